From an optimization exercise on the open Yosys and OpenROAD flow, aimed at small area, a short achievable clock period and few clock cycles; shortcuts taken in it are not production practice. Function was checked by simulation only, so behaviour that the tests miss may differ from the original. Runs are listed by start time; runs that overlapped did not see each other's results, and the first one shown may already differ from the original design. The series may have gaps, and a smaller design here may also do less where the tests do not look. No activity file was given, so power comes from the tool's default toggle rates.

===== design/flow/config.mk =====
export PLATFORM = sky130hd
export DESIGN_NAME = pkt_engine
export DESIGN_NICKNAME = pkt_engine
export VERILOG_FILES = /design/flow/design.v
export SDC_FILE = /design/flow/constraint.sdc
export NUM_CORES = 4
export LEC_CHECK = 0
export CAP_MARGIN = 20
export CORE_MARGIN = 2
export CORE_UTILIZATION = 30
export PLACE_DENSITY = 0.5
export SETUP_SLACK_MARGIN = 0.3
export SLEW_MARGIN = 20

===== design/flow/design.v =====
module pkt_engine (
    input  wire        clk,
    input  wire        rst,           
    input  wire        bus_valid,
    input  wire        bus_write,
    input  wire [15:0] bus_addr,
    input  wire [1:0]  bus_size,      
    input  wire [31:0] bus_wdata,
    output wire        bus_ready,
    output reg  [31:0] bus_rdata,
    input  wire [31:0] now,
    output wire        sink_valid,
    output wire [7:0]  sink_data,
    output wire        sink_last
);
    localparam integer BUF_CAP = 64;
    localparam integer HDR     = 12;
    localparam integer MAXLEN  = BUF_CAP - HDR;
    localparam [7:0]   PREAMBLE_BYTE = 8'hAA;
    localparam [7:0]   START_BYTE    = 8'h7E;
    localparam         RESTAMP_ON_RESEND = 1'b0;
    localparam [3:0] OP_INIT = 4'h1, OP_SEND = 4'h2, OP_CHECK = 4'h3, OP_POLL = 4'h4;
    localparam [1:0] E_OK = 2'd0, E_BADOP = 2'd1, E_NOINIT = 2'd2, E_BADARG = 2'd3;
    localparam [3:0] O_NEW = 4'd0, O_DUP = 4'd1, O_PRE = 4'd2, O_START = 4'd3,
                     O_DEST = 4'd4, O_SRC = 4'd5, O_SEQ = 4'd6, O_LEN = 4'd7,
                     O_CSUM = 4'd8;
    localparam [2:0] S_IDLE = 3'd0, S_EXEC = 3'd1, S_SUM = 3'd2, S_FIN = 3'd3, S_EMIT = 3'd4;
    reg [2:0]  state;
    reg [31:0] cmd_q;
    reg [31:0] now_q;
    reg [31:0] delay_cfg;
    reg        init_done;
    reg        role;           
    reg        ack_pending;
    reg [1:0]  cmd_err;
    reg [31:0] result;
    reg [7:0]  local_addr;
    reg [7:0]  peer_addr;
    reg [31:0] max_delay;
    reg [15:0] tx_seq;
    reg [15:0] rx_seq;
    reg [31:0] t_send;
    reg [31:0] retry;
    reg [7:0]  last_dest;
    reg [15:0] tx_len;
    reg [32*11-1:0] stats;     
    reg [10:0] stat_inc;       
    wire       stat_clr;       
    reg [8*BUF_CAP-1:0] txb;   
    reg [8*BUF_CAP-1:0] rxb;   
    reg        sum_rx;         
    reg [5:0]  sum_word;       
    reg [6:0]  sum_bytes;      
    reg [15:0] acc;            
    reg [6:0]  emit_idx;
    reg [6:0]  emit_len;
    integer i, k, r, w;
    function [7:0] tx_byte(input [6:0] idx);
        tx_byte = txb[8*idx +: 8];
    endfunction
    function [7:0] rx_byte(input [6:0] idx);
        rx_byte = rxb[8*idx +: 8];
    endfunction
    function [15:0] next_seq(input [15:0] s);
        next_seq = (s == 16'hFFFF) ? 16'h0001 : s + 16'h0001;
    endfunction
    wire idle      = (state == S_IDLE);
    assign bus_ready = idle;
    wire xfer      = bus_valid & idle;
    wire [11:0] woff = bus_addr[11:0];
    wire in_regs   = (bus_addr[15:12] == 4'h0);
    wire in_tx     = (bus_addr[15:12] == 4'h1);
    wire in_rx     = (bus_addr[15:12] == 4'h2);
    wire reg_ok    = in_regs & (bus_size == 2'd2) & (bus_addr[1:0] == 2'b00);
    wire win_ok    = (bus_size == 2'd0) |
                     ((bus_size == 2'd1) & (bus_addr[0] == 1'b0)) |
                     ((bus_size == 2'd2) & (bus_addr[1:0] == 2'b00));
    wire [2:0] nbytes = (bus_size == 2'd0) ? 3'd1 : (bus_size == 2'd1) ? 3'd2 : 3'd4;
    wire wr_cmd    = xfer & bus_write & reg_ok & (bus_addr[11:0] == 12'h000);
    wire wr_delay  = xfer & bus_write & reg_ok & (bus_addr[11:0] == 12'h00C);
    wire wr_tx     = xfer & bus_write & in_tx & win_ok;
    wire wr_rx     = xfer & bus_write & in_rx & win_ok;
    reg [31:0] reg_rdata;
    reg [31:0] win_rdata;
    reg [12:0] rd_idx;
    always @(*) begin
        reg_rdata = 32'd0;
        if (reg_ok) begin
            case (bus_addr[11:0])
                12'h000: reg_rdata = cmd_q;
                12'h004: reg_rdata = {22'd0, cmd_err, 5'd0, ack_pending, role, init_done};
                12'h008: reg_rdata = result;
                12'h00C: reg_rdata = delay_cfg;
                12'h010: reg_rdata = {24'd0, local_addr};
                12'h014: reg_rdata = {24'd0, peer_addr};
                12'h018: reg_rdata = max_delay;
                12'h01C: reg_rdata = {16'd0, tx_seq};
                12'h020: reg_rdata = {16'd0, rx_seq};
                12'h024: reg_rdata = t_send;
                12'h028: reg_rdata = retry;
                12'h02C: reg_rdata = {24'd0, last_dest};
                12'h030: reg_rdata = {16'd0, tx_len};
                12'h034: reg_rdata = {START_BYTE, PREAMBLE_BYTE, BUF_CAP[15:0]};
                12'h038: reg_rdata = {31'd0, RESTAMP_ON_RESEND};
                12'h040: reg_rdata = stats[32*0 +: 32];
                12'h044: reg_rdata = stats[32*1 +: 32];
                12'h048: reg_rdata = stats[32*2 +: 32];
                12'h04C: reg_rdata = stats[32*3 +: 32];
                12'h050: reg_rdata = stats[32*4 +: 32];
                12'h054: reg_rdata = stats[32*5 +: 32];
                12'h058: reg_rdata = stats[32*6 +: 32];
                12'h05C: reg_rdata = stats[32*7 +: 32];
                12'h060: reg_rdata = stats[32*8 +: 32];
                12'h064: reg_rdata = stats[32*9 +: 32];
                12'h068: reg_rdata = stats[32*10 +: 32];
                default: reg_rdata = 32'd0;
            endcase
        end
    end
    always @(*) begin
        win_rdata = 32'd0;
        rd_idx    = 13'd0;
        if ((in_tx | in_rx) & win_ok) begin
            for (r = 0; r < 4; r = r + 1) begin
                rd_idx = {1'b0, woff} + r[12:0];
                if (r[2:0] < nbytes && rd_idx < BUF_CAP[12:0])
                    win_rdata[8*r +: 8] = in_tx ? tx_byte(rd_idx[6:0]) : rx_byte(rd_idx[6:0]);
            end
        end
    end
    reg [BUF_CAP-1:0]   wr_hit;
    reg [8*BUF_CAP-1:0] wr_bytes;
    reg [11:0]          wr_rel;
    always @(*) begin
        for (w = 0; w < BUF_CAP; w = w + 1) begin
            wr_rel = w[11:0] - woff;
            wr_hit[w] = (wr_rel < {9'd0, nbytes});
            wr_bytes[8*w +: 8] = bus_wdata[8*wr_rel[1:0] +: 8];
        end
    end
    always @(*) begin
        if (in_regs)
            bus_rdata = reg_rdata;
        else
            bus_rdata = win_rdata;
    end
    wire [3:0]  op      = cmd_q[3:0];
    wire [15:0] cmd_len = cmd_q[31:16];
    wire [7:0]  cmd_dst = cmd_q[15:8];
    wire [7:0]  rx_dest = rx_byte(7'd6);
    wire [7:0]  rx_src  = rx_byte(7'd7);
    wire [15:0] rx_fseq = {rx_byte(7'd9), rx_byte(7'd8)};
    wire [15:0] rx_flen = {rx_byte(7'd11), rx_byte(7'd10)};
    wire [15:0] rx_fcs  = {rx_byte(7'd5), rx_byte(7'd4)};
    reg        chk_fail;
    reg [3:0]  chk_code;
    always @(*) begin
        chk_fail = 1'b1;
        if (rx_byte(7'd0) != PREAMBLE_BYTE || rx_byte(7'd1) != PREAMBLE_BYTE ||
            rx_byte(7'd2) != PREAMBLE_BYTE)
            chk_code = O_PRE;
        else if (rx_byte(7'd3) != START_BYTE)
            chk_code = O_START;
        else if (rx_dest != local_addr)
            chk_code = O_DEST;
        else if (!role && rx_src != last_dest)
            chk_code = O_SRC;
        else if (!role && rx_fseq != tx_seq)
            chk_code = O_SEQ;
        else if (role && rx_src != peer_addr)
            chk_code = O_SRC;
        else if (rx_flen < 16'd1 || rx_flen > MAXLEN[15:0])
            chk_code = O_LEN;
        else begin
            chk_code = O_NEW;
            chk_fail = 1'b0;
        end
    end
    wire [31:0] elapsed = now_q - t_send;
    wire        timeout = ack_pending && (elapsed >= max_delay);
    wire [6:0]  sum_off  = 7'd8 + {sum_word, 1'b0};
    wire [7:0]  sum_lo   = sum_rx ? rx_byte(sum_off) : tx_byte(sum_off);
    wire [7:0]  sum_hi_r = sum_rx ? rx_byte(sum_off + 7'd1) : tx_byte(sum_off + 7'd1);
    wire        sum_odd  = ({sum_word, 1'b0} + 7'd1 >= sum_bytes);
    wire [15:0] sum_w    = {sum_odd ? 8'd0 : sum_hi_r, sum_lo};
    wire [16:0] sum_add  = {1'b0, acc} + {1'b0, sum_w};
    wire [15:0] acc_next = sum_add[15:0] + {15'd0, sum_add[16]};
    wire        sum_done = ({sum_word, 1'b0} + 7'd2 >= sum_bytes);
    wire [15:0] csum     = ~acc;
    assign sink_valid = (state == S_EMIT);
    assign sink_data  = tx_byte(emit_idx);
    assign sink_last  = (state == S_EMIT) && (emit_idx == emit_len - 7'd1);
    reg [15:0] send_seq;
    reg [7:0]  send_dst;
    always @(*) begin
        if (!role) begin
            send_seq = next_seq(tx_seq);
            send_dst = cmd_dst;
        end else begin
            send_seq = rx_seq;
            send_dst = peer_addr;
        end
    end
    wire cmd_ok = (op == OP_INIT) || ((op == OP_SEND || op == OP_CHECK || op == OP_POLL) && init_done);
    assign stat_clr = (state == S_EXEC) && (op == OP_INIT);
    always @(*) begin
        stat_inc = 11'd0;
        if (state == S_EXEC && cmd_ok) begin
            case (op)
                OP_SEND:  if (cmd_len >= 16'd1 && cmd_len <= MAXLEN[15:0]) stat_inc[0] = 1'b1;
                OP_CHECK: if (chk_fail) stat_inc[chk_code + 4'd2] = 1'b1;
                OP_POLL:  if (timeout) stat_inc[1] = 1'b1;
                default: ;
            endcase
        end
        if (state == S_FIN && sum_rx) begin
            if (rx_fcs != csum)
                stat_inc[10] = 1'b1;
            else if (role && rx_fseq == rx_seq) begin
                stat_inc[3] = 1'b1;
                stat_inc[1] = 1'b1;
            end else
                stat_inc[2] = 1'b1;
        end
    end
    always @(posedge clk) begin
        for (k = 0; k < 11; k = k + 1) begin
            if (rst || stat_clr)
                stats[32*k +: 32] <= 32'd0;
            else if (stat_inc[k])
                stats[32*k +: 32] <= stats[32*k +: 32] + 32'd1;
        end
    end
    always @(posedge clk) begin
        if (rst) begin
            state       <= S_IDLE;
            cmd_q       <= 32'd0;
            now_q       <= 32'd0;
            delay_cfg   <= 32'd0;
            init_done   <= 1'b0;
            role        <= 1'b0;
            ack_pending <= 1'b0;
            cmd_err     <= E_OK;
            result      <= 32'd0;
            local_addr  <= 8'd0;
            peer_addr   <= 8'd0;
            max_delay   <= 32'd0;
            tx_seq      <= 16'd0;
            rx_seq      <= 16'd0;
            t_send      <= 32'd0;
            retry       <= 32'd0;
            last_dest   <= 8'd0;
            tx_len      <= 16'd0;
            for (i = 0; i < 11; i = i + 1)
            sum_rx      <= 1'b0;
            sum_word    <= 6'd0;
            sum_bytes   <= 7'd0;
            acc         <= 16'd0;
            emit_idx    <= 7'd0;
            emit_len    <= 7'd0;
        end else begin
            case (state)
            S_IDLE: begin
                if (wr_cmd) begin
                    cmd_q <= bus_wdata;
                    now_q <= now;
                    state <= S_EXEC;
                end
                if (wr_delay)
                    delay_cfg <= bus_wdata;
                for (i = 0; i < BUF_CAP; i = i + 1) begin
                    if (wr_tx && wr_hit[i])
                        txb[8*i +: 8] <= wr_bytes[8*i +: 8];
                    if (wr_rx && wr_hit[i])
                        rxb[8*i +: 8] <= wr_bytes[8*i +: 8];
                end
            end
            S_EXEC: begin
                state <= S_IDLE;
                if (op != OP_INIT && op != OP_SEND && op != OP_CHECK && op != OP_POLL) begin
                    cmd_err <= E_BADOP;
                end else if (op != OP_INIT && !init_done) begin
                    cmd_err <= E_NOINIT;
                end else begin
                    case (op)
                    OP_INIT: begin
                        role        <= cmd_q[4];
                        local_addr  <= cmd_q[15:8];
                        peer_addr   <= cmd_q[23:16];
                        max_delay   <= delay_cfg;
                        txb         <= {(8*BUF_CAP){1'b0}};
                        rxb         <= {(8*BUF_CAP){1'b0}};
                        tx_seq      <= 16'd0;
                        rx_seq      <= 16'd0;
                        ack_pending <= 1'b0;
                        t_send      <= 32'd0;
                        retry       <= 32'd0;
                        last_dest   <= 8'd0;
                        tx_len      <= 16'd0;
                        for (i = 0; i < 11; i = i + 1)
                        init_done   <= 1'b1;
                        result      <= 32'd0;
                        cmd_err     <= E_OK;
                    end
                    OP_SEND: begin
                        if (cmd_len < 16'd1 || cmd_len > MAXLEN[15:0]) begin
                            cmd_err <= E_BADARG;
                        end else begin
                            txb[8*0 +: 8]  <= PREAMBLE_BYTE;
                            txb[8*1 +: 8]  <= PREAMBLE_BYTE;
                            txb[8*2 +: 8]  <= PREAMBLE_BYTE;
                            txb[8*3 +: 8]  <= START_BYTE;
                            txb[8*6 +: 8]  <= send_dst;
                            txb[8*7 +: 8]  <= local_addr;
                            txb[8*8 +: 8]  <= send_seq[7:0];
                            txb[8*9 +: 8]  <= send_seq[15:8];
                            txb[8*10 +: 8] <= cmd_len[7:0];
                            txb[8*11 +: 8] <= cmd_len[15:8];
                            if (!role) begin
                                tx_seq      <= send_seq;
                                ack_pending <= 1'b1;
                                t_send      <= now_q;
                                last_dest   <= cmd_dst;
                            end
                            tx_len    <= cmd_len;
                            result    <= 32'd0;
                            cmd_err   <= E_OK;
                            sum_rx    <= 1'b0;
                            sum_word  <= 6'd0;
                            sum_bytes <= cmd_len[6:0] + 7'd4;
                            acc       <= 16'd0;
                            state     <= S_SUM;
                        end
                    end
                    OP_CHECK: begin
                        cmd_err <= E_OK;
                        if (chk_fail) begin
                            result <= {28'd0, chk_code};
                        end else begin
                            sum_rx    <= 1'b1;
                            sum_word  <= 6'd0;
                            sum_bytes <= rx_flen[6:0] + 7'd4;
                            acc       <= 16'd0;
                            state     <= S_SUM;
                        end
                    end
                    OP_POLL: begin
                        cmd_err <= E_OK;
                        if (timeout) begin
                            retry    <= retry + 32'd1;
                            result   <= retry + 32'd1;
                            if (RESTAMP_ON_RESEND)
                                t_send <= now_q;
                            emit_idx <= 7'd0;
                            emit_len <= tx_len[6:0] + 7'd12;
                            state    <= S_EMIT;
                        end else begin
                            result   <= retry;
                        end
                    end
                    default: ;
                    endcase
                end
            end
            S_SUM: begin
                acc      <= acc_next;
                sum_word <= sum_word + 6'd1;
                if (sum_done)
                    state <= S_FIN;
            end
            S_FIN: begin
                state <= S_IDLE;
                if (!sum_rx) begin
                    txb[8*4 +: 8] <= csum[7:0];
                    txb[8*5 +: 8] <= csum[15:8];
                    emit_idx      <= 7'd0;
                    emit_len      <= tx_len[6:0] + 7'd12;
                    state         <= S_EMIT;
                end else if (rx_fcs != csum) begin
                    result  <= {28'd0, O_CSUM};
                end else if (role && rx_fseq == rx_seq) begin
                    result   <= {28'd0, O_DUP};
                    emit_idx <= 7'd0;
                    emit_len <= tx_len[6:0] + 7'd12;
                    state    <= S_EMIT;
                end else begin
                    result  <= {28'd0, O_NEW};
                    if (!role) begin
                        ack_pending <= 1'b0;
                        retry       <= 32'd0;
                    end else begin
                        rx_seq <= rx_fseq;
                    end
                end
            end
            S_EMIT: begin
                emit_idx <= emit_idx + 7'd1;
                if (emit_idx == emit_len - 7'd1)
                    state <= S_IDLE;
            end
            default: state <= S_IDLE;
            endcase
        end
    end
endmodule

===== design/flow/constraint.sdc =====
create_clock -name core_clock -period 12.0 [get_ports {clk}]
set_input_delay 2.4000 -clock core_clock [delete_from_list [all_inputs] [get_ports {clk}]]
set_output_delay 2.4000 -clock core_clock [all_outputs]
set_load 0.01 [all_outputs]

===== design/flow/run.sh =====
#!/bin/bash
# synth_recipe.tcl (not shown) runs the flow's synth.tcl, then flattens the netlist and writes it again
# the make line also repeats each setting of config.mk as NAME=value (left out here)
make -C /OpenROAD-flow-scripts/flow DESIGN_CONFIG=/design/flow/config.mk WORK_HOME=/design/flow/orfs CLKGATE_MAP_FILE= SYNTH_SCRIPT=/design/flow/synth_recipe.tcl finish

==> results of run 1 <==
[worst min-delay path by stage]
stage	cells after the start	slack, ps	end
6_report	2	450	cmd_q[6]
5_1_grt	2	470	cmd_q[6]
4_1_cts	2	460	cmd_q[6]
3_5_place_dp	2	440	result[15]
3_3_place_gp	2	440	result[31]
2_1_floorplan	2	430	result[4]
[kinds of logic (layout without fill, tap and decap cells)]
logic type,Yosys count,in the layout
AND/OR/NAND/NOR,2782,2782
AO/OA/AOI/OAI,1932,1932
XOR/XNOR,452,452
other,0,27
multiplexers,1954,1954
buffers and inverters,974,1063
flip-flops,1724,1724
adder cells (fa/ha/maj),151,151
[layout by cell type (no fill, tap or decap), drive strengths merged, types with 62 or more instances in the layout]
cell type      synthesis  layout
mux4                 830     830
edfxtp              1024    1024
clkdlybuf4s50          0     118
a31oi                 65      65
o31ai                 75      75
nor4                  73      73
nor3                 130     130
dfxtp                700     700
xor2                 226     226
mux2i               1122    1122
xnor2                226     226
and2                 108     108
nand2                910     910
nand4                193     193
ha                   149     149
inv                  193     201
or3                  147     147
nor2                 571     571
or4                   64      64
a21o                  62      62
buf                  181     386
nand3                235     235
nor2b                 71      71
clkbuf               597     270
a22oi                258     258
and3                 102     102
clkinv                 3      63
o21ai                346     346
a21oi                709     709
[metal layers]
layer	GRT usage, %	up-vias	part of all wire (%)
li1	-	38522	-
met5	0	-	0.017
met3	8.00	1603	11
met1	37.9	49442	37
met2	44.9	6947	43
met4	20.1	16	8.2
[stage by stage]
| step | cell area, µm² | utilization [%] |
|---|---|---|
| 2_1_floorplan | 110000 | - |
| 3_3_place_gp | 118000 | 32.4 |
| 3_5_place_dp | 119000 | 32.5 |
| 4_1_cts | 125000 | 34.2 |
| 5_1_grt | 125000 | 34.2 |
| 6_report | 125000 | 34.3 |
[power by group]
group          total, mW  switching (mW)  internal, mW
logic               1.73            1.19         0.545
clock network       6.28            2.73          3.55
registers           6.33       0.0000165          6.33
total               14.3            3.91          10.4
[cell type report]
| cell class | instances | area, µm² | area share (%) |
|---|---|---|---|
| Multi-Input combinational cell | 7271 | 62600 | 50.0 |
| Inverter | 196 | 763 | 0.610 |
| Tap cell | 4816 | 6030 | 4.82 |
| Sequential cell | 1724 | 44800 | 35.8 |
| Antenna cell | 27 | 67.6 | 0.0540 |
| Clock buffer | 269 | 5470 | 4.37 |
| Clock inverter | 93 | 996 | 0.796 |
| Timing Repair Buffer | 505 | 4440 | 3.55 |
[worst max-delay path, stage by stage]
cell and delay [ps]:
clkdlybuf4s50_1 1200, buf_4 310, ha_1 360, nand2_1 420, nor4_2 330, buf_4 560, a22oi_1 420, nand4_1 400
a2111oi_2 140, buf_4 190, o22ai_1 660, clkdlybuf4s50_1 690
==> impl_results.html, run 1 <==
<table>
<tr><th>Metric</th><th>Value</th></tr>
<tr><th colspan="2">Status</th></tr>
<tr><td>Outcome</td><td>timing/DRC/antenna clean</td></tr>
<tr><th colspan="2">Global route</th></tr>
<tr><td>GRT Resource Usage Total</td><td>30.0%</td></tr>
<tr><td>Via count of the first global-routing pass</td><td>89510</td></tr>
<tr><td>Global-route wire length before repair</td><td>777 mm</td></tr>
<tr><td>Number of antenna violations at the first check in global routing</td><td>51</td></tr>
<tr><td>Pin count of the biggest net entering global routing</td><td>214</td></tr>
<tr><td>GRT overflow</td><td>0</td></tr>
<tr><th colspan="2">CTS</th></tr>
<tr><td>Num CTS Buffers</td><td>200</td></tr>
<tr><td>Clock latency (worst-skew pair)</td><td>930 ps</td></tr>
<tr><td>Sinks on Clock Net</td><td>1724</td></tr>
<tr><td>Max H-tree Level</td><td>4</td></tr>
<tr><td># resized after CTS</td><td>0</td></tr>
<tr><td>Clock root buffer master</td><td>clkbuf_16</td></tr>
<tr><td>TritonCTS clock tree</td><td>done</td></tr>
<tr><td>Clock transition at the registers of the reported paths</td><td>70 ps</td></tr>
<tr><td>Setup bufs post-CTS</td><td>0</td></tr>
<tr><td>Longest Clk Path Bufs</td><td>4</td></tr>
<tr><td>Hold-fix buffer count after cts</td><td>0</td></tr>
<tr><th colspan="2">Route</th></tr>
<tr><td>Detailed-route DRC error count</td><td>0</td></tr>
<tr><td>Per-cell via count in the routed design</td><td>6.48</td></tr>
<tr><td>Total via count after detailed routing</td><td>96530</td></tr>
<tr><td>Count of TritonRoute iterations in the first routing pass</td><td>9</td></tr>
<tr><td>Number of design-rule violations left by the first detailed-router iteration</td><td>14898</td></tr>
<tr><td>Routed wire length per instance</td><td>38.8 µm</td></tr>
<tr><td>Post-route ant nets</td><td>0</td></tr>
<tr><td>Total detailed-routing wirelength</td><td>577 mm</td></tr>
<tr><th colspan="2">Synth</th></tr>
<tr><td>Synthesized area per cell</td><td>11.0 µm²</td></tr>
<tr><td>Post-synthesis cell count</td><td>9969</td></tr>
<tr><td>EDFF count, synth</td><td>1024</td></tr>
<tr><td>Fraction of synthesized cell area in xor and xnor cells</td><td>3.61%</td></tr>
<tr><td>Total nets after synthesis</td><td>10206</td></tr>
<tr><td>Fraction of synthesis flops using an asynchronous set or reset pin</td><td>0%</td></tr>
<tr><td>Simple-gate share of the synthesized area</td><td>12.4%</td></tr>
<tr><td>Main combinational cell family by area after synthesis</td><td>multiplexers</td></tr>
<tr><td>Number of register bits inferred by synthesis</td><td>1724</td></tr>
<tr><td>Area share of fa/ha/maj cells after synthesis</td><td>1.73%</td></tr>
<tr><td>Mux share of post-synthesis cell area</td><td>27.2%</td></tr>
<tr><td>Compound-gate portion of the synthesized area</td><td>11.0%</td></tr>
<tr><td>Distinct cell type count of the synthesized netlist</td><td>86</td></tr>
<tr><td>Share of the synthesized area in the top cell type</td><td>28.0%</td></tr>
<tr><td>Yosys synthesis warning count</td><td>1</td></tr>
<tr><td>Most repeated cell in the gate-level netlist after synthesis</td><td>mux2i_1</td></tr>
<tr><td>Cell area after synthesis</td><td>110000 µm²</td></tr>
<tr><td>Leading cell types by total area after synthesis</td><td>edfxtp_1, mux4_2, dfxtp_1</td></tr>
<tr><td>Top cells by count, synth</td><td>mux2i_1, edfxtp_1, nand2_1</td></tr>
<tr><td>Share of the yosys chip area belonging to registers</td><td>40.7%</td></tr>
<tr><td>Commonest register cell after synthesis</td><td>edfxtp_1</td></tr>
<tr><td>Synth area leader</td><td>edfxtp_1</td></tr>
<tr><th colspan="2">Cells and area</th></tr>
<tr><td>Final nets</td><td>10135</td></tr>
<tr><td>Fraction of final layout cells with drive strength greater than 1</td><td>17.6%</td></tr>
<tr><td>Layout filler cell count</td><td>35985</td></tr>
<tr><td>Layout overhead on the synthesized area</td><td>13.8%</td></tr>
<tr><td>Post-route non-filler standard cell count</td><td>14901</td></tr>
<tr><td>Largest registers</td><td>rxb x512, txb x512, stats x352</td></tr>
<tr><th colspan="2">Floorplan</th></tr>
<tr><td>Area of the core</td><td>365000 µm²</td></tr>
<tr><td>Die outline width</td><td>609 µm</td></tr>
<tr><td>Top-level port count</td><td>129</td></tr>
<tr><td>Starting Density</td><td>30.1%</td></tr>
<tr><td>Die boundary height</td><td>609 µm</td></tr>
<tr><td>Die footprint</td><td>371000 µm²</td></tr>
<tr><td>Standard-cell row count</td><td>222</td></tr>
<tr><th colspan="2">Timing</th></tr>
<tr><td>Fmax</td><td>0.0945 GHz</td></tr>
<tr><td>Pins Over Slew Limit</td><td>0</td></tr>
<tr><td>Final setup fails</td><td>0</td></tr>
<tr><td>Slack of the critical path</td><td>1420 ps</td></tr>
<tr><td>Clock tree skew after final layout</td><td>82.6 ps</td></tr>
<tr><td>Final Hold Viols</td><td>0</td></tr>
<tr><td>Slew @ Worst Pin</td><td>1280 ps</td></tr>
<tr><td>RSZ-0062 raised after global routing</td><td>false</td></tr>
<tr><td>Post-route worst hold slack</td><td>455 ps</td></tr>
<tr><td>Relative slew slack</td><td>14.2%</td></tr>
<tr><td>Final sum of negative setup slack</td><td>0 ps</td></tr>
<tr><td>Tmin final</td><td>10580 ps</td></tr>
<tr><td>Share of the cycle needed by the critical path after routing</td><td>88.2%</td></tr>
<tr><th colspan="2">Hold path</th></tr>
<tr><td>Worst min-delay path startpoint</td><td>cmd_q[6]</td></tr>
<tr><td>Type of the tightest min-delay check</td><td>reg -&gt; reg</td></tr>
<tr><th colspan="2">Critical path</th></tr>
<tr><td>Number of cells on the worst reg-to-reg path</td><td>22</td></tr>
<tr><td>Category of the worst setup path launch point</td><td>primary input</td></tr>
<tr><td>Capture instance of the worst register-to-register path</td><td>acc[15]</td></tr>
<tr><td>CP required</td><td>9600 ps</td></tr>
<tr><td>Kind of critical path</td><td>in -&gt; out</td></tr>
<tr><td>Capturing instance or port of the critical path</td><td>bus_rdata[13]</td></tr>
<tr><td>Largest fanout of any net on the critical path</td><td>32</td></tr>
<tr><td>Crit path launch</td><td>bus_addr[2]</td></tr>
<tr><td>Crit Reg-Reg Startpoint</td><td>sum_rx</td></tr>
<tr><td>Minimum setup slack among reg-to-reg paths</td><td>4200 ps</td></tr>
<tr><td>CP Data Arrival Time</td><td>8180 ps</td></tr>
<tr><td>Worst setup EP type</td><td>primary output</td></tr>
<tr><th colspan="2">Place</th></tr>
<tr><td>GPL Wtd Cong</td><td>1.03</td></tr>
<tr><td>Dpl cells</td><td>14510</td></tr>
<tr><td>IO buf count</td><td>128</td></tr>
<tr><td>Total half-perimeter wirelength after legalization and detailed placement</td><td>426 mm</td></tr>
<tr><td>Pre-CTS WS</td><td>1570 ps</td></tr>
<tr><th colspan="2">Power and ir drop</th></tr>
<tr><td>Leakage power</td><td>39.7 nW</td></tr>
<tr><td>Pwr Density</td><td>115 nW/µm²</td></tr>
<tr><td>VDD IR max</td><td>0.132 mV</td></tr>
<tr><td>Overall power of the completed layout</td><td>14.3 mW</td></tr>
<tr><th colspan="2">Run</th></tr>
<tr><td>Reported max-cap violation count</td><td>0</td></tr>
</table>
Testbench counts, summed over its fixed seeds: cycles 53,172.
==> inputs of run 2 (changes only) <==
==> design/flow/design.v (replaced) <==
module pkt_engine (
    input  wire        clk,
    input  wire        rst,           
    input  wire        bus_valid,
    input  wire        bus_write,
    input  wire [15:0] bus_addr,
    input  wire [1:0]  bus_size,      
    input  wire [31:0] bus_wdata,
    output wire        bus_ready,
    output reg  [31:0] bus_rdata,
    input  wire [31:0] now,
    output wire        sink_valid,
    output wire [7:0]  sink_data,
    output wire        sink_last
);
    localparam [7:0]   PREAMBLE_BYTE = 8'hAA;
    localparam [7:0]   START_BYTE    = 8'h7E;
    localparam [2:0] S_IDLE = 3'd0, S_WALK = 3'd1, S_FOLD = 3'd2, S_POLL = 3'd3, S_INIT = 3'd4;
    reg [2:0]  state;
    reg        w_ok;           
    reg        r_ok;           
    reg [31:0] cmd_q;
    reg [31:0] delay_cfg;
    reg        init_done;
    reg        role;           
    reg        ack_pending;
    reg [1:0]  cmd_err;
    reg        res_retry;      
    reg [3:0]  res_code;       
    reg [7:0]  local_addr;
    reg [7:0]  peer_addr;
    reg [31:0] max_delay;
    reg [15:0] tx_seq;
    reg [15:0] rx_seq;
    reg [31:0] t_send;
    reg [31:0] retry;
    reg [7:0]  last_dest;
    reg [5:0]  tx_len;         
    reg [32*11-1:0] stats;    
    reg [511:0] txb;           
    reg [511:0] rxb;           
    reg        walk_rx;        
    reg [1:0]  step;           
    reg [1:0]  step_last;
    reg [6:0]  lim;            
    reg [20:0] acc;            
    reg        sink_v, sink_l;
    reg [7:0]  sink_d;
    reg        e_active;       
    reg        e_send;         
    reg        csum_done;      
    reg [5:0]  p;              
    assign sink_valid = sink_v;
    assign sink_data  = sink_d;
    assign sink_last  = sink_l;
    integer i, k;
    wire busy = (state != S_IDLE) | e_active;
    assign bus_ready = bus_write ? w_ok : r_ok;
    wire xfer_w    = bus_valid & bus_write & w_ok;
    wire xfer_r    = bus_valid & ~bus_write & ~r_ok & ~busy;
    wire in_regs   = (bus_addr[15:12] == 4'h0);
    wire in_tx     = (bus_addr[15:12] == 4'h1);
    wire in_rx     = (bus_addr[15:12] == 4'h2);
    wire reg_ok    = in_regs & (bus_size == 2'd2) & (bus_addr[1:0] == 2'b00) & (bus_addr[11:7] == 5'd0);
    wire win_ok    = (bus_size == 2'd0) |
                     ((bus_size == 2'd1) & (bus_addr[0] == 1'b0)) |
                     ((bus_size == 2'd2) & (bus_addr[1:0] == 2'b00));
    wire win_in    = win_ok & (bus_addr[11:6] == 6'd0);
    wire wr_cmd    = xfer_w & reg_ok & (bus_addr[6:2] == 5'd0);
    wire wr_delay  = xfer_w & reg_ok & (bus_addr[6:2] == 5'd3);
    wire wr_tx     = xfer_w & in_tx & win_in;
    wire wr_rx     = xfer_w & in_rx & win_in;
    reg [63:0] hit;
    always @(*) begin
        for (i = 0; i < 64; i = i + 1) begin
            case (bus_size)
                2'd0:    hit[i] = (bus_addr[5:0] == i[5:0]);
                2'd1:    hit[i] = (bus_addr[5:1] == i[5:1]);
                default: hit[i] = (bus_addr[5:2] == i[5:2]);
            endcase
        end
    end
    wire [7:0] lane0 = bus_wdata[7:0];
    wire [7:0] lane1 = (bus_size == 2'd0) ? bus_wdata[7:0] : bus_wdata[15:8];
    wire [7:0] lane2 = (bus_size == 2'd2) ? bus_wdata[23:16] : bus_wdata[7:0];
    wire [7:0] lane3 = (bus_size == 2'd0) ? bus_wdata[7:0] :
                       (bus_size == 2'd1) ? bus_wdata[15:8] : bus_wdata[31:24];
    wire [3:0]  wop    = bus_wdata[3:0];
    wire [15:0] wlen   = bus_wdata[31:16];
    wire        op_ok  = (wop == 4'd1) | (wop == 4'd2) | (wop == 4'd3) | (wop == 4'd4);
    wire        len_ok = (wlen != 16'd0) & (wlen <= 16'd52);
    wire c_init  = wr_cmd & (wop == 4'd1);
    wire c_send  = wr_cmd & (wop == 4'd2) & init_done & len_ok;
    wire c_check = wr_cmd & (wop == 4'd3) & init_done;
    wire c_poll  = wr_cmd & (wop == 4'd4) & init_done;
    wire [1:0] c_err = ~op_ok ? 2'd1 : (~init_done & (wop != 4'd1)) ? 2'd2 :
                       ((wop == 4'd2) & ~len_ok) ? 2'd3 : 2'd0;
    wire [15:0] seq_inc  = (tx_seq == 16'hFFFF) ? 16'h0001 : tx_seq + 16'h0001;
    wire [15:0] send_seq = role ? rx_seq : seq_inc;
    wire [7:0]  send_dst = role ? peer_addr : bus_wdata[15:8];
    wire [31:0] elapsed = now - t_send;
    wire        timeout = ack_pending & (elapsed >= max_delay);
    wire [15:0] rx_fseq = {rxb[72 +: 8], rxb[64 +: 8]};
    wire [15:0] rx_flen = {rxb[88 +: 8], rxb[80 +: 8]};
    wire [15:0] rx_fcs  = {rxb[40 +: 8], rxb[32 +: 8]};
    reg        chk_fail;
    reg [3:0]  chk_code;
    always @(*) begin
        chk_fail = 1'b1;
        if (rxb[0 +: 8] != PREAMBLE_BYTE || rxb[8 +: 8] != PREAMBLE_BYTE || rxb[16 +: 8] != PREAMBLE_BYTE)
            chk_code = 4'd2;
        else if (rxb[24 +: 8] != START_BYTE)
            chk_code = 4'd3;
        else if (rxb[48 +: 8] != local_addr)
            chk_code = 4'd4;
        else if (!role && rxb[56 +: 8] != last_dest)
            chk_code = 4'd5;
        else if (!role && rx_fseq != tx_seq)
            chk_code = 4'd6;
        else if (role && rxb[56 +: 8] != peer_addr)
            chk_code = 4'd5;
        else if (rx_flen == 16'd0 || rx_flen > 16'd52)
            chk_code = 4'd7;
        else begin
            chk_code = 4'd0;
            chk_fail = 1'b0;
        end
    end
    wire       walking = (state == S_WALK);
    wire [1:0] m_hi = busy ? (walking ? step : p[5:4]) : bus_addr[5:4];
    wire [1:0] m_lo = busy ? p[3:2] : bus_addr[3:2];
    wire       m_rx = busy ? (walking & walk_rx) : bus_addr[13];
    wire [31:0] l1 [0:3];
    genvar g;
    generate
        for (g = 0; g < 4; g = g + 1) begin : g_l1
            reg [31:0] t, r;
            always @(*) begin
                case (m_hi)
                    2'd0: begin t = txb[32*g +: 32];      r = rxb[32*g +: 32];      end
                    2'd1: begin t = txb[32*(4+g) +: 32];  r = rxb[32*(4+g) +: 32];  end
                    2'd2: begin t = txb[32*(8+g) +: 32];  r = rxb[32*(8+g) +: 32];  end
                    default: begin t = txb[32*(12+g) +: 32]; r = rxb[32*(12+g) +: 32]; end
                endcase
            end
            assign l1[g] = m_rx ? r : t;
        end
    endgenerate
    wire [31:0] l2 = l1[m_lo];
    reg  [15:0] bmask;         
    reg  [20:0] wv [0:7];
    always @(*) begin
        for (i = 0; i < 16; i = i + 1)
            bmask[i] = ({step, i[3:0]} >= 6'd8) & ({1'b0, step, i[3:0]} < lim);
        for (i = 0; i < 4; i = i + 1) begin
            wv[2*i]   = {5'd0, l1[i][15:8]  & {8{bmask[4*i+1]}}, l1[i][7:0]   & {8{bmask[4*i]}}};
            wv[2*i+1] = {5'd0, l1[i][31:24] & {8{bmask[4*i+3]}}, l1[i][23:16] & {8{bmask[4*i+2]}}};
        end
    end
    wire [20:0] acc_in = (step == 2'd0) ? 21'd0 : acc;
    wire [20:0] s1 = acc_in ^ wv[0] ^ wv[1];
    wire [20:0] c1 = ((acc_in & wv[0]) | (acc_in & wv[1]) | (wv[0] & wv[1])) << 1;
    wire [20:0] s2 = wv[2] ^ wv[3] ^ wv[4];
    wire [20:0] c2 = ((wv[2] & wv[3]) | (wv[2] & wv[4]) | (wv[3] & wv[4])) << 1;
    wire [20:0] s3 = wv[5] ^ wv[6] ^ wv[7];
    wire [20:0] c3 = ((wv[5] & wv[6]) | (wv[5] & wv[7]) | (wv[6] & wv[7])) << 1;
    wire [20:0] s4 = s1 ^ c1 ^ s2;
    wire [20:0] c4 = ((s1 & c1) | (s1 & s2) | (c1 & s2)) << 1;
    wire [20:0] s5 = c2 ^ s3 ^ c3;
    wire [20:0] c5 = ((c2 & s3) | (c2 & c3) | (s3 & c3)) << 1;
    wire [20:0] s6 = s4 ^ c4 ^ s5;
    wire [20:0] c6 = ((s4 & c4) | (s4 & s5) | (c4 & s5)) << 1;
    wire [20:0] s7 = s6 ^ c6 ^ c5;
    wire [20:0] c7 = ((s6 & c6) | (s6 & c5) | (c6 & c5)) << 1;
    wire [20:0] acc_next = s7 + c7;
    wire [16:0] f1   = {1'b0, acc[15:0]} + {12'd0, acc[20:16]};
    wire [15:0] f2   = f1[15:0] + {15'd0, f1[16]};
    wire [15:0] csum = ~f2;
    wire fold_send  = (state == S_FOLD) & ~walk_rx;
    wire fold_check = (state == S_FOLD) & walk_rx;
    wire csum_bad   = (rx_fcs != csum);
    wire is_dup     = role & (rx_fseq == rx_seq);
    wire       poll_go  = (state == S_POLL);    
    wire       emit_go  = poll_go | (fold_check & ~csum_bad & is_dup);
    wire [7:0] mux_byte = l2[8*p[1:0] +: 8];
    wire       p_const  = e_send & (p[5:2] == 4'd0);
    wire       can_load = ~e_send | p_const | fold_send | csum_done;
    wire [7:0] src_byte = p_const ? ((p[1:0] == 2'd3) ? START_BYTE : PREAMBLE_BYTE) :
                          fold_send ? csum[7:0] : mux_byte;
    wire       p_last   = ({1'b0, p} == {1'b0, tx_len} + 7'd11);
    reg [10:0] stat_inc;
    always @(*) begin
        stat_inc = 11'd0;
        if (c_send) stat_inc[0] = 1'b1;
        if (c_check & chk_fail) stat_inc[chk_code + 4'd2] = 1'b1;
        if (poll_go) stat_inc[1] = 1'b1;
        if (fold_check) begin
            if (csum_bad)
                stat_inc[10] = 1'b1;
            else if (is_dup) begin
                stat_inc[3] = 1'b1;
                stat_inc[1] = 1'b1;
            end else
                stat_inc[2] = 1'b1;
        end
    end
    wire stat_clr = (state == S_INIT);
    always @(posedge clk) begin
        for (k = 0; k < 11; k = k + 1) begin
            if (rst || stat_clr)
                stats[32*k +: 32] <= 32'd0;
            else if (stat_inc[k])
                stats[32*k +: 32] <= stats[32*k +: 32] + 32'd1;
        end
    end
    wire init_clr = (state == S_INIT);
    wire [7:0] ld0 = init_clr ? 8'd0 : lane0;
    wire [7:0] ld1 = init_clr ? 8'd0 : lane1;
    wire [7:0] ld2 = init_clr ? 8'd0 : lane2;
    wire [7:0] ld3 = init_clr ? 8'd0 : lane3;
    reg [7:0] hdr [0:11];
    always @(*) begin
        hdr[0]  = PREAMBLE_BYTE;
        hdr[1]  = PREAMBLE_BYTE;
        hdr[2]  = PREAMBLE_BYTE;
        hdr[3]  = START_BYTE;
        hdr[4]  = csum[7:0];
        hdr[5]  = csum[15:8];
        hdr[6]  = send_dst;
        hdr[7]  = local_addr;
        hdr[8]  = send_seq[7:0];
        hdr[9]  = send_seq[15:8];
        hdr[10] = wlen[7:0];
        hdr[11] = wlen[15:8];
    end
    always @(posedge clk) begin
        for (i = 0; i < 64; i = i + 1) begin
            if (i < 12 && (i == 4 || i == 5 ? fold_send : c_send))
                txb[8*i +: 8] <= hdr[i];
            else if (init_clr || (wr_tx && hit[i]))
                txb[8*i +: 8] <= (i % 4 == 0) ? ld0 : (i % 4 == 1) ? ld1 : (i % 4 == 2) ? ld2 : ld3;
            if (init_clr || (wr_rx && hit[i]))
                rxb[8*i +: 8] <= (i % 4 == 0) ? ld0 : (i % 4 == 1) ? ld1 : (i % 4 == 2) ? ld2 : ld3;
        end
    end
    reg [31:0] reg_rdata;
    always @(*) begin
        reg_rdata = 32'd0;
        case (bus_addr[6:2])
            5'd0:  reg_rdata = cmd_q;
            5'd1:  reg_rdata = {22'd0, cmd_err, 5'd0, ack_pending, role, init_done};
            5'd2:  reg_rdata = res_retry ? retry : {28'd0, res_code};
            5'd3:  reg_rdata = delay_cfg;
            5'd4:  reg_rdata = {24'd0, local_addr};
            5'd5:  reg_rdata = {24'd0, peer_addr};
            5'd6:  reg_rdata = max_delay;
            5'd7:  reg_rdata = {16'd0, tx_seq};
            5'd8:  reg_rdata = {16'd0, rx_seq};
            5'd9:  reg_rdata = t_send;
            5'd10: reg_rdata = retry;
            5'd11: reg_rdata = {24'd0, last_dest};
            5'd12: reg_rdata = {26'd0, tx_len};
            5'd13: reg_rdata = 32'h7EAA0040;
            5'd16: reg_rdata = stats[0 +: 32];
            5'd17: reg_rdata = stats[32 +: 32];
            5'd18: reg_rdata = stats[64 +: 32];
            5'd19: reg_rdata = stats[96 +: 32];
            5'd20: reg_rdata = stats[128 +: 32];
            5'd21: reg_rdata = stats[160 +: 32];
            5'd22: reg_rdata = stats[192 +: 32];
            5'd23: reg_rdata = stats[224 +: 32];
            5'd24: reg_rdata = stats[256 +: 32];
            5'd25: reg_rdata = stats[288 +: 32];
            5'd26: reg_rdata = stats[320 +: 32];
            default: reg_rdata = 32'd0;
        endcase
    end
    reg [31:0] win_rdata;
    always @(*) begin
        case (bus_size)
            2'd0:    win_rdata = {24'd0, l2[8*bus_addr[1:0] +: 8]};
            2'd1:    win_rdata = {16'd0, bus_addr[1] ? l2[31:16] : l2[15:0]};
            default: win_rdata = l2;
        endcase
    end
    always @(posedge clk) begin
        if (xfer_r)
            bus_rdata <= reg_ok ? reg_rdata :
                         ((in_tx | in_rx) & win_in) ? win_rdata : 32'd0;
    end
    always @(posedge clk) begin
        if (rst) begin
            state       <= S_IDLE;
            w_ok        <= 1'b1;
            r_ok        <= 1'b0;
            cmd_q       <= 32'd0;
            delay_cfg   <= 32'd0;
            init_done   <= 1'b0;
            role        <= 1'b0;
            ack_pending <= 1'b0;
            cmd_err     <= 2'd0;
            res_retry   <= 1'b0;
            res_code    <= 4'd0;
            local_addr  <= 8'd0;
            peer_addr   <= 8'd0;
            max_delay   <= 32'd0;
            tx_seq      <= 16'd0;
            rx_seq      <= 16'd0;
            t_send      <= 32'd0;
            retry       <= 32'd0;
            last_dest   <= 8'd0;
            tx_len      <= 6'd0;
            walk_rx     <= 1'b0;
            step        <= 2'd0;
            step_last   <= 2'd0;
            lim         <= 7'd0;
            acc         <= 21'd0;
            sink_v      <= 1'b0;
            sink_l      <= 1'b0;
            sink_d      <= 8'd0;
            e_active    <= 1'b0;
            e_send      <= 1'b0;
            csum_done   <= 1'b0;
            p           <= 6'd0;
        end else begin
            w_ok <= ~busy & ~sink_v & ~wr_cmd;
            r_ok <= xfer_r;
            if (wr_delay)
                delay_cfg <= bus_wdata;
            if (wr_cmd) begin
                cmd_q   <= bus_wdata;
                cmd_err <= c_err;
            end
            if (c_init)
                state <= S_INIT;
            if (state == S_INIT) begin
                state       <= S_IDLE;
                role        <= cmd_q[4];
                local_addr  <= cmd_q[15:8];
                peer_addr   <= cmd_q[23:16];
                max_delay   <= delay_cfg;
                tx_seq      <= 16'd0;
                rx_seq      <= 16'd0;
                ack_pending <= 1'b0;
                t_send      <= 32'd0;
                retry       <= 32'd0;
                last_dest   <= 8'd0;
                tx_len      <= 6'd0;
                init_done   <= 1'b1;
                res_retry   <= 1'b0;
                res_code    <= 4'd0;
            end
            if (c_send) begin
                if (!role) begin
                    tx_seq      <= seq_inc;
                    ack_pending <= 1'b1;
                    t_send      <= now;
                    last_dest   <= bus_wdata[15:8];
                end
                tx_len    <= wlen[5:0];
                res_retry <= 1'b0;
                res_code  <= 4'd0;
                state     <= S_WALK;
                walk_rx   <= 1'b0;
                step      <= 2'd0;
                step_last <= (wlen[5:0] + 6'd11) >> 4;
                lim       <= {1'b0, wlen[5:0]} + 7'd12;
                csum_done <= 1'b0;
            end
            if (c_check) begin
                if (chk_fail) begin
                    res_retry <= 1'b0;
                    res_code  <= chk_code;
                end else begin
                    state     <= S_WALK;
                    walk_rx   <= 1'b1;
                    step      <= 2'd0;
                    step_last <= (rx_flen[5:0] + 6'd11) >> 4;
                    lim       <= {1'b0, rx_flen[5:0]} + 7'd12;
                end
            end
            if (c_poll) begin
                res_retry <= 1'b1;
                if (timeout) begin
                    retry <= retry + 32'd1;
                    state <= S_POLL;
                end
            end
            if (state == S_POLL)
                state <= S_IDLE;
            if (walking) begin
                acc  <= acc_next;
                step <= step + 2'd1;
                if (step == step_last)
                    state <= S_FOLD;
            end
            if (state == S_FOLD) begin
                state <= S_IDLE;
                if (!walk_rx) begin
                    csum_done <= 1'b1;
                end else begin
                    res_retry <= 1'b0;
                    if (csum_bad)
                        res_code <= 4'd8;
                    else if (is_dup)
                        res_code <= 4'd1;
                    else begin
                        res_code <= 4'd0;
                        if (!role) begin
                            ack_pending <= 1'b0;
                            retry       <= 32'd0;
                        end else
                            rx_seq <= rx_fseq;
                    end
                end
            end
            if (c_send) begin
                sink_v   <= 1'b1;
                sink_d   <= PREAMBLE_BYTE;
                sink_l   <= 1'b0;
                p        <= 6'd1;
                e_active <= 1'b1;
                e_send   <= 1'b1;
            end else if (emit_go) begin
                sink_v   <= 1'b1;
                sink_d   <= mux_byte;
                sink_l   <= 1'b0;
                p        <= 6'd1;
                e_active <= 1'b1;
                e_send   <= 1'b0;
            end else if (e_active && can_load) begin
                sink_v <= 1'b1;
                sink_d <= src_byte;
                sink_l <= p_last;
                if (p_last) begin
                    p        <= 6'd0;
                    e_active <= 1'b0;
                end else
                    p <= p + 6'd1;
            end else
                sink_v <= 1'b0;
        end
    end
endmodule
==> run 2 against run 1 <==
  * Highest routed layer unchanged
  * Critical path type is now in -> reg
  * Non-clock buffer count shrank 6
  * Critical path depth grew 17
  * Synthesized area shrank 23%
  * First-iteration DRC count shrank 34%
  * Fmax grew 0.86%
  * Still clean on timing, DRC and antenna
  * Register-to-register slack lost 1900 ps
  * Cell area shrank 21%
  * Clock-buffer cell count grew 8
==> impl_results.html, run 2 <==
<table>
<tr><th>Metric</th><th>Value</th></tr>
<tr><th colspan="2">Floorplan</th></tr>
<tr><td>Top-level port count</td><td>129</td></tr>
<tr><td>Starting Density</td><td>30.1%</td></tr>
<tr><td>Standard-cell row count</td><td>195</td></tr>
<tr><td>Die outline width</td><td>536 µm</td></tr>
<tr><td>Die footprint</td><td>288000 µm²</td></tr>
<tr><td>Area of the core</td><td>282000 µm²</td></tr>
<tr><td>Die boundary height</td><td>536 µm</td></tr>
<tr><th colspan="2">Critical path</th></tr>
<tr><td>CP required</td><td>12710 ps</td></tr>
<tr><td>Critical-path top delay cell</td><td>nor2_1</td></tr>
<tr><td>Capture instance of the worst register-to-register path</td><td>acc[20]</td></tr>
<tr><td>Kind of critical path</td><td>in -&gt; reg</td></tr>
<tr><td>Crit path launch</td><td>bus_addr[4]</td></tr>
<tr><td>Minimum setup slack among reg-to-reg paths</td><td>2260 ps</td></tr>
<tr><td>Largest fanout of any net on the critical path</td><td>62</td></tr>
<tr><td>Category of the worst setup path launch point</td><td>primary input</td></tr>
<tr><td>CP Data Arrival Time</td><td>11200 ps</td></tr>
<tr><td>CP max stage delay</td><td>970 ps</td></tr>
<tr><td>Crit Reg-Reg Startpoint</td><td>state[0]</td></tr>
<tr><td>Worst setup EP type</td><td>flip-flop</td></tr>
<tr><td>Number of cells on the worst reg-to-reg path</td><td>27</td></tr>
<tr><td>Capturing instance or port of the critical path</td><td>acc[20]</td></tr>
<tr><td>Most Frequent Cell on Critical Path</td><td>fa_1</td></tr>
<tr><th colspan="2">Global route</th></tr>
<tr><td>GRT overflow</td><td>0</td></tr>
<tr><td>Met1 usage in global routing</td><td>34.7%</td></tr>
<tr><td>GRT Resource Usage Total</td><td>27.5%</td></tr>
<tr><td>Via count of the first global-routing pass</td><td>68638</td></tr>
<tr><td>Routing usage on met3</td><td>5.21%</td></tr>
<tr><td>Pin count of the biggest net entering global routing</td><td>141</td></tr>
<tr><td>Global-route wire length before repair</td><td>560 mm</td></tr>
<tr><td>Global routing's busiest layer</td><td>met2</td></tr>
<tr><td>Number of antenna violations at the first check in global routing</td><td>29</td></tr>
<tr><td>GRT met2 Usage</td><td>42.7%</td></tr>
<tr><th colspan="2">Synth</th></tr>
<tr><td>Share of the synthesized area in the top cell type</td><td>36.2%</td></tr>
<tr><td>Top cells by count, synth</td><td>nand2_1, edfxtp_1, a21oi_1</td></tr>
<tr><td>Commonest register cell after synthesis</td><td>edfxtp_1</td></tr>
<tr><td>Share of the yosys chip area belonging to registers</td><td>52.0%</td></tr>
<tr><td>Leading cell types by total area after synthesis</td><td>edfxtp_1, dfxtp_1, nand2_1</td></tr>
<tr><td>Post-synthesis cell count</td><td>8480</td></tr>
<tr><td>Most repeated cell in the gate-level netlist after synthesis</td><td>nand2_1</td></tr>
<tr><td>Distinct cell type count of the synthesized netlist</td><td>93</td></tr>
<tr><td>EDFF count, synth</td><td>1024</td></tr>
<tr><td>Yosys synthesis warning count</td><td>3</td></tr>
<tr><td>Cell area after synthesis</td><td>85000 µm²</td></tr>
<tr><td>Number of register bits inferred by synthesis</td><td>1697</td></tr>
<tr><td>Total nets after synthesis</td><td>8807</td></tr>
<tr><td>Synth area leader</td><td>edfxtp_1</td></tr>
<tr><td>Synthesized area per cell</td><td>10.0 µm²</td></tr>
<tr><td>Fraction of synthesis flops using an asynchronous set or reset pin</td><td>0%</td></tr>
<tr><th colspan="2">Power and ir drop</th></tr>
<tr><td>Power dissipated by switching net loads</td><td>3.38 mW</td></tr>
<tr><td>Pwr Density</td><td>135 nW/µm²</td></tr>
<tr><td>Cell internal pwr</td><td>10.0 mW</td></tr>
<tr><td>Clock power frac</td><td>45.8%</td></tr>
<tr><td>Leakage power</td><td>33.6 nW</td></tr>
<tr><td>Sequential power share</td><td>46.3%</td></tr>
<tr><td>Comb power frac</td><td>7.9%</td></tr>
<tr><td>Switching portion of total power</td><td>25.2%</td></tr>
<tr><td>VDD IR max</td><td>0.118 mV</td></tr>
<tr><th colspan="2">CTS</th></tr>
<tr><td>Clock latency (worst-skew pair)</td><td>920 ps</td></tr>
<tr><td># resized after CTS</td><td>0</td></tr>
<tr><td>Num CTS Buffers</td><td>195</td></tr>
<tr><td>Clock transition at the registers of the reported paths</td><td>60 ps</td></tr>
<tr><td>Max H-tree Level</td><td>4</td></tr>
<tr><td>TritonCTS clock tree</td><td>done</td></tr>
<tr><td>Hold-fix buffer count after cts</td><td>0</td></tr>
<tr><td>Sinks on Clock Net</td><td>1697</td></tr>
<tr><td>Clock root buffer master</td><td>clkbuf_16</td></tr>
<tr><td>Setup bufs post-CTS</td><td>0</td></tr>
<tr><td>Longest Clk Path Bufs</td><td>4</td></tr>
<tr><th colspan="2">Timing</th></tr>
<tr><td>Relative slew slack</td><td>11.2%</td></tr>
<tr><td>Fmax</td><td>0.0953 GHz</td></tr>
<tr><td>Share of the cycle needed by the critical path after routing</td><td>87.5%</td></tr>
<tr><td>Pins Over Slew Limit</td><td>0</td></tr>
<tr><td>Final sum of negative setup slack</td><td>0 ps</td></tr>
<tr><td>Clock tree skew after final layout</td><td>89.5 ps</td></tr>
<tr><td>RSZ-0062 raised after global routing</td><td>false</td></tr>
<tr><td>Final setup fails</td><td>0</td></tr>
<tr><td>Final Hold Viols</td><td>0</td></tr>
<tr><td>Tmin final</td><td>10490 ps</td></tr>
<tr><td>Post-route worst hold slack</td><td>458 ps</td></tr>
<tr><td>Slew @ Worst Pin</td><td>1320 ps</td></tr>
<tr><th colspan="2">Place</th></tr>
<tr><td>GPL Wtd Cong</td><td>1.00</td></tr>
<tr><td>IO buf count</td><td>128</td></tr>
<tr><td>Total half-perimeter wirelength after legalization and detailed placement</td><td>301 mm</td></tr>
<tr><th colspan="2">Route</th></tr>
<tr><td>Total detailed-routing wirelength</td><td>409 mm</td></tr>
<tr><td>Count of TritonRoute iterations in the first routing pass</td><td>7</td></tr>
<tr><td>Number of design-rule violations left by the first detailed-router iteration</td><td>9875</td></tr>
<tr><td>Per-cell via count in the routed design</td><td>5.83</td></tr>
<tr><td>Total via count after detailed routing</td><td>73191</td></tr>
<tr><td>Detailed-route DRC error count</td><td>0</td></tr>
<tr><td>Post-route ant nets</td><td>0</td></tr>
<tr><td>Routed wire length per instance</td><td>32.6 µm</td></tr>
<tr><th colspan="2">Cells and area</th></tr>
<tr><td>Final nets</td><td>8954</td></tr>
<tr><td>Largest registers</td><td>rxb x512, txb x512, stats x352</td></tr>
<tr><td>Commonest non-fill, non-tap cell in the layout</td><td>nand2_1</td></tr>
<tr><td>Fraction of final layout cells with drive strength greater than 1</td><td>10.3%</td></tr>
<tr><td>Top library cells by usage in the layout, fill and taps aside</td><td>nand2_1, edfxtp_1, a21oi_1</td></tr>
<tr><td>Layout overhead on the synthesized area</td><td>16.1%</td></tr>
<tr><th colspan="2">Hold path</th></tr>
<tr><td>Worst min-delay path startpoint</td><td>max_delay[20]</td></tr>
<tr><td>Type of the tightest min-delay check</td><td>reg -&gt; reg</td></tr>
<tr><th colspan="2">Status</th></tr>
<tr><td>Outcome</td><td>timing/DRC/antenna clean</td></tr>
<tr><th colspan="2">Run</th></tr>
<tr><td>Reported max-cap violation count</td><td>0</td></tr>
</table>
## run 2: cell types whose count changed in the layout (fill, tap and decap cells not counted), sizes merged, moves of 64 or more
cell	change
nor2	+117
mux2	+64
fa	+111
mux2i	-986
nand2	+235
mux4	-823
nand4	-65
o21ai	+141
a22oi	-120
## run 2: critical path: cells and delay by family
| kind | cells | cell delay (ps) |
|---|---|---|
| fa+ha+maj | 6 | 2570 |
| compound gates | 13 | 3030 |
| buf+inv | 3 | 1230 |
| mux | 1 | 180 |
| simple gates | 6 | 1730 |
## run 2: worst min path at each step
| stage | depth (start not counted) | to | slack (ps) |
|---|---|---|---|
| CTS | 2 | max_delay[11] | 460 |
| floorplan | 2 | cmd_err[1] | 430 |
| global route | 2 | max_delay[11] | 490 |
| finish | 2 | max_delay[20] | 460 |
| global placement | 2 | cmd_q[6] | 440 |
| detailed placement | 2 | cmd_err[1] | 450 |
## run 2: power by group through the flow
stage	logic (mW)	clock network, mW	registers [mW]
after floorplan	0.462	0	6.32
final	1.05	6.12	6.20
after global placement	1.02	0	6.32
after detailed placement	1.02	0	6.32
after global routing	1.08	6.41	6.19
after CTS	1.02	6.19	6.20
## run 2: layout make-up
cell class | instances | area [µm²]
antenna | 18 | 45.0
sequential | 1697 | 44200
tap | 3743 | 4680
fill | 28539 | 183000
multi-input combinational | 5985 | 38200
timing repair buffer | 499 | 4200
clock inverter | 81 | 848
inverter | 249 | 935
clock buffer | 277 | 5550
## run 2: cell families (layout without fill, tap and decap cells)
family	Yosys count	after routing	share of synthesized area, %
flops	1697	1697	52.0
simple gates	2931	2931	15.9
fa+ha+maj	241	241	4.55
compound gates	2167	2167	16.7
other cells	0	18	0
buf+inv	798	1106	3.59
xor+xnor	437	437	4.59
mux	209	209	2.66
## run 2: metrics by stage
step	std cells	power, mW	instance area, µm²	utilization (%)	setup slack, ps
after floorplan	8480	6.79	85000	-	1910
after global placement	12169	7.34	92100	32.7	675
after detailed placement	12172	7.34	92200	32.7	777
after CTS	12530	13.4	98600	35.0	1670
after global routing	12534	13.7	98700	35.0	1210
final	12549	13.4	98700	35.0	1510
## run 2: routing by layer
| layer | part of all wire, % | routed length, µm |
|---|---|---|
| met2 | 45 | 182000 |
| met1 | 39 | 159000 |
| met4 | 7.8 | 31800 |
| met3 | 8.8 | 35800 |
| met5 | 0.0095 | 39 |
Testbench counts for the RTL of run 2, summed over its fixed seeds: cycles 39,768.
==> inputs of run 3 (changes only) <==
--- a/design/flow/design.v
+++ b/design/flow/design.v
@@ -21,2 +21,7 @@
     reg        r_ok;           
+    reg        rd_pend;        
+    reg [5:0]  ra_off;         
+    reg        ra_rx;
+    reg [1:0]  ra_size;
+    reg [31:0] elapsed_q;      
     reg [31:0] cmd_q;
@@ -45,3 +50,3 @@
     reg [6:0]  lim;            
-    reg [20:0] acc;            
+    reg [15:0] acc_s, acc_c;   
     reg        sink_v, sink_l;
@@ -59,3 +64,3 @@
     wire xfer_w    = bus_valid & bus_write & w_ok;
-    wire xfer_r    = bus_valid & ~bus_write & ~r_ok & ~busy;
+    wire xfer_r    = bus_valid & ~bus_write & ~r_ok & ~rd_pend & ~busy;
     wire in_regs   = (bus_addr[15:12] == 4'h0);
@@ -100,4 +105,3 @@
     wire [7:0]  send_dst = role ? peer_addr : bus_wdata[15:8];
-    wire [31:0] elapsed = now - t_send;
-    wire        timeout = ack_pending & (elapsed >= max_delay);
+    wire        timeout = ack_pending & (elapsed_q >= max_delay);
     wire [15:0] rx_fseq = {rxb[72 +: 8], rxb[64 +: 8]};
@@ -129,5 +133,5 @@
     wire       walking = (state == S_WALK);
-    wire [1:0] m_hi = busy ? (walking ? step : p[5:4]) : bus_addr[5:4];
-    wire [1:0] m_lo = busy ? p[3:2] : bus_addr[3:2];
-    wire       m_rx = busy ? (walking & walk_rx) : bus_addr[13];
+    wire [1:0] m_hi = busy ? (walking ? step : p[5:4]) : ra_off[5:4];
+    wire [1:0] m_lo = busy ? p[3:2] : ra_off[3:2];
+    wire       m_rx = busy ? (walking & walk_rx) : ra_rx;
     wire [31:0] l1 [0:3];
@@ -150,3 +154,3 @@
     reg  [15:0] bmask;         
-    reg  [20:0] wv [0:7];
+    reg  [15:0] wv [0:7];
     always @(*) begin
@@ -155,25 +159,26 @@
         for (i = 0; i < 4; i = i + 1) begin
-            wv[2*i]   = {5'd0, l1[i][15:8]  & {8{bmask[4*i+1]}}, l1[i][7:0]   & {8{bmask[4*i]}}};
-            wv[2*i+1] = {5'd0, l1[i][31:24] & {8{bmask[4*i+3]}}, l1[i][23:16] & {8{bmask[4*i+2]}}};
+            wv[2*i]   = {l1[i][15:8]  & {8{bmask[4*i+1]}}, l1[i][7:0]   & {8{bmask[4*i]}}};
+            wv[2*i+1] = {l1[i][31:24] & {8{bmask[4*i+3]}}, l1[i][23:16] & {8{bmask[4*i+2]}}};
         end
     end
-    wire [20:0] acc_in = (step == 2'd0) ? 21'd0 : acc;
-    wire [20:0] s1 = acc_in ^ wv[0] ^ wv[1];
-    wire [20:0] c1 = ((acc_in & wv[0]) | (acc_in & wv[1]) | (wv[0] & wv[1])) << 1;
-    wire [20:0] s2 = wv[2] ^ wv[3] ^ wv[4];
-    wire [20:0] c2 = ((wv[2] & wv[3]) | (wv[2] & wv[4]) | (wv[3] & wv[4])) << 1;
-    wire [20:0] s3 = wv[5] ^ wv[6] ^ wv[7];
-    wire [20:0] c3 = ((wv[5] & wv[6]) | (wv[5] & wv[7]) | (wv[6] & wv[7])) << 1;
-    wire [20:0] s4 = s1 ^ c1 ^ s2;
-    wire [20:0] c4 = ((s1 & c1) | (s1 & s2) | (c1 & s2)) << 1;
-    wire [20:0] s5 = c2 ^ s3 ^ c3;
-    wire [20:0] c5 = ((c2 & s3) | (c2 & c3) | (s3 & c3)) << 1;
-    wire [20:0] s6 = s4 ^ c4 ^ s5;
-    wire [20:0] c6 = ((s4 & c4) | (s4 & s5) | (c4 & s5)) << 1;
-    wire [20:0] s7 = s6 ^ c6 ^ c5;
-    wire [20:0] c7 = ((s6 & c6) | (s6 & c5) | (c6 & c5)) << 1;
-    wire [20:0] acc_next = s7 + c7;
-    wire [16:0] f1   = {1'b0, acc[15:0]} + {12'd0, acc[20:16]};
-    wire [15:0] f2   = f1[15:0] + {15'd0, f1[16]};
-    wire [15:0] csum = ~f2;
+    wire [15:0] as_in = (step == 2'd0) ? 16'd0 : acc_s;
+    wire [15:0] ac_in = (step == 2'd0) ? 16'd0 : acc_c;
+    function [31:0] csa(input [15:0] x, input [15:0] y, input [15:0] z);
+        reg [15:0] mj;
+        begin
+            mj = (x & y) | (x & z) | (y & z);
+            csa = {mj[14:0], mj[15], x ^ y ^ z};
+        end
+    endfunction
+    wire [31:0] r1 = csa(as_in, ac_in, wv[0]);
+    wire [31:0] r2 = csa(wv[1], wv[2], wv[3]);
+    wire [31:0] r3 = csa(wv[4], wv[5], wv[6]);
+    wire [31:0] r4 = csa(r1[15:0], r1[31:16], r2[15:0]);
+    wire [31:0] r5 = csa(r2[31:16], r3[15:0], r3[31:16]);
+    wire [31:0] r6 = csa(r4[15:0], r4[31:16], r5[15:0]);
+    wire [31:0] r7 = csa(r5[31:16], wv[7], r6[15:0]);
+    wire [31:0] r8 = csa(r6[31:16], r7[15:0], r7[31:16]);
+    wire [16:0] e0   = {1'b0, acc_s} + {1'b0, acc_c};
+    wire [15:0] e1   = acc_s + acc_c + 16'd1;
+    wire [15:0] csum = ~(e0[16] ? e1 : e0[15:0]);
     wire fold_send  = (state == S_FOLD) & ~walk_rx;
@@ -182,3 +187,3 @@
     wire is_dup     = role & (rx_fseq == rx_seq);
-    wire       poll_go  = (state == S_POLL);    
+    wire       poll_go  = (state == S_POLL) & timeout;    
     wire       emit_go  = poll_go | (fold_check & ~csum_bad & is_dup);
@@ -279,5 +284,5 @@
     always @(*) begin
-        case (bus_size)
-            2'd0:    win_rdata = {24'd0, l2[8*bus_addr[1:0] +: 8]};
-            2'd1:    win_rdata = {16'd0, bus_addr[1] ? l2[31:16] : l2[15:0]};
+        case (ra_size)
+            2'd0:    win_rdata = {24'd0, l2[8*ra_off[1:0] +: 8]};
+            2'd1:    win_rdata = {16'd0, ra_off[1] ? l2[31:16] : l2[15:0]};
             default: win_rdata = l2;
@@ -285,6 +290,8 @@
     end
+    wire rd_win = (in_tx | in_rx) & win_in;
     always @(posedge clk) begin
         if (xfer_r)
-            bus_rdata <= reg_ok ? reg_rdata :
-                         ((in_tx | in_rx) & win_in) ? win_rdata : 32'd0;
+            bus_rdata <= reg_ok ? reg_rdata : 32'd0;
+        else if (rd_pend)
+            bus_rdata <= win_rdata;
     end
@@ -316,3 +323,9 @@
             lim         <= 7'd0;
-            acc         <= 21'd0;
+            acc_s       <= 16'd0;
+            acc_c       <= 16'd0;
+            rd_pend     <= 1'b0;
+            ra_off      <= 6'd0;
+            ra_rx       <= 1'b0;
+            ra_size     <= 2'd0;
+            elapsed_q   <= 32'd0;
             sink_v      <= 1'b0;
@@ -326,3 +339,9 @@
             w_ok <= ~busy & ~sink_v & ~wr_cmd;
-            r_ok <= xfer_r;
+            r_ok    <= (xfer_r & ~rd_win) | rd_pend;
+            rd_pend <= xfer_r & rd_win;
+            if (xfer_r) begin
+                ra_off  <= bus_addr[5:0];
+                ra_rx   <= in_rx;
+                ra_size <= bus_size;
+            end
             if (wr_delay)
@@ -383,7 +402,7 @@
                 res_retry <= 1'b1;
-                if (timeout) begin
-                    retry <= retry + 32'd1;
-                    state <= S_POLL;
-                end
+                elapsed_q <= now - t_send;
+                state     <= S_POLL;
             end
+            if (poll_go)
+                retry <= retry + 32'd1;
             if (state == S_POLL)
@@ -391,3 +410,4 @@
             if (walking) begin
-                acc  <= acc_next;
+                acc_s <= r8[15:0];
+                acc_c <= r8[31:16];
                 step <= step + 2'd1;
--- a/design/flow/config.mk
+++ b/design/flow/config.mk
@@ -9,5 +9,5 @@
 export CORE_MARGIN = 2
-export CORE_UTILIZATION = 30
-export PLACE_DENSITY = 0.5
-export SETUP_SLACK_MARGIN = 0.3
+export CORE_UTILIZATION = 45
+export PLACE_DENSITY = 0.6
+export SETUP_SLACK_MARGIN = 5
 export SLEW_MARGIN = 20
==> run 3 against run 2 <==
  * Sequential power up 3%
  * Sequential share of layout area up 1.0 points
  * Clock power down 3%
  * Worst setup slack better by 3500 ps
  * Critical endpoint is now bus_rdata[15]
  * Largest cell class unchanged
==> impl_results.html, run 3 <==
<table>
<tr><th>Metric</th><th>Value</th></tr>
<tr><th colspan="2">Status</th></tr>
<tr><td>Outcome</td><td>timing/DRC/antenna clean</td></tr>
<tr><th colspan="2">Global route</th></tr>
<tr><td>Number of antenna violations at the first check in global routing</td><td>23</td></tr>
<tr><td>Via count of the first global-routing pass</td><td>69588</td></tr>
<tr><td>Global-route wire length before repair</td><td>528 mm</td></tr>
<tr><td>Pin count of the biggest net entering global routing</td><td>206</td></tr>
<tr><td>GRT Resource Usage Total</td><td>37.4%</td></tr>
<tr><td>GRT overflow</td><td>0</td></tr>
<tr><th colspan="2">Power and ir drop</th></tr>
<tr><td>Comb power frac</td><td>6.4%</td></tr>
<tr><td>Cell internal pwr</td><td>9.96 mW</td></tr>
<tr><td>Power dissipated by switching net loads</td><td>3.23 mW</td></tr>
<tr><td>Pwr Density</td><td>133 nW/µm²</td></tr>
<tr><td>Clock power frac</td><td>45.2%</td></tr>
<tr><td>Switching portion of total power</td><td>24.5%</td></tr>
<tr><td>Sequential power share</td><td>48.4%</td></tr>
<tr><td>VDD IR max</td><td>0.112 mV</td></tr>
<tr><td>Leakage power</td><td>34.2 nW</td></tr>
<tr><th colspan="2">Place</th></tr>
<tr><td>Total half-perimeter wirelength after legalization and detailed placement</td><td>276 mm</td></tr>
<tr><td>Placed standard-cell area</td><td>92200 µm²</td></tr>
<tr><td>Pre-CTS WS</td><td>3030 ps</td></tr>
<tr><td>IO buf count</td><td>128</td></tr>
<tr><td>GPL Wtd Cong</td><td>1.02</td></tr>
<tr><th colspan="2">Synth</th></tr>
<tr><td>Top cells by count, synth</td><td>nand2_1, edfxtp_1, dfxtp_1</td></tr>
<tr><td>Commonest register cell after synthesis</td><td>edfxtp_1</td></tr>
<tr><td>Distinct cell type count of the synthesized netlist</td><td>92</td></tr>
<tr><td>Number of register bits inferred by synthesis</td><td>1750</td></tr>
<tr><td>Yosys synthesis warning count</td><td>3</td></tr>
<tr><td>Total nets after synthesis</td><td>9419</td></tr>
<tr><td>EDFF count, synth</td><td>1024</td></tr>
<tr><td>Post-synthesis cell count</td><td>9090</td></tr>
<tr><td>Synth area leader</td><td>edfxtp_1</td></tr>
<tr><td>Most repeated cell in the gate-level netlist after synthesis</td><td>nand2_1</td></tr>
<tr><td>Share of the synthesized area in the top cell type</td><td>35.1%</td></tr>
<tr><td>Fraction of synthesis flops using an asynchronous set or reset pin</td><td>0%</td></tr>
<tr><td>Leading cell types by total area after synthesis</td><td>edfxtp_1, dfxtp_1, nand2_1</td></tr>
<tr><td>Share of the yosys chip area belonging to registers</td><td>51.7%</td></tr>
<tr><td>Cell area after synthesis</td><td>87700 µm²</td></tr>
<tr><td>Synthesized area per cell</td><td>9.64 µm²</td></tr>
<tr><th colspan="2">Critical path</th></tr>
<tr><td>Category of the worst setup path launch point</td><td>primary input</td></tr>
<tr><td>CP Data Arrival Time</td><td>7520 ps</td></tr>
<tr><td>Kind of critical path</td><td>in -&gt; reg</td></tr>
<tr><td>Number of cells on the worst reg-to-reg path</td><td>18</td></tr>
<tr><td>CP required</td><td>12520 ps</td></tr>
<tr><td>Worst setup EP type</td><td>flip-flop</td></tr>
<tr><td>Largest fanout of any net on the critical path</td><td>18</td></tr>
<tr><th colspan="2">Timing</th></tr>
<tr><td>Tmin final</td><td>7000 ps</td></tr>
<tr><td>Final setup fails</td><td>0</td></tr>
<tr><td>Pins Over Slew Limit</td><td>0</td></tr>
<tr><td>Final Hold Viols</td><td>0</td></tr>
<tr><td>RSZ-0062 raised after global routing</td><td>false</td></tr>
<tr><td>Slew @ Worst Pin</td><td>1410 ps</td></tr>
<tr><td>Fmax</td><td>0.143 GHz</td></tr>
<tr><td>Relative slew slack</td><td>6.33%</td></tr>
<tr><td>Share of the cycle needed by the critical path after routing</td><td>58.3%</td></tr>
<tr><td>Slack of the critical path</td><td>5000 ps</td></tr>
<tr><td>Clock tree skew after final layout</td><td>37.0 ps</td></tr>
<tr><td>Final sum of negative setup slack</td><td>0 ps</td></tr>
<tr><th colspan="2">CTS</th></tr>
<tr><td>Longest Clk Path Bufs</td><td>3</td></tr>
<tr><td>Max H-tree Level</td><td>4</td></tr>
<tr><td>Clock transition at the registers of the reported paths</td><td>60 ps</td></tr>
<tr><td>TritonCTS clock tree</td><td>done</td></tr>
<tr><td>Clock latency (worst-skew pair)</td><td>890 ps</td></tr>
<tr><td>Sinks on Clock Net</td><td>1750</td></tr>
<tr><td>Num CTS Buffers</td><td>188</td></tr>
<tr><td>Hold-fix buffer count after cts</td><td>0</td></tr>
<tr><td>Clock root buffer master</td><td>clkbuf_16</td></tr>
<tr><th colspan="2">Cells and area</th></tr>
<tr><td>Post-route core utilization</td><td>50.9%</td></tr>
<tr><td>Largest registers</td><td>rxb x512, txb x512, stats x352</td></tr>
<tr><td>Layout overhead on the synthesized area</td><td>12.8%</td></tr>
<tr><td>Top library cells by usage in the layout, fill and taps aside</td><td>nand2_1, edfxtp_1, dfxtp_1</td></tr>
<tr><td>Layout Cell Area excl Fill</td><td>98900 µm²</td></tr>
<tr><td>Commonest non-fill, non-tap cell in the layout</td><td>nand2_1</td></tr>
<tr><td>Fraction of final layout cells with drive strength greater than 1</td><td>8.30%</td></tr>
<tr><td>Final nets</td><td>9407</td></tr>
<tr><th colspan="2">Floorplan</th></tr>
<tr><td>Standard-cell row count</td><td>162</td></tr>
<tr><td>Area of the core</td><td>194000 µm²</td></tr>
<tr><td>Die outline width</td><td>445 µm</td></tr>
<tr><td>Die footprint</td><td>198000 µm²</td></tr>
<tr><td>Top-level port count</td><td>129</td></tr>
<tr><td>Die boundary height</td><td>445 µm</td></tr>
<tr><td>Starting Density</td><td>45.1%</td></tr>
<tr><th colspan="2">Route</th></tr>
<tr><td>Total via count after detailed routing</td><td>75146</td></tr>
<tr><td>Detailed-route DRC error count</td><td>0</td></tr>
<tr><td>Routed wire length per instance</td><td>32.1 µm</td></tr>
<tr><td>Number of design-rule violations left by the first detailed-router iteration</td><td>10215</td></tr>
<tr><td>Per-cell via count in the routed design</td><td>6.37</td></tr>
<tr><td>Count of TritonRoute iterations in the first routing pass</td><td>8</td></tr>
<tr><td>Total detailed-routing wirelength</td><td>379 mm</td></tr>
<tr><td>Post-route ant nets</td><td>0</td></tr>
<tr><th colspan="2">Run</th></tr>
<tr><td>Reported max-cap violation count</td><td>0</td></tr>
<tr><th colspan="2">Hold path</th></tr>
<tr><td>Hold Path Stages</td><td>2</td></tr>
<tr><td>Type of the tightest min-delay check</td><td>reg -&gt; reg</td></tr>
</table>
run 3: cell count changes after synthesis, moves of 53 or more:
cell	previous run	this run
nand4_1	128	187
a21oi_1	708	518
a211oi_1	66	163
dfxtp_1	673	726
nand3_1	298	637
nand2_1	1145	1579
and3_1	115	223
o21ai_0	479	372
run 3: cells by family after synthesis:
group	Yosys count	synth area share, %
adders and majority gates	243	4.59
xor gates and xnor gates	361	3.61
buffers and inverters	864	3.75
AOI/OAI and AO/OA	1750	12.8
muxes	194	2.76
and+or+nand+nor	3928	20.8
DFF	1750	51.7
run 3: path summary, 6_finish.rpt:
check,from,to,slack (ps)
hold reg to reg,cmd_q[2],cmd_q[2],460
setup reg to reg,state[0],acc_s[11],5100
setup / recovery,bus_addr[2],bus_rdata[15],5000
hold / removal,cmd_q[2],cmd_q[2],460
run 3: area by class of cell:
cell class	instances	area, µm²
antenna	11	27.5
clock inverter	94	998
inverter	265	995
sequential	1750	45300
fill	17708	95300
clock buffer	256	5230
timing repair buffer	394	3500
tap	2542	3180
multi-input combinational	6479	39600
run 3: power groups by stage:
| stage | Combinational, mW | Clock, mW | Sequential (mW) |
|---|---|---|---|
| 2_1_floorplan | 0.377 | 0 | 6.51 |
| 3_3_place_gp | 0.798 | 0 | 6.51 |
| 3_5_place_dp | 0.805 | 0 | 6.51 |
| 4_1_cts | 0.814 | 6.00 | 6.38 |
| 5_1_grt | 0.863 | 6.22 | 6.38 |
| 6_report | 0.843 | 5.96 | 6.38 |
run 3: layer usage:
metal / GRT usage [%] / vias to the layer above / share of wire, %
li1: - / 32774 / -
met1: 46.6 / 37008 / 37
met2: 56.6 / 4308 / 44
met3: 8.57 / 1046 / 10
met4: 28.1 / 10 / 8.9
met5: 0 / - / 0.018
run 3: timing repair:
item | in CTS | in global routing
gates cloned | 4 | 0
setup buffers | 6 | 8
pin swaps | 3 | 6
resized for setup | 25 | 16
setup endpoints to repair | 287 | 103
run 3: critical path, cell delays in order:
cell,delay (ps)
clkdlybuf4s50_1,1030
nor2b_1,380
nand2_1,210
buf_4,320
nor2_1,250
buf_4,310
a22o_1,300
a221oi_1,1090
nand4_1,540
nor2_1,420
o22ai_1,230
run 3: metrics by stage:
step	hold slack [ps]	power, mW	instances
floorplan	431	6.89	9090
finish	456	13.2	11791
detailed placement	449	7.31	11406
CTS	457	13.2	11766
global route	477	13.5	11785
global placement	442	7.31	11406
Testbench counts for the RTL of run 3, summed over its fixed seeds: cycles 39,907.
==> inputs of run 4 (changes only) <==
==> design/flow/flow/run.sh (new file) <==
#!/bin/bash
# The standard layout (standard.sh: ORFS synthesis to the final layout),
# with repair_timing asked for a larger setup margin, so that it keeps sizing
# and buffering paths that already meet the clock period.
set -euo pipefail
bash standard.sh SETUP_SLACK_MARGIN=6.5 finish > standard_flow.log 2>&1
==> design/flow/standard.sh (new file) <==
#!/bin/bash
# synth_recipe.tcl (not shown) runs the flow's synth.tcl, then flattens the netlist and writes it again
# the make line also repeats each setting of config.mk as NAME=value (left out here)
make -C /OpenROAD-flow-scripts/flow DESIGN_CONFIG=/design/flow/config.mk WORK_HOME=/design/flow/orfs CLKGATE_MAP_FILE= SYNTH_SCRIPT=/design/flow/synth_recipe.tcl "${@:-finish}"
--- a/design/flow/config.mk
+++ b/design/flow/config.mk
@@ -11,3 +11,2 @@
 export PLACE_DENSITY = 0.6
-export SETUP_SLACK_MARGIN = 5
 export SLEW_MARGIN = 20
removed: design/flow/run.sh
==> run 4 against run 3 <==
  * Hold slack worse by 3.5 ps
  * Critical path depth grew 9
  * Core utilization rose by 3.7 points
  * Non-clock buffer count grew 362
  * Combinational power up 27%
  * Worst setup slack better by 1200 ps
  * Via count is 4.6% higher
  * Final cell count up 3.2%
  * Cell area rose by 7.2%
  * Critical endpoint is now acc_s[9]
  * Sequential power barely moved
  * Power grew 1.7%
  * Largest cell class unchanged
  * Global-route usage is 2.9 points higher
==> impl_results.html, run 4 <==
<table>
<tr><th>Metric</th><th>Value</th></tr>
<tr><th colspan="2">CTS</th></tr>
<tr><td>Max H-tree Level</td><td>4</td></tr>
<tr><td>TritonCTS clock tree</td><td>done</td></tr>
<tr><td>Clock latency (worst-skew pair)</td><td>910 ps</td></tr>
<tr><td>Sinks on Clock Net</td><td>1750</td></tr>
<tr><td>Longest Clk Path Bufs</td><td>3</td></tr>
<tr><td>Clock root buffer master</td><td>clkbuf_16</td></tr>
<tr><td>Hold-fix buffer count after cts</td><td>0</td></tr>
<tr><td>Clock transition at the registers of the reported paths</td><td>60 ps</td></tr>
<tr><td>Num CTS Buffers</td><td>189</td></tr>
<tr><th colspan="2">Route</th></tr>
<tr><td>Per-cell via count in the routed design</td><td>6.46</td></tr>
<tr><td>Number of design-rule violations left by the first detailed-router iteration</td><td>11671</td></tr>
<tr><td>Total via count after detailed routing</td><td>78600</td></tr>
<tr><td>Total detailed-routing wirelength</td><td>412 mm</td></tr>
<tr><td>Count of TritonRoute iterations in the first routing pass</td><td>18</td></tr>
<tr><td>Detailed-route DRC error count</td><td>0</td></tr>
<tr><td>Routed wire length per instance</td><td>33.9 µm</td></tr>
<tr><td>Post-route ant nets</td><td>0</td></tr>
<tr><th colspan="2">Floorplan</th></tr>
<tr><td>Top-level port count</td><td>129</td></tr>
<tr><td>Die footprint</td><td>198000 µm²</td></tr>
<tr><td>Die outline width</td><td>445 µm</td></tr>
<tr><td>Standard-cell row count</td><td>162</td></tr>
<tr><td>Die boundary height</td><td>445 µm</td></tr>
<tr><td>Area of the core</td><td>194000 µm²</td></tr>
<tr><td>Starting Density</td><td>45.1%</td></tr>
<tr><th colspan="2">Synth</th></tr>
<tr><td>Post-synthesis cell count</td><td>9090</td></tr>
<tr><td>Share of the yosys chip area belonging to registers</td><td>51.7%</td></tr>
<tr><td>Leading cell types by total area after synthesis</td><td>edfxtp_1, dfxtp_1, nand2_1</td></tr>
<tr><td>Distinct cell type count of the synthesized netlist</td><td>92</td></tr>
<tr><td>Top cells by count, synth</td><td>nand2_1, edfxtp_1, dfxtp_1</td></tr>
<tr><td>Total nets after synthesis</td><td>9419</td></tr>
<tr><td>Most repeated cell in the gate-level netlist after synthesis</td><td>nand2_1</td></tr>
<tr><td>Cell area after synthesis</td><td>87700 µm²</td></tr>
<tr><td>Number of register bits inferred by synthesis</td><td>1750</td></tr>
<tr><td>Share of the synthesized area in the top cell type</td><td>35.1%</td></tr>
<tr><td>Synth area leader</td><td>edfxtp_1</td></tr>
<tr><td>Fraction of synthesis flops using an asynchronous set or reset pin</td><td>0%</td></tr>
<tr><td>Commonest register cell after synthesis</td><td>edfxtp_1</td></tr>
<tr><td>Synthesized area per cell</td><td>9.64 µm²</td></tr>
<tr><td>EDFF count, synth</td><td>1024</td></tr>
<tr><td>Yosys synthesis warning count</td><td>3</td></tr>
<tr><th colspan="2">Global route</th></tr>
<tr><td>Via count of the first global-routing pass</td><td>71951</td></tr>
<tr><td>GRT overflow</td><td>0</td></tr>
<tr><td>Global-route wire length before repair</td><td>563 mm</td></tr>
<tr><td>GRT met2 Usage</td><td>59.9%</td></tr>
<tr><td>Routing usage on met3</td><td>9.78%</td></tr>
<tr><td>GRT Resource Usage Total</td><td>40.3%</td></tr>
<tr><td>Pin count of the biggest net entering global routing</td><td>202</td></tr>
<tr><td>Met1 usage in global routing</td><td>49.5%</td></tr>
<tr><td>Number of antenna violations at the first check in global routing</td><td>25</td></tr>
<tr><td>Global routing's busiest layer</td><td>met2</td></tr>
<tr><th colspan="2">Timing</th></tr>
<tr><td>Post-route worst hold slack</td><td>452 ps</td></tr>
<tr><td>Final sum of negative setup slack</td><td>0 ps</td></tr>
<tr><td>Clock tree skew after final layout</td><td>39.7 ps</td></tr>
<tr><td>RSZ-0062 raised after global routing</td><td>true</td></tr>
<tr><td>Tmin final</td><td>5810 ps</td></tr>
<tr><td>Pins Over Slew Limit</td><td>0</td></tr>
<tr><td>Slew @ Worst Pin</td><td>1370 ps</td></tr>
<tr><td>Final setup fails</td><td>0</td></tr>
<tr><td>Fmax</td><td>0.172 GHz</td></tr>
<tr><td>Final Hold Viols</td><td>0</td></tr>
<tr><td>Slack of the critical path</td><td>6190 ps</td></tr>
<tr><td>Share of the cycle needed by the critical path after routing</td><td>48.4%</td></tr>
<tr><td>Relative slew slack</td><td>8.47%</td></tr>
<tr><th colspan="2">Place</th></tr>
<tr><td>IO buf count</td><td>128</td></tr>
<tr><td>Dpl cells</td><td>11397</td></tr>
<tr><td>Pre-CTS WS</td><td>3750 ps</td></tr>
<tr><td>GPL Wtd Cong</td><td>1.03</td></tr>
<tr><td>Total half-perimeter wirelength after legalization and detailed placement</td><td>280 mm</td></tr>
<tr><td>Placed standard-cell area</td><td>92200 µm²</td></tr>
<tr><th colspan="2">Cells and area</th></tr>
<tr><td>Fraction of final layout cells with drive strength greater than 1</td><td>15.5%</td></tr>
<tr><td>Area taken by multi-input logic gates</td><td>41600 µm²</td></tr>
<tr><td>Layout filler cell count</td><td>17084</td></tr>
<tr><td>Layout overhead on the synthesized area</td><td>20.9%</td></tr>
<tr><td>Post-route core utilization</td><td>54.6%</td></tr>
<tr><td>Final nets</td><td>9774</td></tr>
<tr><td>Commonest non-fill, non-tap cell in the layout</td><td>nand2_1</td></tr>
<tr><td>Layout Cell Area excl Fill</td><td>106000 µm²</td></tr>
<tr><td>Top library cells by usage in the layout, fill and taps aside</td><td>nand2_1, edfxtp_1, dfxtp_1</td></tr>
<tr><td>Largest registers</td><td>rxb x512, txb x512, stats x352</td></tr>
<tr><td>Post-route non-filler standard cell count</td><td>12165</td></tr>
<tr><td>Area occupied by registers</td><td>45300 µm²</td></tr>
<tr><th colspan="2">Power and ir drop</th></tr>
<tr><td>Sequential power share</td><td>47.6%</td></tr>
<tr><td>Comb power frac</td><td>7.9%</td></tr>
<tr><td>VDD IR max</td><td>0.125 mV</td></tr>
<tr><td>Power dissipated by switching net loads</td><td>3.34 mW</td></tr>
<tr><td>Overall power of the completed layout</td><td>13.4 mW</td></tr>
<tr><td>Cell internal pwr</td><td>10.1 mW</td></tr>
<tr><td>Switching portion of total power</td><td>24.9%</td></tr>
<tr><td>Leakage power</td><td>37.3 nW</td></tr>
<tr><td>Clock power frac</td><td>44.5%</td></tr>
<tr><td>Pwr Density</td><td>127 nW/µm²</td></tr>
<tr><th colspan="2">Critical path</th></tr>
<tr><td>Largest fanout of any net on the critical path</td><td>8</td></tr>
<tr><td>Number of cells on the worst reg-to-reg path</td><td>20</td></tr>
<tr><td>Minimum setup slack among reg-to-reg paths</td><td>6190 ps</td></tr>
<tr><td>Worst setup EP type</td><td>flip-flop</td></tr>
<tr><td>Capture instance of the worst register-to-register path</td><td>acc_s[9]</td></tr>
<tr><td>CP required</td><td>12820 ps</td></tr>
<tr><td>Category of the worst setup path launch point</td><td>flip-flop</td></tr>
<tr><td>CP Data Arrival Time</td><td>6630 ps</td></tr>
<tr><td>Crit Reg-Reg Startpoint</td><td>state[2]</td></tr>
<tr><td>Kind of critical path</td><td>reg -&gt; reg</td></tr>
<tr><th colspan="2">Hold path</th></tr>
<tr><td>Hold Path Stages</td><td>2</td></tr>
<tr><td>Terminating pin of the worst hold path</td><td>ra_off[0]</td></tr>
<tr><td>Type of the tightest min-delay check</td><td>reg -&gt; reg</td></tr>
<tr><td>Worst min-delay path startpoint</td><td>ra_off[0]</td></tr>
<tr><th colspan="2">Run</th></tr>
<tr><td>Reported max-cap violation count</td><td>0</td></tr>
<tr><th colspan="2">Status</th></tr>
<tr><td>Outcome</td><td>timing/DRC/antenna clean</td></tr>
</table>
[run 4: worst max-delay path by stage]
stage / startpoint / end / slack, ps / cells past startpoint
floorplan: bus_addr[3] / stats[63] / 6460 / 15
global placement: bus_addr[15] / stats[237] / 3110 / 14
detailed placement: bus_addr[4] / stats[237] / 3750 / 14
CTS: state[0] / acc_s[13] / 6280 / 22
global route: state[2] / acc_s[0] / 6110 / 21
finish: state[2] / acc_s[9] / 6190 / 20
[run 4: power groups by stage]
stage               logic, mW  clock network (mW)  registers [mW]
detailed placement      0.811                   0            6.51
floorplan               0.378                   0            6.51
CTS                     0.972                5.98            6.38
global route             1.08                6.22            6.38
finish                   1.07                5.97            6.38
global placement        0.805                   0            6.51
[run 4: cells by family after synthesis]
group | share of synthesized area, %
DFF | 51.7
buffers and inverters | 3.75
and+or+nand+nor | 20.8
xor gates and xnor gates | 3.61
muxes | 2.76
AOI/OAI and AO/OA | 12.8
adders and majority gates | 4.59
[run 4: worst max-delay path, cell delays in order (launching register included)]
cell and delay [ps]:
dfxtp_4 370, or4_4 590, o211ai_1 190, buf_6 170
buf_16 110, buf_4 110, buf_12 140, buf_16 160
and3_1 170, a211oi_1 50, or4_4 720, nor2_4 150
fa_1 430, fa_1 520, inv_2 50, fa_1 540
inv_2 40, fa_1 490, fa_2 540, nand2_2 50
a21oi_2 120
[run 4: cell type report]
| class | count | area share [%] |
|---|---|---|
| diodes | 17 | 0.0401 |
| clock buffers | 262 | 4.91 |
| clock inverters | 90 | 0.985 |
| inverters | 265 | 0.942 |
| multi-input cells | 6483 | 39.2 |
| flip-flops and latches | 1750 | 42.7 |
| well taps | 2542 | 3.00 |
| repair buffers | 756 | 8.16 |
[run 4: metal layers]
metal | vias up | part of all wire (%)
met5 | - | 0.034
met4 | 20 | 10
met3 | 1322 | 10
met2 | 4966 | 43
met1 | 38737 | 36
li1 | 33555 | -
[run 4: timing repair]
item	CTS	global route
pin swaps	190	129
endpoints found under the hold margin	0	0
setup endpoints to repair	1015	736
cloned	56	13
setup buffers	244	82
resized for setup	483	279
==> inputs of run 5 (changes only) <==
--- a/design/flow/design.v
+++ b/design/flow/design.v
@@ -17,4 +17,6 @@
     localparam [7:0]   START_BYTE    = 8'h7E;
-    localparam [2:0] S_IDLE = 3'd0, S_WALK = 3'd1, S_FOLD = 3'd2, S_POLL = 3'd3, S_INIT = 3'd4;
-    reg [2:0]  state;
+    reg        st_walk;        
+    reg        st_fold;        
+    reg        st_poll;        
+    reg        st_init;        
     reg        w_ok;           
@@ -22,4 +24,4 @@
     reg        rd_pend;        
+    reg        rd_tx;          
     reg [5:0]  ra_off;         
-    reg        ra_rx;
     reg [1:0]  ra_size;
@@ -61,4 +63,6 @@
     integer i, k;
-    wire busy = (state != S_IDLE) | e_active;
-    assign bus_ready = bus_write ? w_ok : r_ok;
+    reg        stat_pend;      
+    reg [10:0] stat_inc_q;
+    wire busy = st_walk | st_fold | st_poll | st_init | e_active | stat_pend;
+    assign bus_ready = r_ok | (bus_write & w_ok);
     wire xfer_w    = bus_valid & bus_write & w_ok;
@@ -132,6 +136,7 @@
     end
-    wire       walking = (state == S_WALK);
-    wire [1:0] m_hi = busy ? (walking ? step : p[5:4]) : ra_off[5:4];
-    wire [1:0] m_lo = busy ? p[3:2] : ra_off[3:2];
-    wire       m_rx = busy ? (walking & walk_rx) : ra_rx;
+    wire       walking = st_walk;
+    wire       spec = ~busy & ~rd_pend;
+    wire [1:0] m_hi = step | p[5:4] | ra_off[5:4];
+    wire [1:0] m_lo = p[3:2] | ra_off[3:2];
+    wire       m_rx = ~(e_active | st_poll | st_fold | (st_walk & ~walk_rx) | rd_tx);
     wire [31:0] l1 [0:3];
@@ -155,5 +160,6 @@
     reg  [15:0] wv [0:7];
+    wire [6:0] lim_in = walking ? lim : {1'b0, rx_flen[5:0]} + 7'd12;
     always @(*) begin
         for (i = 0; i < 16; i = i + 1)
-            bmask[i] = ({step, i[3:0]} >= 6'd8) & ({1'b0, step, i[3:0]} < lim);
+            bmask[i] = ({step, i[3:0]} >= 6'd8) & ({1'b0, step, i[3:0]} < lim_in);
         for (i = 0; i < 4; i = i + 1) begin
@@ -183,7 +189,7 @@
     wire [15:0] csum = ~(e0[16] ? e1 : e0[15:0]);
-    wire fold_send  = (state == S_FOLD) & ~walk_rx;
-    wire fold_check = (state == S_FOLD) & walk_rx;
+    wire fold_send  = st_fold & ~walk_rx;
+    wire fold_check = st_fold & walk_rx;
     wire csum_bad   = (rx_fcs != csum);
     wire is_dup     = role & (rx_fseq == rx_seq);
-    wire       poll_go  = (state == S_POLL) & timeout;    
+    wire       poll_go  = st_poll & timeout;    
     wire       emit_go  = poll_go | (fold_check & ~csum_bad & is_dup);
@@ -195,7 +201,9 @@
     wire       p_last   = ({1'b0, p} == {1'b0, tx_len} + 7'd11);
+    reg [10:0] stat_cmd;       
     reg [10:0] stat_inc;
     always @(*) begin
-        stat_inc = 11'd0;
-        if (c_send) stat_inc[0] = 1'b1;
-        if (c_check & chk_fail) stat_inc[chk_code + 4'd2] = 1'b1;
+        stat_cmd = 11'd0;
+        if (c_send) stat_cmd[0] = 1'b1;
+        if (c_check & chk_fail) stat_cmd[chk_code + 4'd2] = 1'b1;
+        stat_inc = stat_inc_q;
         if (poll_go) stat_inc[1] = 1'b1;
@@ -211,4 +219,11 @@
     end
-    wire stat_clr = (state == S_INIT);
+    wire stat_clr = st_init;
     always @(posedge clk) begin
+        if (rst) begin
+            stat_pend  <= 1'b0;
+            stat_inc_q <= 11'd0;
+        end else begin
+            stat_pend  <= |stat_cmd;
+            stat_inc_q <= stat_cmd;
+        end
         for (k = 0; k < 11; k = k + 1) begin
@@ -220,3 +235,3 @@
     end
-    wire init_clr = (state == S_INIT);
+    wire init_clr = st_init;
     wire [7:0] ld0 = init_clr ? 8'd0 : lane0;
@@ -299,3 +314,7 @@
         if (rst) begin
-            state       <= S_IDLE;
+            st_walk     <= 1'b0;
+            st_fold     <= 1'b0;
+            st_poll     <= 1'b0;
+            st_init     <= 1'b0;
+            rd_tx       <= 1'b0;
             w_ok        <= 1'b1;
@@ -327,3 +346,2 @@
             ra_off      <= 6'd0;
-            ra_rx       <= 1'b0;
             ra_size     <= 2'd0;
@@ -341,7 +359,8 @@
             rd_pend <= xfer_r & rd_win;
-            if (xfer_r) begin
+            rd_tx   <= xfer_r & rd_win & in_tx;
+            if (xfer_r & rd_win) begin
                 ra_off  <= bus_addr[5:0];
-                ra_rx   <= in_rx;
                 ra_size <= bus_size;
-            end
+            end else
+                ra_off  <= 6'd0;
             if (wr_delay)
@@ -353,5 +372,5 @@
             if (c_init)
-                state <= S_INIT;
-            if (state == S_INIT) begin
-                state       <= S_IDLE;
+                st_init <= 1'b1;
+            if (st_init) begin
+                st_init     <= 1'b0;
                 role        <= cmd_q[4];
@@ -381,3 +400,3 @@
                 res_code  <= 4'd0;
-                state     <= S_WALK;
+                st_walk   <= 1'b1;
                 walk_rx   <= 1'b0;
@@ -393,5 +412,9 @@
                 end else begin
-                    state     <= S_WALK;
                     walk_rx   <= 1'b1;
-                    step      <= 2'd0;
+                    if (rx_flen[5:4] == 2'd0 && rx_flen[3:0] <= 4'd4) begin
+                        st_fold <= 1'b1;
+                    end else begin
+                        st_walk <= 1'b1;
+                        step    <= 2'd1;
+                    end
                     step_last <= (rx_flen[5:0] + 6'd11) >> 4;
@@ -403,3 +426,3 @@
                 elapsed_q <= now - t_send;
-                state     <= S_POLL;
+                st_poll   <= 1'b1;
             end
@@ -407,13 +430,18 @@
                 retry <= retry + 32'd1;
-            if (state == S_POLL)
-                state <= S_IDLE;
-            if (walking) begin
+            if (st_poll)
+                st_poll <= 1'b0;
+            if (walking || spec) begin
                 acc_s <= r8[15:0];
                 acc_c <= r8[31:16];
-                step <= step + 2'd1;
-                if (step == step_last)
-                    state <= S_FOLD;
             end
-            if (state == S_FOLD) begin
-                state <= S_IDLE;
+            if (walking) begin
+                if (step == step_last) begin
+                    st_walk <= 1'b0;
+                    st_fold <= 1'b1;
+                    step    <= 2'd0;
+                end else
+                    step <= step + 2'd1;
+            end
+            if (st_fold) begin
+                st_fold <= 1'b0;
                 if (!walk_rx) begin
--- a/design/flow/flow/run.sh
+++ b/design/flow/flow/run.sh
@@ -5,2 +5,2 @@
 set -euo pipefail
-bash standard.sh SETUP_SLACK_MARGIN=6.5 finish > standard_flow.log 2>&1
+bash standard.sh SETUP_SLACK_MARGIN=7 finish > standard_flow.log 2>&1
==> run 5 against run 4 <==
  * Still clean
  * Sequential cell count up 13
  * Die area up 0.31%
  * Sequential share of layout area up 1.2 points
  * Sequential power up 0.6%
  * First-iteration DRC count down 2.5%
  * Routed wire length down 8.7%
  * Core utilization down 1.3 points
  * Register-to-register slack better by 420 ps
  * Critical path depth up 1
  * Critical endpoint is now acc_s[10]
  * Largest cell class unchanged
  * Highest routed layer unchanged
==> impl_results.html, run 5 <==
<table>
<tr><th>Metric</th><th>Value</th></tr>
<tr><th colspan="2">Critical path</th></tr>
<tr><td>Largest fanout of any net on the critical path</td><td>6</td></tr>
<tr><td>Category of the worst setup path launch point</td><td>flip-flop</td></tr>
<tr><td>CP Data Arrival Time</td><td>6160 ps</td></tr>
<tr><td>Family with the most delay on the worst path</td><td>adder cells</td></tr>
<tr><td>Worst setup EP type</td><td>flip-flop</td></tr>
<tr><td>CP required</td><td>12770 ps</td></tr>
<tr><td>Crit path cell chain</td><td>buf_6, o21ai_4, xnor2_4, mux2i_4, ha_4, nor2b_2, o21ai_4, buf_6, o21ai_4, buf_12, buf_12, nor2_4, fa_2, fa_1, inv_1, fa_1, inv_2, fa_1, fa_2, nand2_1, a21oi_1</td></tr>
<tr><td>Kind of critical path</td><td>reg -&gt; reg</td></tr>
<tr><td>Count of buffering cells on the critical path with inverters included</td><td>6</td></tr>
<tr><td>CP max stage delay</td><td>570 ps</td></tr>
<tr><td>Critical-path top delay cell</td><td>fa_2</td></tr>
<tr><th colspan="2">CTS</th></tr>
<tr><td>Max H-tree Level</td><td>4</td></tr>
<tr><td>Clock transition at the registers of the reported paths</td><td>60 ps</td></tr>
<tr><td>Num CTS Buffers</td><td>191</td></tr>
<tr><td>TritonCTS clock tree</td><td>done</td></tr>
<tr><td>Longest Clk Path Bufs</td><td>3</td></tr>
<tr><td>Sinks on Clock Net</td><td>1763</td></tr>
<tr><td>Clock latency (worst-skew pair)</td><td>860 ps</td></tr>
<tr><td>Hold-fix buffer count after cts</td><td>0</td></tr>
<tr><td>Clock root buffer master</td><td>clkbuf_16</td></tr>
<tr><th colspan="2">Timing</th></tr>
<tr><td>Relative slew slack</td><td>10.1%</td></tr>
<tr><td>Final setup fails</td><td>0</td></tr>
<tr><td>RSZ-0062 raised after global routing</td><td>true</td></tr>
<tr><td>Clock tree skew after final layout</td><td>42.4 ps</td></tr>
<tr><td>Final Hold Viols</td><td>0</td></tr>
<tr><td>Final sum of negative setup slack</td><td>0 ps</td></tr>
<tr><td>Pins Over Slew Limit</td><td>0</td></tr>
<tr><td>Fmax</td><td>0.186 GHz</td></tr>
<tr><td>Share of the cycle needed by the critical path after routing</td><td>44.9%</td></tr>
<tr><td>Tmin final</td><td>5390 ps</td></tr>
<tr><td>Slew @ Worst Pin</td><td>1340 ps</td></tr>
<tr><th colspan="2">Floorplan</th></tr>
<tr><td>Die boundary height</td><td>446 µm</td></tr>
<tr><td>Top-level port count</td><td>129</td></tr>
<tr><td>Standard-cell row count</td><td>162</td></tr>
<tr><td>Die outline width</td><td>446 µm</td></tr>
<tr><td>Area of the core</td><td>195000 µm²</td></tr>
<tr><td>Starting Density</td><td>45.2%</td></tr>
<tr><td>Die footprint</td><td>199000 µm²</td></tr>
<tr><th colspan="2">Synth</th></tr>
<tr><td>Share of the synthesized area in the top cell type</td><td>35.0%</td></tr>
<tr><td>Leading cell types by total area after synthesis</td><td>edfxtp_1, dfxtp_1, nand2_1</td></tr>
<tr><td>Share of the yosys chip area belonging to registers</td><td>51.8%</td></tr>
<tr><td>Commonest register cell after synthesis</td><td>edfxtp_1</td></tr>
<tr><td>Cell area after synthesis</td><td>87900 µm²</td></tr>
<tr><td>Distinct cell type count of the synthesized netlist</td><td>100</td></tr>
<tr><td>Fraction of synthesis flops using an asynchronous set or reset pin</td><td>0%</td></tr>
<tr><td>Total nets after synthesis</td><td>9479</td></tr>
<tr><td>Synthesized area per cell</td><td>9.61 µm²</td></tr>
<tr><td>Yosys synthesis warning count</td><td>3</td></tr>
<tr><td>Synth area leader</td><td>edfxtp_1</td></tr>
<tr><td>Number of register bits inferred by synthesis</td><td>1763</td></tr>
<tr><td>Top cells by count, synth</td><td>nand2_1, edfxtp_1, nor2_1</td></tr>
<tr><td>Most repeated cell in the gate-level netlist after synthesis</td><td>nand2_1</td></tr>
<tr><td>Post-synthesis cell count</td><td>9149</td></tr>
<tr><td>EDFF count, synth</td><td>1024</td></tr>
<tr><th colspan="2">Route</th></tr>
<tr><td>Number of design-rule violations left by the first detailed-router iteration</td><td>11381</td></tr>
<tr><td>Count of TritonRoute iterations in the first routing pass</td><td>9</td></tr>
<tr><td>Routed wire length per instance</td><td>31.5 µm</td></tr>
<tr><td>Per-cell via count in the routed design</td><td>6.36</td></tr>
<tr><td>Total via count after detailed routing</td><td>76052</td></tr>
<tr><td>Detailed-route DRC error count</td><td>0</td></tr>
<tr><td>Total detailed-routing wirelength</td><td>376 mm</td></tr>
<tr><td>Post-route ant nets</td><td>0</td></tr>
<tr><th colspan="2">Global route</th></tr>
<tr><td>Global-route wire length before repair</td><td>529 mm</td></tr>
<tr><td>Via count of the first global-routing pass</td><td>71105</td></tr>
<tr><td>GRT overflow</td><td>0</td></tr>
<tr><td>GRT Resource Usage Total</td><td>37.0%</td></tr>
<tr><td>Pin count of the biggest net entering global routing</td><td>195</td></tr>
<tr><td>Number of antenna violations at the first check in global routing</td><td>21</td></tr>
<tr><th colspan="2">Cells and area</th></tr>
<tr><td>Layout filler cell count</td><td>17368</td></tr>
<tr><td>Fraction of final layout cells with drive strength greater than 1</td><td>12.4%</td></tr>
<tr><td>Layout Cell Area excl Fill</td><td>104000 µm²</td></tr>
<tr><td>Top library cells by usage in the layout, fill and taps aside</td><td>nand2_1, edfxtp_1, dfxtp_1</td></tr>
<tr><td>Final nets</td><td>9560</td></tr>
<tr><td>Commonest non-fill, non-tap cell in the layout</td><td>nand2_1</td></tr>
<tr><td>Largest registers</td><td>rxb x512, txb x512, stats x352</td></tr>
<tr><td>Layout overhead on the synthesized area</td><td>17.8%</td></tr>
<tr><th colspan="2">Hold path</th></tr>
<tr><td>Type of the tightest min-delay check</td><td>reg -&gt; reg</td></tr>
<tr><th colspan="2">Place</th></tr>
<tr><td>Total half-perimeter wirelength after legalization and detailed placement</td><td>255 mm</td></tr>
<tr><td>Placed standard-cell area</td><td>91900 µm²</td></tr>
<tr><td>GPL Wtd Cong</td><td>1.05</td></tr>
<tr><td>IO buf count</td><td>128</td></tr>
<tr><th colspan="2">Status</th></tr>
<tr><td>Outcome</td><td>timing/DRC/antenna clean</td></tr>
<tr><th colspan="2">Power and ir drop</th></tr>
<tr><td>VDD IR max</td><td>0.157 mV</td></tr>
<tr><td>Pwr Density</td><td>127 nW/µm²</td></tr>
<tr><td>Leakage power</td><td>37.4 nW</td></tr>
<tr><th colspan="2">Run</th></tr>
<tr><td>Reported max-cap violation count</td><td>0</td></tr>
</table>
## run 5: cell count changes after synthesis, sizes merged, moves of 57 or more
cell,previous run,this run
o21ai,392,236
nor2,689,817
a31oi,19,149
a21o,50,167
a311oi,6,120
nand4,187,115
nand2,1580,1801
a22oi,177,120
a211oi,163,44
a21oi,519,581
nand3,637,463
## run 5: routing by layer
layer / GRT usage (%) / wire length (µm)
met2: 55.1 / 162000
met5: 0 / 82
met4: 26.4 / 32500
met1: 47.1 / 141000
met3: 8.94 / 40800
## run 5: repair_timing
item,4_1_cts,5_1_grt
pin swaps,142,56
setup endpoints to repair,1309,721
gates resized for setup,484,90
cloned,41,4
setup buffers,110,24
hold endpoints to repair,0,0
## run 5: worst paths after layout
| check | startpoint | slack (ps) | endpoint | cells after the start |
|---|---|---|---|---|
| setup / recovery | rxb[83] | 6610 | acc_s[10] | 21 |
| setup reg to reg | rxb[83] | 6610 | acc_s[10] | 21 |
| hold / removal | cmd_q[7] | 460 | cmd_q[7] | 2 |
| hold reg to reg | cmd_q[7] | 460 | cmd_q[7] | 2 |
## run 5: cell type report
class	count	area, µm²	share of cell area (%)
timing repair buffer	465	5660	5.46
clock buffer	248	5330	5.14
inverter	250	940	0.907
multi-input combinational	6559	41700	40.2
antenna	20	50.0	0.0483
clock inverter	105	1220	1.18
sequential	1763	45600	44.0
tap	2542	3180	3.07
## run 5: power breakdown
group	switching, mW	total, mW	internal [mW]
combinational	0.394	0.515	0.121
sequential	0.00566	6.42	6.42
clock	2.60	6.23	3.63
## run 5: through the flow
stage / power (mW) / hold WS [ps] / cells / worst slack [ps] / util, %
floorplan: 6.77 / 434 / 9149 / 6970 / -
global placement: 7.04 / 441 / 11397 / 4920 / 47.2
detailed placement: 7.04 / 449 / 11397 / 4940 / 47.2
CTS: 13.2 / 457 / 11901 / 6720 / 52.9
global route: 13.4 / 478 / 11941 / 6510 / 53.2
finish: 13.2 / 458 / 11952 / 6610 / 53.3
## run 5: cells by family after synthesis
| logic type | count (synthesis) | share of synthesized area, % |
|---|---|---|
| DFF | 1763 | 51.8 |
| AOI/OAI and AO/OA | 1762 | 13.2 |
| xor gates and xnor gates | 412 | 4.13 |
| muxes | 158 | 2.15 |
| adders and majority gates | 244 | 4.59 |
| and+or+nand+nor | 3979 | 20.5 |
| buffers and inverters | 831 | 3.64 |
## run 5: worst reg2reg max path, cell delays in order, from the launching register on
cell,delay (ps)
edfxtp_1,420
buf_6,150
o21ai_4,200
xnor2_4,110
mux2i_4,280
ha_4,280
nor2b_2,170
o21ai_4,230
buf_6,150
o21ai_4,50
buf_12,150
buf_12,130
nor2_4,110
fa_2,460
fa_1,540
inv_1,50
fa_1,520
inv_2,50
fa_1,510
fa_2,570
nand2_1,50
a21oi_1,140
Testbench counts for the RTL of run 5, summed over its fixed seeds: cycles 39,491.
==> inputs of run 6 (changes only) <==
--- a/design/flow/flow/run.sh
+++ b/design/flow/flow/run.sh
@@ -5,2 +5,2 @@
 set -euo pipefail
-bash standard.sh SETUP_SLACK_MARGIN=7 finish > standard_flow.log 2>&1
+bash standard.sh SETUP_SLACK_MARGIN=7.5 finish > standard_flow.log 2>&1
==> run 6 against run 5 <==
  * Sequential share of layout area fell by 0.75 points
  * Synthesized area is the same
  * Largest power group unchanged
  * Highest routed layer unchanged
  * Cell area is 1.8% higher
==> impl_results.html, run 6 <==
<table>
<tr><th>Metric</th><th>Value</th></tr>
<tr><th colspan="2">Status</th></tr>
<tr><td>Outcome</td><td>timing/DRC/antenna clean</td></tr>
<tr><th colspan="2">Timing</th></tr>
<tr><td>Relative slew slack</td><td>10.1%</td></tr>
<tr><td>RSZ-0062 raised after global routing</td><td>true</td></tr>
<tr><td>Pins Over Slew Limit</td><td>0</td></tr>
<tr><td>Slack of the critical path</td><td>6670 ps</td></tr>
<tr><td>Final Hold Viols</td><td>0</td></tr>
<tr><td>Tmin final</td><td>5330 ps</td></tr>
<tr><td>Final sum of negative setup slack</td><td>0 ps</td></tr>
<tr><td>Slew @ Worst Pin</td><td>1330 ps</td></tr>
<tr><td>Clock tree skew after final layout</td><td>41.3 ps</td></tr>
<tr><td>Fmax</td><td>0.188 GHz</td></tr>
<tr><td>Share of the cycle needed by the critical path after routing</td><td>44.4%</td></tr>
<tr><td>Final setup fails</td><td>0</td></tr>
<tr><th colspan="2">Critical path</th></tr>
<tr><td>Largest fanout of any net on the critical path</td><td>8</td></tr>
<tr><td>Most Frequent Cell on Critical Path</td><td>fa_1</td></tr>
<tr><td>Family with the most delay on the worst path</td><td>adder cells</td></tr>
<tr><td>CP required</td><td>12810 ps</td></tr>
<tr><td>Worst setup EP type</td><td>flip-flop</td></tr>
<tr><td>Critical-path top delay cell</td><td>fa_1</td></tr>
<tr><td>Crit path cell chain</td><td>inv_2, ha_4, xor2_4, o21ai_4, buf_12, ha_4, nand3_2, or2_4, nand2b_4, o21ai_4, buf_12, nor2_4, fa_1, fa_1, inv_1, fa_1, inv_1, fa_1, fa_2, nand2_1, a21oi_1</td></tr>
<tr><td>Kind of critical path</td><td>reg -&gt; reg</td></tr>
<tr><td>Category of the worst setup path launch point</td><td>flip-flop</td></tr>
<tr><td>Count of buffering cells on the critical path with inverters included</td><td>5</td></tr>
<tr><td>CP Data Arrival Time</td><td>6130 ps</td></tr>
<tr><td>CP max stage delay</td><td>560 ps</td></tr>
<tr><th colspan="2">Power and ir drop</th></tr>
<tr><td>VDD IR max</td><td>0.132 mV</td></tr>
<tr><td>Power dissipated by switching net loads</td><td>3.05 mW</td></tr>
<tr><td>Clock power frac</td><td>46.2%</td></tr>
<tr><td>Comb power frac</td><td>4.5%</td></tr>
<tr><td>Pwr Density</td><td>123 nW/µm²</td></tr>
<tr><td>Leakage power</td><td>37.9 nW</td></tr>
<tr><td>Overall power of the completed layout</td><td>13.0 mW</td></tr>
<tr><td>Switching portion of total power</td><td>23.5%</td></tr>
<tr><td>Sequential power share</td><td>49.3%</td></tr>
<tr><td>Cell internal pwr</td><td>9.97 mW</td></tr>
<tr><th colspan="2">Synth</th></tr>
<tr><td>Cell area after synthesis</td><td>87900 µm²</td></tr>
<tr><td>Yosys synthesis warning count</td><td>3</td></tr>
<tr><td>EDFF count, synth</td><td>1024</td></tr>
<tr><td>Top cells by count, synth</td><td>nand2_1, edfxtp_1, nor2_1</td></tr>
<tr><td>Share of the yosys chip area belonging to registers</td><td>51.8%</td></tr>
<tr><td>Synthesized area per cell</td><td>9.61 µm²</td></tr>
<tr><td>Synth area leader</td><td>edfxtp_1</td></tr>
<tr><td>Leading cell types by total area after synthesis</td><td>edfxtp_1, dfxtp_1, nand2_1</td></tr>
<tr><td>Distinct cell type count of the synthesized netlist</td><td>100</td></tr>
<tr><td>Commonest register cell after synthesis</td><td>edfxtp_1</td></tr>
<tr><td>Most repeated cell in the gate-level netlist after synthesis</td><td>nand2_1</td></tr>
<tr><td>Total nets after synthesis</td><td>9479</td></tr>
<tr><td>Post-synthesis cell count</td><td>9149</td></tr>
<tr><td>Fraction of synthesis flops using an asynchronous set or reset pin</td><td>0%</td></tr>
<tr><td>Number of register bits inferred by synthesis</td><td>1763</td></tr>
<tr><td>Share of the synthesized area in the top cell type</td><td>35.0%</td></tr>
<tr><th colspan="2">Floorplan</th></tr>
<tr><td>Area of the core</td><td>195000 µm²</td></tr>
<tr><td>Top-level port count</td><td>129</td></tr>
<tr><td>Die footprint</td><td>199000 µm²</td></tr>
<tr><td>Die boundary height</td><td>446 µm</td></tr>
<tr><td>Standard-cell row count</td><td>162</td></tr>
<tr><td>Starting Density</td><td>45.2%</td></tr>
<tr><td>Die outline width</td><td>446 µm</td></tr>
<tr><th colspan="2">CTS</th></tr>
<tr><td>TritonCTS clock tree</td><td>done</td></tr>
<tr><td>Max H-tree Level</td><td>4</td></tr>
<tr><td>Longest Clk Path Bufs</td><td>3</td></tr>
<tr><td>Num CTS Buffers</td><td>192</td></tr>
<tr><td>Sinks on Clock Net</td><td>1763</td></tr>
<tr><td>Clock root buffer master</td><td>clkbuf_16</td></tr>
<tr><td>Clock transition at the registers of the reported paths</td><td>60 ps</td></tr>
<tr><td>Clock latency (worst-skew pair)</td><td>900 ps</td></tr>
<tr><th colspan="2">Global route</th></tr>
<tr><td>Global-route wire length before repair</td><td>533 mm</td></tr>
<tr><td>Number of antenna violations at the first check in global routing</td><td>34</td></tr>
<tr><td>Via count of the first global-routing pass</td><td>70430</td></tr>
<tr><td>Pin count of the biggest net entering global routing</td><td>195</td></tr>
<tr><td>GRT Resource Usage Total</td><td>37.5%</td></tr>
<tr><td>GRT overflow</td><td>0</td></tr>
<tr><th colspan="2">Cells and area</th></tr>
<tr><td>Largest registers</td><td>rxb x512, txb x512, stats x352</td></tr>
<tr><td>Area taken by multi-input logic gates</td><td>43000 µm²</td></tr>
<tr><td>Layout filler cell count</td><td>17043</td></tr>
<tr><td>Final nets</td><td>9623</td></tr>
<tr><td>Fraction of final layout cells with drive strength greater than 1</td><td>15.2%</td></tr>
<tr><td>Post-route core utilization</td><td>54.2%</td></tr>
<tr><td>Commonest non-fill, non-tap cell in the layout</td><td>nand2_1</td></tr>
<tr><td>Layout overhead on the synthesized area</td><td>19.9%</td></tr>
<tr><td>Area occupied by registers</td><td>45600 µm²</td></tr>
<tr><td>Top library cells by usage in the layout, fill and taps aside</td><td>nand2_1, edfxtp_1, dfxtp_1</td></tr>
<tr><th colspan="2">Place</th></tr>
<tr><td>GPL Wtd Cong</td><td>1.03</td></tr>
<tr><td>IO buf count</td><td>128</td></tr>
<tr><td>Total half-perimeter wirelength after legalization and detailed placement</td><td>261 mm</td></tr>
<tr><td>Pre-CTS WS</td><td>4540 ps</td></tr>
<tr><th colspan="2">Hold path</th></tr>
<tr><td>Type of the tightest min-delay check</td><td>reg -&gt; reg</td></tr>
<tr><th colspan="2">Route</th></tr>
<tr><td>Detailed-route DRC error count</td><td>0</td></tr>
<tr><td>Per-cell via count in the routed design</td><td>6.39</td></tr>
<tr><td>Count of TritonRoute iterations in the first routing pass</td><td>9</td></tr>
<tr><td>Total via count after detailed routing</td><td>76785</td></tr>
<tr><td>Total detailed-routing wirelength</td><td>385 mm</td></tr>
<tr><td>Number of design-rule violations left by the first detailed-router iteration</td><td>11450</td></tr>
<tr><td>Routed wire length per instance</td><td>32.0 µm</td></tr>
<tr><td>Post-route ant nets</td><td>0</td></tr>
<tr><th colspan="2">Run</th></tr>
<tr><td>Reported max-cap violation count</td><td>0</td></tr>
</table>
-- run 6: logic make-up after synthesis --
family                   synth area share (%)
AND/OR/NAND/NOR                          20.5
multiplexers                             2.15
AO/OA/AOI/OAI                            13.2
buffers and inverters                    3.64
adder cells (fa/ha/maj)                  4.59
XOR/XNOR                                 4.13
flip-flops                               51.8
-- run 6: power groups by stage --
| stage | Sequential [mW] | Combinational [mW] | Clock [mW] |
|---|---|---|---|
| 2_1_floorplan | 6.55 | 0.225 | 0 |
| 3_3_place_gp | 6.55 | 0.501 | 0 |
| 3_5_place_dp | 6.55 | 0.504 | 0 |
| 4_1_cts | 6.42 | 0.538 | 6.03 |
| 5_1_grt | 6.42 | 0.589 | 6.27 |
| 6_report | 6.42 | 0.579 | 6.02 |
-- run 6: path summary, 6_finish.rpt --
check,from,end,slack [ps],depth (start not counted)
worst min register to register,cmd_q[0],cmd_q[0],460,2
worst max register to register,rxb[83],acc_s[9],6670,21
worst max-delay path,rxb[83],acc_s[9],6670,21
worst min-delay path,cmd_q[0],cmd_q[0],460,2
-- run 6: repair_timing --
item	in CTS	in global routing
endpoints found under the hold margin	0	0
hold buffers	0	0
pin swaps	136	96
resized for setup	643	180
setup buffers	133	52
cloned	45	11
endpoints found under the setup margin	1520	1296
-- run 6: layout make-up --
| cell class | count | area share, % |
|---|---|---|
| flip-flops and latches | 1763 | 43.2 |
| multi-input cells | 6564 | 40.8 |
| repair buffers | 521 | 6.04 |
| clock buffers | 269 | 5.23 |
| well taps | 2542 | 3.02 |
| inverters | 250 | 0.903 |
| clock inverters | 92 | 0.755 |
| diodes | 19 | 0.0451 |
| repair inverters | 1 | 0.00712 |
-- run 6: per-stage QoR --
stage               std cells  hold WS [ps]  cell area, µm²
floorplan                9149           434           89100
global placement        11399           445           92400
detailed placement      11399           449           92400
CTS                     11938           457          104000
global route            12011           476          105000
finish                  12021           460          105000
-- run 6: layer usage --
| layer | global-route usage [%] | wire length [µm] |
|---|---|---|
| met1 | 48.4 | 144000 |
| met4 | 25.5 | 32200 |
| met2 | 55.2 | 164000 |
| met3 | 9.71 | 44700 |
| met5 | 0 | 99 |
-- run 6: worst register-to-register path, stage by stage, from the launching register on --
cell	delay, ps
edfxtp_1	440
inv_2	110
ha_4	160
xor2_4	190
o21ai_4	90
buf_12	140
ha_4	270
nand3_2	60
or2_4	290
nand2b_4	230
o21ai_4	200
buf_12	160
nor2_4	40
fa_1	460
fa_1	560
inv_1	70
fa_1	490
inv_1	50
fa_1	470
fa_2	540
nand2_1	50
a21oi_1	170
==> inputs of run 7 (changes only) <==
--- a/design/flow/design.v
+++ b/design/flow/design.v
@@ -27,3 +27,3 @@
     reg [1:0]  ra_size;
-    reg [31:0] elapsed_q;      
+    reg [31:0] now_q;          
     reg [31:0] cmd_q;
@@ -109,3 +109,4 @@
     wire [7:0]  send_dst = role ? peer_addr : bus_wdata[15:8];
-    wire        timeout = ack_pending & (elapsed_q >= max_delay);
+    wire [31:0] elapsed = now_q - t_send;
+    wire        timeout = ack_pending & (elapsed >= max_delay);
     wire [15:0] rx_fseq = {rxb[72 +: 8], rxb[64 +: 8]};
@@ -160,6 +161,7 @@
     reg  [15:0] wv [0:7];
-    wire [6:0] lim_in = walking ? lim : {1'b0, rx_flen[5:0]} + 7'd12;
+    wire [5:0] rxl = rx_flen[5:0];
+    wire [15:0] bmask_spec = {|rxl[5:2], (|rxl[5:2]) | (&rxl[1:0]), |rxl[5:1], 5'b11111, 8'd0};
     always @(*) begin
         for (i = 0; i < 16; i = i + 1)
-            bmask[i] = ({step, i[3:0]} >= 6'd8) & ({1'b0, step, i[3:0]} < lim_in);
+            bmask[i] = walking ? (({step, i[3:0]} >= 6'd8) & ({1'b0, step, i[3:0]} < lim)) : bmask_spec[i];
         for (i = 0; i < 4; i = i + 1) begin
@@ -347,3 +349,3 @@
             ra_size     <= 2'd0;
-            elapsed_q   <= 32'd0;
+            now_q       <= 32'd0;
             sink_v      <= 1'b0;
@@ -425,3 +427,3 @@
                 res_retry <= 1'b1;
-                elapsed_q <= now - t_send;
+                now_q     <= now;
                 st_poll   <= 1'b1;
==> design/flow/flow/run.sh (replaced) <==
#!/bin/bash
# The standard layout (standard.sh: ORFS synthesis to the final layout),
# with repair_timing asked for a larger setup margin, so that it keeps sizing
# and buffering paths that already meet the clock period, and clock tree
# synthesis without dummy loads.
set -euo pipefail
bash standard.sh SETUP_SLACK_MARGIN=6.9 \
  "CTS_ARGS=-sink_clustering_enable -repair_clock_nets -dont_use_dummy_load -buf_list sky130_fd_sc_hd__clkbuf_8" \
  finish > standard_flow.log 2>&1
--- a/design/flow/config.mk
+++ b/design/flow/config.mk
@@ -10,2 +10,3 @@
 export CORE_UTILIZATION = 45
+export CTS_BUF_LIST = sky130_fd_sc_hd__clkbuf_8
 export PLACE_DENSITY = 0.6
==> run 7 against run 6 <==
  * Sequential share of layout area increased by 0.28 points
  * Worst setup slack got worse by 290 ps
  * Sequential cell count unchanged
  * Global-route usage increased by 0.18 points
  * Sequential power about the same
  * Final cell count increased by 2.8%
  * Synthesized area increased by 0.68%
==> impl_results.html, run 7 <==
<table>
<tr><th>Metric</th><th>Value</th></tr>
<tr><th colspan="2">Synth</th></tr>
<tr><td>Most repeated cell in the gate-level netlist after synthesis</td><td>nand2_1</td></tr>
<tr><td>Yosys synthesis warning count</td><td>3</td></tr>
<tr><td>Compound-gate portion of the synthesized area</td><td>12.6%</td></tr>
<tr><td>Share of the yosys chip area belonging to registers</td><td>51.4%</td></tr>
<tr><td>EDFF count, synth</td><td>1024</td></tr>
<tr><td>Synth area leader</td><td>edfxtp_1</td></tr>
<tr><td>Number of register bits inferred by synthesis</td><td>1763</td></tr>
<tr><td>Total nets after synthesis</td><td>9689</td></tr>
<tr><td>Main combinational cell family by area after synthesis</td><td>simple AND/OR/NAND/NOR gates</td></tr>
<tr><td>Mux share of post-synthesis cell area</td><td>2.41%</td></tr>
<tr><td>Fraction of synthesized cell area in xor and xnor cells</td><td>3.81%</td></tr>
<tr><td>Leading cell types by total area after synthesis</td><td>edfxtp_1, dfxtp_1, nand2_1</td></tr>
<tr><td>Top cells by count, synth</td><td>nand2_1, edfxtp_1, dfxtp_1</td></tr>
<tr><td>Fraction of synthesis flops using an asynchronous set or reset pin</td><td>0%</td></tr>
<tr><td>Share of the synthesized area in the top cell type</td><td>34.7%</td></tr>
<tr><td>Post-synthesis cell count</td><td>9359</td></tr>
<tr><td>Simple-gate share of the synthesized area</td><td>21.4%</td></tr>
<tr><td>Commonest register cell after synthesis</td><td>edfxtp_1</td></tr>
<tr><td>Cell area after synthesis</td><td>88500 µm²</td></tr>
<tr><td>Synthesized area per cell</td><td>9.46 µm²</td></tr>
<tr><td>Area share of fa/ha/maj cells after synthesis</td><td>4.56%</td></tr>
<tr><td>Distinct cell type count of the synthesized netlist</td><td>96</td></tr>
<tr><th colspan="2">Power and ir drop</th></tr>
<tr><td>Cell internal pwr</td><td>8.90 mW</td></tr>
<tr><td>Comb power frac</td><td>4.1%</td></tr>
<tr><td>Pwr Density</td><td>111 nW/µm²</td></tr>
<tr><td>Leakage power</td><td>38.1 nW</td></tr>
<tr><td>Switching portion of total power</td><td>23.6%</td></tr>
<tr><td>Clock power frac</td><td>40.7%</td></tr>
<tr><td>VDD IR max</td><td>0.0890 mV</td></tr>
<tr><td>Sequential power share</td><td>55.1%</td></tr>
<tr><td>Power dissipated by switching net loads</td><td>2.75 mW</td></tr>
<tr><th colspan="2">Timing</th></tr>
<tr><td>Post-route worst hold slack</td><td>454 ps</td></tr>
<tr><td>Slew @ Worst Pin</td><td>1370 ps</td></tr>
<tr><td>Relative slew slack</td><td>7.15%</td></tr>
<tr><td>Fmax</td><td>0.178 GHz</td></tr>
<tr><td>Tmin final</td><td>5620 ps</td></tr>
<tr><td>Share of the cycle needed by the critical path after routing</td><td>46.8%</td></tr>
<tr><td>Final sum of negative setup slack</td><td>0 ps</td></tr>
<tr><td>Clock tree skew after final layout</td><td>129 ps</td></tr>
<tr><td>RSZ-0062 raised after global routing</td><td>true</td></tr>
<tr><td>Final setup fails</td><td>0</td></tr>
<tr><td>Final Hold Viols</td><td>0</td></tr>
<tr><td>Pins Over Slew Limit</td><td>0</td></tr>
<tr><th colspan="2">CTS</th></tr>
<tr><td>Num CTS Buffers</td><td>324</td></tr>
<tr><td>Longest Clk Path Bufs</td><td>4</td></tr>
<tr><td>Hold-fix buffer count after cts</td><td>0</td></tr>
<tr><td>Sinks on Clock Net</td><td>1763</td></tr>
<tr><td>Max H-tree Level</td><td>5</td></tr>
<tr><td>Clock transition at the registers of the reported paths</td><td>60 ps</td></tr>
<tr><td>Clock root buffer master</td><td>clkbuf_8</td></tr>
<tr><td>Clock latency (worst-skew pair)</td><td>1130 ps</td></tr>
<tr><td>TritonCTS clock tree</td><td>done</td></tr>
<tr><th colspan="2">Cells and area</th></tr>
<tr><td>Layout filler cell count</td><td>17238</td></tr>
<tr><td>Top library cells by usage in the layout, fill and taps aside</td><td>nand2_1, edfxtp_1, dfxtp_1</td></tr>
<tr><td>Fraction of final layout cells with drive strength greater than 1</td><td>15.0%</td></tr>
<tr><td>Final nets</td><td>10051</td></tr>
<tr><td>Layout overhead on the synthesized area</td><td>18.4%</td></tr>
<tr><td>Largest registers</td><td>rxb x512, txb x512, stats x352</td></tr>
<tr><td>Post-route non-filler standard cell count</td><td>12362</td></tr>
<tr><td>Commonest non-fill, non-tap cell in the layout</td><td>nand2_1</td></tr>
<tr><th colspan="2">Route</th></tr>
<tr><td>Number of design-rule violations left by the first detailed-router iteration</td><td>12379</td></tr>
<tr><td>Routed wire length per instance</td><td>32.2 µm</td></tr>
<tr><td>Post-route ant nets</td><td>0</td></tr>
<tr><td>Count of TritonRoute iterations in the first routing pass</td><td>7</td></tr>
<tr><td>Total detailed-routing wirelength</td><td>397 mm</td></tr>
<tr><td>Total via count after detailed routing</td><td>79713</td></tr>
<tr><td>Per-cell via count in the routed design</td><td>6.45</td></tr>
<tr><td>Detailed-route DRC error count</td><td>0</td></tr>
<tr><th colspan="2">Critical path</th></tr>
<tr><td>Largest fanout of any net on the critical path</td><td>4</td></tr>
<tr><td>CP Data Arrival Time</td><td>6660 ps</td></tr>
<tr><td>Category of the worst setup path launch point</td><td>flip-flop</td></tr>
<tr><td>Critical-path top delay cell</td><td>or4_4</td></tr>
<tr><td>CP required</td><td>13040 ps</td></tr>
<tr><td>Kind of critical path</td><td>reg -&gt; reg</td></tr>
<tr><td>CP max stage delay</td><td>470 ps</td></tr>
<tr><td>Most Frequent Cell on Critical Path</td><td>a21oi_2</td></tr>
<tr><td>Worst setup EP type</td><td>flip-flop</td></tr>
<tr><th colspan="2">Hold path</th></tr>
<tr><td>Type of the tightest min-delay check</td><td>reg -&gt; reg</td></tr>
<tr><th colspan="2">Place</th></tr>
<tr><td>Total half-perimeter wirelength after legalization and detailed placement</td><td>259 mm</td></tr>
<tr><td>IO buf count</td><td>128</td></tr>
<tr><td>GPL Wtd Cong</td><td>1.03</td></tr>
<tr><td>Dpl cells</td><td>11713</td></tr>
<tr><th colspan="2">Global route</th></tr>
<tr><td>Global-route wire length before repair</td><td>537 mm</td></tr>
<tr><td>GRT Resource Usage Total</td><td>37.7%</td></tr>
<tr><td>GRT overflow</td><td>0</td></tr>
<tr><td>Pin count of the biggest net entering global routing</td><td>183</td></tr>
<tr><td>Via count of the first global-routing pass</td><td>71579</td></tr>
<tr><td>Number of antenna violations at the first check in global routing</td><td>24</td></tr>
<tr><th colspan="2">Floorplan</th></tr>
<tr><td>Die footprint</td><td>200000 µm²</td></tr>
<tr><td>Standard-cell row count</td><td>162</td></tr>
<tr><td>Die boundary height</td><td>448 µm</td></tr>
<tr><td>Starting Density</td><td>45.4%</td></tr>
<tr><td>Area of the core</td><td>195000 µm²</td></tr>
<tr><td>Top-level port count</td><td>129</td></tr>
<tr><td>Die outline width</td><td>448 µm</td></tr>
<tr><th colspan="2">Status</th></tr>
<tr><td>Outcome</td><td>timing/DRC/antenna clean</td></tr>
<tr><th colspan="2">Run</th></tr>
<tr><td>Reported max-cap violation count</td><td>0</td></tr>
</table>
## run 7: changes by cell type after synthesis, moves of 59 or more
cell      delta
and3_1      -59
a311oi_1    -62
o21ai_0     +87
nand3_1    +214
a31oi_1     -73
nand2_1    +108
nor2_1     -114
## run 7: critical path, delay by kind of cell (launching register included)
kind            cells  cell delay, ps
compound gates     13            2490
xor+xnor            1              80
fa+ha+maj           2             520
buf+inv             5             780
flops               1             350
simple gates        6            1340
## run 7: final timing paths
check / slack [ps] / end / cells after the start / startpoint
setup reg to reg: 6380 / retry[16] / 27 / t_send[1]
hold / removal: 450 / now_q[0] / 2 / now_q[0]
hold reg to reg: 450 / now_q[0] / 2 / now_q[0]
setup / recovery: 6380 / retry[16] / 27 / t_send[1]
## run 7: through the flow
step / worst slack, ps / instance area, µm² / total power [mW] / util (%)
after floorplan: 6820 / 88600 / 6.74 / -
after global placement: 4200 / 92700 / 7.00 / 47.5
after detailed placement: 4410 / 92800 / 7.00 / 47.5
after CTS: 6510 / 101000 / 11.6 / 51.9
after global routing: 6230 / 105000 / 11.9 / 53.7
final: 6380 / 105000 / 11.7 / 53.7
## run 7: per-layer routing
metal,routed length (µm),up-vias,global-route usage [%]
met4,29700,10,23.6
li1,-,33829,-
met1,151000,39101,50.3
met2,166000,5654,54.1
met5,58,-,0.0244
met3,50700,1119,10.1
## run 7: cell families (layout without fill, tap and decap cells)
group,Yosys count,count (layout)
AO/OA/AOI/OAI,1730,1730
XOR/XNOR,382,382
adder cells (fa/ha/maj),244,244
buffers and inverters,885,1230
flip-flops,1763,1763
multiplexers,182,182
other,0,19
AND/OR/NAND/NOR,4173,4188
## run 7: layout make-up
| class | instances | area, µm² | area share, % |
|---|---|---|---|
| sequential | 1763 | 45600 | 43.5 |
| multi-input combinational | 6726 | 42900 | 40.9 |
| timing repair buffer | 608 | 7400 | 7.06 |
| clock buffer | 324 | 4460 | 4.25 |
| tap | 2624 | 3280 | 3.13 |
| inverter | 298 | 1120 | 1.07 |
| antenna | 19 | 47.5 | 0.0454 |
## run 7: timing repair
item | in CTS | in global routing
gates cloned | 53 | 29
gates resized for setup | 498 | 392
hold endpoints to repair | 0 | 0
setup buffers | 97 | 127
endpoints found under the setup margin | 749 | 290
pin swaps | 131 | 173
## run 7: power by group through the flow
stage / Sequential (mW) / Combinational [mW] / Clock [mW]
4_1_cts: 6.43 / 0.453 / 4.74
3_5_place_dp: 6.55 / 0.449 / 0
6_report: 6.43 / 0.480 / 4.75
3_3_place_gp: 6.55 / 0.444 / 0
5_1_grt: 6.42 / 0.482 / 4.99
2_1_floorplan: 6.55 / 0.183 / 0
Testbench counts for the RTL of run 7, summed over its fixed seeds: cycles 39,491.
==> inputs of run 8 (changes only) <==
--- a/design/flow/design.v
+++ b/design/flow/design.v
@@ -27,3 +27,3 @@
     reg [1:0]  ra_size;
-    reg [31:0] now_q;          
+    reg [31:0] elapsed_q;      
     reg [31:0] cmd_q;
@@ -109,4 +109,3 @@
     wire [7:0]  send_dst = role ? peer_addr : bus_wdata[15:8];
-    wire [31:0] elapsed = now_q - t_send;
-    wire        timeout = ack_pending & (elapsed >= max_delay);
+    wire        timeout = ack_pending & (elapsed_q >= max_delay);
     wire [15:0] rx_fseq = {rxb[72 +: 8], rxb[64 +: 8]};
@@ -349,3 +348,3 @@
             ra_size     <= 2'd0;
-            now_q       <= 32'd0;
+            elapsed_q   <= 32'd0;
             sink_v      <= 1'b0;
@@ -427,3 +426,3 @@
                 res_retry <= 1'b1;
-                now_q     <= now;
+                elapsed_q <= now - t_send;
                 st_poll   <= 1'b1;
--- a/design/flow/flow/run.sh
+++ b/design/flow/flow/run.sh
@@ -7,3 +7,3 @@
 bash standard.sh SETUP_SLACK_MARGIN=6.9 \
-  "CTS_ARGS=-sink_clustering_enable -repair_clock_nets -dont_use_dummy_load -buf_list sky130_fd_sc_hd__clkbuf_8" \
+  "CTS_ARGS=-sink_clustering_enable -repair_clock_nets -dont_use_dummy_load" \
   finish > standard_flow.log 2>&1
--- a/design/flow/config.mk
+++ b/design/flow/config.mk
@@ -10,3 +10,2 @@
 export CORE_UTILIZATION = 45
-export CTS_BUF_LIST = sky130_fd_sc_hd__clkbuf_8
 export PLACE_DENSITY = 0.6
==> run 8 against run 7 <==
  * Clock-buffer cell count is 135 lower
  * Via count is 3.1% lower
  * Global-route usage is 1.3 points lower
  * Worst setup slack better by 360 ps
  * Core utilization hardly changed
  * Hold slack better by 5.5 ps
  * Power is 3.0% higher
  * Critical endpoint is now bus_rdata[30]
  * Sequential power hardly changed
  * Synthesized cell count is 0.48% lower
==> impl_results.html, run 8 <==
<table>
<tr><th>Metric</th><th>Value</th></tr>
<tr><th colspan="2">Global route</th></tr>
<tr><td>Via count of the first global-routing pass</td><td>69619</td></tr>
<tr><td>GRT Resource Usage Total</td><td>36.3%</td></tr>
<tr><td>Pin count of the biggest net entering global routing</td><td>212</td></tr>
<tr><td>Number of antenna violations at the first check in global routing</td><td>30</td></tr>
<tr><td>Global-route wire length before repair</td><td>518 mm</td></tr>
<tr><td>GRT overflow</td><td>0</td></tr>
<tr><th colspan="2">Timing</th></tr>
<tr><td>Slack of the critical path</td><td>6740 ps</td></tr>
<tr><td>Relative slew slack</td><td>13.2%</td></tr>
<tr><td>Slew @ Worst Pin</td><td>1300 ps</td></tr>
<tr><td>Final Hold Viols</td><td>0</td></tr>
<tr><td>Fmax</td><td>0.190 GHz</td></tr>
<tr><td>RSZ-0062 raised after global routing</td><td>true</td></tr>
<tr><td>Final setup fails</td><td>0</td></tr>
<tr><td>Share of the cycle needed by the critical path after routing</td><td>43.8%</td></tr>
<tr><td>Clock tree skew after final layout</td><td>97.3 ps</td></tr>
<tr><td>Final sum of negative setup slack</td><td>0 ps</td></tr>
<tr><td>Pins Over Slew Limit</td><td>0</td></tr>
<tr><td>Tmin final</td><td>5260 ps</td></tr>
<tr><th colspan="2">Synth</th></tr>
<tr><td>Share of the synthesized area in the top cell type</td><td>34.9%</td></tr>
<tr><td>Synthesized area per cell</td><td>9.46 µm²</td></tr>
<tr><td>Number of register bits inferred by synthesis</td><td>1763</td></tr>
<tr><td>Share of the yosys chip area belonging to registers</td><td>51.7%</td></tr>
<tr><td>Commonest register cell after synthesis</td><td>edfxtp_1</td></tr>
<tr><td>EDFF count, synth</td><td>1024</td></tr>
<tr><td>Yosys synthesis warning count</td><td>3</td></tr>
<tr><td>Cell area after synthesis</td><td>88200 µm²</td></tr>
<tr><td>Most repeated cell in the gate-level netlist after synthesis</td><td>nand2_1</td></tr>
<tr><td>Fraction of synthesis flops using an asynchronous set or reset pin</td><td>0%</td></tr>
<tr><td>Distinct cell type count of the synthesized netlist</td><td>107</td></tr>
<tr><td>Total nets after synthesis</td><td>9644</td></tr>
<tr><td>Post-synthesis cell count</td><td>9314</td></tr>
<tr><td>Top cells by count, synth</td><td>nand2_1, edfxtp_1, nor2_1</td></tr>
<tr><td>Synth area leader</td><td>edfxtp_1</td></tr>
<tr><td>Leading cell types by total area after synthesis</td><td>edfxtp_1, dfxtp_1, nand2_1</td></tr>
<tr><th colspan="2">Place</th></tr>
<tr><td>Pre-CTS WS</td><td>3540 ps</td></tr>
<tr><td>GPL Wtd Cong</td><td>1.05</td></tr>
<tr><td>IO buf count</td><td>128</td></tr>
<tr><td>Total half-perimeter wirelength after legalization and detailed placement</td><td>252 mm</td></tr>
<tr><th colspan="2">Cells and area</th></tr>
<tr><td>Fraction of final layout cells with drive strength greater than 1</td><td>14.0%</td></tr>
<tr><td>Layout filler cell count</td><td>17118</td></tr>
<tr><td>Commonest non-fill, non-tap cell in the layout</td><td>nand2_1</td></tr>
<tr><td>Post-route core utilization</td><td>53.7%</td></tr>
<tr><td>Top library cells by usage in the layout, fill and taps aside</td><td>nand2_1, edfxtp_1, nor2_1</td></tr>
<tr><td>Final nets</td><td>9893</td></tr>
<tr><td>Largest registers</td><td>rxb x512, txb x512, stats x352</td></tr>
<tr><td>Layout overhead on the synthesized area</td><td>18.7%</td></tr>
<tr><th colspan="2">Power and ir drop</th></tr>
<tr><td>Pwr Density</td><td>115 nW/µm²</td></tr>
<tr><td>Cell internal pwr</td><td>9.29 mW</td></tr>
<tr><td>Switching portion of total power</td><td>22.6%</td></tr>
<tr><td>Sequential power share</td><td>53.5%</td></tr>
<tr><td>VDD IR max</td><td>0.121 mV</td></tr>
<tr><td>Leakage power</td><td>37.3 nW</td></tr>
<tr><td>Comb power frac</td><td>4.5%</td></tr>
<tr><td>Power dissipated by switching net loads</td><td>2.71 mW</td></tr>
<tr><td>Clock power frac</td><td>42.0%</td></tr>
<tr><th colspan="2">Route</th></tr>
<tr><td>Detailed-route DRC error count</td><td>0</td></tr>
<tr><td>Total detailed-routing wirelength</td><td>384 mm</td></tr>
<tr><td>Number of design-rule violations left by the first detailed-router iteration</td><td>11584</td></tr>
<tr><td>Total via count after detailed routing</td><td>77256</td></tr>
<tr><td>Routed wire length per instance</td><td>31.5 µm</td></tr>
<tr><td>Count of TritonRoute iterations in the first routing pass</td><td>9</td></tr>
<tr><td>Post-route ant nets</td><td>0</td></tr>
<tr><td>Per-cell via count in the routed design</td><td>6.33</td></tr>
<tr><th colspan="2">Floorplan</th></tr>
<tr><td>Die boundary height</td><td>447 µm</td></tr>
<tr><td>Standard-cell row count</td><td>162</td></tr>
<tr><td>Top-level port count</td><td>129</td></tr>
<tr><td>Die outline width</td><td>447 µm</td></tr>
<tr><td>Area of the core</td><td>195000 µm²</td></tr>
<tr><td>Die footprint</td><td>199000 µm²</td></tr>
<tr><td>Starting Density</td><td>45.3%</td></tr>
<tr><th colspan="2">CTS</th></tr>
<tr><td>Longest Clk Path Bufs</td><td>3</td></tr>
<tr><td>Sinks on Clock Net</td><td>1763</td></tr>
<tr><td>Max H-tree Level</td><td>4</td></tr>
<tr><td>TritonCTS clock tree</td><td>done</td></tr>
<tr><td>Hold-fix buffer count after cts</td><td>0</td></tr>
<tr><td>Clock root buffer master</td><td>clkbuf_16</td></tr>
<tr><td>Num CTS Buffers</td><td>189</td></tr>
<tr><td>Clock latency (worst-skew pair)</td><td>860 ps</td></tr>
<tr><td>Clock transition at the registers of the reported paths</td><td>50 ps</td></tr>
<tr><th colspan="2">Hold path</th></tr>
<tr><td>Worst min-delay path startpoint</td><td>elapsed_q[26]</td></tr>
<tr><td>Hold Path Stages</td><td>2</td></tr>
<tr><td>Terminating pin of the worst hold path</td><td>elapsed_q[26]</td></tr>
<tr><td>Type of the tightest min-delay check</td><td>reg -&gt; reg</td></tr>
<tr><th colspan="2">Critical path</th></tr>
<tr><td>Capture instance of the worst register-to-register path</td><td>acc_s[9]</td></tr>
<tr><td>Number of cells on the worst reg-to-reg path</td><td>18</td></tr>
<tr><td>CP Data Arrival Time</td><td>5770 ps</td></tr>
<tr><td>Largest fanout of any net on the critical path</td><td>20</td></tr>
<tr><td>CP required</td><td>12510 ps</td></tr>
<tr><td>CP max stage delay</td><td>630 ps</td></tr>
<tr><td>Crit Reg-Reg Startpoint</td><td>st_fold</td></tr>
<tr><td>Critical-path top delay cell</td><td>a222oi_1</td></tr>
<tr><td>Count of buffering cells on the critical path with inverters included</td><td>4</td></tr>
<tr><td>Family with the most delay on the worst path</td><td>compound AO/OA/AOI/OAI gates</td></tr>
<tr><td>Most Frequent Cell on Critical Path</td><td>buf_4</td></tr>
<tr><td>Category of the worst setup path launch point</td><td>primary input</td></tr>
<tr><td>Minimum setup slack among reg-to-reg paths</td><td>6790 ps</td></tr>
<tr><td>Kind of critical path</td><td>in -&gt; reg</td></tr>
<tr><td>Crit path cell chain</td><td>clkdlybuf4s15_2, inv_1, nand3_1, buf_4, nor2_2, buf_4, a222oi_1, o2111ai_1, a31oi_2, o22ai_1</td></tr>
<tr><td>Worst setup EP type</td><td>flip-flop</td></tr>
<tr><th colspan="2">Status</th></tr>
<tr><td>Outcome</td><td>timing/DRC/antenna clean</td></tr>
<tr><th colspan="2">Run</th></tr>
<tr><td>Reported max-cap violation count</td><td>0</td></tr>
</table>
[run 8: per-layer routing]
| layer | up-vias | global-route usage, % | wire (µm) |
|---|---|---|---|
| met5 | - | 0 | 129 |
| met4 | 10 | 26.0 | 32800 |
| met3 | 1181 | 9.03 | 44700 |
| met2 | 4980 | 53.9 | 165000 |
| met1 | 37804 | 46.3 | 142000 |
| li1 | 33281 | - | - |
[run 8: how the worst max path moves through the flow]
| stage | end | start | cells after the start | slack [ps] |
|---|---|---|---|---|
| after detailed placement | txb[79] | bus_size[0] | 12 | 3540 |
| after floorplan | acc_s[1] | e_active | 21 | 6870 |
| after CTS | bus_ready | bus_write | 3 | 6790 |
| final | bus_rdata[30] | bus_addr[5] | 10 | 6740 |
| after global placement | tx_seq[15] | bus_size[0] | 12 | 3640 |
| after global routing | acc_s[9] | st_fold | 19 | 6690 |
[run 8: power groups by stage]
stage          clock, mW  sequential (mW)  combinational [mW]
2_1_floorplan          0             6.56               0.220
3_3_place_gp           0             6.55               0.495
3_5_place_dp           0             6.55               0.503
4_1_cts             5.05             6.42               0.512
5_1_grt             5.25             6.42               0.554
6_report            5.04             6.42               0.543
[run 8: timing repair]
| item | 4_1_cts | 5_1_grt |
|---|---|---|
| resized for setup | 377 | 396 |
| setup buffers | 98 | 139 |
| pin swaps | 32 | 140 |
| endpoints found under the hold margin | 0 | 0 |
| endpoints found under the setup margin | 1228 | 557 |
| gates cloned | 41 | 36 |
[run 8: final cells by class]
type	instances	area (µm²)	share of cell area, %
flip-flops and latches	1763	45600	43.5
clock buffers	189	4730	4.52
diodes	16	40.0	0.0382
inverters	283	1070	1.02
well taps	2624	3280	3.14
repair buffers	622	7670	7.33
multi-input cells	6704	42300	40.4
[run 8: cells by family (layout without fill, tap and decap cells)]
| kind of cell | Yosys count | in the layout | share of synthesized area [%] |
|---|---|---|---|
| AND/OR/NAND/NOR | 4308 | 4313 | 22.0 |
| flip-flops | 1763 | 1763 | 51.7 |
| AO/OA/AOI/OAI | 1563 | 1563 | 11.6 |
| buffers and inverters | 852 | 1094 | 3.92 |
| XOR/XNOR | 443 | 443 | 4.44 |
| adder cells (fa/ha/maj) | 244 | 244 | 4.58 |
| multiplexers | 141 | 141 | 1.80 |
| other | 0 | 16 | 0 |
[run 8: worst reg2reg max path: stages (launching register included)]
cell	delay (ps)
dfxtp_4	350
or3_4	400
nor3_4	240
clkbuf_16	180
buf_12	100
buf_12	120
buf_12	150
a311oi_2	60
a31oi_4	420
nor2_1	160
fa_2	610
inv_2	60
fa_2	570
fa_1	420
inv_2	80
fa_2	430
fa_2	580
nand2_1	70
a21oi_2	130
[run 8: per-stage QoR]
| stage | hold WS (ps) | total power, mW | cells | area [µm²] |
|---|---|---|---|---|
| 2_1_floorplan | 432 | 6.78 | 9314 | 88200 |
| 3_3_place_gp | 444 | 7.05 | 11676 | 92200 |
| 3_5_place_dp | 451 | 7.06 | 11679 | 92300 |
| 4_1_cts | 462 | 12.0 | 12007 | 101000 |
| 5_1_grt | 474 | 12.2 | 12187 | 105000 |
| 6_report | 460 | 12.0 | 12201 | 105000 |
Testbench counts for the RTL of run 8, summed over its fixed seeds: cycles 39,491.
==> inputs of run 9 (changes only) <==
==> design/flow/flow/run.sh (replaced) <==
#!/bin/bash
# The standard layout (standard.sh: ORFS synthesis to the final layout),
# with repair_timing asked for a larger setup margin, so that it keeps sizing
# and buffering paths that already meet the clock period, and clock tree
# synthesis without dummy loads and with larger sink clusters.
set -euo pipefail
bash standard.sh SETUP_SLACK_MARGIN=6.9 \
  "CTS_ARGS=-sink_clustering_enable -repair_clock_nets -dont_use_dummy_load -sink_clustering_size 28 -sink_clustering_max_diameter 70" \
  finish > standard_flow.log 2>&1
==> run 9 against run 8 <==
  * Via count down 0.44%
  * Cell area down 2.3%
  * Die area unchanged
  * Sequential share of layout area up 1.0 points
  * Critical endpoint is now bus_rdata[13]
  * Clock power down 24%
==> impl_results.html, run 9 <==
<table>
<tr><th>Metric</th><th>Value</th></tr>
<tr><th colspan="2">Floorplan</th></tr>
<tr><td>Starting Density</td><td>45.3%</td></tr>
<tr><td>Die outline width</td><td>447 µm</td></tr>
<tr><td>Top-level port count</td><td>129</td></tr>
<tr><td>Standard-cell row count</td><td>162</td></tr>
<tr><td>Die boundary height</td><td>447 µm</td></tr>
<tr><td>Area of the core</td><td>195000 µm²</td></tr>
<tr><td>Die footprint</td><td>199000 µm²</td></tr>
<tr><th colspan="2">Critical path</th></tr>
<tr><td>Kind of critical path</td><td>in -&gt; reg</td></tr>
<tr><td>CP required</td><td>12500 ps</td></tr>
<tr><td>CP Data Arrival Time</td><td>5730 ps</td></tr>
<tr><td>Category of the worst setup path launch point</td><td>primary input</td></tr>
<tr><td>Number of cells on the worst reg-to-reg path</td><td>21</td></tr>
<tr><td>Largest fanout of any net on the critical path</td><td>23</td></tr>
<tr><td>Worst setup EP type</td><td>flip-flop</td></tr>
<tr><td>Minimum setup slack among reg-to-reg paths</td><td>6810 ps</td></tr>
<tr><th colspan="2">CTS</th></tr>
<tr><td>Longest Clk Path Bufs</td><td>3</td></tr>
<tr><td>Clock root buffer master</td><td>clkbuf_16</td></tr>
<tr><td>Max H-tree Level</td><td>3</td></tr>
<tr><td>Hold-fix buffer count after cts</td><td>0</td></tr>
<tr><td>Num CTS Buffers</td><td>119</td></tr>
<tr><td>Sinks on Clock Net</td><td>1763</td></tr>
<tr><td>Clock transition at the registers of the reported paths</td><td>60 ps</td></tr>
<tr><td>TritonCTS clock tree</td><td>done</td></tr>
<tr><td>Clock latency (worst-skew pair)</td><td>850 ps</td></tr>
<tr><th colspan="2">Route</th></tr>
<tr><td>Count of TritonRoute iterations in the first routing pass</td><td>7</td></tr>
<tr><td>Total detailed-routing wirelength</td><td>383 mm</td></tr>
<tr><td>Post-route ant nets</td><td>0</td></tr>
<tr><td>Routed wire length per instance</td><td>31.6 µm</td></tr>
<tr><td>Per-cell via count in the routed design</td><td>6.35</td></tr>
<tr><td>Detailed-route DRC error count</td><td>0</td></tr>
<tr><td>Total via count after detailed routing</td><td>76919</td></tr>
<tr><td>Number of design-rule violations left by the first detailed-router iteration</td><td>11422</td></tr>
<tr><th colspan="2">Synth</th></tr>
<tr><td>Yosys synthesis warning count</td><td>3</td></tr>
<tr><td>Commonest register cell after synthesis</td><td>edfxtp_1</td></tr>
<tr><td>Total nets after synthesis</td><td>9644</td></tr>
<tr><td>EDFF count, synth</td><td>1024</td></tr>
<tr><td>Number of register bits inferred by synthesis</td><td>1763</td></tr>
<tr><td>Leading cell types by total area after synthesis</td><td>edfxtp_1, dfxtp_1, nand2_1</td></tr>
<tr><td>Post-synthesis cell count</td><td>9314</td></tr>
<tr><td>Share of the yosys chip area belonging to registers</td><td>51.7%</td></tr>
<tr><td>Top cells by count, synth</td><td>nand2_1, edfxtp_1, nor2_1</td></tr>
<tr><td>Synth area leader</td><td>edfxtp_1</td></tr>
<tr><td>Fraction of synthesis flops using an asynchronous set or reset pin</td><td>0%</td></tr>
<tr><td>Distinct cell type count of the synthesized netlist</td><td>107</td></tr>
<tr><td>Synthesized area per cell</td><td>9.46 µm²</td></tr>
<tr><td>Cell area after synthesis</td><td>88200 µm²</td></tr>
<tr><td>Share of the synthesized area in the top cell type</td><td>34.9%</td></tr>
<tr><td>Most repeated cell in the gate-level netlist after synthesis</td><td>nand2_1</td></tr>
<tr><th colspan="2">Cells and area</th></tr>
<tr><td>Largest registers</td><td>rxb x512, txb x512, stats x352</td></tr>
<tr><td>Fraction of final layout cells with drive strength greater than 1</td><td>12.7%</td></tr>
<tr><td>Final nets</td><td>9799</td></tr>
<tr><td>Commonest non-fill, non-tap cell in the layout</td><td>nand2_1</td></tr>
<tr><td>Top library cells by usage in the layout, fill and taps aside</td><td>nand2_1, edfxtp_1, nor2_1</td></tr>
<tr><td>Layout filler cell count</td><td>17393</td></tr>
<tr><td>Post-route core utilization</td><td>52.5%</td></tr>
<tr><td>Layout overhead on the synthesized area</td><td>16.0%</td></tr>
<tr><th colspan="2">Global route</th></tr>
<tr><td>Number of antenna violations at the first check in global routing</td><td>29</td></tr>
<tr><td>Pin count of the biggest net entering global routing</td><td>212</td></tr>
<tr><td>GRT overflow</td><td>0</td></tr>
<tr><td>GRT Resource Usage Total</td><td>36.2%</td></tr>
<tr><td>Global-route wire length before repair</td><td>516 mm</td></tr>
<tr><td>Via count of the first global-routing pass</td><td>69190</td></tr>
<tr><th colspan="2">Place</th></tr>
<tr><td>GPL Wtd Cong</td><td>1.05</td></tr>
<tr><td>IO buf count</td><td>128</td></tr>
<tr><td>Total half-perimeter wirelength after legalization and detailed placement</td><td>252 mm</td></tr>
<tr><th colspan="2">Timing</th></tr>
<tr><td>Final setup fails</td><td>0</td></tr>
<tr><td>Pins Over Slew Limit</td><td>0</td></tr>
<tr><td>Clock tree skew after final layout</td><td>138 ps</td></tr>
<tr><td>Tmin final</td><td>5240 ps</td></tr>
<tr><td>Relative slew slack</td><td>17.8%</td></tr>
<tr><td>Share of the cycle needed by the critical path after routing</td><td>43.6%</td></tr>
<tr><td>Final sum of negative setup slack</td><td>0 ps</td></tr>
<tr><td>Slew @ Worst Pin</td><td>1230 ps</td></tr>
<tr><td>Final Hold Viols</td><td>0</td></tr>
<tr><td>RSZ-0062 raised after global routing</td><td>true</td></tr>
<tr><td>Fmax</td><td>0.191 GHz</td></tr>
<tr><th colspan="2">Hold path</th></tr>
<tr><td>Hold Path Stages</td><td>2</td></tr>
<tr><td>Type of the tightest min-delay check</td><td>reg -&gt; reg</td></tr>
<tr><th colspan="2">Status</th></tr>
<tr><td>Outcome</td><td>timing/DRC/antenna clean</td></tr>
<tr><th colspan="2">Power and ir drop</th></tr>
<tr><td>Leakage power</td><td>36.2 nW</td></tr>
<tr><td>Pwr Density</td><td>105 nW/µm²</td></tr>
<tr><td>VDD IR max</td><td>0.123 mV</td></tr>
<tr><th colspan="2">Run</th></tr>
<tr><td>Reported max-cap violation count</td><td>0</td></tr>
</table>
run 9: final cells by class:
| type | instances | area (µm²) | share of cell area (%) |
|---|---|---|---|
| sequential | 1763 | 45600 | 44.6 |
| multi-input combinational | 6705 | 42000 | 41.0 |
| timing repair buffer | 597 | 7320 | 7.16 |
| tap | 2624 | 3280 | 3.21 |
| clock buffer | 119 | 2980 | 2.91 |
| inverter | 283 | 1070 | 1.04 |
| antenna | 20 | 50.0 | 0.0490 |
run 9: what timing repair did:
action	in CTS	in global routing
setup endpoints to repair	1245	582
setup buffers	120	91
cloned	41	38
resized for setup	403	298
pin swaps	54	116
endpoints found under the hold margin	0	0
run 9: worst max-delay path, stage by stage:
cell and delay [ps]:
clkdlybuf4s50_1 480, buf_6 280, nor2_1 170, nand2_2 320
nor2_2 250, buf_4 290, a221oi_1 350, nand3_1 120
a221oi_1 790, o22ai_1 220
run 9: where the power goes:
| part | switching [mW] | leakage [nW] | internal, mW |
|---|---|---|---|
| registers | 0.00430 | 15.2 | 6.41 |
| logic | 0.407 | 19.5 | 0.136 |
| clock network | 2.08 | 1.47 | 1.74 |
run 9: through the flow:
| step | setup WS, ps | hold WS (ps) | cell area [µm²] | cells | power (mW) |
|---|---|---|---|---|---|
| finish | 6760 | 459 | 102000 | 12111 | 10.8 |
| global route | 6710 | 477 | 102000 | 12094 | 11.0 |
| CTS | 6790 | 463 | 99200 | 11959 | 10.8 |
| detailed placement | 3540 | 451 | 92300 | 11679 | 7.06 |
| global placement | 3640 | 444 | 92200 | 11676 | 7.05 |
| floorplan | 6870 | 432 | 88200 | 9314 | 6.78 |
run 9: final timing paths:
check                startpoint       endpoint
setup / recovery    bus_addr[4]  bus_rdata[13]
setup reg to reg        step[0]      acc_s[10]
hold / removal    elapsed_q[19]  elapsed_q[19]
hold reg to reg   elapsed_q[19]  elapsed_q[19]
run 9: cell families after synthesis:
kind of cell             Yosys count  share of synthesized area [%]
flip-flops                      1763                           51.7
AO/OA/AOI/OAI                   1563                           11.6
multiplexers                     141                           1.80
buffers and inverters            852                           3.92
adder cells (fa/ha/maj)          244                           4.58
XOR/XNOR                         443                           4.44
AND/OR/NAND/NOR                 4308                           22.0
run 9: routing by layer:
metal	up-vias	global-route usage [%]	share of wire [%]
li1	33080	-	-
met1	37774	46.1	37
met2	4900	54.3	43
met3	1155	8.49	11
met4	10	25.1	8.5
met5	-	0.0977	0.016
==> inputs of run 10 (changes only) <==
--- a/design/flow/flow/run.sh
+++ b/design/flow/flow/run.sh
@@ -7,3 +7,3 @@
 bash standard.sh SETUP_SLACK_MARGIN=6.9 \
-  "CTS_ARGS=-sink_clustering_enable -repair_clock_nets -dont_use_dummy_load -sink_clustering_size 28 -sink_clustering_max_diameter 70" \
+  "CTS_ARGS=-sink_clustering_enable -repair_clock_nets -dont_use_dummy_load -sink_clustering_size 24 -sink_clustering_max_diameter 60" \
   finish > standard_flow.log 2>&1
==> run 10 against run 9 <==
  * Power is 4.4% higher
  * Hold slack improved by 1.4 ps
  * Register-to-register slack improved by 90 ps
  * Global-route usage grew 0.18 points
  * Combinational power barely moved
  * Synthesized cell count stayed put
  * Fmax rose by 0.98%
  * First-iteration DRC count up 0.81%
  * Sequential power about the same
  * Synthesized area stayed put
  * Largest power group unchanged
  * Highest routed layer unchanged
==> impl_results.html, run 10 <==
<table>
<tr><th>Metric</th><th>Value</th></tr>
<tr><th colspan="2">Synth</th></tr>
<tr><td>Synthesized area per cell</td><td>9.46 µm²</td></tr>
<tr><td>Top cells by count, synth</td><td>nand2_1, edfxtp_1, nor2_1</td></tr>
<tr><td>Simple-gate share of the synthesized area</td><td>22.0%</td></tr>
<tr><td>Mux share of post-synthesis cell area</td><td>1.80%</td></tr>
<tr><td>Compound-gate portion of the synthesized area</td><td>11.6%</td></tr>
<tr><td>Total nets after synthesis</td><td>9644</td></tr>
<tr><td>Main combinational cell family by area after synthesis</td><td>simple AND/OR/NAND/NOR gates</td></tr>
<tr><td>Distinct cell type count of the synthesized netlist</td><td>107</td></tr>
<tr><td>Leading cell types by total area after synthesis</td><td>edfxtp_1, dfxtp_1, nand2_1</td></tr>
<tr><td>Post-synthesis cell count</td><td>9314</td></tr>
<tr><td>Share of the synthesized area in the top cell type</td><td>34.9%</td></tr>
<tr><td>Commonest register cell after synthesis</td><td>edfxtp_1</td></tr>
<tr><td>Cell area after synthesis</td><td>88200 µm²</td></tr>
<tr><td>Number of register bits inferred by synthesis</td><td>1763</td></tr>
<tr><td>Synth area leader</td><td>edfxtp_1</td></tr>
<tr><td>Fraction of synthesis flops using an asynchronous set or reset pin</td><td>0%</td></tr>
<tr><td>Fraction of synthesized cell area in xor and xnor cells</td><td>4.44%</td></tr>
<tr><td>EDFF count, synth</td><td>1024</td></tr>
<tr><td>Most repeated cell in the gate-level netlist after synthesis</td><td>nand2_1</td></tr>
<tr><td>Yosys synthesis warning count</td><td>3</td></tr>
<tr><td>Area share of fa/ha/maj cells after synthesis</td><td>4.58%</td></tr>
<tr><td>Share of the yosys chip area belonging to registers</td><td>51.7%</td></tr>
<tr><th colspan="2">Timing</th></tr>
<tr><td>RSZ-0062 raised after global routing</td><td>true</td></tr>
<tr><td>Final setup fails</td><td>0</td></tr>
<tr><td>Slack of the critical path</td><td>6810 ps</td></tr>
<tr><td>Clock tree skew after final layout</td><td>105 ps</td></tr>
<tr><td>Fmax</td><td>0.193 GHz</td></tr>
<tr><td>Share of the cycle needed by the critical path after routing</td><td>43.2%</td></tr>
<tr><td>Final sum of negative setup slack</td><td>0 ps</td></tr>
<tr><td>Final Hold Viols</td><td>0</td></tr>
<tr><td>Relative slew slack</td><td>17.0%</td></tr>
<tr><td>Pins Over Slew Limit</td><td>0</td></tr>
<tr><td>Post-route worst hold slack</td><td>460 ps</td></tr>
<tr><td>Tmin final</td><td>5190 ps</td></tr>
<tr><td>Slew @ Worst Pin</td><td>1240 ps</td></tr>
<tr><th colspan="2">Power and ir drop</th></tr>
<tr><td>VDD IR max</td><td>0.133 mV</td></tr>
<tr><td>Cell internal pwr</td><td>8.67 mW</td></tr>
<tr><td>Sequential power share</td><td>57.0%</td></tr>
<tr><td>Power dissipated by switching net loads</td><td>2.58 mW</td></tr>
<tr><td>Comb power frac</td><td>4.8%</td></tr>
<tr><td>Pwr Density</td><td>110 nW/µm²</td></tr>
<tr><td>Overall power of the completed layout</td><td>11.2 mW</td></tr>
<tr><td>Switching portion of total power</td><td>22.9%</td></tr>
<tr><td>Leakage power</td><td>36.2 nW</td></tr>
<tr><td>Clock power frac</td><td>38.1%</td></tr>
<tr><th colspan="2">Critical path</th></tr>
<tr><td>CP max stage delay</td><td>150 ps</td></tr>
<tr><td>Crit path cell chain</td><td>buf_8, a21o_1, buf_2</td></tr>
<tr><td>Minimum setup slack among reg-to-reg paths</td><td>6900 ps</td></tr>
<tr><td>Category of the worst setup path launch point</td><td>primary input</td></tr>
<tr><td>Logic depth of the worst path, buffers included</td><td>3</td></tr>
<tr><td>CP required</td><td>9600 ps</td></tr>
<tr><td>Largest fanout of any net on the critical path</td><td>2</td></tr>
<tr><td>Count of buffering cells on the critical path with inverters included</td><td>2</td></tr>
<tr><td>Capture instance of the worst register-to-register path</td><td>acc_s[10]</td></tr>
<tr><td>Family with the most delay on the worst path</td><td>buffers and inverters</td></tr>
<tr><td>Worst setup EP type</td><td>primary output</td></tr>
<tr><td>Kind of critical path</td><td>in -&gt; out</td></tr>
<tr><td>Critical-path top delay cell</td><td>a21o_1</td></tr>
<tr><td>CP Data Arrival Time</td><td>2790 ps</td></tr>
<tr><td>Number of cells on the worst reg-to-reg path</td><td>20</td></tr>
<tr><td>Crit Reg-Reg Startpoint</td><td>step[0]</td></tr>
<tr><th colspan="2">Cells and area</th></tr>
<tr><td>Top library cells by usage in the layout, fill and taps aside</td><td>nand2_1, edfxtp_1, nor2_1</td></tr>
<tr><td>Largest registers</td><td>rxb x512, txb x512, stats x352</td></tr>
<tr><td>Fraction of final layout cells with drive strength greater than 1</td><td>11.6%</td></tr>
<tr><td>Layout overhead on the synthesized area</td><td>15.6%</td></tr>
<tr><td>Commonest non-fill, non-tap cell in the layout</td><td>nand2_1</td></tr>
<tr><td>Final nets</td><td>9774</td></tr>
<tr><th colspan="2">Hold path</th></tr>
<tr><td>Type of the tightest min-delay check</td><td>reg -&gt; reg</td></tr>
<tr><td>Worst min-delay path startpoint</td><td>elapsed_q[19]</td></tr>
<tr><td>Hold Path Stages</td><td>2</td></tr>
<tr><td>Terminating pin of the worst hold path</td><td>elapsed_q[19]</td></tr>
<tr><th colspan="2">Place</th></tr>
<tr><td>IO buf count</td><td>128</td></tr>
<tr><td>Total half-perimeter wirelength after legalization and detailed placement</td><td>252 mm</td></tr>
<tr><td>Pre-CTS WS</td><td>3540 ps</td></tr>
<tr><td>GPL Wtd Cong</td><td>1.05</td></tr>
<tr><th colspan="2">CTS</th></tr>
<tr><td>TritonCTS clock tree</td><td>done</td></tr>
<tr><td>Num CTS Buffers</td><td>145</td></tr>
<tr><td>Clock transition at the registers of the reported paths</td><td>60 ps</td></tr>
<tr><td>Hold-fix buffer count after cts</td><td>0</td></tr>
<tr><td>Sinks on Clock Net</td><td>1763</td></tr>
<tr><td>Max H-tree Level</td><td>4</td></tr>
<tr><td>Clock root buffer master</td><td>clkbuf_16</td></tr>
<tr><td>Clock latency (worst-skew pair)</td><td>840 ps</td></tr>
<tr><td>Longest Clk Path Bufs</td><td>3</td></tr>
<tr><th colspan="2">Floorplan</th></tr>
<tr><td>Die footprint</td><td>199000 µm²</td></tr>
<tr><td>Die outline width</td><td>447 µm</td></tr>
<tr><td>Die boundary height</td><td>447 µm</td></tr>
<tr><td>Area of the core</td><td>195000 µm²</td></tr>
<tr><td>Standard-cell row count</td><td>162</td></tr>
<tr><td>Starting Density</td><td>45.3%</td></tr>
<tr><td>Top-level port count</td><td>129</td></tr>
<tr><th colspan="2">Route</th></tr>
<tr><td>Routed wire length per instance</td><td>31.6 µm</td></tr>
<tr><td>Total via count after detailed routing</td><td>76269</td></tr>
<tr><td>Count of TritonRoute iterations in the first routing pass</td><td>7</td></tr>
<tr><td>Number of design-rule violations left by the first detailed-router iteration</td><td>11514</td></tr>
<tr><td>Detailed-route DRC error count</td><td>0</td></tr>
<tr><td>Per-cell via count in the routed design</td><td>6.31</td></tr>
<tr><td>Total detailed-routing wirelength</td><td>381 mm</td></tr>
<tr><td>Post-route ant nets</td><td>0</td></tr>
<tr><th colspan="2">Status</th></tr>
<tr><td>Outcome</td><td>timing/DRC/antenna clean</td></tr>
<tr><th colspan="2">Global route</th></tr>
<tr><td>Number of antenna violations at the first check in global routing</td><td>25</td></tr>
<tr><td>Pin count of the biggest net entering global routing</td><td>212</td></tr>
<tr><td>GRT Resource Usage Total</td><td>36.3%</td></tr>
<tr><td>GRT overflow</td><td>0</td></tr>
<tr><td>Via count of the first global-routing pass</td><td>69284</td></tr>
<tr><td>Global-route wire length before repair</td><td>518 mm</td></tr>
<tr><th colspan="2">Run</th></tr>
<tr><td>Reported max-cap violation count</td><td>0</td></tr>
</table>
[run 10: cell types whose count changed in the layout (fill, tap and decap cells not counted), moves of 9 or more]
cell and delta:
inv_1 +10, nand2_1 +11, nand3_1 +12, fa_2 -15, buf_4 -32, fa_1 +15, nand3_2 -11, nand2_2 -10
clkbuf_16 +21, and3_1 +9, inv_2 -10, o21ai_4 -10
[run 10: layout make-up]
type                       instances  area (µm²)
antenna                           12        30.0
clock buffer                     145        3630
fill                           17425       92900
inverter                         283        1070
multi-input combinational       6704       41600
sequential                      1763       45600
tap                             2624        3280
timing repair buffer             547        6740
[run 10: timing repair]
action                     4_1_cts  5_1_grt
resized for setup              356      230
setup buffers                   84       83
cloned                          40       32
pin swaps                       25       84
setup endpoints to repair     1244      597
[run 10: worst max-delay path by stage]
| stage | start | to | slack [ps] |
|---|---|---|---|
| after detailed placement | bus_size[0] | txb[79] | 3540 |
| after global routing | bus_write | bus_ready | 6800 |
| after global placement | bus_size[0] | tx_seq[15] | 3640 |
| after floorplan | e_active | acc_s[1] | 6870 |
| after CTS | bus_write | bus_ready | 6790 |
| final | bus_write | bus_ready | 6810 |
[run 10: power by group through the flow]
stage               Combinational (mW)  Sequential, mW  Clock (mW)
finish                           0.542            6.42        4.29
global route                     0.554            6.42        4.49
CTS                              0.513            6.42        4.30
detailed placement               0.503            6.55           0
global placement                 0.495            6.55           0
floorplan                        0.220            6.56           0
[run 10: cell families after synthesis]
logic type	after synthesis
DFF	1763
muxes	141
AOI/OAI and AO/OA	1563
adders and majority gates	244
and+or+nand+nor	4308
buffers and inverters	852
xor gates and xnor gates	443
[run 10: per-stage QoR]
stage | std cells | util [%] | area, µm²
finish | 12078 | 52.3 | 102000
global route | 12069 | 52.3 | 102000
CTS | 11948 | 50.9 | 99200
detailed placement | 11679 | 47.4 | 92300
global placement | 11676 | 47.3 | 92200
floorplan | 9314 | - | 88200
[run 10: worst reg2reg max path, cell delays in order, from the launching register on]
cell       delay [ps]
dfxtp_4           370
nor3_4            190
buf_4             170
buf_16            190
buf_12            190
clkbuf_16         190
nand2_1            80
a311oi_2          360
a31oi_4            70
buf_12            160
nand2b_1          170
fa_1              530
inv_1              50
fa_1              500
inv_1              50
fa_1              480
inv_1              50
fa_1              490
fa_1              530
nand2_1            70
a21oi_1           160
[run 10: layer usage]
metal | global-route usage (%) | share of wire (%)
met1 | 46.3 | 37
met2 | 53.8 | 43
met3 | 9.12 | 11
met4 | 25.9 | 8.7
met5 | 0.0977 | 0.017
==> inputs of run 11 (changes only) <==
--- a/design/flow/flow/run.sh
+++ b/design/flow/flow/run.sh
@@ -6,3 +6,3 @@
 set -euo pipefail
-bash standard.sh SETUP_SLACK_MARGIN=6.9 \
+bash standard.sh SETUP_SLACK_MARGIN=6.8 \
   "CTS_ARGS=-sink_clustering_enable -repair_clock_nets -dont_use_dummy_load -sink_clustering_size 24 -sink_clustering_max_diameter 60" \
==> run 11 against run 10 <==
  * The run now fails in 5_1_grt
  * Synthesized area is the same
  * Synthesized cell count stayed put
==> impl_results.html, run 11 <==
<table>
<tr><th>Metric</th><th>Value</th></tr>
<tr><th colspan="2">Synth</th></tr>
<tr><td>Top cells by count, synth</td><td>nand2_1, edfxtp_1, nor2_1</td></tr>
<tr><td>Total nets after synthesis</td><td>9644</td></tr>
<tr><td>Share of the yosys chip area belonging to registers</td><td>51.7%</td></tr>
<tr><td>Commonest register cell after synthesis</td><td>edfxtp_1</td></tr>
<tr><td>Synthesized area per cell</td><td>9.46 µm²</td></tr>
<tr><td>EDFF count, synth</td><td>1024</td></tr>
<tr><td>Share of the synthesized area in the top cell type</td><td>34.9%</td></tr>
<tr><td>Synth area leader</td><td>edfxtp_1</td></tr>
<tr><td>Fraction of synthesis flops using an asynchronous set or reset pin</td><td>0%</td></tr>
<tr><td>Yosys synthesis warning count</td><td>3</td></tr>
<tr><td>Most repeated cell in the gate-level netlist after synthesis</td><td>nand2_1</td></tr>
<tr><td>Cell area after synthesis</td><td>88200 µm²</td></tr>
<tr><td>Number of register bits inferred by synthesis</td><td>1763</td></tr>
<tr><td>Post-synthesis cell count</td><td>9314</td></tr>
<tr><td>Leading cell types by total area after synthesis</td><td>edfxtp_1, dfxtp_1, nand2_1</td></tr>
<tr><td>Distinct cell type count of the synthesized netlist</td><td>107</td></tr>
<tr><th colspan="2">CTS</th></tr>
<tr><td>Hold-fix buffer count after cts</td><td>0</td></tr>
<tr><td>Longest Clk Path Bufs</td><td>3</td></tr>
<tr><td>Num CTS Buffers</td><td>148</td></tr>
<tr><td>Clock root buffer master</td><td>clkbuf_16</td></tr>
<tr><td>Sinks on Clock Net</td><td>1763</td></tr>
<tr><td>Max H-tree Level</td><td>4</td></tr>
<tr><th colspan="2">Place</th></tr>
<tr><td>GPL Wtd Cong</td><td>1.06</td></tr>
<tr><td>Total half-perimeter wirelength after legalization and detailed placement</td><td>254 mm</td></tr>
<tr><td>IO buf count</td><td>128</td></tr>
<tr><td>Dpl cells</td><td>11676</td></tr>
<tr><td>Placed standard-cell area</td><td>92200 µm²</td></tr>
<tr><td>Pre-CTS WS</td><td>4310 ps</td></tr>
<tr><th colspan="2">Global route</th></tr>
<tr><td>Pin count of the biggest net entering global routing</td><td>201</td></tr>
<tr><td>Number of antenna violations at the first check in global routing</td><td>31</td></tr>
<tr><th colspan="2">Status</th></tr>
<tr><td>First Error</td><td>[ERROR GRT-0229] Vertical edge usage exceeds the maximum allowed. (9, 1) usage=65535 limit=2200</td></tr>
<tr><td>Stopped at</td><td>5_1_grt</td></tr>
<tr><td>Outcome</td><td>did not finish</td></tr>
<tr><th colspan="2">Timing</th></tr>
<tr><td>Worst endpoint type</td><td>register data pin</td></tr>
<tr><td>Final worst endpoint reported by repair_timing after global routing</td><td>acc_s[15]$_SDFFE_PP0P_/D</td></tr>
<tr><th colspan="2">Floorplan</th></tr>
<tr><td>Die boundary height</td><td>447 µm</td></tr>
<tr><td>Die outline width</td><td>447 µm</td></tr>
<tr><td>Standard-cell row count</td><td>162</td></tr>
<tr><td>Top-level port count</td><td>129</td></tr>
<tr><td>Starting Density</td><td>45.3%</td></tr>
</table>
## run 11: cell counts after synthesis
No cell type changed its count.
## run 11: how the worst max path moves through the flow
stage	slack, ps	from	end
4_1_cts	6750	step[0]	acc_s[8]
2_1_floorplan	6810	p[5]	acc_s[3]
3_5_place_dp	4310	bus_addr[8]	txb[65]
3_3_place_gp	4020	bus_addr[8]	txb[79]
## run 11: power groups by stage
stage	sequential, mW	combinational [mW]	clock (mW)
4_1_cts	6.42	0.511	4.35
3_5_place_dp	6.55	0.504	0
3_3_place_gp	6.55	0.496	0
2_1_floorplan	6.56	0.220	0
## run 11: cells by family after synthesis
logic type | after synthesis | synth area share, %
flip-flops | 1763 | 51.7
adder cells (fa/ha/maj) | 244 | 4.58
AO/OA/AOI/OAI | 1563 | 11.6
AND/OR/NAND/NOR | 4308 | 22.0
multiplexers | 141 | 1.80
XOR/XNOR | 443 | 4.44
buffers and inverters | 852 | 3.92
## run 11: timing repair
item                       4_1_cts
setup buffers                   60
pin swaps                       19
resized for setup              287
setup endpoints to repair     1047
cloned                          29
## run 11: metrics by stage
step	total power, mW	hold slack [ps]
after CTS	11.3	455
after detailed placement	7.06	448
after global placement	7.05	443
after floorplan	6.78	432

==> port drivers added, routing unchanged <==
Ports are ideal in the flow. The routed layouts listed here were re-timed in OpenROAD.
Step 1: set_driving_cell puts a clkbuf_16 on clk and a buf_2 on each other input, an assumption about the parent block.
Step 2, shift: input delay + t, output delay - t, t = (earliest + latest rising clock arrival at the registers) / 2. This alone moves slack from input paths to output paths.
Slacks: no drivers / after step 1 / after step 2; pairs: no drivers / after step 1.
| run | shift t [ns] | setup slack, ns | slew at the worst register clock pin (ns) | pins driven straight from the clock port |
|---|---|---|---|---|
| run 1 | 1.012 | 1.416 / 1.364 / 1.364 | 0.07 / 0.07 | 1 |
| run 2 | 0.975 | 1.505 / 1.580 / 0.605 | 0.08 / 0.08 | 1 |
| run 3 | 0.966 | 5.000 / 5.073 / 4.108 | 0.07 / 0.07 | 1 |
| run 4 | 0.982 | 6.187 / 6.187 / 5.435 | 0.07 / 0.07 | 1 |
| run 5 | 0.940 | 6.611 / 6.611 / 5.846 | 0.07 / 0.07 | 1 |
| run 6 | 0.960 | 6.675 / 6.675 / 6.369 | 0.07 / 0.07 | 1 |
| run 7 | 1.162 | 6.382 / 6.382 / 5.515 | 0.07 / 0.07 | 1 |
| run 8 | 0.911 | 6.744 / 6.692 / 5.781 | 0.07 / 0.07 | 1 |
| run 9 | 0.876 | 6.763 / 6.776 / 5.927 | 0.11 / 0.11 | 1 |
| run 10 | 0.884 | 6.814 / 6.773 / 5.889 | 0.09 / 0.09 | 1 |
After both steps every run listed still meets setup and hold. For run 8, which loses most, drivers alone change the setup slack by -0.052 ns; drivers and shift together by -0.963 ns.
